From an optimization exercise on the open Yosys and OpenROAD flow, aimed at small area, a short achievable clock period and few clock cycles; shortcuts taken in it are not production practice.
At most, simulation tests tie the RTL to the original design; equivalence was not proved.
Order is by start time. A run may have started before the one above it ended, and the first run may already hold edits.
The series may have gaps, and a smaller design here may also do less where the tests do not look.
For run 1, only the layout was checked, not whether the RTL still works.
Power and IR drop assume default switching activity.

`flow/run.sh`:
```
#!/bin/bash
# synth_recipe.tcl (not shown) runs the flow's synth.tcl, then flattens the netlist and writes it again
# the make line also repeats each setting of config.mk as NAME=value (left out here)
make -C /OpenROAD-flow-scripts/flow DESIGN_CONFIG=/design/flow/config.mk WORK_HOME=/design/flow/orfs CLKGATE_MAP_FILE= SYNTH_SCRIPT=/design/flow/synth_recipe.tcl finish
```
`flow/config.mk`:
```
export PLATFORM = sky130hd
export DESIGN_NAME = pif_fft
export DESIGN_NICKNAME = pif_fft
export VERILOG_FILES = /design/flow/design.v
export SDC_FILE = /design/flow/constraint.sdc
export NUM_CORES = 4
export LEC_CHECK = 0
export CAP_MARGIN = 20
export CORE_MARGIN = 2
export CORE_UTILIZATION = 40
export SLEW_MARGIN = 20
```
`flow/constraint.sdc`:
```
create_clock -name core_clock -period 22.0 [get_ports {clk}]
set_input_delay 4.4000 -clock core_clock [delete_from_list [all_inputs] [get_ports {clk}]]
set_output_delay 4.4000 -clock core_clock [all_outputs]
set_load 0.01 [all_outputs]
```
`flow/design.v`:
```
module pif_fadd (
    input  wire [31:0] a,
    input  wire [31:0] b,
    input  wire        sub,
    output reg  [31:0] y
);
    wire        sa = a[31];
    wire        sb = b[31] ^ sub;
    wire [7:0]  ea = a[30:23];
    wire [7:0]  eb = b[30:23];
    wire [22:0] fa = a[22:0];
    wire [22:0] fb = b[22:0];
    wire a_nan = (ea == 8'hFF) && (fa != 0);
    wire b_nan = (eb == 8'hFF) && (fb != 0);
    wire a_inf = (ea == 8'hFF) && (fa == 0);
    wire b_inf = (eb == 8'hFF) && (fb == 0);
    wire        swap = (b[30:0] > a[30:0]);
    wire        s_big   = swap ? sb : sa;
    wire [7:0]  e_big   = swap ? eb : ea;
    wire [7:0]  e_small = swap ? ea : eb;
    wire [22:0] f_big   = swap ? fb : fa;
    wire [22:0] f_small = swap ? fa : fb;
    wire [7:0]  e_big_eff   = (e_big == 0) ? 8'd1 : e_big;
    wire [7:0]  e_small_eff = (e_small == 0) ? 8'd1 : e_small;
    wire [23:0] m_big   = {e_big != 0, f_big};
    wire [23:0] m_small = {e_small != 0, f_small};
    wire [7:0] diff = e_big_eff - e_small_eff;
    reg [26:0] m_small_al;
    reg [49:0] shifted;
    always @(*) begin
        shifted = {m_small, 26'd0} >> diff;
        if (diff >= 8'd27)
            m_small_al = {26'd0, |m_small};
        else
            m_small_al = {shifted[49:24], |shifted[23:0]};
    end
    wire        eff_sub = sa ^ sb;
    wire [27:0] sum = eff_sub ? ({1'b0, m_big, 3'b000} - {1'b0, m_small_al})
                              : ({1'b0, m_big, 3'b000} + {1'b0, m_small_al});
    reg [4:0] lz;
    integer i;
    always @(*) begin
        lz = 5'd28;
        for (i = 0; i < 28; i = i + 1)
            if (sum[i]) lz = 27 - i;
    end
    reg [26:0] norm;
    reg [8:0]  e_res;
    reg [4:0]  shl;
    always @(*) begin
        shl = 0;
        if (sum[27]) begin
            norm  = {sum[27:2], sum[1] | sum[0]};
            e_res = {1'b0, e_big_eff} + 9'd1;
        end else begin
            if ({4'd0, lz - 5'd1} > {1'b0, e_big_eff - 8'd1})
                shl = e_big_eff[4:0] - 5'd1;
            else
                shl = lz - 5'd1;
            norm  = sum[26:0] << shl;
            e_res = norm[26] ? ({1'b0, e_big_eff} - {4'd0, shl}) : 9'd0;
        end
    end
    wire        rnd = norm[2] & (norm[1] | norm[0] | norm[3]);
    wire [30:0] mag = {e_res[7:0], norm[25:3]} + {30'd0, rnd};
    always @(*) begin
        if (a_nan || b_nan || (a_inf && b_inf && eff_sub))
            y = 32'h7FC00000;
        else if (a_inf)
            y = {sa, 8'hFF, 23'd0};
        else if (b_inf)
            y = {sb, 8'hFF, 23'd0};
        else if (sum == 0)
            y = {sa & sb, 31'd0};
        else if (e_res >= 9'd255)
            y = {s_big, 8'hFF, 23'd0};
        else
            y = {s_big, mag};
    end
endmodule
module pif_fmul (
    input  wire [31:0] a,
    input  wire [31:0] b,
    output reg  [31:0] y
);
    wire        s  = a[31] ^ b[31];
    wire [7:0]  ea = a[30:23];
    wire [7:0]  eb = b[30:23];
    wire [22:0] fa = a[22:0];
    wire [22:0] fb = b[22:0];
    wire a_nan  = (ea == 8'hFF) && (fa != 0);
    wire b_nan  = (eb == 8'hFF) && (fb != 0);
    wire a_inf  = (ea == 8'hFF) && (fa == 0);
    wire b_inf  = (eb == 8'hFF) && (fb == 0);
    wire a_zero = (a[30:0] == 0);
    wire b_zero = (b[30:0] == 0);
    wire [23:0] ma = {ea != 0, fa};
    wire [23:0] mb = {eb != 0, fb};
    wire [9:0]  ea_eff = (ea == 0) ? 10'd1 : {2'b00, ea};
    wire [9:0]  eb_eff = (eb == 0) ? 10'd1 : {2'b00, eb};
    wire [47:0] p = ma * mb;
    reg [5:0] lz;
    integer i;
    always @(*) begin
        lz = 6'd48;
        for (i = 0; i < 48; i = i + 1)
            if (p[i]) lz = 47 - i;
    end
    wire [47:0] pn = p << lz;
    wire signed [11:0] e_n = $signed({2'b00, ea_eff}) + $signed({2'b00, eb_eff})
                           - $signed({6'd0, lz}) - 12'sd126;
    reg [95:0] wide;
    reg [7:0]  e_field;
    reg [11:0] rsh;
    always @(*) begin
        rsh = 12'd1 - e_n;
        if (e_n >= 12'sd1) begin
            wide    = {pn, 48'd0};
            e_field = e_n[7:0];
        end else begin
            wide    = (rsh > 12'd50) ? {48'd0, 47'd0, |pn} : ({pn, 48'd0} >> rsh[5:0]);
            e_field = 8'd0;
        end
    end
    wire [23:0] m_keep = wide[95:72];
    wire        g      = wide[71];
    wire        st     = |wide[70:0];
    wire        rnd    = g & (st | m_keep[0]);
    wire [30:0] mag = {e_field, m_keep[22:0]} + {30'd0, rnd};
    always @(*) begin
        if (a_nan || b_nan || (a_inf && b_zero) || (b_inf && a_zero))
            y = 32'h7FC00000;
        else if (a_inf || b_inf)
            y = {s, 8'hFF, 23'd0};
        else if (a_zero || b_zero)
            y = {s, 31'd0};
        else if (e_n >= 12'sd255)
            y = {s, 8'hFF, 23'd0};
        else
            y = {s, mag};
    end
endmodule
module pif_fft (
    input  wire        clk,
    input  wire        rst,
    input  wire        start,
    input  wire [3:0]  log2n,       
    output wire        ready,
    output reg         done,
    output reg         fault,       
    output reg         cb_rd_en,
    output reg  [11:0] cb_rd_addr,
    input  wire [63:0] cb_rd_data,
    output reg         cb_wr_en,
    output reg  [11:0] cb_wr_addr,
    output reg  [63:0] cb_wr_data,
    output reg         tw_rd_en,
    output reg  [10:0] tw_rd_addr,
    input  wire [63:0] tw_rd_data
);
    localparam [3:0] S_IDLE = 4'd0,
                     S_RDA  = 4'd1,    
                     S_RDB  = 4'd2,    
                     S_CAPA = 4'd3,    
                     S_CAPB = 4'd4,    
                     S_CALC = 4'd5,    
                     S_WR1  = 4'd6;    
    reg [3:0]  state;
    reg [3:0]  order;
    reg [3:0]  stage;
    reg [10:0] bf;           
    reg [3:0]  step;
    reg [31:0] a_re, a_im, b_re, b_im, w_re, w_im;
    reg [31:0] p1, p2, p3, p4, m_re, m_im;
    reg [31:0] y2_re, y2_im, y1_re, y1_im;
    assign ready = (state == S_IDLE);
    wire [11:0] half_mask = (12'd1 << stage) - 12'd1;
    wire [11:0] bf_ext    = {1'b0, bf};
    wire [11:0] i1        = ((bf_ext & ~half_mask) << 1) | (bf_ext & half_mask);
    wire [11:0] i2        = i1 | (12'd1 << stage);
    wire [11:0] pair      = bf_ext & half_mask;
    wire [11:0] tw_idx    = pair << (order - stage - 4'd1);
    wire [10:0] last_bf   = (11'd1 << (order - 4'd1)) - 11'd1;
    reg  [31:0] add_a, add_b, mul_a, mul_b;
    reg         add_sub;
    wire [31:0] add_y, mul_y;
    pif_fadd u_fadd (.a(add_a), .b(add_b), .sub(add_sub), .y(add_y));
    pif_fmul u_fmul (.a(mul_a), .b(mul_b), .y(mul_y));
    always @(*) begin
        add_a = 32'd0; add_b = 32'd0; add_sub = 1'b0;
        mul_a = 32'd0; mul_b = 32'd0;
        case (step)
            4'd0: begin mul_a = w_re; mul_b = b_re; end
            4'd1: begin mul_a = w_im; mul_b = b_im; end
            4'd2: begin mul_a = w_re; mul_b = b_im; end
            4'd3: begin mul_a = w_im; mul_b = b_re; end
            4'd4: begin add_a = p1;   add_b = p2;   add_sub = 1'b1; end
            4'd5: begin add_a = p3;   add_b = p4;   end
            4'd6: begin add_a = a_re; add_b = m_re; add_sub = 1'b1; end
            4'd7: begin add_a = a_im; add_b = m_im; add_sub = 1'b1; end
            4'd8: begin add_a = a_re; add_b = m_re; end
            default: begin add_a = a_im; add_b = m_im; end
        endcase
    end
    always @(posedge clk) begin
        if (rst) begin
            state    <= S_IDLE;
            done     <= 1'b0;
            fault    <= 1'b0;
            cb_rd_en <= 1'b0;
            cb_wr_en <= 1'b0;
            tw_rd_en <= 1'b0;
        end else begin
            done     <= 1'b0;
            cb_rd_en <= 1'b0;
            cb_wr_en <= 1'b0;
            tw_rd_en <= 1'b0;
            case (state)
                S_IDLE: begin
                    if (start) begin
                        order <= log2n;
                        stage <= 4'd0;
                        bf    <= 11'd0;
                        if (log2n > 4'd12) begin
                            done  <= 1'b1;
                            fault <= 1'b1;
                        end else if (log2n == 4'd0) begin
                            done  <= 1'b1;
                            fault <= 1'b0;
                        end else begin
                            fault <= 1'b0;
                            state <= S_RDA;
                        end
                    end
                end
                S_RDA: begin
                    cb_rd_en   <= 1'b1;
                    cb_rd_addr <= i1;
                    tw_rd_en   <= 1'b1;
                    tw_rd_addr <= tw_idx[10:0];
                    state      <= S_RDB;
                end
                S_RDB: begin
                    cb_rd_en   <= 1'b1;
                    cb_rd_addr <= i2;
                    state      <= S_CAPA;
                end
                S_CAPA: begin
                    a_re  <= cb_rd_data[31:0];
                    a_im  <= cb_rd_data[63:32];
                    w_re  <= tw_rd_data[31:0];
                    w_im  <= tw_rd_data[63:32];
                    state <= S_CAPB;
                end
                S_CAPB: begin
                    b_re  <= cb_rd_data[31:0];
                    b_im  <= cb_rd_data[63:32];
                    step  <= 4'd0;
                    state <= S_CALC;
                end
                S_CALC: begin
                    step <= step + 4'd1;
                    case (step)
                        4'd0: p1    <= mul_y;
                        4'd1: p2    <= mul_y;
                        4'd2: p3    <= mul_y;
                        4'd3: p4    <= mul_y;
                        4'd4: m_re  <= add_y;
                        4'd5: m_im  <= add_y;
                        4'd6: y2_re <= add_y;
                        4'd7: y2_im <= add_y;
                        4'd8: y1_re <= add_y;
                        default: begin
                            cb_wr_en   <= 1'b1;
                            cb_wr_addr <= i2;
                            cb_wr_data <= {y2_im, y2_re};
                            y1_im      <= add_y;
                            state      <= S_WR1;
                        end
                    endcase
                end
                S_WR1: begin
                    cb_wr_en   <= 1'b1;
                    cb_wr_addr <= i1;
                    cb_wr_data <= {y1_im, y1_re};
                    if (bf == last_bf) begin
                        bf <= 11'd0;
                        if (stage == order - 4'd1) begin
                            done  <= 1'b1;
                            state <= S_IDLE;
                        end else begin
                            stage <= stage + 4'd1;
                            state <= S_RDA;
                        end
                    end else begin
                        bf    <= bf + 11'd1;
                        state <= S_RDA;
                    end
                end
                default: state <= S_IDLE;
            endcase
        end
    end
endmodule
```
==> metrics.md, run 1 <==
| Metric | Value |
|---|---|
| Remaining DRCs | 0 |
| Syn Inst Count | 7399 |
| CP most frequent cell | fa_1 |
| Lkg Pwr | ~29 nW |
| Hold_buf cts | 0 |
| WL met3 | around 29000 microns |
| Top Layer Used | met5 |
| Synth top area cells | edfxtp_1 29%, fa_1 15%, ha_1 6.0% |
| I/O pins | 240 |
| Fmax achieved | approximately 49 MHz |
| Post-synth EDFFs | ~630 |
| Final Hold Viols | 0 |
| Biggest register | cb_wr_data |
| First-pass GRT wire length | slightly above 400000 microns |
| Fraction of layout cells with a size suffix above 1 | 0.0900 |
| CTS clk-pin slew, worst paths | ~0.060 ns |
| Clk Latency, worst-skew pair | approximately 0.71 ns |
| Average size of a mapped cell | around 9.0 sq um |
| Met1 wire length | ~120000 microns |
| Root Buffer | clkbuf_16 |
| H-tree depth | 3 |
| Fraction of registers with async set/reset | 0 |
| Die Ht | 412 microns |
| Setup Skew | 0.0703 ns |
| Worst hold path type | reg -> reg |
| RR Endpoint | p4[22]$_DFFE_PP_ |
| Worst reg2reg startpoint | step[1]$_SDFFCE_PN0P_ |
| Fin crit period | between 20 and 25 ns |
| Post-DR vias/cell | approximately 6.3 |
| Max reg flops | 64 |
| Post-CTS sizing | 0 |
| Via count | between 60000 and 70000 |
| Leading area contributor after synthesis | edfxtp_1 |
| Critical path arrival | about 21 ns |
| #FFs+latches synth | ~640 |
| Worst Path Required | 22.38 ns |
| Outcome | finished clean |
| Post-synth cell types | between 100 and 150 |
| Die width | 412 microns |
| Synth Warn # | 3 |
| Total track usage | 0.324 |
| Syn Nets | 8342 |
| Worst VDD drop | 149 uV |
| Final setup fails | 0 |
| Simple-gate portion of the synthesized area | 0.184 |
| Final wirelength | 280000 microns |
| Critical-path top delay cell | nor2_1 |
| Antenna violations before repair | 9 |
| Hold Path Depth | 2 |
| Crit path max fanout | 59 |
| Pre-antenna DRT Iters | 8 |
| Die area | ~170000 sq um |
| Pins Over Slew Limit | 0 |
| Final HPWL DP | roughly 220000 microns |
| Unrepaired setup endpoints after global routing | false |
| Register area share after synthesis | 0.288 |
| Routed WL per cell | 28.4 microns |
| FF-to-FF path depth | 57 |
| Setup slack, reg-to-reg | around 1.5 ns |
| CP Buf/Inv Count | 13 |
| Delay-heaviest family, CP | compound AO/OA/AOI/OAI gates |
| Mux share of post-synthesis cell area | 0.0384 |
| HP Start | fault$_SDFFE_PP0P_ |
| Clock tree buffer depth | 3 |
| CP endpoint kind | flip-flop |
| Area grow syn2layout | 12.9% |
| DR WL met2 | 118000 microns |
| CP startpoint kind | flip-flop |
| Initial core utilization | 0.403 |
| # Post-CTS Setup Buffers | 0 |
| Final Wtd Congestion | ~1.1 |
| Hold worst-path end | fault$_SDFFE_PP0P_ |
| Synthesized-area fraction occupied by adder cells | 0.207 |
| Max_slew headroom | 0.205 |
| Pin count of the biggest net entering global routing | roughly 130 |
| Max-Cap Viols | 0 |
| IO buf count | 239 |
| GR Overflow Total | 0 |
| Vias in the first global route | 60000 |
| PD cells | between 80 and 90 nW/um^2 |
| Post-synthesis instance area | roughly 67000 sq um |
| Synth Flop Type | edfxtp_1 |
| Final critical-path share of the clock period | 0.931 |
| Row count | 149 |
| Final instance area | roughly 75000 sq um |
| Initial DRC count | just under 8000 |
| Worst setup path class | reg -> reg |
| Placed Area | just over 70000 sq um |
| Nets@finish | 8551 |
| TNS Setup | 0 ns |
| CTS tree | built |
| CTS Buf Count | 72 |
| Core region area | approximately 170000 sq um |
| DRT antenna net count | 0 |
| Sink Count | ~640 |
| Synth top area share | 0.286 |
| Worst Max-Slew Pin Slew | ~1.2 ns |
| CP peak stage delay | around 0.84 ns |
| Largest family of logic cells by synthesized area | adder cells |
| Compound-Gate Fraction of Synth Area | 0.195 |
| XOR/XNOR share of the synthesized area | 0.0222 |
[layout make-up]
type / count / area, sq um
fill: 16100 / 90000
multi-input combinational: 5656 / 43400
sequential: 642 / 19200
timing repair buffer: 561 / 4890
tap: 2189 / 2740
inverter: 675 / 2540
clock buffer: 78 / 1820
clock inverter: 51 / 564
antenna: 3 / 7.51
[per-stage QoR]
stage | instances | hold slack [ns] | power (mW) | utilization | setup WS (ns)
after global routing | 9852 | 0.492 | 7.02 | 0.455 | 0.467
after floorplan | 7399 | 0.481 | 3.89 | - | 3.33
final | 9855 | 0.456 | 6.76 | 0.455 | 1.51
after CTS | 9850 | 0.463 | 6.63 | 0.454 | 1.77
after global placement | 9719 | 0.445 | 5.41 | 0.440 | 1.27
after detailed placement | 9721 | 0.455 | 5.40 | 0.440 | 1.88
[synth_stat cells, types with 72 or more instances]
| cell | instances |
|---|---|
| o21ai_0 | 264 |
| a31oi_1 | 95 |
| a21o_1 | 74 |
| inv_1 | 662 |
| a22o_1 | 87 |
| a211oi_1 | 72 |
| a21oi_1 | 322 |
| ha_1 | 320 |
| nor2_1 | 949 |
| o211ai_1 | 101 |
| nand2_1 | 738 |
| nand3_1 | 192 |
| nand4_1 | 98 |
| edfxtp_1 | 634 |
| clkbuf_1 | 347 |
| fa_1 | 488 |
| mux2i_1 | 119 |
| xnor2_1 | 107 |
| a22oi_1 | 110 |
| nor3_1 | 159 |
[routing by layer]
metal	vias up	global-route usage
li1	27200	-
met1	31000	0.460
met2	3532	0.473
met3	575	0.0732
met4	12	0.135
met5	-	0
[layout by cell type (no fill, tap or decap), drive strengths merged, types with 105 or more instances in the layout]
cell type      Yosys  final
xnor2            107    107
nor2             951    951
nand2            739    739
o211ai           105    105
edfxtp           634    634
a21oi            323    323
fa               488    488
a22oi            110    110
o21ai            279    279
clkdlybuf4s50      0    239
buf               79    321
mux2i            120    120
nand3            194    194
nor3             160    160
ha               320    320
inv              672    679
[worst max path at each step]
stage / from / cells after the start / endpoint / slack, ns
after floorplan: step[0]$_SDFFCE_PN0P_ / 92 / m_im[10]$_DFFE_PP_ / 3.33
after global placement: step[0]$_SDFFCE_PN0P_ / 55 / p4[22]$_DFFE_PP_ / 1.27
after CTS: step[1]$_SDFFCE_PN0P_ / 57 / p2[22]$_DFFE_PP_ / 1.77
final: step[1]$_SDFFCE_PN0P_ / 57 / p4[22]$_DFFE_PP_ / 1.51
after detailed placement: step[1]$_SDFFCE_PN0P_ / 57 / p2[22]$_DFFE_PP_ / 1.88
after global routing: step[1]$_SDFFCE_PN0P_ / 76 / m_im[20]$_DFFE_PP_ / 0.47
[kinds of logic (layout without fill, tap and decap cells)]
| group | count (synthesis) | count (layout) |
|---|---|---|
| and+or+nand+nor | 2653 | 2653 |
| AOI/OAI and AO/OA | 1817 | 1817 |
| buffers and inverters | 1101 | 1365 |
| adders and majority gates | 811 | 811 |
| DFF | 642 | 642 |
| muxes | 206 | 206 |
| xor gates and xnor gates | 169 | 169 |
| other | 0 | 3 |
[worst reg2reg max path, delay by kind of cell, from the launching register on]
family,cells,cell delay [ns]
buffers and inverters,13,3.27
AOI/OAI and AO/OA,16,5.41
DFF,1,0.44
adders and majority gates,12,5.16
and+or+nand+nor,12,4.05
xor gates and xnor gates,4,1.83
[power by group]
part	total, mW	switching, mW	internal, mW	leakage (nW)
Clock	1.22	0.543	0.675	1.15
Combinational	4.03	2.70	1.33	21.6
Sequential	1.51	0.0187	1.49	5.83
==> run 2, diff against run 1 <==
==> flow/design.v (replaced) <==
module pif_fadd #(parameter OUTREG = 1) (
    input  wire        clk,
    input  wire [31:0] a,
    input  wire [31:0] b,
    input  wire        sub,
    output wire [31:0] y
);
    wire        sa = a[31];
    wire        sb = b[31] ^ sub;
    wire [7:0]  ea = a[30:23];
    wire [7:0]  eb = b[30:23];
    wire [22:0] fa = a[22:0];
    wire [22:0] fb = b[22:0];
    wire a_nan = (ea == 8'hFF) && (fa != 0);
    wire b_nan = (eb == 8'hFF) && (fb != 0);
    wire a_inf = (ea == 8'hFF) && (fa == 0);
    wire b_inf = (eb == 8'hFF) && (fb == 0);
    wire [23:0] ma = {ea != 0, fa};
    wire [23:0] mb = {eb != 0, fb};
    wire [7:0]  ea_eff = (ea == 0) ? 8'd1 : ea;
    wire [7:0]  eb_eff = (eb == 0) ? 8'd1 : eb;
    reg [4:0] tza, tzb;
    integer i;
    always @(*) begin
        tza = 5'd24; tzb = 5'd24;
        for (i = 23; i >= 0; i = i - 1) begin
            if (ma[i]) tza = i;
            if (mb[i]) tzb = i;
        end
    end
    wire        swap    = (b[30:0] > a[30:0]);
    wire [8:0]  dab     = {1'b0, ea_eff} - {1'b0, eb_eff};
    wire [8:0]  dba     = {1'b0, eb_eff} - {1'b0, ea_eff};
    wire [7:0]  diff    = swap ? dba[7:0] : dab[7:0];
    wire        s_big   = swap ? sb : sa;
    wire [7:0]  e_big   = swap ? eb_eff : ea_eff;
    wire [23:0] m_big   = swap ? mb : ma;
    wire [23:0] m_small = swap ? ma : mb;
    wire [4:0]  tz_small = swap ? tza : tzb;
    wire [25:0] sh_small = (diff > 8'd26) ? 26'd0 : ({m_small, 2'b00} >> diff[4:0]);
    wire        sticky   = ({3'd0, tz_small} + 8'd2 < diff) && (tz_small != 5'd24);
    wire [26:0] m_small_al = {sh_small, sticky};
    wire        eff_sub = sa ^ sb;
    wire [27:0] sum = eff_sub ? ({1'b0, m_big, 3'b000} - {1'b0, m_small_al})
                              : ({1'b0, m_big, 3'b000} + {1'b0, m_small_al});
    reg  [27:0] r_sum;
    reg  [7:0]  r_e;
    reg         r_s, r_nan, r_ainf, r_binf, r_sa, r_sb, r_zs, r_e254;
    always @(posedge clk) begin
        r_sum  <= sum;
        r_e    <= e_big;
        r_s    <= s_big;
        r_nan  <= a_nan || b_nan || (a_inf && b_inf && eff_sub);
        r_ainf <= a_inf;
        r_binf <= b_inf;
        r_sa   <= sa;
        r_sb   <= sb;
        r_zs   <= sa & sb;
        r_e254 <= (e_big == 8'd254);
    end
    wire [27:0] marker = (r_e > 8'd27) ? 28'd0 : (28'h8000000 >> r_e[4:0]);
    wire [27:0] lzin   = r_sum | marker;
    reg  [4:0]  lz;
    always @(*) begin
        lz = 5'd27;
        for (i = 0; i < 28; i = i + 1)
            if (lzin[i]) lz = 27 - i;
    end
    wire [27:0] x     = r_sum << lz;
    wire [26:0] norm  = {x[27:2], x[1] | x[0]};
    wire [8:0]  e_res = x[27] ? ({1'b0, r_e} + 9'd1 - {4'd0, lz}) : 9'd0;
    wire        rnd   = norm[2] & (norm[1] | norm[0] | norm[3]);
    wire [30:0] mag   = {e_res[7:0], norm[25:3]} + {30'd0, rnd};
    reg [31:0] yc;
    always @(*) begin
        if (r_nan)
            yc = 32'h7FC00000;
        else if (r_ainf)
            yc = {r_sa, 8'hFF, 23'd0};
        else if (r_binf)
            yc = {r_sb, 8'hFF, 23'd0};
        else if (r_sum == 0)
            yc = {r_zs, 31'd0};
        else if (r_e254 & r_sum[27])
            yc = {r_s, 8'hFF, 23'd0};
        else
            yc = {r_s, mag};
    end
    generate
        if (OUTREG) begin : g_reg
            reg [31:0] yr;
            always @(posedge clk) yr <= yc;
            assign y = yr;
        end else begin : g_comb
            assign y = yc;
        end
    endgenerate
endmodule
module pif_faddsub (
    input  wire        clk,
    input  wire [31:0] a,
    input  wire [31:0] b,
    output reg  [31:0] yp,
    output reg  [31:0] ym
);
    wire        sa = a[31];
    wire        sb = b[31];
    wire [7:0]  ea = a[30:23];
    wire [7:0]  eb = b[30:23];
    wire [22:0] fa = a[22:0];
    wire [22:0] fb = b[22:0];
    wire a_nan = (ea == 8'hFF) && (fa != 0);
    wire b_nan = (eb == 8'hFF) && (fb != 0);
    wire a_inf = (ea == 8'hFF) && (fa == 0);
    wire b_inf = (eb == 8'hFF) && (fb == 0);
    wire [23:0] ma = {ea != 0, fa};
    wire [23:0] mb = {eb != 0, fb};
    wire [7:0]  ea_eff = (ea == 0) ? 8'd1 : ea;
    wire [7:0]  eb_eff = (eb == 0) ? 8'd1 : eb;
    reg [4:0] tza, tzb;
    integer i;
    always @(*) begin
        tza = 5'd24; tzb = 5'd24;
        for (i = 23; i >= 0; i = i - 1) begin
            if (ma[i]) tza = i;
            if (mb[i]) tzb = i;
        end
    end
    wire        swap    = (b[30:0] > a[30:0]);
    wire [8:0]  dab     = {1'b0, ea_eff} - {1'b0, eb_eff};
    wire [8:0]  dba     = {1'b0, eb_eff} - {1'b0, ea_eff};
    wire [7:0]  diff    = swap ? dba[7:0] : dab[7:0];
    wire [7:0]  e_big   = swap ? eb_eff : ea_eff;
    wire [23:0] m_big   = swap ? mb : ma;
    wire [23:0] m_small = swap ? ma : mb;
    wire [4:0]  tz_small = swap ? tza : tzb;
    wire [25:0] sh_small = (diff > 8'd26) ? 26'd0 : ({m_small, 2'b00} >> diff[4:0]);
    wire        sticky   = ({3'd0, tz_small} + 8'd2 < diff) && (tz_small != 5'd24);
    wire [26:0] m_small_al = {sh_small, sticky};
    wire [27:0] s_add = {1'b0, m_big, 3'b000} + {1'b0, m_small_al};
    wire [27:0] s_sub = {1'b0, m_big, 3'b000} - {1'b0, m_small_al};
    reg  [27:0] r_add, r_sub;
    reg  [7:0]  r_e;
    reg         r_swap, r_sa, r_sb, r_anan, r_bnan, r_ainf, r_binf, r_e254;
    always @(posedge clk) begin
        r_add  <= s_add;
        r_sub  <= s_sub;
        r_e    <= e_big;
        r_swap <= swap;
        r_sa   <= sa;
        r_sb   <= sb;
        r_anan <= a_nan;
        r_bnan <= b_nan;
        r_ainf <= a_inf;
        r_binf <= b_inf;
        r_e254 <= (e_big == 8'd254);
    end
    wire [26:0] norm_a = r_add[27] ? {r_add[27:2], r_add[1] | r_add[0]} : r_add[26:0];
    wire [7:0]  e_a    = r_add[27] ? r_e + 8'd1 : (r_add[26] ? r_e : 8'd0);
    wire        rnd_a  = norm_a[2] & (norm_a[1] | norm_a[0] | norm_a[3]);
    wire [30:0] mag_a  = {e_a, norm_a[25:3]} + {30'd0, rnd_a};
    wire        ovf_a  = r_e254 & r_add[27];
    wire        zero_a = (r_add == 28'd0);
    wire [27:0] marker = (r_e > 8'd27) ? 28'd0 : (28'h8000000 >> r_e[4:0]);
    wire [27:0] lzin   = r_sub | marker;
    reg  [4:0]  lz;
    always @(*) begin
        lz = 5'd27;
        for (i = 0; i < 28; i = i + 1)
            if (lzin[i]) lz = 27 - i;
    end
    wire [27:0] x      = r_sub << lz;
    wire [26:0] norm_s = {x[27:2], x[1] | x[0]};
    wire [8:0]  e_s    = x[27] ? ({1'b0, r_e} + 9'd1 - {4'd0, lz}) : 9'd0;
    wire        rnd_s  = norm_s[2] & (norm_s[1] | norm_s[0] | norm_s[3]);
    wire [30:0] mag_s  = {e_s[7:0], norm_s[25:3]} + {30'd0, rnd_s};
    wire        zero_s = (r_sub == 28'd0);
    wire        same  = ~(r_sa ^ r_sb);
    wire        sbp   = r_sb;        
    wire        sbm   = ~r_sb;       
    wire        s_bigp = r_swap ? sbp : r_sa;
    wire        s_bigm = r_swap ? sbm : r_sa;
    always @(*) begin
        if (r_anan || r_bnan || (r_ainf && r_binf && !same))
            yp = 32'h7FC00000;
        else if (r_ainf)
            yp = {r_sa, 8'hFF, 23'd0};
        else if (r_binf)
            yp = {sbp, 8'hFF, 23'd0};
        else if (same ? zero_a : zero_s)
            yp = {r_sa & sbp, 31'd0};
        else if (same & ovf_a)
            yp = {s_bigp, 8'hFF, 23'd0};
        else
            yp = {s_bigp, same ? mag_a : mag_s};
        if (r_anan || r_bnan || (r_ainf && r_binf && same))
            ym = 32'h7FC00000;
        else if (r_ainf)
            ym = {r_sa, 8'hFF, 23'd0};
        else if (r_binf)
            ym = {sbm, 8'hFF, 23'd0};
        else if (same ? zero_s : zero_a)
            ym = {r_sa & sbm, 31'd0};
        else if (!same & ovf_a)
            ym = {s_bigm, 8'hFF, 23'd0};
        else
            ym = {s_bigm, same ? mag_s : mag_a};
    end
endmodule
module pif_fmul (
    input  wire        clk,
    input  wire [31:0] a,
    input  wire [31:0] b,
    output reg  [31:0] y
);
    wire        s  = a[31] ^ b[31];
    wire [7:0]  ea = a[30:23];
    wire [7:0]  eb = b[30:23];
    wire [22:0] fa = a[22:0];
    wire [22:0] fb = b[22:0];
    wire a_nan  = (ea == 8'hFF) && (fa != 0);
    wire b_nan  = (eb == 8'hFF) && (fb != 0);
    wire a_inf  = (ea == 8'hFF) && (fa == 0);
    wire b_inf  = (eb == 8'hFF) && (fb == 0);
    wire a_zero = (a[30:0] == 0);
    wire b_zero = (b[30:0] == 0);
    wire [23:0] ma = {ea != 0, fa};
    wire [23:0] mb = {eb != 0, fb};
    reg [4:0] lza, lzb, tza, tzb;
    integer i;
    always @(*) begin
        lza = 5'd0; lzb = 5'd0; tza = 5'd0; tzb = 5'd0;
        for (i = 0; i < 24; i = i + 1) begin
            if (ma[i]) lza = 23 - i;
            if (mb[i]) lzb = 23 - i;
        end
        for (i = 23; i >= 0; i = i - 1) begin
            if (ma[i]) tza = i;
            if (mb[i]) tzb = i;
        end
    end
    wire signed [10:0] E   = $signed({3'b000, (ea == 0) ? 8'd1 : ea})
                           + $signed({3'b000, (eb == 0) ? 8'd1 : eb}) - 11'sd127;
    wire        [5:0]  lzi = {1'b0, lza} + {1'b0, lzb};
    wire               lmode = (E >= $signed({5'd0, lzi}));
    wire signed [10:0] sh  = lmode ? $signed({5'd0, lzi})
                           : ((E < -11'sd25) ? -11'sd25 : E);
    wire        [10:0] t_w = 11'sd23 - sh;                  
    wire signed [10:0] eA  = E + 11'sd1 - $signed({5'd0, lzi});
    wire [47:0] p = ma * mb;
    reg  [47:0] r_p;
    reg  [5:0]  r_t, r_tz;
    reg  [7:0]  r_eA, r_eAm1;
    reg         r_ovfA, r_ovfB, r_eAge2, r_lmode, r_s;
    reg         r_nan, r_inf, r_zero;
    always @(posedge clk) begin
        r_p     <= p;
        r_t     <= t_w[5:0];
        r_tz    <= {1'b0, tza} + {1'b0, tzb};
        r_eA    <= eA[7:0];
        r_eAm1  <= eA[7:0] - 8'd1;
        r_ovfA  <= (eA >= 11'sd255);
        r_ovfB  <= (eA >= 11'sd256);
        r_eAge2 <= (eA >= 11'sd2);
        r_lmode <= lmode;
        r_s     <= s;
        r_nan   <= a_nan || b_nan || (a_inf && b_zero) || (b_inf && a_zero);
        r_inf   <= a_inf || b_inf;
        r_zero  <= a_zero || b_zero;
    end
    wire [48:0] q = {r_p, 1'b0};
    wire [48:0] w = q >> r_t;
    wire        extra  = ~w[25] & r_lmode & r_eAge2;
    wire [23:0] m_keep = extra ? w[24:1] : w[25:2];
    wire        g      = extra ? w[0] : w[1];
    wire        st     = ({1'b0, r_tz} + {6'd0, extra}) < {1'b0, r_t};
    wire        rnd    = g & (st | m_keep[0]);
    wire [7:0]  e_field = w[25] ? r_eA : (extra ? r_eAm1 : 8'd0);
    wire        ovf    = w[25] ? r_ovfA : (extra & r_ovfB);
    wire [30:0] mag    = {e_field, m_keep[22:0]} + {30'd0, rnd};
    always @(posedge clk) begin
        if (r_nan)
            y <= 32'h7FC00000;
        else if (r_inf)
            y <= {r_s, 8'hFF, 23'd0};
        else if (r_zero)
            y <= {r_s, 31'd0};
        else if (ovf)
            y <= {r_s, 8'hFF, 23'd0};
        else
            y <= {r_s, mag};
    end
endmodule
module pif_fft (
    input  wire        clk,
    input  wire        rst,
    input  wire        start,
    input  wire [3:0]  log2n,       
    output wire        ready,
    output reg         done,
    output reg         fault,       
    output reg         cb_rd_en,
    output reg  [11:0] cb_rd_addr,
    input  wire [63:0] cb_rd_data,
    output reg         cb_wr_en,
    output reg  [11:0] cb_wr_addr,
    output reg  [63:0] cb_wr_data,
    output reg         tw_rd_en,
    output reg  [10:0] tw_rd_addr,
    input  wire [63:0] tw_rd_data
);
    localparam [1:0] S_IDLE = 2'd0,
                     S_RUN  = 2'd1,    
                     S_GAP  = 2'd2,    
                     S_DRN  = 2'd3;    
    reg  [1:0]  state;
    reg         ph;
    reg  [11:0] i1;          
    reg  [11:0] lbit;        
    reg  [12:0] nbit;        
    reg  [10:0] tw;          
    reg  [11:0] ts;          
    reg  [10:0] twmask;      
    reg  [2:0]  gapn;        
    reg  [2:0]  gcnt;
    reg  [3:0]  dcnt;
    reg  [11:0] ra_cur, ra_prev;
    reg  [11:0] wi1, wlbit;
    reg  [10:0] vsr;         
    assign ready = (state == S_IDLE);
    wire [12:0] i1_inc  = {1'b0, i1 | lbit} + 13'd1;
    wire [12:0] i1_nx   = i1_inc & ~{1'b0, lbit};
    wire        i1_wrap = |(i1_nx & nbit);
    wire        last_st = lbit[11:0] == nbit[12:1];
    wire [12:0] wi1_inc = {1'b0, wi1 | wlbit} + 13'd1;
    wire [12:0] wi1_nx  = wi1_inc & ~{1'b0, wlbit};
    wire        wi1_wrap = |(wi1_nx & nbit);
    wire issue = (state == S_RUN) && !ph;
    always @(posedge clk) begin
        if (rst) begin
            state    <= S_IDLE;
            done     <= 1'b0;
            fault    <= 1'b0;
            cb_rd_en <= 1'b0;
            cb_wr_en <= 1'b0;
            tw_rd_en <= 1'b0;
            vsr      <= 11'd0;
            ph       <= 1'b0;
        end else begin
            done     <= 1'b0;
            ph       <= ~ph;
            vsr      <= {vsr[9:0], issue};
            tw_rd_en <= 1'b0;
            cb_rd_en <= 1'b0;
            cb_wr_en <= 1'b0;
            if (!ph) begin
                cb_rd_en   <= issue;
                tw_rd_en   <= issue;
                cb_rd_addr <= i1 | lbit;
                tw_rd_addr <= tw;
                ra_prev    <= ra_cur;
                ra_cur     <= i1;
                cb_wr_en   <= vsr[9];
                cb_wr_addr <= wi1;
                if (vsr[9]) begin
                    if (wi1_wrap) begin
                        wi1   <= 12'd0;
                        wlbit <= {wlbit[10:0], 1'b0};
                    end else begin
                        wi1   <= wi1_nx[11:0];
                    end
                end
            end else begin
                cb_rd_en   <= vsr[2];
                cb_rd_addr <= ra_prev;
                cb_wr_en   <= vsr[8];
                cb_wr_addr <= wi1 | wlbit;
            end
            case (state)
                S_IDLE: begin
                    if (start) begin
                        ph     <= 1'b0;
                        i1     <= 12'd0;
                        lbit   <= 12'd1;
                        wi1    <= 12'd0;
                        wlbit  <= 12'd1;
                        tw     <= 11'd0;
                        nbit   <= 13'd1 << log2n;
                        ts     <= 12'd1 << (log2n - 4'd1);
                        twmask <= (11'd1 << (log2n - 4'd1)) - 11'd1;
                        gapn   <= (log2n == 4'd2) ? 3'd5 :
                                  (log2n == 4'd3) ? 3'd4 :
                                  (log2n == 4'd4) ? 3'd2 : 3'd0;
                        if (log2n > 4'd12) begin
                            done  <= 1'b1;
                            fault <= 1'b1;
                        end else if (log2n == 4'd0) begin
                            done  <= 1'b1;
                            fault <= 1'b0;
                        end else begin
                            fault <= 1'b0;
                            state <= S_RUN;
                        end
                    end
                end
                S_RUN: begin
                    if (!ph) begin
                        if (i1_wrap) begin
                            i1   <= 12'd0;
                            tw   <= 11'd0;
                            lbit <= {lbit[10:0], 1'b0};
                            ts   <= {1'b0, ts[11:1]};
                            gcnt <= gapn;
                            if (last_st) begin
                                dcnt  <= 4'd10;
                                state <= S_DRN;
                            end else if (gapn != 3'd0) begin
                                state <= S_GAP;
                            end
                        end else begin
                            i1 <= i1_nx[11:0];
                            tw <= (tw + ts[10:0]) & twmask;
                        end
                    end
                end
                S_GAP: begin
                    if (!ph) begin
                        gcnt <= gcnt - 3'd1;
                        if (gcnt == 3'd1) state <= S_RUN;
                    end
                end
                default: begin    
                    dcnt <= dcnt - 4'd1;
                    if (dcnt == 4'd1) begin
                        done  <= 1'b1;
                        state <= S_IDLE;
                    end
                end
            endcase
        end
    end
    reg  [63:0] b_r, w_r, a_r;
    reg  [31:0] aim_d, yre, zre, zim;
    always @(posedge clk) begin
        if (!ph) begin
            b_r <= cb_rd_data;
            w_r <= tw_rd_data;
        end else begin
            a_r <= cb_rd_data;
        end
        aim_d <= a_r[63:32];
    end
    wire [31:0] p_y, q_y, x_y, y_y, z_y;
    pif_fmul u_p (.clk(clk), .a(w_r[31:0]),  .b(ph ? b_r[31:0]  : b_r[63:32]), .y(p_y));
    pif_fmul u_q (.clk(clk), .a(w_r[63:32]), .b(ph ? b_r[63:32] : b_r[31:0]),  .y(q_y));
    pif_fadd #(.OUTREG(1)) u_x (.clk(clk), .a(p_y), .b(q_y), .sub(ph), .y(x_y));
    wire [31:0] a_op = ph ? a_r[31:0] : aim_d;
    pif_faddsub u_yz (.clk(clk), .a(a_op), .b(x_y), .yp(z_y), .ym(y_y));
    always @(posedge clk) begin
        if (!ph) begin
            yre <= y_y;
            zre <= z_y;
            cb_wr_data <= {zim, zre};
        end else begin
            zim <= z_y;
            cb_wr_data <= {y_y, yre};
        end
    end
endmodule
==> run 2 against run 1 <==
Effect of this change: fmax up 93%; via count up 33%; critical path type unchanged; utilization down 1.5 points; non-clock buffer count down 153; synthesized area up 52%; wire length up 19%; synthesized cell count up 52%; die area up 52%; worst setup slack better by 9.9 ns; first-iteration DRC count down 12%; clock-buffer cell count up 63.
==> metrics.md, run 2 <==
| Metric | Value |
|---|---|
| Nets@finish | 13000 (was 8551) |
| # Post-CTS Setup Buffers | 0 (unchanged) |
| Post-synth cell types | 112 (was 116) |
| Pre-antenna DRT Iters | 6 (was 8) |
| Worst Max-Slew Pin Slew | 1.13 ns (was 1.18 ns) |
| Fin crit period | 10.62 ns (was 20.49 ns) |
| GR Overflow Total | 0 (unchanged) |
| Fmax achieved | 94.2 MHz (was 48.8 MHz) |
| Register area share after synthesis | 0.231 (was 0.288) |
| Placed Area | 107000 sq um (was 72700 sq um) |
| TNS Setup | 0 ns (unchanged) |
| Critical path arrival | 11.31 ns (was 20.87 ns) |
| Worst setup path class | reg -> reg (unchanged) |
| FF-to-FF path depth | 28 (was 57) |
| Average size of a mapped cell | 9.02 sq um (was 9.00 sq um) |
| Clk Latency, worst-skew pair | 0.81 ns (was 0.71 ns) |
| CP most frequent cell | fa_1 (unchanged) |
| Final critical-path share of the clock period | 0.483 (was 0.931) |
| Max_slew headroom | 0.224 (was 0.205) |
| I/O pins | 240 (unchanged) |
| Row count | 184 (was 149) |
| HP Start | u_x.g_reg.yr[31]$_SDFF_PP0_ (was fault$_SDFFE_PP0P_) |
| Unrepaired setup endpoints after global routing | false (unchanged) |
| Syn Inst Count | 11200 (was 7399) |
| Area grow syn2layout | 9.12% (was 12.9%) |
| Via count | 83100 (was 62300) |
| Post-synthesis instance area | 101000 sq um (was 66600 sq um) |
| Remaining DRCs | 0 (unchanged) |
| Final wirelength | 335000 microns (was 280000 microns) |
| IO buf count | 239 (unchanged) |
| Initial DRC count | 6991 (was 7923) |
| Die width | 508 microns (was 412 microns) |
| Worst setup margin | 11.38 ns (was 1.51 ns) |
| Routed WL per cell | 23.0 microns (was 28.4 microns) |
| Setup slack, reg-to-reg | 11.38 ns (was 1.51 ns) |
| Crit path max fanout | 129 (was 59) |
| Max-Cap Viols | 0 (unchanged) |
| Outcome | finished clean (unchanged) |
| Final Hold Viols | 0 (unchanged) |
| Most common cell after layout, fill and taps aside | nand2_1 (was nor2_1) |
| Pins Over Slew Limit | 0 (unchanged) |
| Fraction of layout cells with a size suffix above 1 | 0.0731 (was 0.0900) |
| Final instance area | 111000 sq um (was 75100 sq um) |
| First-pass GRT wire length | 511000 microns (was 409000 microns) |
| Crit. Startpoint | ph$_SDFF_PP0_ (was step[1]$_SDFFCE_PN0P_) |
| Initial core utilization | 0.403 (about the same) |
| Synth Flop Type | dfxtp_1 (was edfxtp_1) |
| Die area | 258000 sq um (was 170000 sq um) |
| CTS Buf Count | 105 (was 72) |
| CTS tree | built (unchanged) |
| Leading area contributor after synthesis | fa_1 (was edfxtp_1) |
| Hold_buf cts | 0 (unchanged) |
| Total track usage | 0.256 (was 0.324) |
| RR Endpoint | u_q.r_p[47]$_DFF_P_ (was p4[22]$_DFFE_PP_) |
| CP endpoint kind | flip-flop (unchanged) |
| Most frequent cell after synthesis | nand2_1 (was nor2_1) |
| Sink Count | 945 (was 642) |
| CP peak stage delay | 0.89 ns (was 0.84 ns) |
| Final HPWL DP | 258000 microns (was 217000 microns) |
| Vias in the first global route | 83600 (was 60000) |
| Final Wtd Congestion | 1.02 (was 1.08) |
| Post-DR vias/cell | 5.71 (was 6.32) |
| Die Ht | 508 microns (was 412 microns) |
| Antenna violations before repair | 17 (was 9) |
| DRT antenna net count | 0 (unchanged) |
| Critical-path top delay cell | mux2_2 (was nor2_1) |
| Final setup fails | 0 (unchanged) |
| Core region area | 252000 sq um (was 165000 sq um) |
| CP startpoint kind | flip-flop (unchanged) |
| #FFs+latches synth | 945 (was 642) |
| Root Buffer | clkbuf_16 (unchanged) |
| Pin count of the biggest net entering global routing | 130 (was 129) |
| Worst hold path type | reg -> reg (unchanged) |
| Synth top area share | 0.194 (was 0.286) |
| Worst setup path endpoint | u_q.r_p[47]$_DFF_P_ (was p4[22]$_DFFE_PP_) |
| Syn Nets | 13100 (was 8342) |
| Post-synth top cells | 1382 x nand2_1, 1351 x inv_1, 983 x fa_1 (was 949 x nor2_1, 738 x nand2_1, 662 x inv_1) |
| Post-synth EDFFs | 452 (was 634) |
| Worst slack, placed | 11.60 ns (was 1.88 ns) |
| Setup Skew | 0.0741 ns (was 0.0703 ns) |
| CTS clk-pin slew, worst paths | 0.06 ns (about the same) |
| Fraction of registers with async set/reset | 0 (unchanged) |
| Synth Warn # | 4 (was 3) |
| Commonest non-fill, non-tap cells in the layout | 1381 x nand2_1, 1348 x inv_1, 982 x fa_1 (was 945 x nor2_1, 737 x nand2_1, 662 x inv_1) |
| Synth top area cells | fa_1 19%, edfxtp_1 13%, dfxtp_1 9.7% (was edfxtp_1 29%, fa_1 15%, ha_1 6.0%) |
| Worst reg2reg startpoint | ph$_SDFF_PP0_ (was step[1]$_SDFFCE_PN0P_) |
| H-tree depth | 3 (unchanged) |
| Worst Path Required | 22.69 ns (was 22.38 ns) |
| Hold Slack | 0.336 ns (was 0.456 ns) |
| Clock tree buffer depth | 3 (unchanged) |
| Post-CTS sizing | 0 (unchanged) |
-- run 2: area by class of cell --
class / instances / area, sq um
Clock inverter: 58 / 692
Tap cell: 3348 / 4190
Fill cell: 24400 / 141000
Antenna cell: 10 / 25.0
Multi-Input combinational cell: 8279 / 70400
Sequential cell: 945 / 23500
Inverter: 1375 / 5170
Timing Repair Buffer: 408 / 3670
Clock buffer: 141 / 3130
-- run 2: worst max-delay path: cells and delay by family, from the launching register on --
kind / cells / cell delay (ns)
simple gates: 5 / 1.15
fa+ha+maj: 8 / 3.70
compound gates: 8 / 2.34
mux: 1 / 0.89
buf+inv: 5 / 1.45
xor+xnor: 1 / 0.14
flops: 1 / 0.52
-- run 2: worst min-delay path by stage --
stage                        end  cells after the start
2_1_floorplan  u_yz.r_sb$_DFF_P_                      0
3_3_place_gp   aim_d[15]$_DFF_P_                      0
3_5_place_dp   u_yz.r_sb$_DFF_P_                      0
4_1_cts        aim_d[12]$_DFF_P_                      0
5_1_grt        aim_d[24]$_DFF_P_                      0
6_report       u_yz.r_sb$_DFF_P_                      0
-- run 2: cell families after synthesis --
kind of cell / Yosys count / synth area share
compound gates: 1887 / 0.120
xor+xnor: 426 / 0.0368
fa+ha+maj: 1707 / 0.283
flops: 945 / 0.231
mux: 669 / 0.0872
buf+inv: 2022 / 0.0764
simple gates: 3590 / 0.165
-- run 2: metrics by stage --
stage	utilization	std cells
after global routing	0.440	14600
after floorplan	-	11200
after CTS	0.439	14600
after global placement	0.424	14400
after detailed placement	0.424	14400
final	0.440	14600
-- run 2: layer usage --
metal / track usage / up-vias / part of all wire
met3: 0.0476 / 688 / 0.082
met5: 0 / - / 0.00012
li1: - / 37700 / -
met2: 0.408 / 3365 / 0.45
met4: 0.104 / 6 / 0.044
met1: 0.343 / 41400 / 0.42
Testbench counts for the RTL of run 2, summed over its fixed seeds: cycles 120,788.
Power of run 2 is not shown: default switching activity piles up to over one toggle a cycle in this logic, so the estimate is an artifact.
==> run 3: too many edits to list; what changed since run 2 <==
flow/design.v: 469 -> 2533 lines; modules unchanged: 0
  pif_fadd: edited, 98 -> 89 lines
  pif_faddsub: edited, 111 -> 129 lines
  pif_fmul: edited, 84 -> 106 lines
  pif_mul24_cs: new, 2028 lines, shown in part
  pif_fft: edited, 176 -> 181 lines
==> module pif_fadd as of run 3 <==
module pif_fadd (
    input  wire        clk,
    input  wire [31:0] a,
    input  wire [31:0] b,
    input  wire        sub,
    output reg  [31:0] y
);
    wire        sa = a[31];
    wire        sb = b[31] ^ sub;
    wire [7:0]  ea = a[30:23];
    wire [7:0]  eb = b[30:23];
    wire [22:0] fa = a[22:0];
    wire [22:0] fb = b[22:0];
    wire a_nan = (ea == 8'hFF) && (fa != 0);
    wire b_nan = (eb == 8'hFF) && (fb != 0);
    wire a_inf = (ea == 8'hFF) && (fa == 0);
    wire b_inf = (eb == 8'hFF) && (fb == 0);
    wire [23:0] ma = {ea != 0, fa};
    wire [23:0] mb = {eb != 0, fb};
    wire [7:0]  ea_eff = (ea == 0) ? 8'd1 : ea;
    wire [7:0]  eb_eff = (eb == 0) ? 8'd1 : eb;
    reg [4:0] tza, tzb;
    integer i;
    always @(*) begin
        tza = 5'd24; tzb = 5'd24;
        for (i = 23; i >= 0; i = i - 1) begin
            if (ma[i]) tza = i;
            if (mb[i]) tzb = i;
        end
    end
    wire        swap    = (b[30:0] > a[30:0]);
    wire [8:0]  dab     = {1'b0, ea_eff} - {1'b0, eb_eff};
    wire [8:0]  dba     = {1'b0, eb_eff} - {1'b0, ea_eff};
    wire [7:0]  diff    = swap ? dba[7:0] : dab[7:0];
    wire        s_big   = swap ? sb : sa;
    wire [7:0]  e_big   = swap ? eb_eff : ea_eff;
    wire [23:0] m_big   = swap ? mb : ma;
    wire [23:0] m_small = swap ? ma : mb;
    wire [4:0]  tz_small = swap ? tza : tzb;
    wire [25:0] sh_small = (diff > 8'd26) ? 26'd0 : ({m_small, 2'b00} >> diff[4:0]);
    wire        sticky   = ({3'd0, tz_small} + 8'd2 < diff) && (tz_small != 5'd24);
    reg  [23:0] r_big;
    reg  [26:0] r_small;
    reg  [7:0]  r_e;
    reg         r_sub, r_s, r_nan, r_ainf, r_binf, r_sa, r_sb, r_zs, r_e254;
    always @(posedge clk) begin
        r_big   <= m_big;
        r_small <= {sh_small, sticky};
        r_sub   <= sa ^ sb;
        r_e     <= e_big;
        r_s     <= s_big;
        r_nan   <= a_nan || b_nan || (a_inf && b_inf && (sa ^ sb));
        r_ainf  <= a_inf;
        r_binf  <= b_inf;
        r_sa    <= sa;
        r_sb    <= sb;
        r_zs    <= sa & sb;
        r_e254  <= (e_big == 8'd254);
    end
    wire [27:0] sum = r_sub ? ({1'b0, r_big, 3'b000} - {1'b0, r_small})
                            : ({1'b0, r_big, 3'b000} + {1'b0, r_small});
    wire [27:0] marker = (r_e > 8'd27) ? 28'd0 : (28'h8000000 >> r_e[4:0]);
    wire [27:0] lzin   = sum | marker;
    reg  [4:0]  lz;
    always @(*) begin
        lz = 5'd27;
        for (i = 0; i < 28; i = i + 1)
            if (lzin[i]) lz = 27 - i;
    end
    wire [27:0] x     = sum << lz;
    wire [26:0] norm  = {x[27:2], x[1] | x[0]};
    wire [8:0]  e_res = x[27] ? ({1'b0, r_e} + 9'd1 - {4'd0, lz}) : 9'd0;
    wire        rnd   = norm[2] & (norm[1] | norm[0] | norm[3]);
    wire [30:0] mag   = {e_res[7:0], norm[25:3]} + {30'd0, rnd};
    always @(posedge clk) begin
        if (r_nan)
            y <= 32'h7FC00000;
        else if (r_ainf)
            y <= {r_sa, 8'hFF, 23'd0};
        else if (r_binf)
            y <= {r_sb, 8'hFF, 23'd0};
        else if (sum == 0)
            y <= {r_zs, 31'd0};
        else if (r_e254 & sum[27])
            y <= {r_s, 8'hFF, 23'd0};
        else
            y <= {r_s, mag};
    end
endmodule
==> module pif_faddsub as of run 3 <==
module pif_faddsub (
    input  wire        clk,
    input  wire [31:0] a,
    input  wire [31:0] b,
    output reg  [31:0] yp,
    output reg  [31:0] ym
);
    wire        sa = a[31];
    wire        sb = b[31];
    wire [7:0]  ea = a[30:23];
    wire [7:0]  eb = b[30:23];
    wire [22:0] fa = a[22:0];
    wire [22:0] fb = b[22:0];
    wire a_nan = (ea == 8'hFF) && (fa != 0);
    wire b_nan = (eb == 8'hFF) && (fb != 0);
    wire a_inf = (ea == 8'hFF) && (fa == 0);
    wire b_inf = (eb == 8'hFF) && (fb == 0);
    wire [23:0] ma = {ea != 0, fa};
    wire [23:0] mb = {eb != 0, fb};
    wire [7:0]  ea_eff = (ea == 0) ? 8'd1 : ea;
    wire [7:0]  eb_eff = (eb == 0) ? 8'd1 : eb;
    reg [4:0] tza, tzb;
    integer i;
    always @(*) begin
        tza = 5'd24; tzb = 5'd24;
        for (i = 23; i >= 0; i = i - 1) begin
            if (ma[i]) tza = i;
            if (mb[i]) tzb = i;
        end
    end
    wire        swap    = (b[30:0] > a[30:0]);
    wire [8:0]  dab     = {1'b0, ea_eff} - {1'b0, eb_eff};
    wire [8:0]  dba     = {1'b0, eb_eff} - {1'b0, ea_eff};
    wire [7:0]  diff    = swap ? dba[7:0] : dab[7:0];
    wire [7:0]  e_big   = swap ? eb_eff : ea_eff;
    wire [23:0] m_big   = swap ? mb : ma;
    wire [23:0] m_small = swap ? ma : mb;
    wire [4:0]  tz_small = swap ? tza : tzb;
    wire [25:0] sh_small = (diff > 8'd26) ? 26'd0 : ({m_small, 2'b00} >> diff[4:0]);
    wire        sticky   = ({3'd0, tz_small} + 8'd2 < diff) && (tz_small != 5'd24);
    reg  [23:0] r_big;
    reg  [26:0] r_small;
    reg  [7:0]  r_e;
    reg         r_swap, r_sa, r_sb, r_anan, r_bnan, r_ainf, r_binf, r_e254;
    always @(posedge clk) begin
        r_big   <= m_big;
        r_small <= {sh_small, sticky};
        r_e     <= e_big;
        r_swap  <= swap;
        r_sa    <= sa;
        r_sb    <= sb;
        r_anan  <= a_nan;
        r_bnan  <= b_nan;
        r_ainf  <= a_inf;
        r_binf  <= b_inf;
        r_e254  <= (e_big == 8'd254);
    end
    wire [27:0] s_add = {1'b0, r_big, 3'b000} + {1'b0, r_small};
    wire [27:0] s_sub = {1'b0, r_big, 3'b000} - {1'b0, r_small};
    wire [27:0] marker = (r_e > 8'd27) ? 28'd0 : (28'h8000000 >> r_e[4:0]);
    wire [27:0] lzin   = s_sub | marker;
    reg  [4:0]  lz;
    always @(*) begin
        lz = 5'd27;
        for (i = 0; i < 28; i = i + 1)
            if (lzin[i]) lz = 27 - i;
    end
    reg  [27:0] r2_add, r2_sub;
    reg  [4:0]  r2_lz;
    reg  [7:0]  r2_e;
    reg         r2_swap, r2_sa, r2_sb, r2_anan, r2_bnan, r2_ainf, r2_binf, r2_e254;
    always @(posedge clk) begin
        r2_add  <= s_add;
        r2_sub  <= s_sub;
        r2_lz   <= lz;
        r2_e    <= r_e;
        r2_swap <= r_swap;
        r2_sa   <= r_sa;
        r2_sb   <= r_sb;
        r2_anan <= r_anan;
        r2_bnan <= r_bnan;
        r2_ainf <= r_ainf;
        r2_binf <= r_binf;
        r2_e254 <= r_e254;
    end
    wire [26:0] norm_a = r2_add[27] ? {r2_add[27:2], r2_add[1] | r2_add[0]} : r2_add[26:0];
    wire [7:0]  e_a    = r2_add[27] ? r2_e + 8'd1 : (r2_add[26] ? r2_e : 8'd0);
    wire        rnd_a  = norm_a[2] & (norm_a[1] | norm_a[0] | norm_a[3]);
    wire [30:0] mag_a  = {e_a, norm_a[25:3]} + {30'd0, rnd_a};
    wire        ovf_a  = r2_e254 & r2_add[27];
    wire        zero_a = (r2_add == 28'd0);
    wire [27:0] x      = r2_sub << r2_lz;
    wire [26:0] norm_s = {x[27:2], x[1] | x[0]};
    wire [8:0]  e_s    = x[27] ? ({1'b0, r2_e} + 9'd1 - {4'd0, r2_lz}) : 9'd0;
    wire        rnd_s  = norm_s[2] & (norm_s[1] | norm_s[0] | norm_s[3]);
    wire [30:0] mag_s  = {e_s[7:0], norm_s[25:3]} + {30'd0, rnd_s};
    wire        zero_s = (r2_sub == 28'd0);
    wire        same   = ~(r2_sa ^ r2_sb);
    wire        sbp    = r2_sb;        
    wire        sbm    = ~r2_sb;       
    wire        s_bigp = r2_swap ? sbp : r2_sa;
    wire        s_bigm = r2_swap ? sbm : r2_sa;
    always @(*) begin
        if (r2_anan || r2_bnan || (r2_ainf && r2_binf && !same))
            yp = 32'h7FC00000;
        else if (r2_ainf)
            yp = {r2_sa, 8'hFF, 23'd0};
        else if (r2_binf)
            yp = {sbp, 8'hFF, 23'd0};
        else if (same ? zero_a : zero_s)
            yp = {r2_sa & sbp, 31'd0};
        else if (same & ovf_a)
            yp = {s_bigp, 8'hFF, 23'd0};
        else
            yp = {s_bigp, same ? mag_a : mag_s};
        if (r2_anan || r2_bnan || (r2_ainf && r2_binf && same))
            ym = 32'h7FC00000;
        else if (r2_ainf)
            ym = {r2_sa, 8'hFF, 23'd0};
        else if (r2_binf)
            ym = {sbm, 8'hFF, 23'd0};
        else if (same ? zero_s : zero_a)
            ym = {r2_sa & sbm, 31'd0};
        else if (!same & ovf_a)
            ym = {s_bigm, 8'hFF, 23'd0};
        else
            ym = {s_bigm, same ? mag_s : mag_a};
    end
endmodule
==> module pif_fmul as of run 3 <==
module pif_fmul (
    input  wire        clk,
    input  wire [31:0] a,
    input  wire [31:0] b,
    output reg  [31:0] y
);
    wire        s  = a[31] ^ b[31];
    wire [7:0]  ea = a[30:23];
    wire [7:0]  eb = b[30:23];
    wire [22:0] fa = a[22:0];
    wire [22:0] fb = b[22:0];
    wire a_nan  = (ea == 8'hFF) && (fa != 0);
    wire b_nan  = (eb == 8'hFF) && (fb != 0);
    wire a_inf  = (ea == 8'hFF) && (fa == 0);
    wire b_inf  = (eb == 8'hFF) && (fb == 0);
    wire a_zero = (a[30:0] == 0);
    wire b_zero = (b[30:0] == 0);
    wire [23:0] ma = {ea != 0, fa};
    wire [23:0] mb = {eb != 0, fb};
    reg [4:0] lza, lzb, tza, tzb;
    integer i;
    always @(*) begin
        lza = 5'd0; lzb = 5'd0; tza = 5'd0; tzb = 5'd0;
        for (i = 0; i < 24; i = i + 1) begin
            if (ma[i]) lza = 23 - i;
            if (mb[i]) lzb = 23 - i;
        end
        for (i = 23; i >= 0; i = i - 1) begin
            if (ma[i]) tza = i;
            if (mb[i]) tzb = i;
        end
    end
    wire signed [10:0] E   = $signed({3'b000, (ea == 0) ? 8'd1 : ea})
                           + $signed({3'b000, (eb == 0) ? 8'd1 : eb}) - 11'sd127;
    wire [47:0] ps, pc;
    pif_mul24_cs u_mul (.a(ma), .b(mb), .s(ps), .c(pc));
    wire [24:0] lo = {1'b0, ps[23:0]} + {1'b0, pc[23:0]};
    reg  [23:0] r_lo, r_hs, r_hc;
    reg         r_cy;
    reg  [10:0] r_E;
    reg  [5:0]  r_lzi, r_tz;
    reg         r_s, r_nan, r_inf, r_zero;
    always @(posedge clk) begin
        r_lo    <= lo[23:0];
        r_cy    <= lo[24];
        r_hs    <= ps[47:24];
        r_hc    <= pc[47:24];
        r_E     <= E;
        r_lzi   <= {1'b0, lza} + {1'b0, lzb};
        r_tz    <= {1'b0, tza} + {1'b0, tzb};
        r_s     <= s;
        r_nan   <= a_nan || b_nan || (a_inf && b_zero) || (b_inf && a_zero);
        r_inf   <= a_inf || b_inf;
        r_zero  <= a_zero || b_zero;
    end
    wire signed [10:0] E2    = r_E;
    wire               lmode = (E2 >= $signed({5'd0, r_lzi}));
    wire signed [10:0] sh    = lmode ? $signed({5'd0, r_lzi})
                             : ((E2 < -11'sd25) ? -11'sd25 : E2);
    wire        [10:0] t_w   = 11'sd23 - sh;                  
    wire signed [10:0] eA    = E2 + 11'sd1 - $signed({5'd0, r_lzi});
    wire        [5:0]  t     = t_w[5:0];
    wire [23:0] hi = r_hs + r_hc + {23'd0, r_cy};
    wire [47:0] p  = {hi, r_lo};
    wire [48:0] q  = {p, 1'b0};
    wire [48:0] w  = q >> t;
    reg  [25:0] r2_w;
    reg         r2_st0, r2_st1;
    reg  [7:0]  r2_eA;
    reg         r2_ovfA, r2_ovfB, r2_eAge2, r2_lmode, r2_s;
    reg         r2_nan, r2_inf, r2_zero;
    always @(posedge clk) begin
        r2_w     <= w[25:0];
        r2_st0   <= {1'b0, r_tz} < {1'b0, t};
        r2_st1   <= ({1'b0, r_tz} + 7'd1) < {1'b0, t};
        r2_eA    <= eA[7:0];
        r2_ovfA  <= (eA >= 11'sd255);
        r2_ovfB  <= (eA >= 11'sd256);
        r2_eAge2 <= (eA >= 11'sd2);
        r2_lmode <= lmode;
        r2_s     <= r_s;
        r2_nan   <= r_nan;
        r2_inf   <= r_inf;
        r2_zero  <= r_zero;
    end
    wire        extra  = ~r2_w[25] & r2_lmode & r2_eAge2;
    wire [23:0] m_keep = extra ? r2_w[24:1] : r2_w[25:2];
    wire        g      = extra ? r2_w[0] : r2_w[1];
    wire        st     = extra ? r2_st1 : r2_st0;
    wire        rnd    = g & (st | m_keep[0]);
    wire [7:0]  e_field = r2_w[25] ? r2_eA : (extra ? r2_eA - 8'd1 : 8'd0);
    wire        ovf    = r2_w[25] ? r2_ovfA : (extra & r2_ovfB);
    wire [30:0] mag    = {e_field, m_keep[22:0]} + {30'd0, rnd};
    always @(posedge clk) begin
        if (r2_nan)
            y <= 32'h7FC00000;
        else if (r2_inf)
            y <= {r2_s, 8'hFF, 23'd0};
        else if (r2_zero)
            y <= {r2_s, 31'd0};
        else if (ovf)
            y <= {r2_s, 8'hFF, 23'd0};
        else
            y <= {r2_s, mag};
    end
endmodule
==> module pif_mul24_cs as of run 3, first 120 of 2028 lines <==
module pif_mul24_cs (input wire [23:0] a, input wire [23:0] b, output wire [47:0] s, output wire [47:0] c);
    wire t1;
    wire t2;
    wire t3;
    wire t4;
    wire t5;
    wire t6;
    wire t7;
    wire t8;
    wire t9;
    wire t10;
    wire t11;
    wire t12;
    wire t13;
    wire t14;
    wire t15;
    wire t16;
    wire t17;
    wire t18;
    wire t19;
    wire t20;
    wire t21;
    wire t22;
    wire t23;
    wire t24;
    wire t25;
    wire t26;
    wire t27;
    wire t28;
    wire t29;
    wire t30;
    wire t31;
    wire t32;
    wire t33;
    wire t34;
    wire t35;
    wire t36;
    wire t37;
    wire t38;
    wire t39;
    wire t40;
    wire t41;
    wire t42;
    wire t43;
    wire t44;
    wire t45;
    wire t46;
    wire t47;
    wire t48;
    wire t49;
    wire t50;
    wire t51;
    wire t52;
    wire t53;
    wire t54;
    wire t55;
    wire t56;
    wire t57;
    wire t58;
    wire t59;
    wire t60;
    wire t61;
    wire t62;
    wire t63;
    wire t64;
    wire t65;
    wire t66;
    wire t67;
    wire t68;
    wire t69;
    wire t70;
    wire t71;
    wire t72;
    wire t73;
    wire t74;
    wire t75;
    wire t76;
    wire t77;
    wire t78;
    wire t79;
    wire t80;
    wire t81;
    wire t82;
    wire t83;
    wire t84;
    wire t85;
    wire t86;
    wire t87;
    wire t88;
    wire t89;
    wire t90;
    wire t91;
    wire t92;
    wire t93;
    wire t94;
    wire t95;
    wire t96;
    wire t97;
    wire t98;
    wire t99;
    wire t100;
    wire t101;
    wire t102;
    wire t103;
    wire t104;
    wire t105;
    wire t106;
    wire t107;
    wire t108;
    wire t109;
    wire t110;
    wire t111;
    wire t112;
    wire t113;
    wire t114;
    wire t115;
    wire t116;
    wire t117;
    wire t118;
    wire t119;
==> module pif_fft as of run 3 <==
module pif_fft (
    input  wire        clk,
    input  wire        rst,
    input  wire        start,
    input  wire [3:0]  log2n,       
    output wire        ready,
    output reg         done,
    output reg         fault,       
    output reg         cb_rd_en,
    output reg  [11:0] cb_rd_addr,
    input  wire [63:0] cb_rd_data,
    output reg         cb_wr_en,
    output reg  [11:0] cb_wr_addr,
    output reg  [63:0] cb_wr_data,
    output reg         tw_rd_en,
    output reg  [10:0] tw_rd_addr,
    input  wire [63:0] tw_rd_data
);
    localparam [1:0] S_IDLE = 2'd0,
                     S_RUN  = 2'd1,    
                     S_GAP  = 2'd2,    
                     S_DRN  = 2'd3;    
    reg  [1:0]  state;
    reg         ph;
    reg  [11:0] i1;          
    reg  [11:0] lbit;        
    reg  [12:0] nbit;        
    reg  [11:0] nmask;       
    reg  [10:0] tw;          
    reg  [11:0] ts;          
    reg  [10:0] twmask;      
    reg  [2:0]  gapn;        
    reg  [2:0]  gcnt;
    reg  [3:0]  dcnt;
    reg  [11:0] ra_cur, ra_prev, ra2;
    reg  [11:0] wi1, wlbit;
    reg  [11:0] vsr;         
    reg         ready_r;     
    assign ready = ready_r;
    wire [12:0] i1_inc  = {1'b0, i1 | lbit} + 13'd1;
    wire [12:0] i1_nx   = i1_inc & ~{1'b0, lbit};
    wire        i1_wrap = &(i1 | lbit | ~nmask);
    wire        last_st = lbit[11:0] == nbit[12:1];
    wire [12:0] wi1_inc = {1'b0, wi1 | wlbit} + 13'd1;
    wire [12:0] wi1_nx  = wi1_inc & ~{1'b0, wlbit};
    wire        wi1_wrap = &(wi1 | wlbit | ~nmask);
    wire issue = (state == S_RUN) && !ph;
    always @(posedge clk) begin
        if (rst) begin
            state    <= S_IDLE;
            ready_r  <= 1'b1;
            done     <= 1'b0;
            fault    <= 1'b0;
            cb_rd_en <= 1'b0;
            cb_wr_en <= 1'b0;
            tw_rd_en <= 1'b0;
            vsr      <= 12'd0;
            ph       <= 1'b0;
        end else begin
            done     <= 1'b0;
            ph       <= ~ph;
            vsr      <= {vsr[10:0], issue};
            tw_rd_en <= 1'b0;
            cb_rd_en <= 1'b0;
            cb_wr_en <= 1'b0;
            if (!ph) begin
                cb_rd_en   <= issue;
                tw_rd_en   <= issue;
                cb_rd_addr <= i1 | lbit;
                tw_rd_addr <= tw;
                ra2        <= ra_prev;
                ra_prev    <= ra_cur;
                ra_cur     <= i1;
                cb_wr_en   <= vsr[11];
                cb_wr_addr <= wi1;
                if (vsr[11]) begin
                    if (wi1_wrap) begin
                        wi1   <= 12'd0;
                        wlbit <= {wlbit[10:0], 1'b0};
                    end else begin
                        wi1   <= wi1_nx[11:0];
                    end
                end
            end else begin
                tw_rd_en   <= vsr[0];
                cb_rd_en   <= vsr[4];
                cb_rd_addr <= ra2;
                cb_wr_en   <= vsr[10];
                cb_wr_addr <= wi1 | wlbit;
            end
            case (state)
                S_IDLE: begin
                    if (start) begin
                        ph     <= 1'b0;
                        i1     <= 12'd0;
                        lbit   <= 12'd1;
                        wi1    <= 12'd0;
                        wlbit  <= 12'd1;
                        tw     <= 11'd0;
                        nbit   <= 13'd1 << log2n;
                        nmask  <= (12'd1 << log2n) - 12'd1;
                        ts     <= 12'd1 << (log2n - 4'd1);
                        twmask <= (11'd1 << (log2n - 4'd1)) - 11'd1;
                        gapn   <= (log2n == 4'd2) ? 3'd6 :
                                  (log2n == 4'd3) ? 3'd5 :
                                  (log2n == 4'd4) ? 3'd3 : 3'd0;
                        if (log2n > 4'd12) begin
                            done  <= 1'b1;
                            fault <= 1'b1;
                        end else if (log2n == 4'd0) begin
                            done  <= 1'b1;
                            fault <= 1'b0;
                        end else begin
                            fault   <= 1'b0;
                            state   <= S_RUN;
                            ready_r <= 1'b0;
                        end
                    end
                end
                S_RUN: begin
                    if (!ph) begin
                        if (i1_wrap) begin
                            i1   <= 12'd0;
                            tw   <= 11'd0;
                            lbit <= {lbit[10:0], 1'b0};
                            ts   <= {1'b0, ts[11:1]};
                            gcnt <= gapn;
                            if (last_st) begin
                                dcnt  <= 4'd12;
                                state <= S_DRN;
                            end else if (gapn != 3'd0) begin
                                state <= S_GAP;
                            end
                        end else begin
                            i1 <= i1_nx[11:0];
                            tw <= (tw + ts[10:0]) & twmask;
                        end
                    end
                end
                S_GAP: begin
                    if (!ph) begin
                        gcnt <= gcnt - 3'd1;
                        if (gcnt == 3'd1) state <= S_RUN;
                    end
                end
                default: begin    
                    dcnt <= dcnt - 4'd1;
                    if (dcnt == 4'd1) begin
                        done    <= 1'b1;
                        state   <= S_IDLE;
                        ready_r <= 1'b1;
                    end
                end
            endcase
        end
    end
    reg  [31:0] opb_p, opb_q, aop, aim, yre, zre, zim;
    reg  [63:0] w_r;
    always @(posedge clk) begin
        opb_p <= ph ? opb_q : cb_rd_data[31:0];
        opb_q <= ph ? opb_p : cb_rd_data[63:32];
        w_r   <= tw_rd_data;
        aim   <= cb_rd_data[63:32];
        aop   <= ph ? cb_rd_data[31:0] : aim;
    end
    wire [31:0] p_y, q_y, x_y, yp, ym;
    pif_fmul u_p (.clk(clk), .a(w_r[31:0]),  .b(opb_p), .y(p_y));
    pif_fmul u_q (.clk(clk), .a(w_r[63:32]), .b(opb_q), .y(q_y));
    pif_fadd    u_x  (.clk(clk), .a(p_y), .b(q_y), .sub(~ph), .y(x_y));
    pif_faddsub u_yz (.clk(clk), .a(aop), .b(x_y), .yp(yp), .ym(ym));
    always @(posedge clk) begin
        if (!ph) begin
            yre <= ym;
            zre <= yp;
            cb_wr_data <= {zim, zre};
        end else begin
            zim <= yp;
            cb_wr_data <= {ym, yre};
        end
    end
endmodule
--- a/flow/config.mk
+++ b/flow/config.mk
@@ -7,5 +7,5 @@
 export LEC_CHECK = 0
 export CAP_MARGIN = 20
 export CORE_MARGIN = 2
-export CORE_UTILIZATION = 40
+export CORE_UTILIZATION = 60
 export SLEW_MARGIN = 20
==> run 3 against run 2 <==
Effect of this change: sequential share of layout area up 2.2 points; first-iteration DRC count grew 7.9%; via count up 1.3%; still clean; register-to-register slack improved by 2.6 ns; clock-buffer cell count is 3 higher; critical path depth decreased by 3; cell area decreased by 0.14%; global-route usage grew 11 points; synthesized area rose by 0.46%; final cell count fell by 4.5%; critical endpoint is now u_x.y[20]$_SDFF_PP0_.
==> metrics.md, run 3 <==
| Metric | Value |
|---|---|
| Post-DR vias/cell | 6.05 (was 5.71) |
| Setup Skew | 0.0983 ns (was 0.0741 ns) |
| CP startpoint kind | flip-flop (unchanged) |
| Routed WL per cell | 23.2 microns (was 23.0 microns) |
| Max_slew headroom | 0.225 (was 0.224) |
| Clock tree buffer depth | 3 (unchanged) |
| Pins Over Slew Limit | 0 (unchanged) |
| Post-synth top cells | 1539 x inv_1, 1066 x nand2_1, 991 x fa_1 (was 1382 x nand2_1, 1351 x inv_1, 983 x fa_1) |
| Post-synthesis instance area | 102000 sq um (was 101000 sq um) |
| Area grow syn2layout | 8.46% (was 9.12%) |
| Synth top area share | 0.195 (was 0.194) |
| Most frequent cell after synthesis | inv_1 (was nand2_1) |
| Initial core utilization | 0.603 (was 0.403) |
| Worst reg2reg startpoint | u_x.r_big[0]$_DFF_P_ (was ph$_SDFF_PP0_) |
| Max-Cap Viols | 0 (unchanged) |
| Leading area contributor after synthesis | fa_1 (unchanged) |
| CTS clk-pin slew, worst paths | 0.07 ns (was 0.06 ns) |
| Hold_buf cts | 0 (unchanged) |
| Row count | 151 (was 184) |
| Hold Path Depth | 0 (unchanged) |
| CP peak stage delay | 0.77 ns (was 0.89 ns) |
| Final wirelength | 322000 microns (was 335000 microns) |
| HP Start | u_yz.r_sb$_DFF_P_ (was u_x.g_reg.yr[31]$_SDFF_PP0_) |
| Nets@finish | 13200 (was 13000) |
| Critical path arrival | 8.68 ns (was 11.31 ns) |
| Remaining DRCs | 0 (unchanged) |
| Syn Nets | 13300 (was 13100) |
| Final setup fails | 0 (unchanged) |
| FILL cells | 14100 (was 24400) |
| Synth Flop Type | dfxtp_1 (unchanged) |
| Die area | 173000 sq um (was 258000 sq um) |
| GR Overflow Total | 0 (unchanged) |
| Via count | 84200 (was 83100) |
| Antenna violations before repair | 27 (was 17) |
| Syn Inst Count | 11700 (was 11200) |
| Largest regs | cb_wr_data (64), w_r (64) |
| Fraction of layout cells with a size suffix above 1 | 0.0621 (was 0.0731) |
| FF-to-FF path depth | 25 (was 28) |
| Commonest non-fill, non-tap cells in the layout | 1536 x inv_1, 1066 x nand2_1, 991 x fa_1 (was 1381 x nand2_1, 1348 x inv_1, 982 x fa_1) |
| Synth top area cells | fa_1 19%, dfxtp_1 17%, edfxtp_1 8.3% (was fa_1 19%, edfxtp_1 13%, dfxtp_1 9.7%) |
| #FFs+latches synth | 1151 (was 945) |
| Delay-heaviest family, CP | compound AO/OA/AOI/OAI gates (was adder cells) |
| CTS tree | built (unchanged) |
| Critical-path top delay cell | nor4_1 (was mux2_2) |
| Pre-antenna DRT Iters | 7 (was 6) |
| Final Wtd Congestion | 0.999 (was 1.02) |
| Die Ht | 416 microns (was 508 microns) |
| Setup slack, reg-to-reg | 14.00 ns (was 11.38 ns) |
| Final critical-path share of the clock period | 0.364 (was 0.483) |
| Worst Max-Slew Pin Slew | 1.15 ns (was 1.13 ns) |
| RR Endpoint | u_x.y[20]$_SDFF_PP0_ (was u_q.r_p[47]$_DFF_P_) |
| Register area share after synthesis | 0.254 (was 0.231) |
| Post-synth EDFFs | 283 (was 452) |
| Total track usage | 0.369 (was 0.256) |
| Fin crit period | 8.00 ns (was 10.62 ns) |
| # Post-CTS Setup Buffers | 0 (unchanged) |
| CP Buf/Inv Count | 4 (was 5) |
| Initial DRC count | 7540 (was 6991) |
| Vias in the first global route | 85600 (was 83600) |
| Die width | 416 microns (was 508 microns) |
| Worst setup path class | reg -> reg (unchanged) |
| Synth Warn # | 4 (unchanged) |
| Average size of a mapped cell | 8.74 sq um (was 9.02 sq um) |
| TNS Setup | 0 ns (unchanged) |
| Core region area | 169000 sq um (was 252000 sq um) |
| DRT antenna net count | 0 (unchanged) |
| Crit path max fanout | 53 (was 129) |
| Root Buffer | clkbuf_16 (unchanged) |
| Post-synth cell types | 104 (was 112) |
| Final Hold Viols | 0 (unchanged) |
| Fraction of registers with async set/reset | 0 (unchanged) |
| First-pass GRT wire length | 496000 microns (was 511000 microns) |
| Worst hold path type | reg -> reg (unchanged) |
| Fmax achieved | 125 MHz (was 94.2 MHz) |
| Clk Latency, worst-skew pair | 0.84 ns (was 0.81 ns) |
| Most common cell after layout, fill and taps aside | inv_1 (was nand2_1) |
| IO buf count | 239 (unchanged) |
| CP endpoint kind | flip-flop (unchanged) |
| Post-CTS sizing | 0 (unchanged) |
| Pin count of the biggest net entering global routing | 88 (was 130) |
| Outcome | finished clean (unchanged) |
| I/O pins | 240 (unchanged) |
| Hold worst-path end | u_yz.r2_sb$_DFF_P_ (was u_yz.r_sb$_DFF_P_) |
| Worst Path Required | 22.68 ns (was 22.69 ns) |
| CTS Buf Count | 121 (was 105) |
| Final HPWL DP | 239000 microns (was 258000 microns) |
| Sink Count | 1151 (was 945) |
| H-tree depth | 3 (unchanged) |
| Unrepaired setup endpoints after global routing | false (unchanged) |
[run 3: cell count changes after synthesis, moves of 32 or more]
cell,delta
a21oi_1,+75
nor3_1,+64
ha_1,-217
nor2b_1,-32
buf_1,-35
edfxtp_1,-169
nand2_1,-316
o21ai_0,+64
dfxtp_1,+375
mux4_2,-137
inv_1,+188
and2_1,+556
clkbuf_1,+63
mux2i_1,+48
[run 3: cell families (layout without fill, tap and decap cells)]
group	count (synthesis)	in the layout	synth area share
simple gates	3835	3835	0.186
flops	1151	1151	0.254
mux	602	602	0.0637
compound gates	1985	1985	0.124
other cells	0	22	0
buf+inv	2207	2202	0.0822
xor+xnor	390	390	0.0335
fa+ha+maj	1498	1498	0.257
[run 3: layout make-up]
type / instances / area [sq um] / share of cell area
clock inverters: 85 / 1130 / 0.0103
multi-input cells: 8310 / 67900 / 0.614
repair buffers: 408 / 3660 / 0.0331
inverters: 1565 / 5880 / 0.0531
well taps: 2218 / 2780 / 0.0251
clock buffers: 144 / 3280 / 0.0296
flip-flops and latches: 1151 / 25900 / 0.234
diodes: 22 / 55.1 / 0.000498
[run 3: metrics by stage]
step	setup WS (ns)	hold slack, ns	utilization	std cells	instance area [sq um]
floorplan	12.42	0.310	-	11700	102000
global placement	14.04	0.312	0.627	13700	106000
detailed placement	14.08	0.312	0.627	13700	106000
CTS	14.08	0.286	0.653	13900	110000
global route	13.53	0.304	0.654	13900	111000
finish	14.00	0.294	0.654	13900	111000
[run 3: worst max-delay path by stage]
stage,from,endpoint,cells past startpoint,slack (ns)
finish,u_x.r_big[0]$_DFF_P_,u_x.y[20]$_SDFF_PP0_,25,14.00
CTS,u_x.r_big[0]$_DFF_P_,u_x.y[20]$_SDFF_PP0_,25,14.08
global placement,u_x.r_small[3]$_SDFF_PP0_,u_x.y[20]$_SDFF_PP0_,25,14.04
floorplan,start,lbit[0]$_SDFFCE_PN1P_,3,12.42
detailed placement,u_x.r_big[0]$_DFF_P_,u_x.y[20]$_SDFF_PP0_,25,14.08
global route,u_x.r_small[10]$_SDFF_PP0_,u_x.y[20]$_SDFF_PP0_,24,13.53
[run 3: routing by layer]
metal / vias to the layer above / routed length [microns] / global-route usage / part of all wire
li1: 38200 / - / - / -
met1: 41000 / 125000 / 0.462 / 0.39
met2: 3902 / 150000 / 0.607 / 0.47
met3: 1049 / 27300 / 0.0698 / 0.085
met4: 4 / 19400 / 0.196 / 0.060
met5: - / 27 / 0.00111 / 0.000084
Testbench counts for the RTL of run 3, summed over its fixed seeds: cycles 120,950.
Power of run 3 is left out for the same reason.
==> run 4, diff against run 3 <==
--- a/flow/design.v
+++ b/flow/design.v
@@ -67,24 +67,41 @@
         for (i = 0; i < 28; i = i + 1)
             if (lzin[i]) lz = 27 - i;
     end
-    wire [27:0] x     = sum << lz;
+    reg  [27:0] r2_sum;
+    reg  [4:0]  r2_lz;
+    reg  [7:0]  r2_e;
+    reg         r2_s, r2_nan, r2_ainf, r2_binf, r2_sa, r2_sb, r2_zs, r2_e254;
+    always @(posedge clk) begin
+        r2_sum  <= sum;
+        r2_lz   <= lz;
+        r2_e    <= r_e;
+        r2_s    <= r_s;
+        r2_nan  <= r_nan;
+        r2_ainf <= r_ainf;
+        r2_binf <= r_binf;
+        r2_sa   <= r_sa;
+        r2_sb   <= r_sb;
+        r2_zs   <= r_zs;
+        r2_e254 <= r_e254;
+    end
+    wire [27:0] x     = r2_sum << r2_lz;
     wire [26:0] norm  = {x[27:2], x[1] | x[0]};
-    wire [8:0]  e_res = x[27] ? ({1'b0, r_e} + 9'd1 - {4'd0, lz}) : 9'd0;
+    wire [8:0]  e_res = x[27] ? ({1'b0, r2_e} + 9'd1 - {4'd0, r2_lz}) : 9'd0;
     wire        rnd   = norm[2] & (norm[1] | norm[0] | norm[3]);
     wire [30:0] mag   = {e_res[7:0], norm[25:3]} + {30'd0, rnd};
     always @(posedge clk) begin
-        if (r_nan)
+        if (r2_nan)
             y <= 32'h7FC00000;
-        else if (r_ainf)
-            y <= {r_sa, 8'hFF, 23'd0};
-        else if (r_binf)
-            y <= {r_sb, 8'hFF, 23'd0};
-        else if (sum == 0)
-            y <= {r_zs, 31'd0};
-        else if (r_e254 & sum[27])
-            y <= {r_s, 8'hFF, 23'd0};
+        else if (r2_ainf)
+            y <= {r2_sa, 8'hFF, 23'd0};
+        else if (r2_binf)
+            y <= {r2_sb, 8'hFF, 23'd0};
+        else if (r2_sum == 0)
+            y <= {r2_zs, 31'd0};
+        else if (r2_e254 & r2_sum[27])
+            y <= {r2_s, 8'hFF, 23'd0};
         else
-            y <= {r_s, mag};
+            y <= {r2_s, mag};
     end
 endmodule
 module pif_faddsub (
@@ -252,17 +269,18 @@
                            + $signed({3'b000, (eb == 0) ? 8'd1 : eb}) - 11'sd127;
     wire [47:0] ps, pc;
     pif_mul24_cs u_mul (.a(ma), .b(mb), .s(ps), .c(pc));
-    wire [24:0] lo = {1'b0, ps[23:0]} + {1'b0, pc[23:0]};
-    reg  [23:0] r_lo, r_hs, r_hc;
+    wire [16:0] lo = {1'b0, ps[15:0]} + {1'b0, pc[15:0]};
+    reg  [15:0] r_lo;
+    reg  [31:0] r_hs, r_hc;
     reg         r_cy;
     reg  [10:0] r_E;
     reg  [5:0]  r_lzi, r_tz;
     reg         r_s, r_nan, r_inf, r_zero;
     always @(posedge clk) begin
-        r_lo    <= lo[23:0];
-        r_cy    <= lo[24];
-        r_hs    <= ps[47:24];
-        r_hc    <= pc[47:24];
+        r_lo    <= lo[15:0];
+        r_cy    <= lo[16];
+        r_hs    <= ps[47:16];
+        r_hc    <= pc[47:16];
         r_E     <= E;
         r_lzi   <= {1'b0, lza} + {1'b0, lzb};
         r_tz    <= {1'b0, tza} + {1'b0, tzb};
@@ -278,7 +296,7 @@
     wire        [10:0] t_w   = 11'sd23 - sh;                  
     wire signed [10:0] eA    = E2 + 11'sd1 - $signed({5'd0, r_lzi});
     wire        [5:0]  t     = t_w[5:0];
-    wire [23:0] hi = r_hs + r_hc + {23'd0, r_cy};
+    wire [31:0] hi = r_hs + r_hc + {31'd0, r_cy};
     wire [47:0] p  = {hi, r_lo};
     wire [48:0] q  = {p, 1'b0};
     wire [48:0] w  = q >> t;
@@ -2376,7 +2394,6 @@
     reg         ph;
     reg  [11:0] i1;          
     reg  [11:0] lbit;        
-    reg  [12:0] nbit;        
     reg  [11:0] nmask;       
     reg  [10:0] tw;          
     reg  [11:0] ts;          
@@ -2386,16 +2403,17 @@
     reg  [3:0]  dcnt;
     reg  [11:0] ra_cur, ra_prev, ra2;
     reg  [11:0] wi1, wlbit;
-    reg  [11:0] vsr;         
+    reg  [12:0] vsr;         
     reg         ready_r;     
     assign ready = ready_r;
     wire [12:0] i1_inc  = {1'b0, i1 | lbit} + 13'd1;
     wire [12:0] i1_nx   = i1_inc & ~{1'b0, lbit};
     wire        i1_wrap = &(i1 | lbit | ~nmask);
-    wire        last_st = lbit[11:0] == nbit[12:1];
+    wire        last_st = ~|({lbit, 1'b0} & {1'b0, nmask});    
     wire [12:0] wi1_inc = {1'b0, wi1 | wlbit} + 13'd1;
     wire [12:0] wi1_nx  = wi1_inc & ~{1'b0, wlbit};
     wire        wi1_wrap = &(wi1 | wlbit | ~nmask);
+    reg  wrap_q, last_q;
     wire issue = (state == S_RUN) && !ph;
     always @(posedge clk) begin
         if (rst) begin
@@ -2406,12 +2424,12 @@
             cb_rd_en <= 1'b0;
             cb_wr_en <= 1'b0;
             tw_rd_en <= 1'b0;
-            vsr      <= 12'd0;
+            vsr      <= 13'd0;
             ph       <= 1'b0;
         end else begin
             done     <= 1'b0;
             ph       <= ~ph;
-            vsr      <= {vsr[10:0], issue};
+            vsr      <= {vsr[11:0], issue};
             tw_rd_en <= 1'b0;
             cb_rd_en <= 1'b0;
             cb_wr_en <= 1'b0;
@@ -2424,8 +2442,16 @@
                 ra_prev    <= ra_cur;
                 ra_cur     <= i1;
                 cb_wr_en   <= vsr[11];
+                cb_wr_addr <= wi1 | wlbit;
+            end else begin
+                wrap_q     <= i1_wrap;
+                last_q     <= last_st;
+                tw_rd_en   <= vsr[0];
+                cb_rd_en   <= vsr[4];
+                cb_rd_addr <= ra2;
+                cb_wr_en   <= vsr[12];
                 cb_wr_addr <= wi1;
-                if (vsr[11]) begin
+                if (vsr[12]) begin
                     if (wi1_wrap) begin
                         wi1   <= 12'd0;
                         wlbit <= {wlbit[10:0], 1'b0};
@@ -2433,12 +2459,6 @@
                         wi1   <= wi1_nx[11:0];
                     end
                 end
-            end else begin
-                tw_rd_en   <= vsr[0];
-                cb_rd_en   <= vsr[4];
-                cb_rd_addr <= ra2;
-                cb_wr_en   <= vsr[10];
-                cb_wr_addr <= wi1 | wlbit;
             end
             case (state)
                 S_IDLE: begin
@@ -2449,8 +2469,9 @@
                         wi1    <= 12'd0;
                         wlbit  <= 12'd1;
                         tw     <= 11'd0;
-                        nbit   <= 13'd1 << log2n;
                         nmask  <= (12'd1 << log2n) - 12'd1;
+                        wrap_q <= (log2n == 4'd1);
+                        last_q <= (log2n == 4'd1);
                         ts     <= 12'd1 << (log2n - 4'd1);
                         twmask <= (11'd1 << (log2n - 4'd1)) - 11'd1;
                         gapn   <= (log2n == 4'd2) ? 3'd6 :
@@ -2471,14 +2492,14 @@
                 end
                 S_RUN: begin
                     if (!ph) begin
-                        if (i1_wrap) begin
+                        if (wrap_q) begin
                             i1   <= 12'd0;
                             tw   <= 11'd0;
                             lbit <= {lbit[10:0], 1'b0};
                             ts   <= {1'b0, ts[11:1]};
                             gcnt <= gapn;
-                            if (last_st) begin
-                                dcnt  <= 4'd12;
+                            if (last_q) begin
+                                dcnt  <= 4'd13;
                                 state <= S_DRN;
                             end else if (gapn != 3'd0) begin
                                 state <= S_GAP;
@@ -2506,14 +2527,15 @@
             endcase
         end
     end
-    reg  [31:0] opb_p, opb_q, aop, aim, yre, zre, zim;
+    reg  [31:0] opb_p, opb_q, are, aim, aop, yd, zd1, zd2;
     reg  [63:0] w_r;
     always @(posedge clk) begin
         opb_p <= ph ? opb_q : cb_rd_data[31:0];
         opb_q <= ph ? opb_p : cb_rd_data[63:32];
         w_r   <= tw_rd_data;
-        aim   <= cb_rd_data[63:32];
-        aop   <= ph ? cb_rd_data[31:0] : aim;
+        are   <= cb_rd_data[31:0];
+        if (ph) aim <= cb_rd_data[63:32];
+        aop   <= ph ? aim : are;
     end
     wire [31:0] p_y, q_y, x_y, yp, ym;
     pif_fmul u_p (.clk(clk), .a(w_r[31:0]),  .b(opb_p), .y(p_y));
@@ -2521,13 +2543,9 @@
     pif_fadd    u_x  (.clk(clk), .a(p_y), .b(q_y), .sub(~ph), .y(x_y));
     pif_faddsub u_yz (.clk(clk), .a(aop), .b(x_y), .yp(yp), .ym(ym));
     always @(posedge clk) begin
-        if (!ph) begin
-            yre <= ym;
-            zre <= yp;
-            cb_wr_data <= {zim, zre};
-        end else begin
-            zim <= yp;
-            cb_wr_data <= {ym, yre};
-        end
+        yd  <= ym;
+        zd1 <= yp;
+        zd2 <= zd1;
+        cb_wr_data <= ph ? {zd1, zd2} : {ym, yd};
     end
 endmodule
==> run 4 against run 3 <==
Effect of this change: via count rose by 2.4%; clock skew fell by 0.040 ns; critical endpoint is now state[0]$_SDFFE_PP0P_; first-iteration DRC count rose by 3.6%; cell area rose by 3.0%; fmax rose by 23%; hold slack improved by 0.030 ns; flip-flop and latch count rose by 88; utilization rose by 0.19 points; register-to-register slack improved by 2.3 ns.
==> metrics.md, run 4 <==
| Metric | Value |
|---|---|
| Syn Nets | 13300 (about the same) |
| Die Ht | 422 microns (was 416 microns) |
| Post-synth cell types | 104 (unchanged) |
| Worst reg2reg startpoint | opb_p[1]$_DFF_P_ (was u_x.r_big[0]$_DFF_P_) |
| Remaining DRCs | 0 (unchanged) |
| Antenna violations before repair | 19 (was 27) |
| Register area | 26900 sq um (was 25900 sq um) |
| Post-CTS sizing | 0 (unchanged) |
| Final core occ | 0.656 (was 0.654) |
| Die area | 178000 sq um (was 173000 sq um) |
| Leading area contributor after synthesis | dfxtp_1 (was fa_1) |
| Nets@finish | 13200 (about the same) |
| Post-synth EDFFs | 209 (was 283) |
| Area occupied by multi-input gates | 69400 sq um (was 67900 sq um) |
| Most common cell after layout, fill and taps aside | inv_1 (unchanged) |
| Final Wtd Congestion | 0.972 (was 0.999) |
| Fraction of registers with async set/reset | 0 (unchanged) |
| Final Hold Viols | 0 (unchanged) |
| Core region area | 174000 sq um (was 169000 sq um) |
| H-tree depth | 4 (was 3) |
| FILL cells | 14400 (was 14100) |
| Row count | 153 (was 151) |
| Final setup fails | 0 (unchanged) |
| Pins Over Slew Limit | 0 (unchanged) |
| # Post-CTS Setup Buffers | 0 (unchanged) |
| Crit. Startpoint | log2n[1] (was u_x.r_big[0]$_DFF_P_) |
| Worst hold path type | reg -> reg (unchanged) |
| Worst slack, placed | 14.82 ns (was 14.08 ns) |
| Commonest non-fill, non-tap cells in the layout | 1597 x inv_1, 1022 x dfxtp_1, 991 x fa_1 (was 1536 x inv_1, 1066 x nand2_1, 991 x fa_1) |
| CTS tree | built (unchanged) |
| Worst Max-Slew Pin Slew | 1.18 ns (was 1.15 ns) |
| Worst setup path class | in -> reg (was reg -> reg) |
| Max-Cap Viols | 0 (unchanged) |
| Vias in the first global route | 85700 (was 85600) |
| Post-synth top cells | 1599 x inv_1, 1030 x dfxtp_1, 991 x fa_1 (was 1539 x inv_1, 1066 x nand2_1, 991 x fa_1) |
| Fmax achieved | 154 MHz (was 125 MHz) |
| GR Overflow Total | 0 (unchanged) |
| Synth top area share | 0.197 (was 0.195) |
| Clk Latency, worst-skew pair | 0.81 ns (was 0.84 ns) |
| Largest regs | cb_wr_data (64), w_r (64) (unchanged) |
| Setup Skew | 0.0580 ns (was 0.0983 ns) |
| CTS clk-pin slew, worst paths | 0.06 ns (was 0.07 ns) |
| Routed WL per cell | 23.4 microns (was 23.2 microns) |
| Via count | 86200 (was 84200) |
| DRT antenna net count | 0 (unchanged) |
| Synth top area cells | dfxtp_1 20%, fa_1 19%, ha_1 6.0% (was fa_1 19%, dfxtp_1 17%, edfxtp_1 8.3%) |
| Initial core utilization | 0.603 (about the same) |
| Pin count of the biggest net entering global routing | 87 (was 88) |
| Max_slew headroom | 0.206 (was 0.225) |
| Synth Warn # | 4 (unchanged) |
| #FFs+latches synth | 1239 (was 1151) |
| Final HPWL DP | 244000 microns (was 239000 microns) |
| Clock tree buffer depth | 3 (unchanged) |
| Initial DRC count | 7809 (was 7540) |
| Post-synthesis instance area | 105000 sq um (was 102000 sq um) |
| CTS Buf Count | 139 (was 121) |
| CP startpoint kind | input pin (was flip-flop) |
| Root Buffer | clkbuf_16 (unchanged) |
| IO buf count | 239 (unchanged) |
| I/O pins | 240 (unchanged) |
| Pre-antenna DRT Iters | 8 (was 7) |
| Final critical-path share of the clock period | 0.295 (was 0.364) |
| Area grow syn2layout | 8.74% (was 8.46%) |
| Fin crit period | 6.48 ns (was 8.00 ns) |
| Outcome | finished clean (unchanged) |
| HP Start | u_p.r_s$_DFF_P_ (was u_yz.r_sb$_DFF_P_) |
| TNS Setup | 0 ns (unchanged) |
| Post-DR vias/cell | 6.13 (was 6.05) |
| Average size of a mapped cell | 8.96 sq um (was 8.74 sq um) |
| CP endpoint kind | flip-flop (unchanged) |
| First-pass GRT wire length | 503000 microns (was 496000 microns) |
| Sink Count | 1239 (was 1151) |
| Worst Path Required | 22.73 ns (was 22.68 ns) |
| Total track usage | 0.364 (was 0.369) |
| Die width | 422 microns (was 416 microns) |
| Most frequent cell after synthesis | inv_1 (unchanged) |
| Critical path arrival | 7.22 ns (was 8.68 ns) |
| Placed Area | 109000 sq um (was 106000 sq um) |
| Fraction of layout cells with a size suffix above 1 | 0.0726 (was 0.0621) |
| Final instance area | 114000 sq um (was 111000 sq um) |
| Worst setup margin | 15.52 ns (was 14.00 ns) |
| Unrepaired setup endpoints after global routing | false (unchanged) |
| Register area share after synthesis | 0.257 (was 0.254) |
| Synth Flop Type | dfxtp_1 (unchanged) |
| Final wirelength | 329000 microns (was 322000 microns) |
| Crit path max fanout | 19 (was 53) |
| Hold_buf cts | 0 (unchanged) |
| Syn Inst Count | 11700 (about the same) |
[run 4: worst paths after layout]
path | end | cells past startpoint | slack (ns)
hold reg to reg | u_p.r2_s$_DFF_P_ | 0 | 0.32
setup reg to reg | u_p.r_lo[15]$_DFF_P_ | 17 | 16.26
hold / removal | u_p.r2_s$_DFF_P_ | 0 | 0.32
setup / recovery | state[0]$_SDFFE_PP0P_ | 9 | 15.52
[run 4: cell type report]
type,instances,area share
tap,2325,0.0256
sequential,1239,0.236
clock inverter,70,0.00770
timing repair buffer,412,0.0325
clock buffer,183,0.0347
inverter,1624,0.0535
multi-input combinational,8182,0.609
antenna,16,0.000352
[run 4: per-layer routing]
layer | vias up | GRT usage | part of all wire
li1 | 38700 | - | -
met1 | 42200 | 0.470 | 0.39
met2 | 4209 | 0.584 | 0.46
met3 | 1015 | 0.0717 | 0.090
met4 | 14 | 0.186 | 0.056
met5 | - | 0 | 0.00032
[run 4: logic make-up (layout without fill, tap and decap cells)]
logic type | after synthesis | in the layout | share of synthesized area
DFF | 1239 | 1239 | 0.257
adders and majority gates | 1496 | 1496 | 0.250
and+or+nand+nor | 3651 | 3651 | 0.176
other | 0 | 16 | 0
xor gates and xnor gates | 373 | 373 | 0.0312
AOI/OAI and AO/OA | 1996 | 1996 | 0.125
buffers and inverters | 2265 | 2289 | 0.0820
muxes | 666 | 666 | 0.0796
[run 4: critical path, stage by stage]
cell	delay (ns)
clkdlybuf4s50_1	0.87
or2_2	0.34
nor2_1	0.08
a22oi_1	0.31
a21boi_0	0.18
a221oi_1	0.34
o41ai_1	0.19
or3_1	0.37
a21oi_1	0.15
[run 4: stage by stage]
| step | cells | hold slack (ns) |
|---|---|---|
| final | 14100 | 0.324 |
| after global routing | 14000 | 0.332 |
| after CTS | 14000 | 0.325 |
| after detailed placement | 13800 | 0.312 |
| after global placement | 13800 | 0.312 |
| after floorplan | 11700 | 0.310 |
Testbench counts for the RTL of run 4, summed over its fixed seeds: cycles 120,998.
Power of run 4 is left out for the same reason.
==> run 5, diff against run 4 <==
--- a/flow/config.mk
+++ b/flow/config.mk
@@ -7,5 +7,5 @@
 export LEC_CHECK = 0
 export CAP_MARGIN = 20
 export CORE_MARGIN = 2
-export CORE_UTILIZATION = 60
+export CORE_UTILIZATION = 70
 export SLEW_MARGIN = 20
==> run 5 against run 4 <==
Effect of this change: still clean on timing, DRC and antenna; utilization increased by 11 points; sequential share of layout area grew 0.14 points; global-route usage up 5.4 points; worst setup slack worse by 0.19 ns; register-to-register slack worse by 0.26 ns; non-clock buffer count down 5; cell area is 0.55% lower; die area down 14%; critical path type unchanged; highest routed layer unchanged.
==> metrics.md, run 5 <==
| Metric | Value |
|---|---|
| Outcome | finished clean (unchanged) |
| Initial DRC count | 8784 (was 7809) |
| CTS tree | built (unchanged) |
| Syn Nets | 13300 (unchanged) |
| Core region area | 148000 sq um (was 174000 sq um) |
| Via count | 87800 (was 86200) |
| Pins Over Slew Limit | 0 (unchanged) |
| Die width | 391 microns (was 422 microns) |
| Setup slack, reg-to-reg | 16.00 ns (was 16.26 ns) |
| Leading area contributor after synthesis | dfxtp_1 (unchanged) |
| Final HPWL DP | 233000 microns (was 244000 microns) |
| Post-synth top cells | 1599 x inv_1, 1030 x dfxtp_1, 991 x fa_1 (unchanged) |
| Die area | 153000 sq um (was 178000 sq um) |
| Largest regs | cb_wr_data (64), w_r (64) (unchanged) |
| Worst reg2reg startpoint | w_r[27]$_DFF_P_ (was opb_p[1]$_DFF_P_) |
| Fin crit period | 6.68 ns (was 6.48 ns) |
| Initial core utilization | 0.707 (was 0.603) |
| Post-synthesis instance area | 105000 sq um (unchanged) |
| Fmax achieved | 150 MHz (was 154 MHz) |
| Post-CTS sizing | 0 (unchanged) |
| Pre-antenna DRT Iters | 10 (was 8) |
| Synth top area cells | dfxtp_1 20%, fa_1 19%, ha_1 6.0% (unchanged) |
| Synth Warn # | 4 (unchanged) |
| Die Ht | 391 microns (was 422 microns) |
| # Post-CTS Setup Buffers | 0 (unchanged) |
| Register area share after synthesis | 0.257 (unchanged) |
| RR Endpoint | u_p.r_hs[7]$_DFF_P_ (was u_p.r_lo[15]$_DFF_P_) |
| Worst Path Required | 22.72 ns (was 22.73 ns) |
| Final Wtd Congestion | 1.04 (was 0.972) |
| Worst Max-Slew Pin Slew | 1.25 ns (was 1.18 ns) |
| Final core occ | 0.764 (was 0.656) |
| Post-synth EDFFs | 209 (unchanged) |
| Syn Inst Count | 11700 (unchanged) |
| Final critical-path share of the clock period | 0.303 (was 0.295) |
| Clk Latency, worst-skew pair | 0.81 ns (about the same) |
| Most common cell after layout, fill and taps aside | inv_1 (unchanged) |
| CTS Buf Count | 135 (was 139) |
| Crit path max fanout | 19 (unchanged) |
| FF-to-FF path depth | 15 (was 17) |
| CP startpoint kind | input pin (unchanged) |
| Clock tree buffer depth | 3 (unchanged) |
| HP Start | u_x.r_sa$_DFF_P_ (was u_p.r_s$_DFF_P_) |
| H-tree depth | 4 (unchanged) |
| #FFs+latches synth | 1239 (unchanged) |
| Post-synth cell types | 104 (unchanged) |
| Vias in the first global route | 90300 (was 85700) |
| Commonest non-fill, non-tap cells in the layout | 1597 x inv_1, 1018 x dfxtp_1, 991 x fa_1 (was 1597 x inv_1, 1022 x dfxtp_1, 991 x fa_1) |
| I/O pins | 240 (unchanged) |
| Hold_buf cts | 0 (unchanged) |
| Total track usage | 0.419 (was 0.364) |
| Final wirelength | 321000 microns (was 329000 microns) |
| Most frequent cell after synthesis | inv_1 (unchanged) |
| Sink Count | 1239 (unchanged) |
| Worst setup path endpoint | state[0]$_SDFFE_PP0P_ (unchanged) |
| Crit. Startpoint | log2n[1] (unchanged) |
| IO buf count | 239 (unchanged) |
| CTS clk-pin slew, worst paths | 0.06 ns (about the same) |
| GR Overflow Total | 0 (unchanged) |
| Root Buffer | clkbuf_16 (unchanged) |
| Nets@finish | 13200 (about the same) |
| Unrepaired setup endpoints after global routing | false (unchanged) |
| Worst setup path class | in -> reg (unchanged) |
| Post-DR vias/cell | 6.44 (was 6.13) |
| DRT antenna net count | 0 (unchanged) |
| Hold Slack | 0.318 ns (was 0.324 ns) |
| TNS Setup | 0 ns (unchanged) |
| Max-Cap Viols | 0 (unchanged) |
| Antenna violations before repair | 22 (was 19) |
| Average size of a mapped cell | 8.96 sq um (unchanged) |
| Pin count of the biggest net entering global routing | 76 (was 87) |
| Max_slew headroom | 0.165 (was 0.206) |
| Critical path arrival | 7.40 ns (was 7.22 ns) |
| Fraction of layout cells with a size suffix above 1 | 0.0714 (was 0.0726) |
| CP endpoint kind | flip-flop (unchanged) |
| Final Hold Viols | 0 (unchanged) |
| Setup Skew | 0.0668 ns (was 0.0580 ns) |
| Row count | 141 (was 153) |
| Worst hold path type | reg -> reg (unchanged) |
| Fraction of registers with async set/reset | 0 (unchanged) |
| Routed WL per cell | 23.5 microns (was 23.4 microns) |
| FILL cells | 9833 (was 14400) |
| Remaining DRCs | 0 (unchanged) |
| Area grow syn2layout | 8.14% (was 8.74%) |
| Synth Flop Type | dfxtp_1 (unchanged) |
| Synth top area share | 0.197 (unchanged) |
| First-pass GRT wire length | 497000 microns (was 503000 microns) |
| Final setup fails | 0 (unchanged) |
[run 5: cell types whose count changed in the layout (fill, tap and decap cells not counted), sizes merged, moves of 5 or more]
cell / delta
clkbuf: -13
bufinv: +8
clkinvlp: +9
inv: -7
diode: -10
buf: -5
[run 5: area by class of cell]
type                       instances  area (sq um)  area share
tap                             1930          2410      0.0213
sequential                      1239         26900       0.238
timing repair buffer             407          3670      0.0324
clock buffer                     170          3690      0.0326
inverter                        1624          6100      0.0538
multi-input combinational       8182         69300       0.612
clock inverter                    78          1080     0.00958
antenna                            6          15.0    0.000133
[run 5: worst min-delay path by stage]
stage                    endpoint  cells past startpoint
2_1_floorplan  u_p.r2_inf$_DFF_P_                      0
3_3_place_gp    u_x.r2_zs$_DFF_P_                      0
3_5_place_dp     u_x.r2_s$_DFF_P_                      0
4_1_cts        u_p.r2_nan$_DFF_P_                      0
5_1_grt        u_p.r2_nan$_DFF_P_                      0
6_report        u_x.r2_sa$_DFF_P_                      0
[run 5: kinds of logic after synthesis]
logic type,count (synthesis),share of synthesized area
buffers and inverters,2265,0.0820
flip-flops,1239,0.257
AO/OA/AOI/OAI,1996,0.125
multiplexers,666,0.0796
XOR/XNOR,373,0.0312
adder cells (fa/ha/maj),1496,0.250
AND/OR/NAND/NOR,3651,0.176
[run 5: per-layer routing]
layer  global-route usage  vias up  wire (microns)
li1                     -    38600               -
met1                0.489    41800          113000
met2                0.673     5628          146000
met3                0.126     1739           37300
met4                0.266       28           24500
met5                    0        -             248
[run 5: worst max-delay path: stages]
cell	delay, ns
clkdlybuf4s50_1	0.93
or2_2	0.36
nor2_1	0.09
a22oi_1	0.40
a21boi_0	0.20
a221oi_1	0.31
o41ai_1	0.19
or3_1	0.38
a21oi_1	0.14
[run 5: stage by stage]
| step | setup WS (ns) | std cells | instance area, sq um |
|---|---|---|---|
| 2_1_floorplan | 12.45 | 11700 | 105000 |
| 3_3_place_gp | 14.59 | 13400 | 108000 |
| 3_5_place_dp | 14.62 | 13400 | 108000 |
| 4_1_cts | 15.42 | 13600 | 113000 |
| 5_1_grt | 15.18 | 13600 | 113000 |
| 6_report | 15.32 | 13600 | 113000 |
Power of run 5 is left out for the same reason.
==> run 6, diff against run 5 <==
--- a/flow/design.v
+++ b/flow/design.v
@@ -2386,11 +2386,13 @@
     output reg  [10:0] tw_rd_addr,
     input  wire [63:0] tw_rd_data
 );
-    localparam [1:0] S_IDLE = 2'd0,
-                     S_RUN  = 2'd1,    
-                     S_GAP  = 2'd2,    
-                     S_DRN  = 2'd3;    
-    reg  [1:0]  state;
+    localparam [2:0] S_IDLE = 3'd0,
+                     S_RUN  = 3'd1,    
+                     S_GAP  = 3'd2,    
+                     S_DRN  = 3'd3,    
+                     S_SET  = 3'd4;    
+    reg  [2:0]  state;
+    reg  [3:0]  order;       
     reg         ph;
     reg  [11:0] i1;          
     reg  [11:0] lbit;        
@@ -2463,31 +2465,39 @@
             case (state)
                 S_IDLE: begin
                     if (start) begin
-                        ph     <= 1'b0;
-                        i1     <= 12'd0;
-                        lbit   <= 12'd1;
-                        wi1    <= 12'd0;
-                        wlbit  <= 12'd1;
-                        tw     <= 11'd0;
-                        nmask  <= (12'd1 << log2n) - 12'd1;
-                        wrap_q <= (log2n == 4'd1);
-                        last_q <= (log2n == 4'd1);
-                        ts     <= 12'd1 << (log2n - 4'd1);
-                        twmask <= (11'd1 << (log2n - 4'd1)) - 11'd1;
-                        gapn   <= (log2n == 4'd2) ? 3'd6 :
-                                  (log2n == 4'd3) ? 3'd5 :
-                                  (log2n == 4'd4) ? 3'd3 : 3'd0;
-                        if (log2n > 4'd12) begin
-                            done  <= 1'b1;
-                            fault <= 1'b1;
-                        end else if (log2n == 4'd0) begin
-                            done  <= 1'b1;
-                            fault <= 1'b0;
-                        end else begin
-                            fault   <= 1'b0;
-                            state   <= S_RUN;
-                            ready_r <= 1'b0;
-                        end
+                        order   <= log2n;
+                        state   <= S_SET;
+                        ready_r <= 1'b0;
+                    end
+                end
+                S_SET: begin
+                    ph     <= 1'b0;
+                    i1     <= 12'd0;
+                    lbit   <= 12'd1;
+                    wi1    <= 12'd0;
+                    wlbit  <= 12'd1;
+                    tw     <= 11'd0;
+                    nmask  <= (12'd1 << order) - 12'd1;
+                    wrap_q <= (order == 4'd1);
+                    last_q <= (order == 4'd1);
+                    ts     <= 12'd1 << (order - 4'd1);
+                    twmask <= (11'd1 << (order - 4'd1)) - 11'd1;
+                    gapn   <= (order == 4'd2) ? 3'd6 :
+                              (order == 4'd3) ? 3'd5 :
+                              (order == 4'd4) ? 3'd3 : 3'd0;
+                    if (order > 4'd12) begin
+                        done    <= 1'b1;
+                        fault   <= 1'b1;
+                        state   <= S_IDLE;
+                        ready_r <= 1'b1;
+                    end else if (order == 4'd0) begin
+                        done    <= 1'b1;
+                        fault   <= 1'b0;
+                        state   <= S_IDLE;
+                        ready_r <= 1'b1;
+                    end else begin
+                        fault   <= 1'b0;
+                        state   <= S_RUN;
                     end
                 end
                 S_RUN: begin
@@ -2516,7 +2526,7 @@
                         if (gcnt == 3'd1) state <= S_RUN;
                     end
                 end
-                default: begin    
+                S_DRN: begin
                     dcnt <= dcnt - 4'd1;
                     if (dcnt == 4'd1) begin
                         done    <= 1'b1;
@@ -2524,6 +2534,10 @@
                         ready_r <= 1'b1;
                     end
                 end
+                default: begin
+                    state   <= S_IDLE;
+                    ready_r <= 1'b1;
+                end
             endcase
         end
     end
--- a/flow/config.mk
+++ b/flow/config.mk
@@ -7,5 +7,5 @@
 export LEC_CHECK = 0
 export CAP_MARGIN = 20
 export CORE_MARGIN = 2
-export CORE_UTILIZATION = 70
+export CORE_UTILIZATION = 60
 export SLEW_MARGIN = 20
==> run 6 against run 5 <==
Effect of this change: highest routed layer unchanged; clock skew fell by 0.013 ns; worst setup slack gained 0.48 ns; synthesized cell count decreased by 0.43%; global-route usage decreased by 5.5 points; wire length is 2.0% higher; die area grew 17%; critical endpoint is now cb_wr_addr[4]; register-to-register slack improved by 0.24 ns; still clean on timing, DRC and antenna; sequential share of layout area about the same.
==> metrics.md, run 6 <==
| Metric | Value |
|---|---|
| Core region area | 174000 sq um (was 148000 sq um) |
| Worst slack, placed | 15.31 ns (was 14.62 ns) |
| FF-to-FF path depth | 15 (unchanged) |
| Max_slew headroom | 0.156 (was 0.165) |
| Synth Warn # | 4 (unchanged) |
| Average size of a mapped cell | 9.00 sq um (was 8.96 sq um) |
| CP startpoint kind | flip-flop (was input pin) |
| Largest regs | cb_wr_data (64), w_r (64) (unchanged) |
| Max-Cap Viols | 0 (unchanged) |
| Post-synth EDFFs | 213 (was 209) |
| Final critical-path share of the clock period | 0.282 (was 0.303) |
| Most frequent cell after synthesis | inv_1 (unchanged) |
| Routed WL per cell | 23.4 microns (was 23.5 microns) |
| Delay-heaviest family, CP | buffers and inverters (was compound AO/OA/AOI/OAI gates) |
| Vias in the first global route | 85000 (was 90300) |
| Post-synth cell types | 107 (was 104) |
| Root Buffer | clkbuf_16 (unchanged) |
| CTS Buf Count | 139 (was 135) |
| Remaining DRCs | 0 (unchanged) |
| Area grow syn2layout | 8.82% (was 8.14%) |
| Worst Max-Slew Pin Slew | 1.25 ns (about the same) |
| Fraction of layout cells with a size suffix above 1 | 0.0726 (was 0.0714) |
| IO buf count | 239 (unchanged) |
| Fraction of registers with async set/reset | 0 (unchanged) |
| Die area | 178000 sq um (was 153000 sq um) |
| Initial core utilization | 0.603 (was 0.707) |
| Fin crit period | 6.20 ns (was 6.68 ns) |
| Post-synthesis instance area | 105000 sq um (about the same) |
| # Post-CTS Setup Buffers | 0 (unchanged) |
| Worst setup path class | reg -> out (was in -> reg) |
| Total track usage | 0.363 (was 0.419) |
| First-pass GRT wire length | 502000 microns (was 497000 microns) |
| Synth top area share | 0.197 (about the same) |
| Final Wtd Congestion | 0.997 (was 1.04) |
| FILL cells | 14300 (was 9833) |
| Crit path max fanout | 1 (was 19) |
| DRT antenna net count | 0 (unchanged) |
| Clk Latency, worst-skew pair | 0.82 ns (was 0.81 ns) |
| Post-CTS sizing | 0 (unchanged) |
| Syn Nets | 13300 (about the same) |
| Critical path arrival | 1.80 ns (was 7.40 ns) |
| Final setup fails | 0 (unchanged) |
| Final HPWL DP | 243000 microns (was 233000 microns) |
| Register area share after synthesis | 0.258 (was 0.257) |
| Synth top area cells | dfxtp_1 20%, fa_1 19%, edfxtp_1 6.1% (was dfxtp_1 20%, fa_1 19%, ha_1 6.0%) |
| Setup Skew | 0.0539 ns (was 0.0668 ns) |
| CP Depth | 1 (was 9) |
| Pins Over Slew Limit | 0 (unchanged) |
| Via count | 85400 (was 87800) |
| Outcome | finished clean (unchanged) |
| Crit path cell chain | clkdlybuf4s50_1 (was clkdlybuf4s50_1 > or2_2 > nor2_1 > a22oi_1 > a21boi_0 > a221oi_1 > o41ai_1 > or3_1 > a21oi_1) |
| Initial DRC count | 8253 (was 8784) |
| Die Ht | 422 microns (was 391 microns) |
| CP endpoint kind | output port (was flip-flop) |
| Post-synth top cells | 1616 x inv_1, 1031 x dfxtp_1, 991 x fa_1 (was 1599 x inv_1, 1030 x dfxtp_1, 991 x fa_1) |
| Commonest non-fill, non-tap cells in the layout | 1616 x inv_1, 1021 x dfxtp_1, 991 x fa_1 (was 1597 x inv_1, 1018 x dfxtp_1, 991 x fa_1) |
| Most common cell after layout, fill and taps aside | inv_1 (unchanged) |
| Pin count of the biggest net entering global routing | 70 (was 76) |
| Antenna violations before repair | 25 (was 22) |
| Clock tree buffer depth | 3 (unchanged) |
| Synth Flop Type | dfxtp_1 (unchanged) |
| Fmax achieved | 161 MHz (was 150 MHz) |
| I/O pins | 240 (unchanged) |
| TNS Setup | 0 ns (unchanged) |
| Final wirelength | 327000 microns (was 321000 microns) |
| Final core occ | 0.657 (was 0.764) |
| Worst hold path type | reg -> reg (unchanged) |
| CTS tree | built (unchanged) |
| H-tree depth | 4 (unchanged) |
| Unrepaired setup endpoints after global routing | false (unchanged) |
| Leading area contributor after synthesis | dfxtp_1 (unchanged) |
| #FFs+latches synth | 1244 (was 1239) |
| Post-DR vias/cell | 6.11 (was 6.44) |
| Critical-path top delay cell | clkdlybuf4s50_1 (unchanged) |
| Nets@finish | 13100 (was 13200) |
| Syn Inst Count | 11600 (was 11700) |
| Hold_buf cts | 0 (unchanged) |
| CP Buf/Inv Count | 1 (unchanged) |
| Worst Path Required | 17.60 ns (was 22.72 ns) |
| GR Overflow Total | 0 (unchanged) |
| CTS clk-pin slew, worst paths | 0.06 ns (about the same) |
| Final Hold Viols | 0 (unchanged) |
| Hold Path Depth | 0 (unchanged) |
| Worst setup margin | 15.80 ns (was 15.32 ns) |
| Pre-antenna DRT Iters | 6 (was 10) |
| Sink Count | 1244 (was 1239) |
| CP peak stage delay | 0.57 ns (was 0.93 ns) |
| Row count | 153 (was 141) |
| Die width | 422 microns (was 391 microns) |
## run 6: cells by family after synthesis
logic type      synth area share
fa+ha+maj                  0.249
mux                       0.0831
compound gates             0.121
flops                      0.258
xor+xnor                  0.0322
simple gates               0.173
buf+inv                   0.0837
## run 6: path summary, 6_finish.rpt
kind,startpoint,endpoint,slack (ns)
worst max register to register,aop[21]$_DFF_P_,u_yz.r_small[0]$_DFF_P_,16.24
worst max-delay path,cb_wr_addr[4]$_DFFE_PN_,cb_wr_addr[4],15.80
worst min register to register,u_x.r_s$_DFF_P_,u_x.r2_s$_DFF_P_,0.31
worst min-delay path,u_x.r_s$_DFF_P_,u_x.r2_s$_DFF_P_,0.31
## run 6: per-layer routing
| layer | wire (microns) | track usage |
|---|---|---|
| met1 | 130000 | 0.472 |
| met2 | 149000 | 0.582 |
| met3 | 30100 | 0.0750 |
| met4 | 17900 | 0.172 |
| met5 | 102 | 0 |
## run 6: area by class of cell
| cell class | count | area (sq um) | area share |
|---|---|---|---|
| multi-input combinational | 8092 | 69100 | 0.606 |
| sequential | 1244 | 27100 | 0.237 |
| inverter | 1641 | 6160 | 0.0540 |
| clock buffer | 180 | 3870 | 0.0340 |
| timing repair buffer | 403 | 3640 | 0.0319 |
| tap | 2325 | 2910 | 0.0255 |
| clock inverter | 79 | 1220 | 0.0107 |
| antenna | 12 | 30.0 | 0.000263 |
## run 6: through the flow
stage | hold WS [ns] | cells | cell area [sq um]
finish | 0.308 | 14000 | 114000
global route | 0.314 | 14000 | 114000
CTS | 0.308 | 14000 | 114000
detailed placement | 0.312 | 13700 | 109000
global placement | 0.312 | 13700 | 109000
floorplan | 0.310 | 11600 | 105000
## run 6: worst reg2reg max path, cell delays in order (launching register included)
cell,delay [ns]
dfxtp_1,0.41
inv_1,0.11
ha_1,0.34
nand4_1,0.16
nor4_1,0.61
a41oi_1,0.23
a21o_2,0.26
a31o_2,0.23
xnor2_1,0.79
clkinv_1,0.95
ha_1,0.60
a21o_1,0.18
a21o_1,0.18
a221oi_1,0.27
o21ai_0,0.15
a22oi_1,0.18
Testbench counts for the RTL of run 6, summed over its fixed seeds: cycles 121,046.
Power of run 6 is not shown: the default activity estimate is doubtful for this run.
==> run 7, diff against run 6 <==
==> flow/flow/run.sh (new file) <==
#!/bin/bash
# The standard layout (standard.sh, unchanged synthesis and steps), with
# the input and output port buffers that the standard flow inserts made of
# sky130_fd_sc_hd__buf_2 instead of ORFS's default choice. The full output
# of the ORFS run goes to standard.log here; ORFS's per-step logs are under
# orfs/logs/.
set -euo pipefail
export BUFFER_PORTS_ARGS="-buffer_cell sky130_fd_sc_hd__buf_2"
bash standard.sh finish > standard.log 2>&1
==> flow/standard.sh (new file) <==
#!/bin/bash
# synth_recipe.tcl (not shown) runs the flow's synth.tcl, then flattens the netlist and writes it again
# the make line also repeats each setting of config.mk as NAME=value (left out here)
make -C /OpenROAD-flow-scripts/flow DESIGN_CONFIG=/design/flow/config.mk WORK_HOME=/design/flow/orfs CLKGATE_MAP_FILE= SYNTH_SCRIPT=/design/flow/synth_recipe.tcl "${@:-finish}"
--- a/flow/config.mk
+++ b/flow/config.mk
@@ -8,4 +8,6 @@
 export CAP_MARGIN = 20
 export CORE_MARGIN = 2
 export CORE_UTILIZATION = 60
+export CTS_CLUSTER_DIAMETER = 120
+export CTS_CLUSTER_SIZE = 20
 export SLEW_MARGIN = 20
removed: flow/run.sh
==> run 7 against run 6 <==
Effect of this change: still clean; sequential share of layout area increased by 0.86 points; cell area fell by 3.5%; worst setup slack improved by 0.037 ns; die area did not move; critical path type is now reg -> reg; critical endpoint is now u_p.r_cy$_DFF_P_; largest cell class unchanged; highest routed layer unchanged.
==> metrics.md, run 7 <==
| Metric | Value |
|---|---|
| Initial DRC count | 8616 (was 8253) |
| # Post-CTS Setup Buffers | 0 (unchanged) |
| Crit path max fanout | 22 (was 1) |
| Critical path arrival | 6.77 ns (was 1.80 ns) |
| CTS clk-pin slew, worst paths | 0.08 ns (was 0.06 ns) |
| GR Overflow Total | 0 (unchanged) |
| Clk Latency, worst-skew pair | 0.76 ns (was 0.82 ns) |
| Max_slew headroom | 0.231 (was 0.156) |
| I/O pins | 240 (unchanged) |
| CP endpoint kind | flip-flop (was output port) |
| Worst reg2reg startpoint | opb_p[6]$_DFF_P_ (was aop[21]$_DFF_P_) |
| Via count | 84500 (was 85400) |
| Final Wtd Congestion | 0.979 (was 0.997) |
| Outcome | finished clean (unchanged) |
| Initial core utilization | 0.603 (unchanged) |
| Most frequent cell after synthesis | inv_1 (unchanged) |
| Hold_buf cts | 0 (unchanged) |
| Crit path cell chain | clkinv_1 > nor2_1 > ha_1 > fa_1 > inv_1 > fa_1 > fa_1 > inv_1 > fa_1 > ha_1 > or3_1 > o211ai_1 > nor2_1 > a211oi_1 > o21ai_0 (was clkdlybuf4s50_1) |
| Post-DR vias/cell | 6.11 (about the same) |
| Fmax achieved | 162 MHz (was 161 MHz) |
| Final setup fails | 0 (unchanged) |
| Crit. Startpoint | opb_p[6]$_DFF_P_ (was cb_wr_addr[4]$_DFFE_PN_) |
| Unrepaired setup endpoints after global routing | false (unchanged) |
| Area grow syn2layout | 5.06% (was 8.82%) |
| Syn Nets | 13300 (unchanged) |
| Final Hold Viols | 0 (unchanged) |
| First-pass GRT wire length | 501000 microns (was 502000 microns) |
| Synth top area share | 0.197 (unchanged) |
| Post-synth cell types | 107 (unchanged) |
| Fin crit period | 6.16 ns (was 6.20 ns) |
| Sink Count | 1244 (unchanged) |
| Vias in the first global route | 84700 (was 85000) |
| Nets@finish | 13100 (about the same) |
| Critical-path top delay cell | dfxtp_1 (was clkdlybuf4s50_1) |
| Worst hold path type | reg -> reg (unchanged) |
| Setup Skew | 0.0626 ns (was 0.0539 ns) |
| H-tree depth | 3 (was 4) |
| Remaining DRCs | 0 (unchanged) |
| Worst Path Required | 22.61 ns (was 17.60 ns) |
| HP Start | u_yz.r_anan$_DFF_P_ (was u_x.r_s$_DFF_P_) |
| Final critical-path share of the clock period | 0.280 (was 0.282) |
| Synth top area cells | dfxtp_1 20%, fa_1 19%, edfxtp_1 6.1% (unchanged) |
| Clock tree buffer depth | 3 (unchanged) |
| Post-CTS sizing | 0 (unchanged) |
| CTS tree | built (unchanged) |
| Die Ht | 422 microns (unchanged) |
| Core region area | 174000 sq um (unchanged) |
| DRT antenna net count | 0 (unchanged) |
| Routed WL per cell | 23.6 microns (was 23.4 microns) |
| IO buf count | 239 (unchanged) |
| #FFs+latches synth | 1244 (unchanged) |
| CP peak stage delay | 1.06 ns (was 0.57 ns) |
| Max-Cap Viols | 0 (unchanged) |
| Register area share after synthesis | 0.258 (unchanged) |
| Average size of a mapped cell | 9.00 sq um (unchanged) |
| Post-synth top cells | 1616 x inv_1, 1031 x dfxtp_1, 991 x fa_1 (unchanged) |
| FF-to-FF path depth | 15 (unchanged) |
| TNS Setup | 0 ns (unchanged) |
| Syn Inst Count | 11600 (unchanged) |
| Post-synth EDFFs | 213 (unchanged) |
| CTS Buf Count | 77 (was 139) |
| CP most frequent cell | fa_1 |
| Pre-antenna DRT Iters | 6 (unchanged) |
| Delay-heaviest family, CP | adder cells (was buffers and inverters) |
| Worst Max-Slew Pin Slew | 1.15 ns (was 1.25 ns) |
| Post-synthesis instance area | 105000 sq um (unchanged) |
| Most common cell after layout, fill and taps aside | inv_1 (unchanged) |
| Hold Path Depth | 0 (unchanged) |
| Pins Over Slew Limit | 0 (unchanged) |
| Antenna violations before repair | 32 (was 25) |
| Row count | 153 (unchanged) |
| Final non-filler cell total | 13800 (was 14000) |
| Final wirelength | 326000 microns (was 327000 microns) |
| CP Buf/Inv Count | 3 (was 1) |
| Die width | 422 microns (unchanged) |
| Leading area contributor after synthesis | dfxtp_1 (unchanged) |
| Total track usage | 0.363 (about the same) |
| CP Depth | 15 (was 1) |
| Pin count of the biggest net entering global routing | 74 (was 70) |
| Largest regs | cb_wr_data (64), w_r (64) (unchanged) |
| Final HPWL DP | 243000 microns (about the same) |
| CP startpoint kind | flip-flop (unchanged) |
| Synth Flop Type | dfxtp_1 (unchanged) |
| Fraction of layout cells with a size suffix above 1 | 0.0825 (was 0.0726) |
| Fraction of registers with async set/reset | 0 (unchanged) |
| Synth Warn # | 4 (unchanged) |
| Root Buffer | clkbuf_16 (unchanged) |
| Placed Cells | 13700 (about the same) |
| Commonest non-fill, non-tap cells in the layout | 1615 x inv_1, 1015 x dfxtp_1, 991 x fa_1 (was 1616 x inv_1, 1021 x dfxtp_1, 991 x fa_1) |
| Die area | 178000 sq um (unchanged) |
| Worst setup path class | reg -> reg (was reg -> out) |
==> run 7: cell types whose count changed in the layout (fill, tap and decap cells not counted), sizes merged <==
cell,change
buf,+237
bufinv,-16
clkbuf,-80
clkdlybuf4s50,-239
clkinv,-32
clkinvlp,-9
diode,+2
inv,-2
==> run 7: worst paths after layout <==
| path | endpoint | slack [ns] |
|---|---|---|
| max | u_p.r_cy$_DFF_P_ | 15.84 |
| min | u_yz.r2_anan$_DFF_P_ | 0.33 |
| max reg2reg | u_p.r_cy$_DFF_P_ | 15.84 |
| min reg2reg | u_yz.r2_anan$_DFF_P_ | 0.33 |
==> run 7: per-stage QoR <==
step                      area, sq um  utilization  setup slack, ns  hold WS [ns]
after floorplan                105000            -            14.76         0.310
after global placement         108000        0.620            15.28         0.312
after detailed placement       108000        0.620            15.20         0.312
after CTS                      110000        0.634            15.95         0.328
after global routing           110000        0.634            15.69         0.332
final                          110000        0.634            15.84         0.325
==> run 7: logic make-up after synthesis <==
family	Yosys count	share of synthesized area
buffers and inverters	2300	0.0837
XOR/XNOR	385	0.0322
AO/OA/AOI/OAI	1951	0.121
multiplexers	695	0.0831
adder cells (fa/ha/maj)	1492	0.249
flip-flops	1244	0.258
AND/OR/NAND/NOR	3569	0.173
==> run 7: final cells by class <==
cell class / count / area, sq um
clock buffers: 100 / 2020
fillers: 14800 / 63600
repair buffers: 401 / 2410
inverters: 1641 / 6160
diodes: 14 / 35.0
flip-flops and latches: 1244 / 27100
well taps: 2325 / 2910
multi-input cells: 8092 / 69100
clock inverters: 20 / 332
==> run 7: metal layers <==
layer	part of all wire	track usage	wire, microns
met5	0.00018	0	59
met3	0.089	0.0636	29200
met1	0.40	0.480	132000
met4	0.057	0.180	18500
met2	0.45	0.577	147000
Power of run 7 is not shown: the default activity estimate is doubtful for this run.
==> run 8, diff against run 7 <==
--- a/flow/design.v
+++ b/flow/design.v
@@ -269,18 +269,18 @@
                            + $signed({3'b000, (eb == 0) ? 8'd1 : eb}) - 11'sd127;
     wire [47:0] ps, pc;
     pif_mul24_cs u_mul (.a(ma), .b(mb), .s(ps), .c(pc));
-    wire [16:0] lo = {1'b0, ps[15:0]} + {1'b0, pc[15:0]};
-    reg  [15:0] r_lo;
-    reg  [31:0] r_hs, r_hc;
+    wire [12:0] lo = {1'b0, ps[11:0]} + {1'b0, pc[11:0]};
+    reg  [11:0] r_lo;
+    reg  [35:0] r_hs, r_hc;
     reg         r_cy;
     reg  [10:0] r_E;
     reg  [5:0]  r_lzi, r_tz;
     reg         r_s, r_nan, r_inf, r_zero;
     always @(posedge clk) begin
-        r_lo    <= lo[15:0];
-        r_cy    <= lo[16];
-        r_hs    <= ps[47:16];
-        r_hc    <= pc[47:16];
+        r_lo    <= lo[11:0];
+        r_cy    <= lo[12];
+        r_hs    <= ps[47:12];
+        r_hc    <= pc[47:12];
         r_E     <= E;
         r_lzi   <= {1'b0, lza} + {1'b0, lzb};
         r_tz    <= {1'b0, tza} + {1'b0, tzb};
@@ -296,7 +296,7 @@
     wire        [10:0] t_w   = 11'sd23 - sh;                  
     wire signed [10:0] eA    = E2 + 11'sd1 - $signed({5'd0, r_lzi});
     wire        [5:0]  t     = t_w[5:0];
-    wire [31:0] hi = r_hs + r_hc + {31'd0, r_cy};
+    wire [35:0] hi = r_hs + r_hc + {35'd0, r_cy};
     wire [47:0] p  = {hi, r_lo};
     wire [48:0] q  = {p, 1'b0};
     wire [48:0] w  = q >> t;
@@ -2432,59 +2432,24 @@
             done     <= 1'b0;
             ph       <= ~ph;
             vsr      <= {vsr[11:0], issue};
-            tw_rd_en <= 1'b0;
-            cb_rd_en <= 1'b0;
-            cb_wr_en <= 1'b0;
             if (!ph) begin
-                cb_rd_en   <= issue;
-                tw_rd_en   <= issue;
-                cb_rd_addr <= i1 | lbit;
-                tw_rd_addr <= tw;
-                ra2        <= ra_prev;
-                ra_prev    <= ra_cur;
-                ra_cur     <= i1;
-                cb_wr_en   <= vsr[11];
-                cb_wr_addr <= wi1 | wlbit;
+                cb_rd_en <= issue;
+                tw_rd_en <= issue;
+                cb_wr_en <= vsr[11];
             end else begin
-                wrap_q     <= i1_wrap;
-                last_q     <= last_st;
-                tw_rd_en   <= vsr[0];
-                cb_rd_en   <= vsr[4];
-                cb_rd_addr <= ra2;
-                cb_wr_en   <= vsr[12];
-                cb_wr_addr <= wi1;
-                if (vsr[12]) begin
-                    if (wi1_wrap) begin
-                        wi1   <= 12'd0;
-                        wlbit <= {wlbit[10:0], 1'b0};
-                    end else begin
-                        wi1   <= wi1_nx[11:0];
-                    end
-                end
+                tw_rd_en <= vsr[0];
+                cb_rd_en <= vsr[4];
+                cb_wr_en <= vsr[12];
             end
             case (state)
                 S_IDLE: begin
                     if (start) begin
-                        order   <= log2n;
                         state   <= S_SET;
                         ready_r <= 1'b0;
                     end
                 end
                 S_SET: begin
-                    ph     <= 1'b0;
-                    i1     <= 12'd0;
-                    lbit   <= 12'd1;
-                    wi1    <= 12'd0;
-                    wlbit  <= 12'd1;
-                    tw     <= 11'd0;
-                    nmask  <= (12'd1 << order) - 12'd1;
-                    wrap_q <= (order == 4'd1);
-                    last_q <= (order == 4'd1);
-                    ts     <= 12'd1 << (order - 4'd1);
-                    twmask <= (11'd1 << (order - 4'd1)) - 11'd1;
-                    gapn   <= (order == 4'd2) ? 3'd6 :
-                              (order == 4'd3) ? 3'd5 :
-                              (order == 4'd4) ? 3'd3 : 3'd0;
+                    ph <= 1'b0;
                     if (order > 4'd12) begin
                         done    <= 1'b1;
                         fault   <= 1'b1;
@@ -2501,33 +2466,17 @@
                     end
                 end
                 S_RUN: begin
-                    if (!ph) begin
-                        if (wrap_q) begin
-                            i1   <= 12'd0;
-                            tw   <= 11'd0;
-                            lbit <= {lbit[10:0], 1'b0};
-                            ts   <= {1'b0, ts[11:1]};
-                            gcnt <= gapn;
-                            if (last_q) begin
-                                dcnt  <= 4'd13;
-                                state <= S_DRN;
-                            end else if (gapn != 3'd0) begin
-                                state <= S_GAP;
-                            end
-                        end else begin
-                            i1 <= i1_nx[11:0];
-                            tw <= (tw + ts[10:0]) & twmask;
-                        end
+                    if (!ph && wrap_q) begin
+                        if (last_q)
+                            state <= S_DRN;
+                        else if (gapn != 3'd0)
+                            state <= S_GAP;
                     end
                 end
                 S_GAP: begin
-                    if (!ph) begin
-                        gcnt <= gcnt - 3'd1;
-                        if (gcnt == 3'd1) state <= S_RUN;
-                    end
+                    if (!ph && gcnt == 3'd1) state <= S_RUN;
                 end
                 S_DRN: begin
-                    dcnt <= dcnt - 4'd1;
                     if (dcnt == 4'd1) begin
                         done    <= 1'b1;
                         state   <= S_IDLE;
@@ -2541,6 +2490,71 @@
             endcase
         end
     end
+    always @(posedge clk) begin
+        if (!ph) begin
+            cb_rd_addr <= i1 | lbit;
+            tw_rd_addr <= tw;
+            ra2        <= ra_prev;
+            ra_prev    <= ra_cur;
+            ra_cur     <= i1;
+            cb_wr_addr <= wi1 | wlbit;
+        end else begin
+            wrap_q     <= i1_wrap;
+            last_q     <= last_st;
+            cb_rd_addr <= ra2;
+            cb_wr_addr <= wi1;
+            if (vsr[12]) begin
+                if (wi1_wrap) begin
+                    wi1   <= 12'd0;
+                    wlbit <= {wlbit[10:0], 1'b0};
+                end else begin
+                    wi1   <= wi1_nx[11:0];
+                end
+            end
+        end
+        case (state)
+            S_IDLE: begin
+                order <= log2n;
+            end
+            S_SET: begin
+                i1     <= 12'd0;
+                lbit   <= 12'd1;
+                wi1    <= 12'd0;
+                wlbit  <= 12'd1;
+                tw     <= 11'd0;
+                nmask  <= (12'd1 << order) - 12'd1;
+                wrap_q <= (order == 4'd1);
+                last_q <= (order == 4'd1);
+                ts     <= 12'd1 << (order - 4'd1);
+                twmask <= (11'd1 << (order - 4'd1)) - 11'd1;
+                gapn   <= (order == 4'd2) ? 3'd6 :
+                          (order == 4'd3) ? 3'd5 :
+                          (order == 4'd4) ? 3'd3 : 3'd0;
+            end
+            S_RUN: begin
+                if (!ph) begin
+                    if (wrap_q) begin
+                        i1   <= 12'd0;
+                        tw   <= 11'd0;
+                        lbit <= {lbit[10:0], 1'b0};
+                        ts   <= {1'b0, ts[11:1]};
+                        gcnt <= gapn;
+                        dcnt <= 4'd13;
+                    end else begin
+                        i1 <= i1_nx[11:0];
+                        tw <= (tw + ts[10:0]) & twmask;
+                    end
+                end
+            end
+            S_GAP: begin
+                if (!ph) gcnt <= gcnt - 3'd1;
+            end
+            S_DRN: begin
+                dcnt <= dcnt - 4'd1;
+            end
+            default: ;
+        endcase
+    end
     reg  [31:0] opb_p, opb_q, are, aim, aop, yd, zd1, zd2;
     reg  [63:0] w_r;
     always @(posedge clk) begin
==> run 8 against run 7 <==
Effect of this change: critical path depth is the same; utilization is essentially flat; worst setup slack gained 0.31 ns; flip-flop and latch count grew 8; global-route usage shrank 1.0 points; synthesized cell count grew 1.1%.
==> metrics.md, run 8 <==
| Metric | Value |
|---|---|
| Fin crit period | 5.85 ns (was 6.16 ns) |
| Pre-antenna DRT Iters | 6 (unchanged) |
| Die area | 178000 sq um (about the same) |
| Placed Cells | 13800 (was 13700) |
| Max-Cap Viols | 0 (unchanged) |
| CP endpoint kind | flip-flop (unchanged) |
| Initial DRC count | 7550 (was 8616) |
| Fraction of registers with async set/reset | 0 (unchanged) |
| Initial core utilization | 0.604 (was 0.603) |
| Final setup fails | 0 (unchanged) |
| IO buf count | 239 (unchanged) |
| Via count | 84600 (was 84500) |
| Pin count of the biggest net entering global routing | 70 (was 74) |
| Setup slack, reg-to-reg | 16.15 ns (was 15.84 ns) |
| Synth top area share | 0.207 (was 0.197) |
| Average size of a mapped cell | 8.92 sq um (was 9.00 sq um) |
| Final Wtd Congestion | 0.981 (was 0.979) |
| Root Buffer | clkbuf_16 (unchanged) |
| Worst Path Required | 22.63 ns (was 22.61 ns) |
| Global routing usage on met2 | 0.564 (was 0.577) |
| CTS clk-pin slew, worst paths | 0.10 ns (was 0.08 ns) |
| CP most frequent cell | fa_1 (unchanged) |
| Total track usage | 0.353 (was 0.363) |
| Post-synthesis instance area | 105000 sq um (about the same) |
| Final wirelength | 319000 microns (was 326000 microns) |
| Leading area contributor after synthesis | dfxtp_1 (unchanged) |
| Critical path arrival | 6.48 ns (was 6.77 ns) |
| Hold Slack | 0.316 ns (was 0.325 ns) |
| Final non-filler cell total | 14000 (was 13800) |
| Fmax achieved | 171 MHz (was 162 MHz) |
| Worst setup path endpoint | u_q.r_hs[14]$_DFF_P_ (was u_p.r_cy$_DFF_P_) |
| Antenna violations before repair | 24 (was 32) |
| Row count | 153 (unchanged) |
| I/O pins | 240 (unchanged) |
| Clock tree buffer depth | 3 (unchanged) |
| Clk Latency, worst-skew pair | 0.79 ns (was 0.76 ns) |
| Post-CTS sizing | 0 (unchanged) |
| Sink Count | 1252 (was 1244) |
| Die width | 422 microns (about the same) |
| # Post-CTS Setup Buffers | 0 (unchanged) |
| Fraction of layout cells with a size suffix above 1 | 0.0816 (was 0.0825) |
| Max_slew headroom | 0.256 (was 0.231) |
| Register area | 26700 sq um (was 27100 sq um) |
| RR Endpoint | u_q.r_hs[14]$_DFF_P_ (was u_p.r_cy$_DFF_P_) |
| GRT busiest layer | met2 (unchanged) |
| DRT antenna net count | 0 (unchanged) |
| Final critical-path share of the clock period | 0.266 (was 0.280) |
| Commonest non-fill, non-tap cells in the layout | 1627 x inv_1, 1068 x dfxtp_1, 991 x fa_1 (was 1615 x inv_1, 1015 x dfxtp_1, 991 x fa_1) |
| Post-synth cell types | 122 (was 107) |
| Crit. Startpoint | w_r[59]$_DFF_P_ (was opb_p[6]$_DFF_P_) |
| CP peak stage delay | 0.91 ns (was 1.06 ns) |
| Most frequent cell after synthesis | inv_1 (unchanged) |
| Synth Flop Type | dfxtp_1 (unchanged) |
| Core region area | 174000 sq um (about the same) |
| Crit path cell chain | nor4_1 > nand2_1 > buf_4 > and2_1 > fa_1 > inv_1 > fa_1 > fa_1 > inv_1 > fa_1 > fa_1 > inv_1 > fa_1 > inv_1 > fa_1 (was clkinv_1 > nor2_1 > ha_1 > fa_1 > inv_1 > fa_1 > fa_1 > inv_1 > fa_1 > ha_1 > or3_1 > o211ai_1 > nor2_1 > a211oi_1 > o21ai_0) |
| Final HPWL DP | 240000 microns (was 243000 microns) |
| Syn Nets | 13400 (was 13300) |
| Grt met3 use | 0.0647 (was 0.0636) |
| CP Buf/Inv Count | 5 (was 3) |
| First-pass GRT wire length | 491000 microns (was 501000 microns) |
| Post-synth top cells | 1629 x inv_1, 1087 x dfxtp_1, 991 x fa_1 (was 1616 x inv_1, 1031 x dfxtp_1, 991 x fa_1) |
| TNS Setup | 0 ns (unchanged) |
| Pins Over Slew Limit | 0 (unchanged) |
| Vias in the first global route | 83700 (was 84700) |
| FILL cells | 14900 (was 14800) |
| Worst Max-Slew Pin Slew | 1.11 ns (was 1.15 ns) |
| H-tree depth | 3 (unchanged) |
| Hold_buf cts | 0 (unchanged) |
| Critical-path top delay cell | nor4_1 (was dfxtp_1) |
| Die Ht | 422 microns (about the same) |
| GR Overflow Total | 0 (unchanged) |
| Area grow syn2layout | 4.98% (was 5.06%) |
| Synth top area cells | dfxtp_1 21%, fa_1 19%, ha_1 6.0% (was dfxtp_1 20%, fa_1 19%, edfxtp_1 6.1%) |
| Area occupied by multi-input gates | 69500 sq um (was 69100 sq um) |
| CTS Buf Count | 78 (was 77) |
| Most common cell after layout, fill and taps aside | inv_1 (unchanged) |
| CP startpoint kind | flip-flop (unchanged) |
| CTS tree | built (unchanged) |
| Delay-heaviest family, CP | adder cells (unchanged) |
| FF-to-FF path depth | 15 (unchanged) |
| Outcome | finished clean (unchanged) |
| Nets@finish | 13200 (was 13100) |
| Worst hold path type | reg -> reg (unchanged) |
| Largest regs | cb_wr_data (64), w_r (64) (unchanged) |
| Setup Skew | 0.0529 ns (was 0.0626 ns) |
| Syn Inst Count | 11800 (was 11600) |
| Post-DR vias/cell | 6.06 (was 6.11) |
| Routed WL per cell | 22.9 microns (was 23.6 microns) |
| Final Hold Viols | 0 (unchanged) |
| Worst reg2reg startpoint | w_r[59]$_DFF_P_ (was opb_p[6]$_DFF_P_) |
| Synth Warn # | 4 (unchanged) |
| Met1 Use GR | 0.469 (was 0.480) |
| CP Depth | 15 (unchanged) |
| Remaining DRCs | 0 (unchanged) |
| Post-synth EDFFs | 165 (was 213) |
| Unrepaired setup endpoints after global routing | false (unchanged) |
| Worst setup path class | reg -> reg (unchanged) |
| Crit path max fanout | 27 (was 22) |
| Register area share after synthesis | 0.255 (was 0.258) |
| #FFs+latches synth | 1252 (was 1244) |
-- run 8: changes by cell type in the layout (fill, tap and decap cells not counted), moves of 15 or more --
cell | before | now
edfxtp_1 | 213 | 165
and2_1 | 847 | 929
nor2b_1 | 82 | 109
nand2_1 | 858 | 968
mux2_2 | 235 | 212
nand3_1 | 201 | 177
o211ai_1 | 57 | 78
o21bai_1 | 85 | 103
o21ai_0 | 333 | 365
a211oi_1 | 135 | 120
nor4_1 | 116 | 96
dfxtp_1 | 1015 | 1068
nor2_1 | 759 | 675
mux2i_1 | 347 | 274
-- run 8: cell type report --
type,count,area share
multi-input combinational,8188,0.631
sequential,1252,0.243
inverter,1650,0.0562
tap,2325,0.0264
timing repair buffer,399,0.0218
clock buffer,106,0.0190
clock inverter,19,0.00281
antenna,17,0.000386
-- run 8: worst min-delay path by stage --
stage / slack, ns / depth (start not counted) / endpoint / start
2_1_floorplan: 0.31 / 0 / u_p.r2_inf$_DFF_P_ / u_p.r_inf$_DFF_P_
3_3_place_gp: 0.31 / 0 / u_yz.r2_ainf$_DFF_P_ / u_yz.r_ainf$_DFF_P_
3_5_place_dp: 0.31 / 0 / u_q.r2_inf$_DFF_P_ / u_q.r_inf$_DFF_P_
4_1_cts: 0.32 / 0 / u_q.r2_zero$_DFF_P_ / u_q.r_zero$_DFF_P_
5_1_grt: 0.32 / 0 / u_q.r2_zero$_DFF_P_ / u_q.r_zero$_DFF_P_
6_report: 0.32 / 0 / u_q.r2_zero$_DFF_P_ / u_q.r_zero$_DFF_P_
-- run 8: kinds of logic after synthesis --
family,share of synthesized area
AO/OA/AOI/OAI,0.128
XOR/XNOR,0.0304
adder cells (fa/ha/maj),0.249
buffers and inverters,0.0850
flip-flops,0.255
multiplexers,0.0743
AND/OR/NAND/NOR,0.179
-- run 8: layer usage --
| layer | wire length [microns] | up-vias |
|---|---|---|
| met5 | 28 | - |
| met4 | 16400 | 6 |
| met3 | 27400 | 793 |
| met2 | 145000 | 3841 |
| met1 | 130000 | 41300 |
| li1 | - | 38600 |
-- run 8: per-stage QoR --
| stage | util | worst slack [ns] | area [sq um] |
|---|---|---|---|
| 3_5_place_dp | 0.620 | 16.18 | 108000 |
| 3_3_place_gp | 0.620 | 16.29 | 108000 |
| 6_report | 0.634 | 16.15 | 110000 |
| 2_1_floorplan | - | 16.64 | 105000 |
| 4_1_cts | 0.634 | 16.13 | 110000 |
| 5_1_grt | 0.634 | 15.95 | 110000 |
-- run 8: worst register-to-register path, stage by stage (launching register included) --
cell	delay, ns
dfxtp_1	0.34
nor4_1	0.91
nand2_1	0.17
buf_4	0.33
and2_1	0.25
fa_1	0.53
inv_1	0.05
fa_1	0.51
fa_1	0.55
inv_1	0.05
fa_1	0.47
fa_1	0.53
inv_1	0.05
fa_1	0.47
inv_1	0.05
fa_1	0.45
Testbench counts for the RTL of run 8, summed over its fixed seeds: cycles 121,046.
Power of run 8 is left out: the tool's default activity adds up to more than one toggle a clock period on the data nets, which glitch-free logic cannot reach.
==> run 9, diff against run 8 <==
--- a/flow/design.v
+++ b/flow/design.v
@@ -267,6 +267,11 @@
     end
     wire signed [10:0] E   = $signed({3'b000, (ea == 0) ? 8'd1 : ea})
                            + $signed({3'b000, (eb == 0) ? 8'd1 : eb}) - 11'sd127;
+    wire        [5:0]  lzi1  = {1'b0, lza} + {1'b0, lzb};
+    wire               lmode1 = (E >= $signed({5'd0, lzi1}));
+    wire signed [10:0] sh1   = lmode1 ? $signed({5'd0, lzi1})
+                             : ((E < -11'sd25) ? -11'sd25 : E);
+    wire        [10:0] t1    = 11'sd23 - sh1;                  
     wire [47:0] ps, pc;
     pif_mul24_cs u_mul (.a(ma), .b(mb), .s(ps), .c(pc));
     wire [12:0] lo = {1'b0, ps[11:0]} + {1'b0, pc[11:0]};
@@ -274,7 +279,8 @@
     reg  [35:0] r_hs, r_hc;
     reg         r_cy;
     reg  [10:0] r_E;
-    reg  [5:0]  r_lzi, r_tz;
+    reg  [5:0]  r_lzi, r_tz, r_t;
+    reg         r_lmode;
     reg         r_s, r_nan, r_inf, r_zero;
     always @(posedge clk) begin
         r_lo    <= lo[11:0];
@@ -282,7 +288,9 @@
         r_hs    <= ps[47:12];
         r_hc    <= pc[47:12];
         r_E     <= E;
-        r_lzi   <= {1'b0, lza} + {1'b0, lzb};
+        r_lzi   <= lzi1;
+        r_t     <= t1[5:0];
+        r_lmode <= lmode1;
         r_tz    <= {1'b0, tza} + {1'b0, tzb};
         r_s     <= s;
         r_nan   <= a_nan || b_nan || (a_inf && b_zero) || (b_inf && a_zero);
@@ -290,12 +298,9 @@
         r_zero  <= a_zero || b_zero;
     end
     wire signed [10:0] E2    = r_E;
-    wire               lmode = (E2 >= $signed({5'd0, r_lzi}));
-    wire signed [10:0] sh    = lmode ? $signed({5'd0, r_lzi})
-                             : ((E2 < -11'sd25) ? -11'sd25 : E2);
-    wire        [10:0] t_w   = 11'sd23 - sh;                  
+    wire               lmode = r_lmode;
     wire signed [10:0] eA    = E2 + 11'sd1 - $signed({5'd0, r_lzi});
-    wire        [5:0]  t     = t_w[5:0];
+    wire        [5:0]  t     = r_t;
     wire [35:0] hi = r_hs + r_hc + {35'd0, r_cy};
     wire [47:0] p  = {hi, r_lo};
     wire [48:0] q  = {p, 1'b0};
==> run 9 against run 8 <==
Effect of this change: critical endpoint is now u_yz.r_small[0]$_DFF_P_; still clean on timing, DRC and antenna; first-iteration DRC count is 6.8% higher; global-route usage is 1.5 points higher; synthesized cell count is 1.0% higher.
==> metrics.md, run 9 <==
| Metric | Value |
|---|---|
| CTS tree | built (unchanged) |
| Syn Nets | 13500 (was 13400) |
| Worst Path Required | 22.70 ns (was 22.63 ns) |
| CP endpoint kind | flip-flop (unchanged) |
| Fmax achieved | 142 MHz (was 171 MHz) |
| Most common cell after layout, fill and taps aside | inv_1 (unchanged) |
| Die width | 422 microns (about the same) |
| Die area | 178000 sq um (about the same) |
| Area grow syn2layout | 4.98% (about the same) |
| Total track usage | 0.368 (was 0.353) |
| Largest regs | cb_wr_data (64), w_r (64) (unchanged) |
| TNS Setup | 0 ns (unchanged) |
| Post-CTS sizing | 0 (unchanged) |
| CTS clk-pin slew, worst paths | 0.10 ns (about the same) |
| Fin crit period | 7.04 ns (was 5.85 ns) |
| Fraction of registers with async set/reset | 0 (unchanged) |
| Unrepaired setup endpoints after global routing | false (unchanged) |
| Initial DRC count | 8060 (was 7550) |
| Post-synth cell types | 107 (was 122) |
| Worst setup path class | reg -> reg (unchanged) |
| Synth Flop Type | dfxtp_1 (unchanged) |
| IO buf count | 239 (unchanged) |
| Hold_buf cts | 0 (unchanged) |
| Pins Over Slew Limit | 0 (unchanged) |
| Post-synth top cells | 1629 x inv_1, 1099 x dfxtp_1, 989 x fa_1 (was 1629 x inv_1, 1087 x dfxtp_1, 991 x fa_1) |
| Crit path max fanout | 26 (was 27) |
| Die Ht | 422 microns (about the same) |
| Outcome | finished clean (unchanged) |
| Critical path arrival | 7.74 ns (was 6.48 ns) |
| Synth top area share | 0.210 (was 0.207) |
| Post-synth EDFFs | 165 (unchanged) |
| Clock tree buffer depth | 3 (unchanged) |
| GR Overflow Total | 0 (unchanged) |
| Vias in the first global route | 85700 (was 83700) |
| DRT antenna net count | 0 (unchanged) |
| Hold Path Depth | 0 (unchanged) |
| Synth Warn # | 4 (unchanged) |
| Max-Cap Viols | 0 (unchanged) |
| Final Hold Viols | 0 (unchanged) |
| Initial core utilization | 0.603 (was 0.604) |
| Max_slew headroom | 0.210 (was 0.256) |
| Post-synthesis instance area | 105000 sq um (about the same) |
| Final Wtd Congestion | 0.970 (was 0.981) |
| # Post-CTS Setup Buffers | 0 (unchanged) |
| Register area share after synthesis | 0.257 (was 0.255) |
| Worst Max-Slew Pin Slew | 1.17 ns (was 1.11 ns) |
| Nets@finish | 13300 (was 13200) |
| Pin count of the biggest net entering global routing | 88 (was 70) |
| Sink Count | 1264 (was 1252) |
| Remaining DRCs | 0 (unchanged) |
| Clk Latency, worst-skew pair | 0.78 ns (was 0.79 ns) |
| Row count | 153 (unchanged) |
| Pre-antenna DRT Iters | 7 (was 6) |
| Final wirelength | 331000 microns (was 319000 microns) |
| Root Buffer | clkbuf_16 (unchanged) |
| Leading area contributor after synthesis | dfxtp_1 (unchanged) |
| Via count | 85800 (was 84600) |
| Post-DR vias/cell | 6.10 (was 6.06) |
| Most frequent cell after synthesis | inv_1 (unchanged) |
| Final setup fails | 0 (unchanged) |
| Core region area | 174000 sq um (unchanged) |
| Setup Skew | 0.0462 ns (was 0.0529 ns) |
| Commonest non-fill, non-tap cells in the layout | 1625 x inv_1, 1085 x dfxtp_1, 989 x fa_1 (was 1627 x inv_1, 1068 x dfxtp_1, 991 x fa_1) |
| Antenna violations before repair | 40 (was 24) |
| #FFs+latches synth | 1264 (was 1252) |
| Final HPWL DP | 249000 microns (was 240000 microns) |
| I/O pins | 240 (unchanged) |
| Syn Inst Count | 11900 (was 11800) |
| Final critical-path share of the clock period | 0.320 (was 0.266) |
| H-tree depth | 3 (unchanged) |
| FF-to-FF path depth | 18 (was 15) |
| Worst hold path type | reg -> reg (unchanged) |
| CP startpoint kind | flip-flop (unchanged) |
| Average size of a mapped cell | 8.82 sq um (was 8.92 sq um) |
| First-pass GRT wire length | 509000 microns (was 491000 microns) |
| Synth top area cells | dfxtp_1 21%, fa_1 19%, ha_1 6.0% (unchanged) |
| CTS Buf Count | 78 (unchanged) |
| Fraction of layout cells with a size suffix above 1 | 0.0786 (was 0.0816) |
| Routed WL per cell | 23.5 microns (was 22.9 microns) |
==> run 9: critical path: stages (launching register included) <==
cell and delay, ns:
dfxtp_1 0.49, inv_1 0.12, ha_1 0.32, nand4_1 0.13
nor4_1 0.96, nand4_1 0.78, nand2_1 0.61, a31o_2 0.18
buf_4 0.36, mux2i_1 0.31, xnor2_1 0.15, buf_4 0.23
clkinv_1 0.70, ha_1 0.61, a211oi_1 0.30, o21ai_0 0.14
a211oi_1 0.23, o31ai_1 0.11, a32oi_1 0.19
==> run 9: metal layers <==
layer	track usage	up-vias	wire length (microns)
met3	0.0705	882	27100
met4	0.170	26	18100
met1	0.479	42100	134000
li1	-	38900	-
met2	0.593	3870	152000
met5	0	-	193
==> run 9: per-stage QoR <==
| step | util | hold slack, ns | cell area (sq um) | worst slack [ns] | instances |
|---|---|---|---|---|---|
| after floorplan | - | 0.310 | 105000 | 16.48 | 11900 |
| after global placement | 0.619 | 0.310 | 108000 | 15.32 | 13900 |
| after detailed placement | 0.619 | 0.312 | 108000 | 15.12 | 13900 |
| after CTS | 0.633 | 0.301 | 110000 | 15.05 | 14000 |
| after global routing | 0.633 | 0.331 | 110000 | 14.63 | 14000 |
| final | 0.633 | 0.315 | 110000 | 14.96 | 14100 |
==> run 9: final cells by class <==
class                           count  area (sq um)
Clock inverter                     19           365
Timing Repair Buffer              394          2380
Inverter                         1655          6210
Sequential cell                  1264         27000
Tap cell                         2325          2910
Multi-Input combinational cell   8278         69100
Antenna cell                       18          45.0
Fill cell                       14800         63700
Clock buffer                      102          2040
==> run 9: path summary, 6_finish.rpt <==
check,startpoint,to,slack (ns)
setup / recovery,aop[16]$_DFF_P_,u_yz.r_small[0]$_DFF_P_,14.96
hold / removal,u_q.r_lmode$_DFF_P_,u_q.r2_lmode$_DFF_P_,0.32
setup reg to reg,aop[16]$_DFF_P_,u_yz.r_small[0]$_DFF_P_,14.96
hold reg to reg,u_q.r_lmode$_DFF_P_,u_q.r2_lmode$_DFF_P_,0.32
==> run 9: kinds of logic after synthesis <==
family | Yosys count | synth area share
compound gates | 2109 | 0.131
xor+xnor | 370 | 0.0309
fa+ha+maj | 1494 | 0.249
buf+inv | 2342 | 0.0846
flops | 1264 | 0.257
mux | 610 | 0.0715
simple gates | 3695 | 0.176
Testbench counts for the RTL of run 9, summed over its fixed seeds: cycles 121,046.
Power of run 9 is left out for the same reason.

-- what the ideal ports hide --
The flow's constraints put no driver on any port. The routed layouts listed below were extracted and timed again, unchanged, in two steps.
Step 1 sets driving cells, clkbuf_16 on the clock port and buf_2 on the other inputs (assumed; they add their load-dependent delay and slew).
Step 2 moves the port delays by t, midway between the first and last clock arrival at a register: inputs arrive t later, outputs are due t later. That takes back most of the time a late clock gives input paths.
a / b / c = ideal / step 1 / step 2; a / b = the first two.
| run | shift t [ns] | setup slack, ns | latest minus earliest clock arrival (ns) | worst data-port slew with drivers (ns) | cell pins on the clock port's net |
|---|---|---|---|---|---|
| run 1 | 0.738 | 1.511 / 1.511 / 1.511 | 0.070 / 0.071 | 0.12 | 1 |
| run 2 | 0.877 | 11.385 / 11.385 / 11.385 | 0.076 / 0.075 | 0.26 | 1 |
| run 3 | 0.892 | 13.996 / 13.996 / 13.996 | 0.104 / 0.104 | 0.14 | 1 |
| run 4 | 0.880 | 15.516 / 15.584 / 14.704 | 0.064 / 0.064 | 0.18 | 1 |
| run 5 | 0.876 | 15.325 / 15.374 / 14.498 | 0.069 / 0.068 | 0.09 | 1 |
| run 6 | 0.897 | 15.801 / 15.700 / 15.299 | 0.064 / 0.063 | 0.22 | 1 |
| run 7 | 0.832 | 15.838 / 15.838 / 15.250 | 0.071 / 0.071 | 0.20 | 1 |
| run 8 | 0.850 | 16.151 / 16.093 / 16.151 | 0.059 / 0.058 | 0.18 | 1 |
| run 9 | 0.861 | 14.960 / 14.960 / 14.960 | 0.055 / 0.055 | 0.19 | 1 |
After both steps setup and hold are still met in every run listed. The setup slack of run 5, which loses most, moves by +0.049 ns with the drivers and by -0.827 ns with both steps.
